Source: an optimization exercise on an open RTL-to-GDS flow (aim: small area, a short achievable clock period and few clock cycles per item). Production flows keep margins and buffers that such runs may drop. The RTL was checked by simulation tests, not by an equivalence proof against the original design. The runs stand in the order in which they began. Some may have run side by side, so a run need not build on the results above it, and the first need not be the original design. Not every run is shown, and edits may drop behaviour that the tests do not exercise.

$ cat flow/run.sh
#!/bin/bash
# synth_recipe.tcl (not shown) runs the flow's synth.tcl, then flattens the netlist and writes it again
# the make line also repeats each setting of config.mk as NAME=value (left out here)
make -C /OpenROAD-flow-scripts/flow DESIGN_CONFIG=/design/flow/config.mk WORK_HOME=/design/flow/orfs CLKGATE_MAP_FILE= SYNTH_SCRIPT=/design/flow/synth_recipe.tcl finish
$ cat flow/config.mk
export PLATFORM = sky130hd
export DESIGN_NAME = hue_px
export DESIGN_NICKNAME = hue_px
export VERILOG_FILES = /design/flow/design.v
export SDC_FILE = /design/flow/constraint.sdc
export NUM_CORES = 4
export LEC_CHECK = 0
export CAP_MARGIN = 20
export CORE_MARGIN = 2
export CORE_UTILIZATION = 40
export SLEW_MARGIN = 20
$ cat flow/constraint.sdc
create_clock -name core_clock -period 16.0 [get_ports {clk}]
set_input_delay 3.2000 -clock core_clock [delete_from_list [all_inputs] [get_ports {clk}]]
set_output_delay 3.2000 -clock core_clock [all_outputs]
set_load 0.01 [all_outputs]
$ cat flow/design.v
module hue_px (
    input  wire        clk,
    input  wire        rst,
    input  wire        in_valid,
    output wire        in_ready,
    input  wire [1:0]  in_op,
    input  wire [15:0] in_a,
    input  wire [15:0] in_b,
    input  wire [7:0]  in_c,
    input  wire [15:0] in_hue,
    output wire        out_valid,
    input  wire        out_ready,
    output wire [15:0] out_a,
    output wire [15:0] out_b,
    output wire [7:0]  out_c
);
    localparam OP_RGB2HSV  = 2'd0;
    localparam OP_HSV2RGB  = 2'd1;
    localparam OP_COLORIZE = 2'd2;
    localparam OP_BUCKET   = 2'd3;
    localparam [35:0] DEN = 36'd251654400;    
    localparam NW = 37;                       
    localparam DW = 29;                       
    localparam S_IDLE = 2'd0;
    localparam S_LOAD = 2'd1;
    localparam S_DIV  = 2'd2;
    localparam S_DONE = 2'd3;
    reg [1:0]  op;
    reg [15:0] ra, rb, rhue;
    reg [7:0]  rc;
    wire [7:0] pr = ra[7:0];
    wire [7:0] pg = rb[7:0];
    wire [7:0] pb = rc;
    wire [7:0] mx = (pr >= pg && pr >= pb) ? pr : (pg >= pb ? pg : pb);
    wire [7:0] mn = (pr <= pg && pr <= pb) ? pr : (pg <= pb ? pg : pb);
    wire [7:0] d  = mx - mn;
    reg signed [11:0] m_s;
    always @(*) begin
        if (mx == pr && pg >= pb)
            m_s = $signed({4'b0, pg}) - $signed({4'b0, pb});
        else if (mx == pr)
            m_s = $signed({4'b0, pg}) - $signed({4'b0, pb}) + 12'sd6 * $signed({4'b0, d});
        else if (mx == pg)
            m_s = $signed({4'b0, pb}) - $signed({4'b0, pr}) + 12'sd2 * $signed({4'b0, d});
        else
            m_s = $signed({4'b0, pr}) - $signed({4'b0, pg}) + 12'sd4 * $signed({4'b0, d});
    end
    wire [10:0] m = m_s[10:0];                
    wire [15:0] hsel = (op == OP_COLORIZE) ? rhue : ra;
    wire [15:0] hm   = (hsel >= 16'd46080) ? hsel - 16'd46080 :
                       (hsel >= 16'd23040) ? hsel - 16'd23040 : hsel;
    reg [2:0] sector;
    always @(*) begin
        if      (hm < 16'd3840)  sector = 3'd0;
        else if (hm < 16'd7680)  sector = 3'd1;
        else if (hm < 16'd11520) sector = 3'd2;
        else if (hm < 16'd15360) sector = 3'd3;
        else if (hm < 16'd19200) sector = 3'd4;
        else                     sector = 3'd5;
    end
    wire [15:0] t = hm - 16'd7680 * {14'b0, sector[2:1]};    
    wire [15:0] w_full = (t >= 16'd3840) ? 16'd7680 - t : t;
    wire [11:0] w = w_full[11:0];
    wire [23:0] vs = rc * rb;                                    
    wire [35:0] cn_hsv = {12'b0, vs} * 36'd3840;
    wire [35:0] xn_hsv = {12'b0, vs} * {24'b0, w};
    wire [35:0] mn_hsv = {28'b0, rc} * DEN - cn_hsv;
    wire [35:0] cn_col = {28'b0, d} * 36'd3840;
    wire [35:0] xn_col = {28'b0, d} * {24'b0, w};
    wire [35:0] mn_col = {28'b0, mn} * 36'd3840;
    wire [35:0] cn = (op == OP_COLORIZE) ? cn_col : cn_hsv;
    wire [35:0] xn = (op == OP_COLORIZE) ? xn_col : xn_hsv;
    wire [35:0] mo = (op == OP_COLORIZE) ? mn_col : mn_hsv;
    reg [35:0] cr, cg, cb;
    always @(*) begin
        case (sector)
            3'd0:    begin cr = cn;    cg = xn;    cb = 36'd0; end
            3'd1:    begin cr = xn;    cg = cn;    cb = 36'd0; end
            3'd2:    begin cr = 36'd0; cg = cn;    cb = xn;    end
            3'd3:    begin cr = 36'd0; cg = xn;    cb = cn;    end
            3'd4:    begin cr = xn;    cg = 36'd0; cb = cn;    end
            default: begin cr = cn;    cg = 36'd0; cb = xn;    end
        endcase
    end
    wire [35:0] scale = (op == OP_COLORIZE) ? 36'd3840 : DEN;
    reg [1:0] slot;
    reg [NW-1:0] num_sel;
    reg [DW-1:0] den_sel;
    always @(*) begin
        num_sel = {NW{1'b0}};
        den_sel = {DW{1'b0}};
        case (op)
            OP_RGB2HSV: begin
                if (slot == 2'd0) begin           
                    num_sel = 37'd131070 * {29'b0, d} + {29'b0, mx};
                    den_sel = {20'b0, mx, 1'b0};
                end else begin                    
                    num_sel = 37'd7680 * {26'b0, m} + {29'b0, d};
                    den_sel = {20'b0, d, 1'b0};
                end
            end
            OP_BUCKET: begin                      
                num_sel = 37'd60 * {26'b0, m};
                den_sel = {21'b0, d};
            end
            default: begin                        
                case (slot)
                    2'd0:    num_sel = {(cr + mo), 1'b0} + {1'b0, scale};
                    2'd1:    num_sel = {(cg + mo), 1'b0} + {1'b0, scale};
                    default: num_sel = {(cb + mo), 1'b0} + {1'b0, scale};
                endcase
                den_sel = {scale[27:0], 1'b0};
            end
        endcase
    end
    wire [1:0] last_slot = (op == OP_RGB2HSV) ? 2'd1 :
                           (op == OP_BUCKET)  ? 2'd0 : 2'd2;
    reg [NW-1:0] nq;         
    reg [DW:0]   rem;
    reg [DW-1:0] den;
    reg [5:0]    iter;
    wire [DW+1:0] rem_sh  = {rem, nq[NW-1]};
    wire [DW+1:0] rem_sub = rem_sh - {2'b0, den};
    wire          q_bit   = ~rem_sub[DW+1];
    wire [NW-1:0] nq_next = {nq[NW-2:0], q_bit};
    wire [7:0]  q_clamp255 = (nq_next > 37'd255) ? 8'd255 : nq_next[7:0];
    wire [8:0]  q_clamp359 = (nq_next > 37'd359) ? 9'd359 : nq_next[8:0];
    wire        zero_div   = (den == {DW{1'b0}});
    reg [1:0]  state;
    reg [15:0] res_a, res_b;
    reg [7:0]  res_c;
    always @(posedge clk) begin
        if (rst) begin
            state <= S_IDLE;
            slot  <= 2'd0;
            iter  <= 6'd0;
        end else begin
            case (state)
                S_IDLE: begin
                    if (in_valid) begin
                        op    <= in_op;
                        ra    <= in_a;
                        rb    <= in_b;
                        rc    <= in_c;
                        rhue  <= in_hue;
                        slot  <= 2'd0;
                        state <= S_LOAD;
                    end
                end
                S_LOAD: begin
                    nq    <= num_sel;
                    den   <= den_sel;
                    rem   <= {(DW+1){1'b0}};
                    iter  <= 6'd0;
                    state <= S_DIV;
                end
                S_DIV: begin
                    nq   <= nq_next;
                    rem  <= q_bit ? rem_sub[DW:0] : rem_sh[DW:0];
                    iter <= iter + 6'd1;
                    if (iter == NW - 1) begin
                        case (op)
                            OP_RGB2HSV: begin
                                if (slot == 2'd0) begin
                                    res_b <= zero_div ? 16'd0 : nq_next[15:0];
                                    res_c <= mx;
                                end else begin
                                    res_a <= zero_div ? 16'd0 : nq_next[15:0];
                                end
                            end
                            OP_BUCKET: begin
                                res_a <= zero_div ? 16'd0 : {7'b0, q_clamp359};
                                res_b <= 16'd0;
                                res_c <= 8'd0;
                            end
                            default: begin
                                case (slot)
                                    2'd0:    res_a <= {8'b0, q_clamp255};
                                    2'd1:    res_b <= {8'b0, q_clamp255};
                                    default: res_c <= q_clamp255;
                                endcase
                            end
                        endcase
                        if (slot == last_slot) begin
                            state <= S_DONE;
                        end else begin
                            slot  <= slot + 2'd1;
                            state <= S_LOAD;
                        end
                    end
                end
                S_DONE: begin
                    if (out_ready)
                        state <= S_IDLE;
                end
            endcase
        end
    end
    assign in_ready  = (state == S_IDLE);
    assign out_valid = (state == S_DONE);
    assign out_a     = res_a;
    assign out_b     = res_b;
    assign out_c     = res_c;
endmodule
==> flow_summary.html, run 1 <==
<table>
<tr><th>Metric</th><th>Value</th></tr>
<tr><th colspan="2">Layout</th></tr>
<tr><td>Commonest cells after routing, fill and taps aside</td><td>inv_1 (825), fa_1 (541), nand2_1 (534)</td></tr>
<tr><td>Growth of design area from synthesis to finish</td><td>8.89%</td></tr>
<tr><td>Ratio of cells with drive above 1 in the final layout</td><td>0.0479</td></tr>
<tr><td>Net count, final</td><td>6276</td></tr>
<tr><td>Number of non-filler instances in the completed layout</td><td>6588</td></tr>
<tr><td>Most common cell after layout, fill and taps aside</td><td>inv_1</td></tr>
<tr><th colspan="2">Clocking</th></tr>
<tr><td>Number of hold buffers added after CTS</td><td>0</td></tr>
<tr><td>Number of levels the H-tree was split into</td><td>4</td></tr>
<tr><td>TritonCTS clock tree</td><td>done</td></tr>
<tr><td>Clock tree buffer depth</td><td>2</td></tr>
<tr><td>Insertion delay of the later-clocked pin in the worst-skew pair</td><td>0.53 ns</td></tr>
<tr><td>Number of buffers created by CTS</td><td>17</td></tr>
<tr><td>Clock transition at the registers of the reported paths</td><td>0.08 ns</td></tr>
<tr><td>Clock Sinks</td><td>187</td></tr>
<tr><td>Clock root buffer</td><td>clkbuf_16</td></tr>
<tr><th colspan="2">Status</th></tr>
<tr><td>Result of the run</td><td>no timing/DRC/antenna violations</td></tr>
<tr><th colspan="2">Setup path</th></tr>
<tr><td>WP data required</td><td>16.26 ns</td></tr>
<tr><td>Beginning of the worst register-to-register path</td><td>op[0]$_DFFE_PP_</td></tr>
<tr><td>Total buffers and inverters traversed by the critical path</td><td>13</td></tr>
<tr><td>Slowest Stage Delay on Critical Path</td><td>0.57 ns</td></tr>
<tr><td>Library cell appearing most often on the critical path</td><td>inv_1</td></tr>
<tr><td>Number of cells on the worst reg-to-reg path</td><td>63</td></tr>
<tr><td>Slowest-stage cell, CP</td><td>fa_1</td></tr>
<tr><td>Data arrival time of the worst path</td><td>15.40 ns</td></tr>
<tr><td>Startpoint type of the worst setup path</td><td>flop</td></tr>
<tr><td>CP delay by family, top</td><td>adder cells</td></tr>
<tr><td>Register-to-register setup slack</td><td>0.86 ns</td></tr>
<tr><td>Capturing point of the worst reg2reg path</td><td>nq[36]$_DFFE_PP_</td></tr>
<tr><td>Crit-path max FO</td><td>19</td></tr>
<tr><td>Category of the worst setup path capture point</td><td>flop</td></tr>
<tr><td>Critical path class</td><td>reg2reg</td></tr>
<tr><th colspan="2">Logic synthesis</th></tr>
<tr><td>Flip-flop and latch count after synthesis</td><td>187</td></tr>
<tr><td>Most common flop cell mapped by yosys</td><td>edfxtp_1</td></tr>
<tr><td>Share of synthesized area occupied by flip-flops and latches</td><td>0.126</td></tr>
<tr><td>Ys Warns</td><td>1</td></tr>
<tr><td>Post-synth EDFFs</td><td>177</td></tr>
<tr><td>Post-synthesis instance total</td><td>5090</td></tr>
<tr><td>Unique masters post-synth</td><td>98</td></tr>
<tr><td>Mean cell area of the mapped netlist</td><td>8.57 um2</td></tr>
<tr><td>Synthesized netlist net count</td><td>6206</td></tr>
<tr><td>Async set or reset register ratio after synthesis</td><td>0</td></tr>
<tr><td>Mapped cell area</td><td>43600 um2</td></tr>
<tr><th colspan="2">Placed design</th></tr>
<tr><td>Count of input and output buffers</td><td>103</td></tr>
<tr><td>Setup WS pre-CTS</td><td>0.653 ns</td></tr>
<tr><td>Placer's final routability congestion estimate</td><td>0.964</td></tr>
<tr><td>Estimated wirelength of the detail-placed design</td><td>110 mm</td></tr>
<tr><td>Placed cell count</td><td>6547</td></tr>
<tr><th colspan="2">Timing</th></tr>
<tr><td>Fmax</td><td>0.0660 GHz</td></tr>
<tr><td>Final hold violation count</td><td>0</td></tr>
<tr><td>Max Clock Skew</td><td>0.0139 ns</td></tr>
<tr><td>Ratio of final minimum period to clock period</td><td>0.947</td></tr>
<tr><td>Slack of the critical path</td><td>0.856 ns</td></tr>
<tr><td>Transition time of the tightest slew-check pin</td><td>1.05 ns</td></tr>
<tr><td>Worst hold slack</td><td>0.510 ns</td></tr>
<tr><td>Max-slew violation count</td><td>0</td></tr>
<tr><td>Setup violation total in the final timing report</td><td>0</td></tr>
<tr><td>Final critical-path required period</td><td>15.14 ns</td></tr>
<tr><td>Normalized max-slew margin</td><td>0.280</td></tr>
<tr><th colspan="2">GRT</th></tr>
<tr><td>Vias in the first global route</td><td>35700</td></tr>
<tr><td>Number of antenna violations at the first check in global routing</td><td>0</td></tr>
<tr><td>Wire length of the first global-routing pass</td><td>207 mm</td></tr>
<tr><td>Remaining global-route overflow</td><td>0</td></tr>
<tr><td>Overall routing resource usage</td><td>0.238</td></tr>
<tr><td>Largest net degree at the start of global routing</td><td>68</td></tr>
<tr><th colspan="2">Drt</th></tr>
<tr><td>1st-pass router iterations</td><td>6</td></tr>
<tr><td>Total Routed Length</td><td>132 mm</td></tr>
<tr><td>Wire length per cell after detailed routing</td><td>20.0 um</td></tr>
<tr><td>Post-route antenna net violation count</td><td>0</td></tr>
<tr><td>Via-to-Cell Ratio</td><td>5.50</td></tr>
<tr><td>Routed via count</td><td>36200</td></tr>
<tr><td>Number of DRC violations after detailed routing</td><td>0</td></tr>
<tr><td>Violation count after the first detailed-routing iteration</td><td>2885</td></tr>
<tr><th colspan="2">Die</th></tr>
<tr><td>Number of I/O pins</td><td>104</td></tr>
<tr><td>Std-Cell Rows</td><td>121</td></tr>
<tr><td>Die Area</td><td>112000 um2</td></tr>
<tr><td>Chip width</td><td>334 um</td></tr>
<tr><td>Core area</td><td>109000 um2</td></tr>
<tr><td>Effective utilization at floorplan</td><td>0.402</td></tr>
<tr><td>Die boundary height</td><td>334 um</td></tr>
<tr><th colspan="2">Worst hold path</th></tr>
<tr><td>Min-delay worst type</td><td>reg2reg</td></tr>
<tr><td>Worst hold path endpoint</td><td>iter[1]$_SDFFE_PP0N_</td></tr>
<tr><td>Hold wc startpoint</td><td>iter[1]$_SDFFE_PP0N_</td></tr>
<tr><td>Worst hold path depth</td><td>2</td></tr>
<tr><th colspan="2">Run</th></tr>
<tr><td>Max-Cap Viols</td><td>0</td></tr>
</table>
sequential cells by signal, summed over array words and instances (netlist names):
| name | count |
|---|---|
| den | 12 |
| iter | 6 |
| nq | 37 |
| op | 2 |
| ra | 16 |
| rb | 16 |
| rc | 8 |
| rem | 30 |
| res_a | 16 |
| res_b | 16 |
| res_c | 8 |
| rhue | 16 |
| slot | 2 |
| state | 2 |
cells in the mapped netlist, types with 18 or more instances:
library cell / number / area [um2]
nor4_1: 24 / 150
a221oi_1: 21 / 184
xnor2_1: 240 / 2100
and2_1: 110 / 688
o21bai_1: 67 / 503
o21a_1: 45 / 338
xor2_1: 106 / 928
inv_1: 825 / 3100
clkbuf_1: 151 / 567
nand3_1: 65 / 325
mux2_2: 18 / 203
a31oi_1: 29 / 181
and3_1: 40 / 250
ha_1: 513 / 6420
o21ai_0: 205 / 1030
nor3_1: 72 / 360
edfxtp_1: 177 / 5320
mux2i_1: 80 / 801
a211oi_1: 27 / 203
nor2b_1: 49 / 307
o211ai_1: 25 / 188
nand2_1: 534 / 2000
a21oi_1: 285 / 1430
a21boi_0: 18 / 135
fa_1: 541 / 10800
o22ai_1: 29 / 181
a21o_1: 83 / 623
nor2_1: 369 / 1390
or3_1: 25 / 156
nand2b_1: 36 / 225
nand4_1: 23 / 144
layout make-up:
cell class                 instances  area (um2)
clock inverter                    15         173
timing repair buffer             225        1950
multi-input combinational       3899       34500
inverter                         830        3120
clock buffer                      17         425
antenna                            1        2.50
tap                             1414        1770
fill                           10800       61000
sequential                       187        5520
kinds of logic (layout without fill, tap and decap cells):
logic type               after synthesis  in the layout  synth area share
AO/OA/AOI/OAI                        986            986             0.147
XOR/XNOR                             349            349            0.0711
adder cells (fa/ha/maj)             1054           1054             0.395
buffers and inverters               1004           1087            0.0869
flip-flops                           187            187             0.126
multiplexers                         100            100            0.0238
other                                  1              2         0.0000860
AND/OR/NAND/NOR                     1409           1409             0.149
worst register-to-register path, delay by kind of cell, from the launching register on:
kind / cells / cell delay [ns]
AO/OA/AOI/OAI: 20 / 4.16
XOR/XNOR: 7 / 1.30
adder cells (fa/ha/maj): 11 / 4.61
buffers and inverters: 13 / 1.80
flip-flops: 1 / 0.43
multiplexers: 1 / 0.41
AND/OR/NAND/NOR: 11 / 2.23
layer usage:
metal	global-route usage	wire length, um
met4	0.0838	4790
met3	0.0297	7680
met1	0.328	58700
met5	0	0
met2	0.386	60500
per-stage QoR:
step | setup TNS (ns) | utilization | instance area, um2
floorplan | 0 | - | 43600
global placement | 0 | 0.431 | 46800
detailed placement | 0 | 0.431 | 46800
CTS | 0 | 0.437 | 47400
global route | -0.0124 | 0.438 | 47500
finish | 0 | 0.438 | 47500
how the worst max path moves through the flow:
| stage | startpoint | to | slack [ns] | cells past startpoint |
|---|---|---|---|---|
| floorplan | op[0]$_DFFE_PP_ | nq[36]$_DFFE_PP_ | 1.32 | 63 |
| global placement | op[0]$_DFFE_PP_ | nq[36]$_DFFE_PP_ | 0.84 | 61 |
| detailed placement | op[0]$_DFFE_PP_ | nq[36]$_DFFE_PP_ | 0.65 | 61 |
| CTS | op[0]$_DFFE_PP_ | nq[36]$_DFFE_PP_ | 0.57 | 63 |
| global route | op[0]$_DFFE_PP_ | nq[36]$_DFFE_PP_ | -0.01 | 65 |
| finish | op[0]$_DFFE_PP_ | nq[36]$_DFFE_PP_ | 0.86 | 63 |
what timing repair did:
item | 4_1_cts | 5_1_grt
setup buffers | 0 | 7
gates resized for setup | 0 | 6
hold endpoints to repair | 0 | 0
setup endpoints to repair | 0 | 2
Testbench counts, summed over its fixed seeds: cycles 864,054, items 9,600.
Power of run 1 is not shown: default switching activity piles up to over one toggle a cycle in this logic, so the estimate is an artifact.
==> run 2: changes to the inputs <==
==> flow/design.v (replaced) <==
module hue_px (
    input  wire        clk,
    input  wire        rst,
    input  wire        in_valid,
    output wire        in_ready,
    input  wire [1:0]  in_op,
    input  wire [15:0] in_a,
    input  wire [15:0] in_b,
    input  wire [7:0]  in_c,
    input  wire [15:0] in_hue,
    output wire        out_valid,
    input  wire        out_ready,
    output wire [15:0] out_a,
    output wire [15:0] out_b,
    output wire [7:0]  out_c
);
    localparam NST = 6;                       
    function integer srows(input integer k);
        case (k) 1: srows = 2; 2: srows = 3; 3: srows = 3; 4: srows = 3; 5: srows = 3; default: srows = 2; endcase
    endfunction
    function integer hrows(input integer k);
        case (k) 1: hrows = 2; 2: hrows = 3; 3: hrows = 3; 4: hrows = 3; 5: hrows = 1; default: hrows = 0; endcase
    endfunction
    wire en = !(out_valid && !out_ready);
    assign in_ready = en;
    wire [7:0] pr = in_a[7:0], pg = in_b[7:0], pb = in_c;
    wire r_ge_g = pr >= pg, r_ge_b = pr >= pb, g_ge_b = pg >= pb, b_ge_r = pb >= pr;
    wire mx_r = r_ge_g && r_ge_b;
    wire mx_g = !mx_r && g_ge_b;
    wire [7:0] mx = mx_r ? pr : (g_ge_b ? pg : pb);
    wire [7:0] mn = (!r_ge_g && !r_ge_b) ? pr : (!g_ge_b ? pg : pb);
    wire [7:0] d  = mx - mn;
    reg [1:0] base; reg neg; reg [7:0] e;
    always @(*) begin
        if (mx_r && g_ge_b)  begin base = 2'd0; neg = 1'b0;    e = pg - pb; end
        else if (mx_r)       begin base = 2'd3; neg = 1'b1;    e = pb - pg; end
        else if (mx_g)       begin base = 2'd1; neg = !b_ge_r; e = b_ge_r ? pb - pr : pr - pb; end
        else                 begin base = 2'd2; neg = !r_ge_g; e = r_ge_g ? pr - pg : pg - pr; end
    end
    reg        v1;
    reg [1:0]  op1;
    reg [15:0] f1, f2;
    reg [7:0]  f3;
    always @(posedge clk) begin
        if (rst) v1 <= 1'b0;
        else if (en) v1 <= in_valid;
        if (en) begin
            op1 <= in_op;
            f1  <= (in_op == 2'd1) ? in_a : (in_op == 2'd2) ? in_hue : {5'b0, neg, base, e};
            f2  <= (in_op == 2'd1) ? in_b : {mx, d};
            f3  <= in_c;
        end
    end
    wire [7:0]  mx1 = f2[15:8];
    wire [7:0]  d1  = f2[7:0];
    wire [23:0] sn  = {d1, 16'b0} - {16'b0, d1} + {17'b0, mx1[7:1]};
    wire [11:0] e15 = {f1[7:0], 4'b0} - {4'b0, f1[7:0]};
    genvar k;
    generate for (k = 1; k <= NST; k = k + 1) begin : st
        reg        vv;
        reg [1:0]  opp, hbase;
        reg        hneg;
        reg [7:0]  srem, smx, hrem, hd;
        reg [15:0] snq;
        reg [11:0] hnq;
        wire       pv, pneg;
        wire [1:0] pop, pbase;
        wire [7:0] psr, pmx, phr, pd;
        wire [15:0] psq;
        wire [11:0] phq;
        if (k == 1) begin : first
            assign pv = v1; assign pop = op1; assign pneg = f1[10]; assign pbase = f1[9:8];
            assign psr = sn[23:16]; assign psq = sn[15:0]; assign pmx = mx1;
            assign phr = e15[11:4]; assign phq = {e15[3:0], 8'b0}; assign pd = d1;
        end else begin : next
            assign pv = st[k-1].vv; assign pop = st[k-1].opp; assign pneg = st[k-1].hneg; assign pbase = st[k-1].hbase;
            assign psr = st[k-1].srem; assign psq = st[k-1].snq; assign pmx = st[k-1].smx;
            assign phr = st[k-1].hrem; assign phq = st[k-1].hnq; assign pd = st[k-1].hd;
        end
        reg [7:0]  sr, hr;
        reg [15:0] sq;
        reg [11:0] hq;
        reg [8:0]  t;
        reg [9:0]  df;
        integer j;
        always @(*) begin
            sr = psr; sq = psq; hr = phr; hq = phq;
            for (j = 0; j < srows(k); j = j + 1) begin
                t  = {sr, sq[15]};
                df = {1'b0, t} - {2'b0, pmx};
                sq = {sq[14:0], !df[9]};
                sr = df[9] ? t[7:0] : df[7:0];
            end
            for (j = 0; j < hrows(k); j = j + 1) begin
                t  = {hr, hq[11]};
                df = {1'b0, t} - {2'b0, pd};
                hq = {hq[10:0], !df[9]};
                hr = df[9] ? t[7:0] : df[7:0];
            end
        end
        always @(posedge clk) begin
            if (rst) vv <= 1'b0;
            else if (en) vv <= pv;
            if (en) begin
                opp <= pop; srem <= sr; snq <= sq; hrem <= hr; hnq <= hq;
                smx <= pmx; hd <= pd; hbase <= pbase; hneg <= pneg;
            end
        end
    end endgenerate
    wire        is1_1 = (op1 == 2'd1);
    wire [15:0] hm = (f1 >= 16'd46080) ? f1 - 16'd46080 :
                     (f1 >= 16'd23040) ? f1 - 16'd23040 : f1;
    reg [2:0] sec;
    always @(*) begin
        if      (hm < 16'd3840)  sec = 3'd0;
        else if (hm < 16'd7680)  sec = 3'd1;
        else if (hm < 16'd11520) sec = 3'd2;
        else if (hm < 16'd15360) sec = 3'd3;
        else if (hm < 16'd19200) sec = 3'd4;
        else                     sec = 3'd5;
    end
    wire [15:0] tt = hm - 16'd7680 * {14'b0, sec[2:1]};
    wire [11:0] u  = (tt >= 16'd3840) ? tt - 16'd3840 : 16'd3840 - tt;
    wire [23:0] A  = is1_1 ? f3 * f2 : {16'b0, d1};
    reg        is1_2;
    reg [23:0] a2;
    reg [11:0] u2;
    reg [2:0]  sec2, sec3;
    reg [7:0]  bv2, bv3, mn2, z3;
    always @(posedge clk) if (en) begin
        is1_2 <= is1_1;
        a2    <= A;
        u2    <= u;
        sec2  <= sec;
        bv2   <= is1_1 ? f3 : mx1;
        mn2   <= mx1 - d1;
    end
    wire [35:0] P  = a2 * u2 + (is1_2 ? 36'd125827199 : 36'd1919);
    wire [23:0] Z  = a2 + 24'd32767;
    wire [16:0] hl2 = Z[23:16] + Z[15:0];
    wire [7:0]  z1 = Z[23:16] + {7'b0, (hl2 >= 17'd65535)};
    reg        is1_3;
    reg [27:0] x3;
    always @(posedge clk) if (en) begin
        is1_3 <= is1_2;
        x3    <= P[35:8];
        sec3  <= sec2;
        bv3   <= bv2;
        z3    <= is1_2 ? bv2 - z1 : mn2;
    end
    wire [11:0] xhi = x3[27:16];
    wire [16:0] hl  = xhi + x3[15:0];
    wire [11:0] Y   = is1_3 ? xhi + {11'b0, (hl >= 17'd65535)} : x3[11:0];
    wire [27:0] Yk  = ({16'b0, Y} + 28'd1) * 28'd4369;
    wire [7:0]  xch = bv3 - Yk[23:16];
    reg [7:0] cr, cg, cb;
    always @(*) begin
        case (sec3)
            3'd0:    begin cr = bv3; cg = xch; cb = z3;  end
            3'd1:    begin cr = xch; cg = bv3; cb = z3;  end
            3'd2:    begin cr = z3;  cg = bv3; cb = xch; end
            3'd3:    begin cr = z3;  cg = xch; cb = bv3; end
            3'd4:    begin cr = xch; cg = z3;  cb = bv3; end
            default: begin cr = bv3; cg = z3;  cb = xch; end
        endcase
    end
    generate for (k = 4; k <= NST + 1; k = k + 1) begin : rp
        reg [23:0] rgb;
        if (k == 4) begin : first
            always @(posedge clk) if (en) rgb <= {cr, cg, cb};
        end else begin : next
            always @(posedge clk) if (en) rgb <= rp[k-1].rgb;
        end
    end endgenerate
    wire [23:0] rgbo = rp[NST+1].rgb;
    wire [11:0] hq6 = st[NST].hnq;
    wire [7:0]  hr6 = st[NST].hrem;
    wire [7:0]  hd6 = st[NST].hd;
    wire [14:0] b3840 = {st[NST].hbase, 1'b0} * 15'd3840;
    reg [14:0] Q; reg [7:0] R;
    always @(*) begin
        if (!st[NST].hneg)       begin Q = b3840 + {3'b0, hq6};         R = hr6; end
        else if (hr6 == 8'd0) begin Q = b3840 - {3'b0, hq6};         R = 8'd0; end
        else                  begin Q = b3840 - {3'b0, hq6} - 15'd1; R = hd6 - hr6; end
    end
    wire        dz = (hd6 == 8'd0);
    wire [15:0] H  = dz ? 16'd0 : {1'b0, Q} + {15'b0, ({R, 1'b0} >= {1'b0, hd6})};
    wire [8:0]  bk = dz ? 9'd0 : ((Q[14:6] > 9'd359) ? 9'd359 : Q[14:6]);
    wire [15:0] S  = (st[NST].smx == 8'd0) ? 16'd0 : st[NST].snq;
    reg        ov;
    reg [15:0] oa, ob;
    reg [7:0]  oc;
    always @(posedge clk) begin
        if (rst) ov <= 1'b0;
        else if (en) ov <= st[NST].vv;
        if (en) begin
            case (st[NST].opp)
                2'd0:    begin oa <= H; ob <= S; oc <= st[NST].smx; end
                2'd3:    begin oa <= {7'b0, bk}; ob <= 16'd0; oc <= 8'd0; end
                default: begin oa <= {8'b0, rgbo[23:16]}; ob <= {8'b0, rgbo[15:8]}; oc <= rgbo[7:0]; end
            endcase
        end
    end
    assign out_valid = ov;
    assign out_a = oa;
    assign out_b = ob;
    assign out_c = oc;
endmodule
==> run 2 against run 1 <==
First-iteration DRC count decreased by 15%. Cell count increased by 9.7%. Non-clock buffer count decreased by 77. Final area increased by 26%. Via count increased by 4.0%. Core utilization increased by 0.54 points. Critical path type unchanged. Critical endpoint is now rp[4].rgb[23]$_DFFE_PN_. Largest cell class unchanged.
==> flow_summary.html, run 2 <==
<table>
<tr><th>Metric</th><th>Value</th></tr>
<tr><th colspan="2">Status</th></tr>
<tr><td>Result of the run</td><td>no timing/DRC/antenna violations</td></tr>
<tr><th colspan="2">Clocking</th></tr>
<tr><td>Clock transition at the registers of the reported paths</td><td>0.06 ns</td></tr>
<tr><td>Number of setup buffers added after CTS</td><td>0</td></tr>
<tr><td>Number of buffers created by CTS</td><td>73</td></tr>
<tr><td>Number of levels the H-tree was split into</td><td>3</td></tr>
<tr><td>Clock root buffer</td><td>clkbuf_16</td></tr>
<tr><td>Clock Sinks</td><td>650</td></tr>
<tr><td>Insertion delay of the later-clocked pin in the worst-skew pair</td><td>0.67 ns</td></tr>
<tr><td>Clock tree buffer depth</td><td>3</td></tr>
<tr><td>Resized cells post-CTS</td><td>0</td></tr>
<tr><td>Number of hold buffers added after CTS</td><td>0</td></tr>
<tr><td>TritonCTS clock tree</td><td>done</td></tr>
<tr><th colspan="2">Logic synthesis</th></tr>
<tr><td>Share of synthesized area occupied by flip-flops and latches</td><td>0.355</td></tr>
<tr><td>Post-synthesis instance total</td><td>5324</td></tr>
<tr><td>Async set or reset register ratio after synthesis</td><td>0</td></tr>
<tr><td>Mean cell area of the mapped netlist</td><td>10.3 um2</td></tr>
<tr><td>Ys Warns</td><td>1</td></tr>
<tr><td>Post-synth top cells</td><td>edfxtp_1 (642), inv_1 (640), nand2_1 (555)</td></tr>
<tr><td>Most common cell in the netlist</td><td>edfxtp_1</td></tr>
<tr><td>Largest area contributor in the netlist</td><td>edfxtp_1</td></tr>
<tr><td>Fraction of synthesized cell area taken by the top area cell type</td><td>0.352</td></tr>
<tr><td>Flip-flop and latch count after synthesis</td><td>650</td></tr>
<tr><td>Most common flop cell mapped by yosys</td><td>edfxtp_1</td></tr>
<tr><td>Leading cell types by total area after synthesis</td><td>edfxtp_1 (35%), fa_1 (13%), ha_1 (13%)</td></tr>
<tr><td>Mapped cell area</td><td>54800 um2</td></tr>
<tr><td>Unique masters post-synth</td><td>91</td></tr>
<tr><td>Post-synth EDFFs</td><td>642</td></tr>
<tr><td>Synthesized netlist net count</td><td>6303</td></tr>
<tr><th colspan="2">Placed design</th></tr>
<tr><td>Placer's final routability congestion estimate</td><td>0.889</td></tr>
<tr><td>Estimated wirelength of the detail-placed design</td><td>94.4 mm</td></tr>
<tr><td>Count of input and output buffers</td><td>103</td></tr>
<tr><th colspan="2">Drt</th></tr>
<tr><td>Via-to-Cell Ratio</td><td>5.21</td></tr>
<tr><td>Routed via count</td><td>37700</td></tr>
<tr><td>Metal3 WL</td><td>5.12 mm</td></tr>
<tr><td>Total Routed Length</td><td>123 mm</td></tr>
<tr><td>Routed metal-1 wirelength</td><td>57.6 mm</td></tr>
<tr><td>Number of DRC violations after detailed routing</td><td>0</td></tr>
<tr><td>Wire length per cell after detailed routing</td><td>17.1 um</td></tr>
<tr><td>Violation count after the first detailed-routing iteration</td><td>2444</td></tr>
<tr><td>Post-route antenna net violation count</td><td>0</td></tr>
<tr><td>1st-pass router iterations</td><td>5</td></tr>
<tr><td>Met2 routed WL</td><td>57.8 mm</td></tr>
<tr><td>Uppermost layer routed</td><td>met4</td></tr>
<tr><th colspan="2">GRT</th></tr>
<tr><td>Overall routing resource usage</td><td>0.178</td></tr>
<tr><td>Wire length of the first global-routing pass</td><td>202 mm</td></tr>
<tr><td>Largest net degree at the start of global routing</td><td>159</td></tr>
<tr><td>Vias in the first global route</td><td>38100</td></tr>
<tr><td>Remaining global-route overflow</td><td>0</td></tr>
<tr><td>Number of antenna violations at the first check in global routing</td><td>2</td></tr>
<tr><th colspan="2">Die</th></tr>
<tr><td>Chip width</td><td>374 um</td></tr>
<tr><td>Core area</td><td>136000 um2</td></tr>
<tr><td>Std-Cell Rows</td><td>135</td></tr>
<tr><td>Die Area</td><td>140000 um2</td></tr>
<tr><td>Die boundary height</td><td>374 um</td></tr>
<tr><td>Effective utilization at floorplan</td><td>0.404</td></tr>
<tr><td>Number of I/O pins</td><td>104</td></tr>
<tr><th colspan="2">Run</th></tr>
<tr><td>Max-Cap Viols</td><td>0</td></tr>
<tr><th colspan="2">Worst hold path</th></tr>
<tr><td>Min-delay worst type</td><td>reg2reg</td></tr>
<tr><th colspan="2">Layout</th></tr>
<tr><td>Register ranked first by flip-flop count</td><td>rp.rgb</td></tr>
<tr><td>Biggest regs</td><td>rp.rgb x96, st.snq x95, st.hnq x51</td></tr>
<tr><td>Growth of design area from synthesis to finish</td><td>9.74%</td></tr>
<tr><td>Most common cell after layout, fill and taps aside</td><td>edfxtp_1</td></tr>
<tr><td>Layout filler cell count</td><td>12700</td></tr>
<tr><td>Antenna diode count</td><td>0</td></tr>
<tr><td>Commonest cells after routing, fill and taps aside</td><td>edfxtp_1 (642), inv_1 (640), nand2_1 (555)</td></tr>
<tr><td>Ratio of cells with drive above 1 in the final layout</td><td>0.0590</td></tr>
<tr><td>Net count, final</td><td>6368</td></tr>
<tr><td>Number of flip-flops in the largest register</td><td>96</td></tr>
<tr><th colspan="2">Setup path</th></tr>
<tr><td>Slowest Stage Delay on Critical Path</td><td>0.65 ns</td></tr>
<tr><td>Startpoint type of the worst setup path</td><td>flop</td></tr>
<tr><td>Crit-path max FO</td><td>6</td></tr>
<tr><td>Register-to-register setup slack</td><td>4.85 ns</td></tr>
<tr><td>WP data required</td><td>16.47 ns</td></tr>
<tr><td>Critical path class</td><td>reg2reg</td></tr>
<tr><td>Category of the worst setup path capture point</td><td>flop</td></tr>
<tr><td>Slowest-stage cell, CP</td><td>a2111oi_0</td></tr>
<tr><td>Data arrival time of the worst path</td><td>11.61 ns</td></tr>
<tr><th colspan="2">Timing</th></tr>
<tr><td>Ratio of final minimum period to clock period</td><td>0.697</td></tr>
<tr><td>Max Clock Skew</td><td>0.0284 ns</td></tr>
<tr><td>Fmax</td><td>0.0897 GHz</td></tr>
<tr><td>Final critical-path required period</td><td>11.15 ns</td></tr>
<tr><td>Setup violation total in the final timing report</td><td>0</td></tr>
<tr><td>Final hold violation count</td><td>0</td></tr>
<tr><td>Transition time of the tightest slew-check pin</td><td>1.16 ns</td></tr>
<tr><td>Max-slew violation count</td><td>0</td></tr>
<tr><td>Total Negative Setup Slacks</td><td>0 ns</td></tr>
<tr><td>Normalized max-slew margin</td><td>0.230</td></tr>
<tr><td>RSZ-0062 raised after global routing</td><td>false</td></tr>
</table>
==> run 2: final cells by class <==
| class | count | area, um2 | share of cell area |
|---|---|---|---|
| sequential | 650 | 19400 | 0.324 |
| inverter | 644 | 2430 | 0.0405 |
| clock buffer | 91 | 1920 | 0.0319 |
| timing repair buffer | 148 | 1370 | 0.0228 |
| clock inverter | 40 | 432 | 0.00718 |
| tap | 1781 | 2230 | 0.0371 |
| multi-input combinational | 3872 | 32300 | 0.537 |
==> run 2: layer usage <==
metal | global-route usage | vias to the layer above
li1 | - | 18400
met1 | 0.246 | 18300
met2 | 0.295 | 760
met3 | 0.0236 | 157
met4 | 0.0471 | 0
met5 | 0 | -
==> run 2: cells by family (layout without fill, tap and decap cells) <==
family / after synthesis / after routing / share of synthesized area
adder cells (fa/ha/maj): 917 / 917 / 0.260
flip-flops: 650 / 650 / 0.355
AO/OA/AOI/OAI: 972 / 972 / 0.110
multiplexers: 175 / 175 / 0.0350
buffers and inverters: 802 / 923 / 0.0559
AND/OR/NAND/NOR: 1469 / 1469 / 0.129
XOR/XNOR: 339 / 339 / 0.0545
==> run 2: stage by stage <==
stage,cell area [um2],cells,hold WS [ns],setup slack [ns],util
after floorplan,54800,5324,0.400,3.47,-
after global placement,57700,7095,0.400,5.13,0.426
after detailed placement,57700,7095,0.405,4.85,0.426
after CTS,60100,7226,0.395,4.79,0.443
after global routing,60100,7226,0.408,3.80,0.443
final,60100,7226,0.404,4.85,0.443
==> run 2: worst max-delay path, delay by kind of cell, from the launching register on <==
kind,cells,cell delay (ns)
compound gates,20,4.21
buf+inv,2,0.21
fa+ha+maj,7,2.07
flops,1,0.49
simple gates,10,2.33
xor+xnor,6,1.47
mux,1,0.14
==> run 2: final timing paths <==
path	start	end	cells after the start
max reg2reg	x3[18]$_DFFE_PN_	rp[4].rgb[23]$_DFFE_PN_	46
max	x3[18]$_DFFE_PN_	rp[4].rgb[23]$_DFFE_PN_	46
min reg2reg	st[4].snq[5]$_DFFE_PN_	st[5].snq[8]$_DFFE_PN_	0
min	st[4].snq[5]$_DFFE_PN_	st[5].snq[8]$_DFFE_PN_	0
Testbench counts for the RTL of run 2, summed over its fixed seeds: cycles 9,664, items 9,600.
Power of run 2 is left out for the same reason.
==> run 3: changes to the inputs <==
==> flow/design.v (replaced) <==
module hue_px (
    input  wire        clk,
    input  wire        rst,
    input  wire        in_valid,
    output wire        in_ready,
    input  wire [1:0]  in_op,
    input  wire [15:0] in_a,
    input  wire [15:0] in_b,
    input  wire [7:0]  in_c,
    input  wire [15:0] in_hue,
    output wire        out_valid,
    input  wire        out_ready,
    output wire [15:0] out_a,
    output wire [15:0] out_b,
    output wire [7:0]  out_c
);
    localparam NST = 10;                      
    function integer srows(input integer k);
        srows = (k < 2) ? 0 : (k == 2 || k == NST) ? 1 : 2;
    endfunction
    function integer sdone(input integer k);
        integer i;
        begin sdone = 0; for (i = 1; i < k; i = i + 1) sdone = sdone + srows(i); end
    endfunction
    function integer hrows(input integer k);
        hrows = (k < 2) ? 0 : (k == 2) ? 1 : (k <= 7) ? 2 : (k == 8) ? 1 : 0;
    endfunction
    function integer hdone(input integer k);
        integer i;
        begin hdone = 0; for (i = 1; i < k; i = i + 1) hdone = hdone + hrows(i); end
    endfunction
    localparam HPOST = 9;                     
    reg  kv;                                  
    wire en = !kv;
    assign in_ready = en;
    reg        v0;
    reg [1:0]  op0;
    reg [15:0] f1, f2;
    reg [7:0]  f3;
    always @(posedge clk) begin
        if (rst) v0 <= 1'b0;
        else if (en) v0 <= in_valid;
        if (en) begin
            op0 <= in_op;
            f1  <= (in_op == 2'd2) ? in_hue : in_a;
            f2  <= (in_op == 2'd2) ? {in_a[7:0], in_b[7:0]} : in_b;
            f3  <= in_c;
        end
    end
    wire [7:0] pr = (op0 == 2'd2) ? f2[15:8] : f1[7:0];
    wire [7:0] pg = f2[7:0];
    wire [7:0] pb = f3;
    wire r_ge_g = pr >= pg, r_ge_b = pr >= pb, g_ge_b = pg >= pb, b_ge_r = pb >= pr;
    wire mx_r = r_ge_g && r_ge_b;
    wire mx_g = !mx_r && g_ge_b;
    wire [7:0] mx = mx_r ? pr : (g_ge_b ? pg : pb);
    wire [7:0] mn = (!r_ge_g && !r_ge_b) ? pr : (!g_ge_b ? pg : pb);
    wire [7:0] d  = mx - mn;
    reg [1:0] base; reg neg; reg [7:0] e;
    always @(*) begin
        if (mx_r && g_ge_b)  begin base = 2'd0; neg = 1'b0;    e = pg - pb; end
        else if (mx_r)       begin base = 2'd3; neg = 1'b1;    e = pb - pg; end
        else if (mx_g)       begin base = 2'd1; neg = !b_ge_r; e = b_ge_r ? pb - pr : pr - pb; end
        else                 begin base = 2'd2; neg = !r_ge_g; e = r_ge_g ? pr - pg : pg - pr; end
    end
    wire [15:0] hm = (f1 >= 16'd46080) ? f1 - 16'd46080 :
                     (f1 >= 16'd23040) ? f1 - 16'd23040 : f1;
    reg [2:0] sec;
    always @(*) begin
        if      (hm < 16'd3840)  sec = 3'd0;
        else if (hm < 16'd7680)  sec = 3'd1;
        else if (hm < 16'd11520) sec = 3'd2;
        else if (hm < 16'd15360) sec = 3'd3;
        else if (hm < 16'd19200) sec = 3'd4;
        else                     sec = 3'd5;
    end
    wire [15:0] tt = hm - 16'd7680 * {14'b0, sec[2:1]};
    wire [11:0] u  = (tt >= 16'd3840) ? tt - 16'd3840 : 16'd3840 - tt;
    wire        is1 = (op0 == 2'd1);
    wire [23:0] A  = is1 ? f3 * f2 : {16'b0, d};
    genvar k;
    generate for (k = 1; k <= NST; k = k + 1) begin : st
        reg        vv;
        reg [1:0]  opp, hb;
        reg        hg;
        reg [7:0]  smx, srem, hd, hrem;
        reg [15:0] snq;
        reg [3:0]  hn;
        reg [11:0] hq;
        wire       pv;
        wire [1:0] pop;
        if (k == 1) begin : f
            assign pv = v0; assign pop = op0;
        end else begin : n
            assign pv = st[k-1].vv; assign pop = st[k-1].opp;
        end
        wire isdiv = (pop[0] == pop[1]);       
        wire pis1  = pop[0];                    
        reg [1:0]  nhb;
        reg        nhg;
        reg [7:0]  nsmx, nsrem, nhd, nhrem;
        reg [15:0] nsnq;
        reg [3:0]  nhn;
        reg [11:0] nhq;
        if (k == 1) begin : c1
            always @(*) begin
                nsmx = is1 ? f3 : mx; nhd = d; nhrem = e; {nhg, nhb} = isdiv ? {neg, base} : sec;
                nsnq = A[15:0]; nsrem = A[23:16]; nhq = u; nhn = 4'd0;
            end
        end else begin : cd
            wire [7:0]  pmx = st[k-1].smx;
            wire [7:0]  pd  = st[k-1].hd;
            reg [7:0]  sr, hr;
            reg [15:0] sq;
            reg [3:0]  hnb;
            reg [11:0] hqb;
            reg [8:0]  t;
            reg [9:0]  df;
            reg [11:0] e15;
            reg [23:0] ns;
            integer j;
            always @(*) begin
                if (k == 2) begin
                    ns  = {pd, 16'b0} - {16'b0, pd} + {17'b0, pmx[7:1]};    
                    sr  = ns[23:16]; sq = ns[15:0];
                    e15 = {st[k-1].hrem, 4'b0} - {4'b0, st[k-1].hrem};       
                    hr  = e15[11:4]; hnb = e15[3:0]; hqb = 12'd0;
                end else begin
                    ns = 24'd0; e15 = 12'd0;
                    sr = st[k-1].srem; sq = st[k-1].snq;
                    hr = st[k-1].hrem; hnb = st[k-1].hn; hqb = st[k-1].hq;
                end
                for (j = 0; j < srows(k); j = j + 1) begin
                    t  = {sr, sq[15]};
                    df = {1'b0, t} - {2'b0, pmx};
                    sq = {sq[14:0], !df[9]};
                    sr = df[9] ? t[7:0] : df[7:0];
                end
                for (j = 0; j < hrows(k); j = j + 1) begin
                    t   = {hr, hnb[3]};
                    df  = {1'b0, t} - {2'b0, pd};
                    hnb = {hnb[2:0], 1'b0};
                    hqb = {hqb[10:0], !df[9]};
                    hr  = df[9] ? t[7:0] : df[7:0];
                end
            end
            if (k == HPOST) begin : hp
                wire [14:0] b3840 = {st[k-1].hb, 1'b0} * 15'd3840;
                reg [14:0] Q; reg [7:0] R;
                always @(*) begin
                    if (!st[k-1].hg)  begin Q = b3840 + {3'b0, hqb};         R = hr; end
                    else if (hr == 8'd0) begin Q = b3840 - {3'b0, hqb};      R = 8'd0; end
                    else              begin Q = b3840 - {3'b0, hqb} - 15'd1; R = pd - hr; end
                end
                wire        dz = (pd == 8'd0);
                wire [15:0] H  = dz ? 16'd0 : {1'b0, Q} + {15'b0, ({R, 1'b0} >= {1'b0, pd})};
                wire [8:0]  bk = dz ? 9'd0 : ((Q[14:6] > 9'd359) ? 9'd359 : Q[14:6]);
                wire [15:0] hres = pop[0] ? {7'b0, bk} : H;
                always @(*) begin
                    nsmx = pmx;
                    nsrem = isdiv ? sr : st[k-1].srem; nsnq = isdiv ? sq : st[k-1].snq;
                    nhd = pd; nhb = 2'd0; nhg = 1'b0; nhn = 4'd0;
                    nhq = hres[11:0]; nhrem = {4'b0, hres[15:12]};
                end
            end else if (k > HPOST) begin : ha
                always @(*) begin
                    nsmx = pmx;
                    nsrem = isdiv ? sr : st[k-1].srem; nsnq = isdiv ? sq : st[k-1].snq;
                    nhd = pd; nhb = 2'd0; nhg = 1'b0; nhn = 4'd0;
                    nhq = st[k-1].hq; nhrem = st[k-1].hrem;
                end
            end else if (k == 2) begin : c2
                wire [23:0] a2 = {st[k-1].srem, st[k-1].snq};
                wire [35:0] P  = a2 * st[k-1].hq + (pis1 ? 36'd125827199 : 36'd1919);
                wire [23:0] Z  = a2 + 24'd32767;
                wire [16:0] hl2 = Z[23:16] + Z[15:0];
                wire [7:0]  z1 = Z[23:16] + {7'b0, (hl2 >= 17'd65535)};
                wire [7:0]  zc = pis1 ? pmx - z1 : pmx - pd;
                always @(*) begin
                    nsmx = pmx; nhd = pd;
                    if (isdiv) begin
                        nsrem = sr; nsnq = sq; nhrem = hr; nhn = hnb; nhq = hqb;
                        nhb = st[k-1].hb; nhg = st[k-1].hg;
                    end else begin
                        nsnq = P[23:8]; nsrem = P[35:28]; nhn = P[27:24]; nhq = hqb;
                        nhrem = zc; nhb = st[k-1].hb; nhg = st[k-1].hg;
                    end
                end
            end else if (k == 3) begin : c3
                wire [11:0] xhi = {st[k-1].srem, st[k-1].hn};
                wire [16:0] hl  = xhi + st[k-1].snq;
                wire [11:0] Y   = pis1 ? xhi + {11'b0, (hl >= 17'd65535)} : st[k-1].snq[11:0];
                always @(*) begin
                    nsmx = pmx; nhd = pd; nhn = (hdone(k) + hrows(k) >= 4) ? 4'd0 : hnb;
                    nhb = st[k-1].hb; nhg = st[k-1].hg;
                    nhq = hqb;
                    if (isdiv) begin
                        nsrem = sr; nsnq = sq; nhrem = hr;
                    end else begin
                        nsrem = sr; nsnq = {4'b0, Y}; nhrem = st[k-1].hrem;
                    end
                end
            end else if (k == 4) begin : c4
                wire [11:0] Y   = st[k-1].snq[11:0];
                wire [27:0] Yk  = ({16'b0, Y} + 28'd1) * 28'd4369;
                wire [7:0]  bv  = pmx;
                wire [7:0]  z   = st[k-1].hrem;
                wire [7:0]  xch = bv - Yk[23:16];
                reg [7:0] cr, cg, cb;
                always @(*) begin
                    case ({st[k-1].hg, st[k-1].hb})
                        3'd0:    begin cr = bv;  cg = xch; cb = z;   end
                        3'd1:    begin cr = xch; cg = bv;  cb = z;   end
                        3'd2:    begin cr = z;   cg = bv;  cb = xch; end
                        3'd3:    begin cr = z;   cg = xch; cb = bv;  end
                        3'd4:    begin cr = xch; cg = z;   cb = bv;  end
                        default: begin cr = bv;  cg = z;   cb = xch; end
                    endcase
                    nsmx = pmx; nhd = pd; nhn = (hdone(k) + hrows(k) >= 4) ? 4'd0 : hnb; nhrem = hr; nhq = hqb;
                    nhb = st[k-1].hb; nhg = st[k-1].hg;
                    if (isdiv) begin nsrem = sr; nsnq = sq; end
                    else begin nsrem = cb; nsnq = {cr, cg}; end
                end
            end else begin : cn
                always @(*) begin
                    nsmx = pmx; nhd = pd; nhn = (hdone(k) + hrows(k) >= 4) ? 4'd0 : hnb; nhrem = hr; nhq = hqb;
                    nhb = st[k-1].hb; nhg = st[k-1].hg;
                    if (isdiv) begin nsrem = sr; nsnq = sq; end
                    else begin nsrem = st[k-1].srem; nsnq = st[k-1].snq; end
                end
            end
        end
        always @(posedge clk) begin
            if (rst) vv <= 1'b0;
            else if (en) vv <= pv;
            if (en) begin
                opp <= pop; smx <= nsmx; srem <= nsrem; snq <= nsnq;
                hd <= nhd; hrem <= nhrem; hn <= nhn; hq <= nhq; hb <= nhb; hg <= nhg;
            end
        end
    end endgenerate
    wire [1:0]  lop = st[NST].opp;
    wire [15:0] S   = (st[NST].smx == 8'd0) ? 16'd0 : st[NST].snq;
    wire [15:0] hres = {st[NST].hrem[3:0], st[NST].hq};
    reg  [39:0] x;
    always @(*) begin
        case (lop)
            2'd0:    x = {hres, S, st[NST].smx};
            2'd3:    x = {hres, 24'd0};
            default: x = {8'b0, st[NST].snq[15:8], 8'b0, st[NST].snq[7:0], st[NST].srem};
        endcase
    end
    wire xv = st[NST].vv;
    reg        ov;
    reg [39:0] od, kd;
    always @(posedge clk) begin
        if (rst) begin
            ov <= 1'b0;
            kv <= 1'b0;
        end else if (kv) begin
            if (out_ready) kv <= 1'b0;
        end else if (!ov || out_ready) begin
            ov <= xv;
        end else if (xv) begin
            kv <= 1'b1;
        end
        if (kv) begin
            if (out_ready) od <= kd;
        end else if (!ov || out_ready) begin
            od <= x;
        end else begin
            kd <= x;
        end
    end
    assign out_valid = ov;
    assign out_a = od[39:24];
    assign out_b = od[23:8];
    assign out_c = od[7:0];
endmodule
==> run 3 against run 2 <==
Still clean. Core utilization is essentially flat. First-iteration DRC count down 1.6%. Maximum frequency up 57%. Setup slack improved by 4.0 ns. Area after synthesis rose by 11%. Via count is 14% higher. Register-to-register slack better by 4.0 ns. Die area up 11%.
==> flow_summary.html, run 3 <==
<table>
<tr><th>Metric</th><th>Value</th></tr>
<tr><th colspan="2">Layout</th></tr>
<tr><td>Layout filler cell count</td><td>14200</td></tr>
<tr><td>Ratio of cells with drive above 1 in the final layout</td><td>0.0782</td></tr>
<tr><td>Antenna diode count</td><td>0</td></tr>
<tr><td>FF+latch area</td><td>21600 um2</td></tr>
<tr><td>Growth of design area from synthesis to finish</td><td>10.2%</td></tr>
<tr><td>Register ranked first by flip-flop count</td><td>st.snq</td></tr>
<tr><td>Biggest regs</td><td>st.snq x160, st.hq x84</td></tr>
<tr><td>Multi-input logic area</td><td>36100 um2</td></tr>
<tr><td>Most common cell after layout, fill and taps aside</td><td>edfxtp_1</td></tr>
<tr><td>Net count, final</td><td>7030</td></tr>
<tr><td>Commonest cells after routing, fill and taps aside</td><td>edfxtp_1 (712), inv_1 (695), nand2_1 (676)</td></tr>
<tr><td>Number of flip-flops in the largest register</td><td>160</td></tr>
<tr><th colspan="2">Placed design</th></tr>
<tr><td>Placer's final routability congestion estimate</td><td>0.894</td></tr>
<tr><td>Estimated wirelength of the detail-placed design</td><td>109 mm</td></tr>
<tr><td>Setup WS pre-CTS</td><td>8.99 ns</td></tr>
<tr><td>Count of input and output buffers</td><td>103</td></tr>
<tr><th colspan="2">Clocking</th></tr>
<tr><td>Number of levels the H-tree was split into</td><td>3</td></tr>
<tr><td>Clock transition at the registers of the reported paths</td><td>0.06 ns</td></tr>
<tr><td>Clock tree buffer depth</td><td>3</td></tr>
<tr><td>Number of setup buffers added after CTS</td><td>0</td></tr>
<tr><td>Number of hold buffers added after CTS</td><td>0</td></tr>
<tr><td>TritonCTS clock tree</td><td>done</td></tr>
<tr><td>Resized cells post-CTS</td><td>0</td></tr>
<tr><td>Clock Sinks</td><td>725</td></tr>
<tr><td>Insertion delay of the later-clocked pin in the worst-skew pair</td><td>0.71 ns</td></tr>
<tr><td>Number of buffers created by CTS</td><td>84</td></tr>
<tr><td>Clock root buffer</td><td>clkbuf_16</td></tr>
<tr><th colspan="2">Logic synthesis</th></tr>
<tr><td>Post-synth EDFFs</td><td>712</td></tr>
<tr><td>Mean cell area of the mapped netlist</td><td>10.2 um2</td></tr>
<tr><td>Largest area contributor in the netlist</td><td>edfxtp_1</td></tr>
<tr><td>Post-synthesis instance total</td><td>5984</td></tr>
<tr><td>Leading cell types by total area after synthesis</td><td>edfxtp_1 (35%), fa_1 (12%), ha_1 (12%)</td></tr>
<tr><td>Unique masters post-synth</td><td>94</td></tr>
<tr><td>Most common flop cell mapped by yosys</td><td>edfxtp_1</td></tr>
<tr><td>Post-synth top cells</td><td>edfxtp_1 (712), inv_1 (695), nand2_1 (676)</td></tr>
<tr><td>Async set or reset register ratio after synthesis</td><td>0</td></tr>
<tr><td>Ys Warns</td><td>1</td></tr>
<tr><td>Synthesized netlist net count</td><td>6984</td></tr>
<tr><td>Fraction of synthesized cell area taken by the top area cell type</td><td>0.351</td></tr>
<tr><td>Flip-flop and latch count after synthesis</td><td>725</td></tr>
<tr><td>Mapped cell area</td><td>60900 um2</td></tr>
<tr><td>Most common cell in the netlist</td><td>edfxtp_1</td></tr>
<tr><td>Share of synthesized area occupied by flip-flops and latches</td><td>0.355</td></tr>
<tr><th colspan="2">Drt</th></tr>
<tr><td>Number of DRC violations after detailed routing</td><td>0</td></tr>
<tr><td>Post-route antenna net violation count</td><td>0</td></tr>
<tr><td>Routed via count</td><td>42900</td></tr>
<tr><td>Via-to-Cell Ratio</td><td>5.27</td></tr>
<tr><td>1st-pass router iterations</td><td>7</td></tr>
<tr><td>Total Routed Length</td><td>140 mm</td></tr>
<tr><td>Wire length per cell after detailed routing</td><td>17.3 um</td></tr>
<tr><td>Violation count after the first detailed-routing iteration</td><td>2404</td></tr>
<tr><th colspan="2">GRT</th></tr>
<tr><td>Wire length of the first global-routing pass</td><td>230 mm</td></tr>
<tr><td>Routing layer with the top usage in global route</td><td>met2</td></tr>
<tr><td>Vias in the first global route</td><td>44100</td></tr>
<tr><td>Met1 global-route usage</td><td>0.221</td></tr>
<tr><td>Grt met2 use</td><td>0.327</td></tr>
<tr><td>Largest net degree at the start of global routing</td><td>176</td></tr>
<tr><td>Number of antenna violations at the first check in global routing</td><td>0</td></tr>
<tr><td>GR met3 Demand/Resource</td><td>0.0217</td></tr>
<tr><td>Remaining global-route overflow</td><td>0</td></tr>
<tr><td>Overall routing resource usage</td><td>0.181</td></tr>
<tr><th colspan="2">Setup path</th></tr>
<tr><td>Slowest Stage Delay on Critical Path</td><td>0.77 ns</td></tr>
<tr><td>WP data required</td><td>16.49 ns</td></tr>
<tr><td>Data arrival time of the worst path</td><td>7.60 ns</td></tr>
<tr><td>Library cell appearing most often on the critical path</td><td>o21ai_0</td></tr>
<tr><td>Crit-path max FO</td><td>20</td></tr>
<tr><td>Category of the worst setup path capture point</td><td>flop</td></tr>
<tr><td>Total buffers and inverters traversed by the critical path</td><td>3</td></tr>
<tr><td>Startpoint type of the worst setup path</td><td>flop</td></tr>
<tr><td>Slowest-stage cell, CP</td><td>mux2i_1</td></tr>
<tr><td>Cells traversed along the worst timing path</td><td>inv_1, ha_1, mux2i_1, inv_1, ha_1, nand2_1, a21boi_0, o21ai_0, a211o_1, o21ai_0, nand2_1, inv_1, o21ai_0, ha_1, o21ai_0, a21oi_1, o21ai_0, nand2b_1, a21o_1, a21oi_1, or4_1, a31oi_1</td></tr>
<tr><td>CP delay by family, top</td><td>compound AO/OA/AOI/OAI gates</td></tr>
<tr><td>Critical path class</td><td>reg2reg</td></tr>
<tr><th colspan="2">Timing</th></tr>
<tr><td>Total Negative Setup Slacks</td><td>0 ns</td></tr>
<tr><td>Ratio of final minimum period to clock period</td><td>0.444</td></tr>
<tr><td>Max-slew violation count</td><td>0</td></tr>
<tr><td>Transition time of the tightest slew-check pin</td><td>1.09 ns</td></tr>
<tr><td>Fmax</td><td>0.141 GHz</td></tr>
<tr><td>Final critical-path required period</td><td>7.11 ns</td></tr>
<tr><td>Slack of the critical path</td><td>8.89 ns</td></tr>
<tr><td>Max Clock Skew</td><td>0.0775 ns</td></tr>
<tr><td>RSZ-0062 raised after global routing</td><td>false</td></tr>
<tr><td>Normalized max-slew margin</td><td>0.271</td></tr>
<tr><td>Final hold violation count</td><td>0</td></tr>
<tr><td>Setup violation total in the final timing report</td><td>0</td></tr>
<tr><th colspan="2">Status</th></tr>
<tr><td>Result of the run</td><td>no timing/DRC/antenna violations</td></tr>
<tr><th colspan="2">Die</th></tr>
<tr><td>Number of I/O pins</td><td>104</td></tr>
<tr><td>Die boundary height</td><td>394 um</td></tr>
<tr><td>Chip width</td><td>394 um</td></tr>
<tr><td>Die Area</td><td>156000 um2</td></tr>
<tr><td>Core area</td><td>152000 um2</td></tr>
<tr><td>Effective utilization at floorplan</td><td>0.402</td></tr>
<tr><td>Std-Cell Rows</td><td>143</td></tr>
<tr><th colspan="2">Worst hold path</th></tr>
<tr><td>Min-delay worst type</td><td>reg2reg</td></tr>
<tr><th colspan="2">Run</th></tr>
<tr><td>Max-Cap Viols</td><td>0</td></tr>
</table>
-- run 3: stage by stage --
stage,std cells,util,hold slack (ns),area (um2)
finish,8130,0.443,0.404,67200
global route,8130,0.443,0.405,67200
CTS,8130,0.443,0.397,67100
detailed placement,7974,0.424,0.405,64200
global placement,7974,0.424,0.401,64200
floorplan,5984,-,0.400,60900
-- run 3: cells by family (layout without fill, tap and decap cells) --
| logic type | count (synthesis) | count (layout) | synth area share |
|---|---|---|---|
| XOR/XNOR | 324 | 324 | 0.0467 |
| multiplexers | 372 | 372 | 0.0662 |
| flip-flops | 725 | 725 | 0.355 |
| AO/OA/AOI/OAI | 1056 | 1056 | 0.111 |
| AND/OR/NAND/NOR | 1686 | 1686 | 0.128 |
| buffers and inverters | 883 | 999 | 0.0547 |
| adder cells (fa/ha/maj) | 938 | 938 | 0.239 |
-- run 3: final cells by class --
cell class,count,area share
well taps,2030,0.0378
inverters,701,0.0393
multi-input cells,4376,0.537
clock inverters,58,0.0117
clock buffers,98,0.0321
flip-flops and latches,725,0.322
repair buffers,142,0.0199
-- run 3: metal layers --
metal	share of wire	wire length, um	up-vias
met3	0.038	5340	259
met2	0.50	70300	898
met5	0	0	-
met1	0.43	59600	20900
met4	0.035	4960	0
li1	-	-	20900
-- run 3: worst paths after layout --
check	from	end	slack (ns)	cells past startpoint
worst max-delay path	op0[0]$_DFFE_PN_	st[1].snq[7]$_DFFE_PN_	8.89	22
worst min-delay path	st[4].hq[3]$_DFFE_PN_	st[5].hq[5]$_DFFE_PN_	0.40	0
worst max register to register	op0[0]$_DFFE_PN_	st[1].snq[7]$_DFFE_PN_	8.89	22
worst min register to register	st[4].hq[3]$_DFFE_PN_	st[5].hq[5]$_DFFE_PN_	0.40	0
Testbench counts for the RTL of run 3, summed over its fixed seeds: cycles 9,696, items 9,600.
Power of run 3 is left out for the same reason.
==> run 4: changes to the inputs <==
--- a/flow/config.mk
+++ b/flow/config.mk
@@ -5,6 +5,7 @@
 export SDC_FILE = /design/flow/constraint.sdc
 export NUM_CORES = 4
 export LEC_CHECK = 0
+export ABC_AREA = 1
 export CAP_MARGIN = 20
 export CORE_MARGIN = 2
 export CORE_UTILIZATION = 40
==> run 4 against run 3 <==
Still clean. Wire length increased by 6.7%. Clock skew is 0.021 ns lower. Area after synthesis rose by 1.2%. Final area grew 0.51%. Setup slack improved by 0.27 ns. Critical path type unchanged. Highest routed layer unchanged.
==> flow_summary.html, run 4 <==
<table>
<tr><th>Metric</th><th>Value</th></tr>
<tr><th colspan="2">Setup path</th></tr>
<tr><td>Crit-path max FO</td><td>14</td></tr>
<tr><td>Slowest-stage cell, CP</td><td>edfxtp_1</td></tr>
<tr><td>Category of the worst setup path capture point</td><td>flop</td></tr>
<tr><td>Beginning of the worst register-to-register path</td><td>st[1].snq[0]$_DFFE_PN_</td></tr>
<tr><td>Worst setup path startpoint</td><td>st[1].snq[0]$_DFFE_PN_</td></tr>
<tr><td>Library cell appearing most often on the critical path</td><td>nor2_1</td></tr>
<tr><td>Startpoint type of the worst setup path</td><td>flop</td></tr>
<tr><td>Critical path class</td><td>reg2reg</td></tr>
<tr><td>WP data required</td><td>16.56 ns</td></tr>
<tr><td>Slowest Stage Delay on Critical Path</td><td>0.58 ns</td></tr>
<tr><td>Data arrival time of the worst path</td><td>7.40 ns</td></tr>
<tr><th colspan="2">Placed design</th></tr>
<tr><td>Estimated wirelength of the detail-placed design</td><td>118 mm</td></tr>
<tr><td>Placer's final routability congestion estimate</td><td>0.939</td></tr>
<tr><td>Count of input and output buffers</td><td>103</td></tr>
<tr><th colspan="2">Logic synthesis</th></tr>
<tr><td>Ys Warns</td><td>1</td></tr>
<tr><td>Fraction of synthesized cell area taken by the top area cell type</td><td>0.347</td></tr>
<tr><td>Most common cell in the netlist</td><td>nand2_1</td></tr>
<tr><td>Mean cell area of the mapped netlist</td><td>8.58 um2</td></tr>
<tr><td>Mapped cell area</td><td>61700 um2</td></tr>
<tr><td>Most common flop cell mapped by yosys</td><td>edfxtp_1</td></tr>
<tr><td>Async set or reset register ratio after synthesis</td><td>0</td></tr>
<tr><td>Unique masters post-synth</td><td>63</td></tr>
<tr><td>Post-synthesis instance total</td><td>7189</td></tr>
<tr><td>Flip-flop and latch count after synthesis</td><td>725</td></tr>
<tr><td>Synthesized netlist net count</td><td>8189</td></tr>
<tr><td>Post-synth EDFFs</td><td>712</td></tr>
<tr><td>Share of synthesized area occupied by flip-flops and latches</td><td>0.351</td></tr>
<tr><td>Leading cell types by total area after synthesis</td><td>edfxtp_1 (35%), fa_1 (12%), ha_1 (11%)</td></tr>
<tr><td>Post-synth top cells</td><td>nand2_1 (1689), inv_1 (1259), edfxtp_1 (712)</td></tr>
<tr><td>Largest area contributor in the netlist</td><td>edfxtp_1</td></tr>
<tr><th colspan="2">Clocking</th></tr>
<tr><td>Clock root buffer</td><td>clkbuf_16</td></tr>
<tr><td>Clock tree buffer depth</td><td>3</td></tr>
<tr><td>Number of hold buffers added after CTS</td><td>0</td></tr>
<tr><td>Number of setup buffers added after CTS</td><td>0</td></tr>
<tr><td>Number of levels the H-tree was split into</td><td>3</td></tr>
<tr><td>Clock transition at the registers of the reported paths</td><td>0.06 ns</td></tr>
<tr><td>Resized cells post-CTS</td><td>0</td></tr>
<tr><td>Clock Sinks</td><td>725</td></tr>
<tr><td>TritonCTS clock tree</td><td>done</td></tr>
<tr><td>Number of buffers created by CTS</td><td>85</td></tr>
<tr><td>Insertion delay of the later-clocked pin in the worst-skew pair</td><td>0.71 ns</td></tr>
<tr><th colspan="2">Worst hold path</th></tr>
<tr><td>Hold wc startpoint</td><td>st[9].hq[8]$_DFFE_PN_</td></tr>
<tr><td>Min-delay worst type</td><td>reg2reg</td></tr>
<tr><th colspan="2">Die</th></tr>
<tr><td>Die Area</td><td>157000 um2</td></tr>
<tr><td>Std-Cell Rows</td><td>144</td></tr>
<tr><td>Core area</td><td>154000 um2</td></tr>
<tr><td>Die boundary height</td><td>397 um</td></tr>
<tr><td>Effective utilization at floorplan</td><td>0.402</td></tr>
<tr><td>Chip width</td><td>397 um</td></tr>
<tr><td>Number of I/O pins</td><td>104</td></tr>
<tr><th colspan="2">GRT</th></tr>
<tr><td>Vias in the first global route</td><td>47600</td></tr>
<tr><td>Met1 global-route usage</td><td>0.238</td></tr>
<tr><td>GR met3 Demand/Resource</td><td>0.0219</td></tr>
<tr><td>Remaining global-route overflow</td><td>0</td></tr>
<tr><td>Grt met2 use</td><td>0.345</td></tr>
<tr><td>Routing layer with the top usage in global route</td><td>met2</td></tr>
<tr><td>Largest net degree at the start of global routing</td><td>163</td></tr>
<tr><td>Number of antenna violations at the first check in global routing</td><td>0</td></tr>
<tr><td>Overall routing resource usage</td><td>0.192</td></tr>
<tr><td>Wire length of the first global-routing pass</td><td>246 mm</td></tr>
<tr><th colspan="2">Layout</th></tr>
<tr><td>Commonest cells after routing, fill and taps aside</td><td>nand2_1 (1689), inv_1 (1259), edfxtp_1 (712)</td></tr>
<tr><td>Most common cell after layout, fill and taps aside</td><td>nand2_1</td></tr>
<tr><td>Net count, final</td><td>8216</td></tr>
<tr><td>Layout filler cell count</td><td>14900</td></tr>
<tr><td>Biggest regs</td><td>st.snq x160, st.hq x84</td></tr>
<tr><td>Number of flip-flops in the largest register</td><td>160</td></tr>
<tr><td>Antenna diode count</td><td>0</td></tr>
<tr><td>Ratio of cells with drive above 1 in the final layout</td><td>0.0424</td></tr>
<tr><td>Register ranked first by flip-flop count</td><td>st.snq</td></tr>
<tr><td>Growth of design area from synthesis to finish</td><td>9.50%</td></tr>
<tr><th colspan="2">Drt</th></tr>
<tr><td>Violation count after the first detailed-routing iteration</td><td>2894</td></tr>
<tr><td>Number of DRC violations after detailed routing</td><td>0</td></tr>
<tr><td>Total Routed Length</td><td>150 mm</td></tr>
<tr><td>Routed via count</td><td>47200</td></tr>
<tr><td>1st-pass router iterations</td><td>7</td></tr>
<tr><td>Via-to-Cell Ratio</td><td>5.06</td></tr>
<tr><td>Wire length per cell after detailed routing</td><td>16.0 um</td></tr>
<tr><td>Post-route antenna net violation count</td><td>0</td></tr>
<tr><th colspan="2">Status</th></tr>
<tr><td>Result of the run</td><td>no timing/DRC/antenna violations</td></tr>
<tr><th colspan="2">Timing</th></tr>
<tr><td>Final hold violation count</td><td>0</td></tr>
<tr><td>Final critical-path required period</td><td>6.84 ns</td></tr>
<tr><td>Ratio of final minimum period to clock period</td><td>0.428</td></tr>
<tr><td>Setup violation total in the final timing report</td><td>0</td></tr>
<tr><td>Transition time of the tightest slew-check pin</td><td>1.06 ns</td></tr>
<tr><td>Total Negative Setup Slacks</td><td>0 ns</td></tr>
<tr><td>Fmax</td><td>0.146 GHz</td></tr>
<tr><td>Normalized max-slew margin</td><td>0.296</td></tr>
<tr><td>RSZ-0062 raised after global routing</td><td>false</td></tr>
<tr><td>Max Clock Skew</td><td>0.0560 ns</td></tr>
<tr><td>Max-slew violation count</td><td>0</td></tr>
<tr><th colspan="2">Run</th></tr>
<tr><td>Max-Cap Viols</td><td>0</td></tr>
</table>
## run 4: cell types whose count changed after synthesis, sizes merged, moves of 145 or more
| cell | previous run | this run |
|---|---|---|
| inv | 697 | 1275 |
| o21ai | 313 | 540 |
| mux2 | 248 | 23 |
| nand2 | 676 | 1717 |
| nand3 | 69 | 230 |
| a21oi | 252 | 407 |
| and2 | 148 | 3 |
## run 4: critical path: cells and delay by family (launching register included)
family	cells	cell delay, ns
XOR/XNOR	1	0.22
adder cells (fa/ha/maj)	6	1.87
AND/OR/NAND/NOR	21	2.44
AO/OA/AOI/OAI	7	0.98
flip-flops	1	0.58
buffers and inverters	7	0.66
## run 4: logic make-up after synthesis
logic type,Yosys count,share of synthesized area
buf+inv,1480,0.0910
simple gates,2524,0.168
fa+ha+maj,938,0.236
xor+xnor,274,0.0390
flops,725,0.351
mux,27,0.00485
compound gates,1221,0.110
## run 4: path summary, 6_finish.rpt
path | cells past startpoint | endpoint | slack, ns
setup / recovery | 42 | st[2].hrem[6]$_DFFE_PN_ | 9.16
hold reg to reg | 0 | st[10].hq[8]$_DFFE_PN_ | 0.39
hold / removal | 0 | st[10].hq[8]$_DFFE_PN_ | 0.39
setup reg to reg | 42 | st[2].hrem[6]$_DFFE_PN_ | 9.16
## run 4: through the flow
stage               instances  instance area (um2)  utilization  worst slack [ns]  hold WS, ns
floorplan                7189                61700            -              4.39        0.400
global placement         9172                64700        0.422              9.34        0.401
detailed placement       9172                64700        0.422              9.23        0.405
CTS                      9329                67500        0.440              9.26        0.388
global route             9330                67500        0.440              8.47        0.401
finish                   9330                67500        0.440              9.16        0.394
## run 4: final cells by class
type / count / area, um2 / share of cell area
sequential: 725 / 21600 / 0.321
timing repair buffer: 135 / 1300 / 0.0192
clock buffer: 102 / 2190 / 0.0324
inverter: 1285 / 4830 / 0.0715
multi-input combinational: 4984 / 34400 / 0.510
tap: 2044 / 2560 / 0.0379
clock inverter: 55 / 569 / 0.00843
## run 4: layer usage
metal / part of all wire / up-vias / routed length (um)
met3: 0.041 / 278 / 6080
met4: 0.034 / 0 / 5100
li1: - / 23500 / -
met5: 0 / - / 0
met2: 0.50 / 1004 / 74700
met1: 0.43 / 22400 / 63800
Power of run 4 is left out for the same reason.
==> run 5: changes to the inputs <==
--- a/flow/design.v
+++ b/flow/design.v
@@ -35,21 +35,22 @@
     assign in_ready = en;
     reg        v0;
     reg [1:0]  op0;
-    reg [15:0] f1, f2;
-    reg [7:0]  f3;
+    reg [7:0]  fr, fg, fc, fy, ft;
     always @(posedge clk) begin
         if (rst) v0 <= 1'b0;
         else if (en) v0 <= in_valid;
         if (en) begin
             op0 <= in_op;
-            f1  <= (in_op == 2'd2) ? in_hue : in_a;
-            f2  <= (in_op == 2'd2) ? {in_a[7:0], in_b[7:0]} : in_b;
-            f3  <= in_c;
-        end
-    end
-    wire [7:0] pr = (op0 == 2'd2) ? f2[15:8] : f1[7:0];
-    wire [7:0] pg = f2[7:0];
-    wire [7:0] pb = f3;
+            fr  <= in_a[7:0];
+            fg  <= in_b[7:0];
+            fc  <= in_c;
+            fy  <= (in_op == 2'd2) ? in_hue[15:8] : in_a[15:8];
+            ft  <= (in_op == 2'd2) ? in_hue[7:0]  : in_b[15:8];
+        end
+    end
+    wire [7:0] pr = fr;
+    wire [7:0] pg = fg;
+    wire [7:0] pb = fc;
     wire r_ge_g = pr >= pg, r_ge_b = pr >= pb, g_ge_b = pg >= pb, b_ge_r = pb >= pr;
     wire mx_r = r_ge_g && r_ge_b;
     wire mx_g = !mx_r && g_ge_b;
@@ -63,21 +64,32 @@
         else if (mx_g)       begin base = 2'd1; neg = !b_ge_r; e = b_ge_r ? pb - pr : pr - pb; end
         else                 begin base = 2'd2; neg = !r_ge_g; e = r_ge_g ? pr - pg : pg - pr; end
     end
-    wire [15:0] hm = (f1 >= 16'd46080) ? f1 - 16'd46080 :
-                     (f1 >= 16'd23040) ? f1 - 16'd23040 : f1;
-    reg [2:0] sec;
+    wire [15:0] hsel = {fy, (op0 == 2'd2) ? ft : fr};
+    reg  [4:0]  hn5;
+    integer q;
     always @(*) begin
-        if      (hm < 16'd3840)  sec = 3'd0;
-        else if (hm < 16'd7680)  sec = 3'd1;
-        else if (hm < 16'd11520) sec = 3'd2;
-        else if (hm < 16'd15360) sec = 3'd3;
-        else if (hm < 16'd19200) sec = 3'd4;
-        else                     sec = 3'd5;
-    end
-    wire [15:0] tt = hm - 16'd7680 * {14'b0, sec[2:1]};
-    wire [11:0] u  = (tt >= 16'd3840) ? tt - 16'd3840 : 16'd3840 - tt;
+        hn5 = 5'd0;
+        for (q = 1; q <= 17; q = q + 1)
+            if (hsel >= q * 3840) hn5 = q;
+    end
+    reg [2:0]  sec;
+    reg [15:0] hlo;
+    always @(*) begin
+        case (hn5)
+            5'd0, 5'd6,  5'd12: sec = 3'd0;
+            5'd1, 5'd7,  5'd13: sec = 3'd1;
+            5'd2, 5'd8,  5'd14: sec = 3'd2;
+            5'd3, 5'd9,  5'd15: sec = 3'd3;
+            5'd4, 5'd10, 5'd16: sec = 3'd4;
+            default:            sec = 3'd5;
+        endcase
+        hlo = hn5 * 16'd3840;
+    end
+    wire [15:0] ofs = hsel - hlo;                  
+    wire [15:0] ofn = (hlo + 16'd3840) - hsel;     
+    wire [11:0] u   = sec[0] ? ofs[11:0] : ofn[11:0];
     wire        is1 = (op0 == 2'd1);
-    wire [23:0] A  = is1 ? f3 * f2 : {16'b0, d};
+    wire [23:0] A   = is1 ? fc * {ft, fg} : {16'b0, d};
     genvar k;
     generate for (k = 1; k <= NST; k = k + 1) begin : st
         reg        vv;
@@ -87,6 +99,7 @@
         reg [15:0] snq;
         reg [3:0]  hn;
         reg [11:0] hq;
+        reg [9:0]  xa;                          
         wire       pv;
         wire [1:0] pop;
         if (k == 1) begin : f
@@ -104,7 +117,7 @@
         reg [11:0] nhq;
         if (k == 1) begin : c1
             always @(*) begin
-                nsmx = is1 ? f3 : mx; nhd = d; nhrem = e; {nhg, nhb} = isdiv ? {neg, base} : sec;
+                nsmx = is1 ? fc : mx; nhd = d; nhrem = e; {nhg, nhb} = isdiv ? {neg, base} : sec;
                 nsnq = A[15:0]; nsrem = A[23:16]; nhq = u; nhn = 4'd0;
             end
         end else begin : cd
@@ -171,25 +184,33 @@
                 end
             end else if (k == 2) begin : c2
                 wire [23:0] a2 = {st[k-1].srem, st[k-1].snq};
-                wire [35:0] P  = a2 * st[k-1].hq + (pis1 ? 36'd125827199 : 36'd1919);
-                wire [23:0] Z  = a2 + 24'd32767;
-                wire [16:0] hl2 = Z[23:16] + Z[15:0];
-                wire [7:0]  z1 = Z[23:16] + {7'b0, (hl2 >= 17'd65535)};
-                wire [7:0]  zc = pis1 ? pmx - z1 : pmx - pd;
-                always @(*) begin
-                    nsmx = pmx; nhd = pd;
+                wire [11:0] uu = st[k-1].hq;
+                wire [30:0] PL = a2 * uu[5:0] + (pis1 ? 31'd125827199 : 31'd1919);
+                wire [29:0] PH = a2 * uu[11:6];
+                wire [16:0] hl2 = {9'b0, a2[23:16]} + {1'b0, a2[15:0]};
+                wire [7:0]  vz  = pmx - a2[23:16];
+                wire [1:0]  zd  = {1'b0, (hl2 >= 17'd32768)};
+                wire [7:0]  zc  = pis1 ? vz - {6'b0, zd} : pmx - pd;
+                always @(*) begin
+                    nsmx = pmx; nhb = st[k-1].hb; nhg = st[k-1].hg;
                     if (isdiv) begin
-                        nsrem = sr; nsnq = sq; nhrem = hr; nhn = hnb; nhq = hqb;
-                        nhb = st[k-1].hb; nhg = st[k-1].hg;
+                        nsrem = sr; nsnq = sq; nhrem = hr; nhn = hnb; nhq = hqb; nhd = pd;
                     end else begin
-                        nsnq = P[23:8]; nsrem = P[35:28]; nhn = P[27:24]; nhq = hqb;
-                        nhrem = zc; nhb = st[k-1].hb; nhg = st[k-1].hg;
+                        {nsrem, nsnq, nhn} = {PL[30:6], 3'b0};
+                        {nhq, nhd} = PH[29:10];
+                        nhrem = zc;
                     end
                 end
+                always @(posedge clk) if (en) xa <= PH[9:0];
             end else if (k == 3) begin : c3
-                wire [11:0] xhi = {st[k-1].srem, st[k-1].hn};
-                wire [16:0] hl  = xhi + st[k-1].snq;
-                wire [11:0] Y   = pis1 ? xhi + {11'b0, (hl >= 17'd65535)} : st[k-1].snq[11:0];
+                wire [29:0] PH  = {st[k-1].hq, st[k-1].hd, st[k-1].xa};
+                wire [24:0] PLh = {st[k-1].srem, st[k-1].snq, st[k-1].hn[3]};
+                wire [29:0] P6  = PH + {5'b0, PLh};            
+                wire [27:0] X   = P6[29:2];
+                wire [11:0] xhi = X[27:16];
+                wire [16:0] hl  = xhi + X[15:0];
+                wire        cy  = pis1 && (hl >= 17'd65535);
+                wire [11:0] Y   = pis1 ? xhi : X[11:0];
                 always @(*) begin
                     nsmx = pmx; nhd = pd; nhn = (hdone(k) + hrows(k) >= 4) ? 4'd0 : hnb;
                     nhb = st[k-1].hb; nhg = st[k-1].hg;
@@ -197,15 +218,22 @@
                     if (isdiv) begin
                         nsrem = sr; nsnq = sq; nhrem = hr;
                     end else begin
-                        nsrem = sr; nsnq = {4'b0, Y}; nhrem = st[k-1].hrem;
+                        nsrem = sr; nsnq = {3'b0, cy, Y}; nhrem = st[k-1].hrem;
                     end
                 end
             end else if (k == 4) begin : c4
-                wire [11:0] Y   = st[k-1].snq[11:0];
-                wire [27:0] Yk  = ({16'b0, Y} + 28'd1) * 28'd4369;
+                wire [12:0] Y1  = {1'b0, st[k-1].snq[11:0]} + {12'b0, st[k-1].snq[12]} + 13'd1;
+                wire [28:0] Yk  = Y1 * 16'd4369;
+                always @(*) begin
+                    nsmx = pmx; nhd = pd; nhn = (hdone(k) + hrows(k) >= 4) ? 4'd0 : hnb; nhq = hqb;
+                    nhb = st[k-1].hb; nhg = st[k-1].hg;
+                    if (isdiv) begin nsrem = sr; nsnq = sq; nhrem = hr; end
+                    else begin nsrem = sr; nsnq = {8'b0, Yk[23:16]}; nhrem = st[k-1].hrem; end
+                end
+            end else if (k == 5) begin : c5
                 wire [7:0]  bv  = pmx;
                 wire [7:0]  z   = st[k-1].hrem;
-                wire [7:0]  xch = bv - Yk[23:16];
+                wire [7:0]  xch = bv - st[k-1].snq[7:0];
                 reg [7:0] cr, cg, cb;
                 always @(*) begin
                     case ({st[k-1].hg, st[k-1].hb})
--- a/flow/config.mk
+++ b/flow/config.mk
@@ -5,7 +5,6 @@
 export SDC_FILE = /design/flow/constraint.sdc
 export NUM_CORES = 4
 export LEC_CHECK = 0
-export ABC_AREA = 1
 export CAP_MARGIN = 20
 export CORE_MARGIN = 2
 export CORE_UTILIZATION = 40
==> run 5 against run 4 <==
Flip-flop and latch count is 19 higher. Cell count shrank 11%. Critical path depth shrank 26. Area after synthesis rose by 0.43%. First-iteration DRC count down 9.5%. Non-clock buffer count rose by 3. Wire length is 3.0% lower.
==> flow_summary.html, run 5 <==
<table>
<tr><th>Metric</th><th>Value</th></tr>
<tr><th colspan="2">Clocking</th></tr>
<tr><td>Clock tree buffer depth</td><td>3</td></tr>
<tr><td>Clock Sinks</td><td>744</td></tr>
<tr><td>Clock transition at the registers of the reported paths</td><td>0.07 ns</td></tr>
<tr><td>TritonCTS clock tree</td><td>done</td></tr>
<tr><td>Number of levels the H-tree was split into</td><td>3</td></tr>
<tr><td>Clock root buffer</td><td>clkbuf_16</td></tr>
<tr><td>Number of buffers created by CTS</td><td>88</td></tr>
<tr><td>Number of setup buffers added after CTS</td><td>0</td></tr>
<tr><td>Resized cells post-CTS</td><td>0</td></tr>
<tr><td>Number of hold buffers added after CTS</td><td>0</td></tr>
<tr><td>Insertion delay of the later-clocked pin in the worst-skew pair</td><td>0.72 ns</td></tr>
<tr><th colspan="2">Drt</th></tr>
<tr><td>Via-to-Cell Ratio</td><td>5.32</td></tr>
<tr><td>1st-pass router iterations</td><td>6</td></tr>
<tr><td>Routed via count</td><td>44000</td></tr>
<tr><td>Post-route antenna net violation count</td><td>0</td></tr>
<tr><td>Wire length per cell after detailed routing</td><td>17.5 um</td></tr>
<tr><td>Violation count after the first detailed-routing iteration</td><td>2618</td></tr>
<tr><td>Total Routed Length</td><td>145 mm</td></tr>
<tr><td>Number of DRC violations after detailed routing</td><td>0</td></tr>
<tr><th colspan="2">Logic synthesis</th></tr>
<tr><td>Fraction of synthesized area in multiplexers</td><td>0.0608</td></tr>
<tr><td>Most common flop cell mapped by yosys</td><td>edfxtp_1</td></tr>
<tr><td>Most common cell in the netlist</td><td>edfxtp_1</td></tr>
<tr><td>Leading cell types by total area after synthesis</td><td>edfxtp_1 (35%), ha_1 (12%), fa_1 (11%)</td></tr>
<tr><td>Largest family of logic cells by synthesized area</td><td>adder cells</td></tr>
<tr><td>Xor/xnor cell area share of the yosys netlist</td><td>0.0464</td></tr>
<tr><td>Flip-flop and latch count after synthesis</td><td>744</td></tr>
<tr><td>Ys Warns</td><td>1</td></tr>
<tr><td>Simple-Gate Fraction of Synth Area</td><td>0.129</td></tr>
<tr><td>Adder-cell share of the synthesized area</td><td>0.228</td></tr>
<tr><td>Async set or reset register ratio after synthesis</td><td>0</td></tr>
<tr><td>Fraction of synthesized cell area taken by the top area cell type</td><td>0.354</td></tr>
<tr><td>Mapped cell area</td><td>61900 um2</td></tr>
<tr><td>Share of the synthesized area in compound gates (AO/OA/AOI/OAI)</td><td>0.124</td></tr>
<tr><td>Share of synthesized area occupied by flip-flops and latches</td><td>0.359</td></tr>
<tr><td>Post-synthesis instance total</td><td>6123</td></tr>
<tr><td>Post-synth EDFFs</td><td>731</td></tr>
<tr><td>Synthesized netlist net count</td><td>7112</td></tr>
<tr><td>Post-synth top cells</td><td>edfxtp_1 (731), nand2_1 (699), inv_1 (680)</td></tr>
<tr><td>Largest area contributor in the netlist</td><td>edfxtp_1</td></tr>
<tr><td>Unique masters post-synth</td><td>105</td></tr>
<tr><td>Mean cell area of the mapped netlist</td><td>10.1 um2</td></tr>
<tr><th colspan="2">Worst hold path</th></tr>
<tr><td>Min-delay worst type</td><td>reg2reg</td></tr>
<tr><td>Worst hold path depth</td><td>0</td></tr>
<tr><td>Worst hold path endpoint</td><td>st[6].hg$_DFFE_PN_</td></tr>
<tr><td>Hold wc startpoint</td><td>st[5].hg$_DFFE_PN_</td></tr>
<tr><th colspan="2">Setup path</th></tr>
<tr><td>Category of the worst setup path capture point</td><td>flop</td></tr>
<tr><td>Beginning of the worst register-to-register path</td><td>st[1].hq[3]$_DFFE_PN_</td></tr>
<tr><td>Startpoint type of the worst setup path</td><td>flop</td></tr>
<tr><td>Crit-path max FO</td><td>24</td></tr>
<tr><td>Critical path class</td><td>reg2reg</td></tr>
<tr><td>Capturing point of the worst reg2reg path</td><td>st[2].srem[4]$_DFFE_PN_</td></tr>
<tr><td>WP data required</td><td>16.41 ns</td></tr>
<tr><td>Number of cells on the worst reg-to-reg path</td><td>16</td></tr>
<tr><td>Data arrival time of the worst path</td><td>6.82 ns</td></tr>
<tr><td>Register-to-register setup slack</td><td>9.59 ns</td></tr>
<tr><th colspan="2">Layout</th></tr>
<tr><td>Ratio of cells with drive above 1 in the final layout</td><td>0.0804</td></tr>
<tr><td>Net count, final</td><td>7152</td></tr>
<tr><td>Biggest regs</td><td>st.snq x160, st.hq x95</td></tr>
<tr><td>Register ranked first by flip-flop count</td><td>st.snq</td></tr>
<tr><td>Number of flip-flops in the largest register</td><td>160</td></tr>
<tr><td>Fraction of the core area covered by cells at the end of the flow</td><td>0.443</td></tr>
<tr><td>Most common cell after layout, fill and taps aside</td><td>edfxtp_1</td></tr>
<tr><td>Commonest cells after routing, fill and taps aside</td><td>edfxtp_1 (731), nand2_1 (699), inv_1 (680)</td></tr>
<tr><td>Growth of design area from synthesis to finish</td><td>9.99%</td></tr>
<tr><th colspan="2">Timing</th></tr>
<tr><td>Fmax</td><td>0.156 GHz</td></tr>
<tr><td>Setup violation total in the final timing report</td><td>0</td></tr>
<tr><td>Transition time of the tightest slew-check pin</td><td>1.06 ns</td></tr>
<tr><td>Ratio of final minimum period to clock period</td><td>0.401</td></tr>
<tr><td>Total Negative Setup Slacks</td><td>0 ns</td></tr>
<tr><td>RSZ-0062 raised after global routing</td><td>false</td></tr>
<tr><td>Final hold violation count</td><td>0</td></tr>
<tr><td>Final critical-path required period</td><td>6.41 ns</td></tr>
<tr><td>Max Clock Skew</td><td>0.0673 ns</td></tr>
<tr><td>Max-slew violation count</td><td>0</td></tr>
<tr><td>Normalized max-slew margin</td><td>0.291</td></tr>
<tr><th colspan="2">Run</th></tr>
<tr><td>Max-Cap Viols</td><td>0</td></tr>
<tr><th colspan="2">Die</th></tr>
<tr><td>Die Area</td><td>158000 um2</td></tr>
<tr><td>Effective utilization at floorplan</td><td>0.403</td></tr>
<tr><td>Number of I/O pins</td><td>104</td></tr>
<tr><td>Std-Cell Rows</td><td>144</td></tr>
<tr><td>Core area</td><td>154000 um2</td></tr>
<tr><td>Die boundary height</td><td>397 um</td></tr>
<tr><td>Chip width</td><td>397 um</td></tr>
<tr><th colspan="2">GRT</th></tr>
<tr><td>Number of antenna violations at the first check in global routing</td><td>1</td></tr>
<tr><td>Overall routing resource usage</td><td>0.185</td></tr>
<tr><td>Vias in the first global route</td><td>45100</td></tr>
<tr><td>Wire length of the first global-routing pass</td><td>237 mm</td></tr>
<tr><td>Largest net degree at the start of global routing</td><td>179</td></tr>
<tr><td>Remaining global-route overflow</td><td>0</td></tr>
<tr><th colspan="2">Status</th></tr>
<tr><td>Result of the run</td><td>no timing/DRC/antenna violations</td></tr>
<tr><th colspan="2">Placed design</th></tr>
<tr><td>Estimated wirelength of the detail-placed design</td><td>111 mm</td></tr>
<tr><td>Count of input and output buffers</td><td>103</td></tr>
<tr><td>Placer's final routability congestion estimate</td><td>0.927</td></tr>
</table>
-- run 5: worst max-delay path, stage by stage (launching register included) --
cell and delay, ns:
edfxtp_1 0.94, nand2_1 0.17, fa_1 0.52, inv_1 0.06, fa_1 0.50, fa_1 0.58, fa_1 0.43, ha_1 0.37
a21oi_1 0.16, o21ai_0 0.21, a211o_1 0.34, a311oi_1 0.47, o211ai_1 0.32, a21o_1 0.27, a21o_1 0.20, a2111oi_0 0.50
a211oi_1 0.08
-- run 5: metal layers --
layer | part of all wire | vias to the layer above | GRT usage
met1 | 0.42 | 21400 | 0.225
met4 | 0.033 | 0 | 0.0599
met5 | 0 | - | 0
met3 | 0.042 | 257 | 0.0255
li1 | - | 21400 | -
met2 | 0.50 | 924 | 0.335
-- run 5: layout make-up --
type | count | area [um2]
fillers | 14600 | 85700
well taps | 2044 | 2560
clock buffers | 102 | 2250
flip-flops and latches | 744 | 22200
multi-input cells | 4503 | 36500
repair buffers | 138 | 1320
diodes | 2 | 5.00
inverters | 688 | 2590
clock inverters | 56 | 701
-- run 5: worst max path at each step --
stage                     startpoint                       to  slack (ns)  cells after the start
5_1_grt        st[1].hq[2]$_DFFE_PN_  st[2].srem[4]$_DFFE_PN_        9.19                     16
3_3_place_gp   st[1].hq[2]$_DFFE_PN_  st[2].srem[4]$_DFFE_PN_        9.86                     16
3_5_place_dp   st[1].hq[2]$_DFFE_PN_  st[2].srem[4]$_DFFE_PN_        9.69                     16
4_1_cts        st[1].hq[2]$_DFFE_PN_  st[2].srem[4]$_DFFE_PN_        9.63                     16
6_report       st[1].hq[3]$_DFFE_PN_  st[2].srem[4]$_DFFE_PN_        9.59                     16
2_1_floorplan          kv$_SDFF_PP0_                 in_ready        3.92                      3
-- run 5: cell families (layout without fill, tap and decap cells) --
family	Yosys count	in the layout
other cells	0	2
fa+ha+maj	930	930
compound gates	1186	1186
mux	346	346
flops	744	744
xor+xnor	326	326
simple gates	1715	1715
buf+inv	876	984
-- run 5: per-stage QoR --
stage / cells / setup WS (ns) / instance area [um2] / hold WS [ns]
3_5_place_dp: 8117 / 9.69 / 65200 / 0.405
4_1_cts: 8275 / 9.63 / 68100 / 0.390
3_3_place_gp: 8117 / 9.86 / 65200 / 0.401
5_1_grt: 8275 / 9.19 / 68100 / 0.401
6_report: 8277 / 9.59 / 68100 / 0.393
2_1_floorplan: 6123 / 3.92 / 61900 / 0.400
Testbench counts for the RTL of run 5, summed over its fixed seeds: cycles 9,696, items 9,600.
Power of run 5 is left out for the same reason.
==> run 6: changes to the inputs <==
--- a/flow/config.mk
+++ b/flow/config.mk
@@ -5,6 +5,7 @@
 export SDC_FILE = /design/flow/constraint.sdc
 export NUM_CORES = 4
 export LEC_CHECK = 0
+export ABC_AREA = 1
 export CAP_MARGIN = 20
 export CORE_MARGIN = 2
 export CORE_UTILIZATION = 40
==> run 6 against run 5 <==
Still clean on timing, DRC and antenna. Setup slack better by 0.27 ns. Area after synthesis is 0.14% higher. Register-to-register slack better by 0.66 ns. First-iteration DRC count is 19% higher. Critical path depth is 13 lower. Clock-buffer cell count is 3 lower. Cell count is 14% higher. Synthesized cell count is 19% higher.
==> flow_summary.html, run 6 <==
<table>
<tr><th>Metric</th><th>Value</th></tr>
<tr><th colspan="2">Status</th></tr>
<tr><td>Result of the run</td><td>no timing/DRC/antenna violations</td></tr>
<tr><th colspan="2">Logic synthesis</th></tr>
<tr><td>Fraction of synthesized cell area taken by the top area cell type</td><td>0.354</td></tr>
<tr><td>Post-synth EDFFs</td><td>731</td></tr>
<tr><td>Largest family of logic cells by synthesized area</td><td>adder cells</td></tr>
<tr><td>Simple-Gate Fraction of Synth Area</td><td>0.170</td></tr>
<tr><td>Largest area contributor in the netlist</td><td>edfxtp_1</td></tr>
<tr><td>Async set or reset register ratio after synthesis</td><td>0</td></tr>
<tr><td>Xor/xnor cell area share of the yosys netlist</td><td>0.0384</td></tr>
<tr><td>Post-synth top cells</td><td>nand2_1 (1754), inv_1 (1228), edfxtp_1 (731)</td></tr>
<tr><td>Leading cell types by total area after synthesis</td><td>edfxtp_1 (35%), ha_1 (12%), fa_1 (11%)</td></tr>
<tr><td>Ys Warns</td><td>1</td></tr>
<tr><td>Synthesized netlist net count</td><td>8249</td></tr>
<tr><td>Unique masters post-synth</td><td>66</td></tr>
<tr><td>Share of synthesized area occupied by flip-flops and latches</td><td>0.358</td></tr>
<tr><td>Share of the synthesized area in compound gates (AO/OA/AOI/OAI)</td><td>0.116</td></tr>
<tr><td>Flip-flop and latch count after synthesis</td><td>744</td></tr>
<tr><td>Most common flop cell mapped by yosys</td><td>edfxtp_1</td></tr>
<tr><td>Fraction of synthesized area in multiplexers</td><td>0.00325</td></tr>
<tr><td>Most common cell in the netlist</td><td>nand2_1</td></tr>
<tr><td>Post-synthesis instance total</td><td>7260</td></tr>
<tr><td>Mapped cell area</td><td>62000 um2</td></tr>
<tr><td>Mean cell area of the mapped netlist</td><td>8.54 um2</td></tr>
<tr><td>Adder-cell share of the synthesized area</td><td>0.227</td></tr>
<tr><th colspan="2">Timing</th></tr>
<tr><td>Worst hold slack</td><td>0.412 ns</td></tr>
<tr><td>Transition time of the tightest slew-check pin</td><td>1.12 ns</td></tr>
<tr><td>Total Negative Setup Slacks</td><td>0 ns</td></tr>
<tr><td>Fmax</td><td>0.163 GHz</td></tr>
<tr><td>RSZ-0062 raised after global routing</td><td>false</td></tr>
<tr><td>Final critical-path required period</td><td>6.14 ns</td></tr>
<tr><td>Setup violation total in the final timing report</td><td>0</td></tr>
<tr><td>Max-slew violation count</td><td>0</td></tr>
<tr><td>Ratio of final minimum period to clock period</td><td>0.384</td></tr>
<tr><td>Max Clock Skew</td><td>0.0432 ns</td></tr>
<tr><td>Final hold violation count</td><td>0</td></tr>
<tr><td>Normalized max-slew margin</td><td>0.255</td></tr>
<tr><th colspan="2">GRT</th></tr>
<tr><td>Largest net degree at the start of global routing</td><td>142</td></tr>
<tr><td>Vias in the first global route</td><td>48200</td></tr>
<tr><td>Number of antenna violations at the first check in global routing</td><td>0</td></tr>
<tr><td>Wire length of the first global-routing pass</td><td>255 mm</td></tr>
<tr><td>Overall routing resource usage</td><td>0.201</td></tr>
<tr><td>Remaining global-route overflow</td><td>0</td></tr>
<tr><th colspan="2">Drt</th></tr>
<tr><td>Post-route antenna net violation count</td><td>0</td></tr>
<tr><td>Wire length per cell after detailed routing</td><td>16.8 um</td></tr>
<tr><td>Via-to-Cell Ratio</td><td>5.13</td></tr>
<tr><td>Routed via count</td><td>48200</td></tr>
<tr><td>Number of DRC violations after detailed routing</td><td>0</td></tr>
<tr><td>Violation count after the first detailed-routing iteration</td><td>3118</td></tr>
<tr><td>Total Routed Length</td><td>158 mm</td></tr>
<tr><td>1st-pass router iterations</td><td>6</td></tr>
<tr><th colspan="2">Clocking</th></tr>
<tr><td>Clock transition at the registers of the reported paths</td><td>0.06 ns</td></tr>
<tr><td>Number of buffers created by CTS</td><td>86</td></tr>
<tr><td>Clock tree buffer depth</td><td>3</td></tr>
<tr><td>TritonCTS clock tree</td><td>done</td></tr>
<tr><td>Number of levels the H-tree was split into</td><td>3</td></tr>
<tr><td>Number of hold buffers added after CTS</td><td>0</td></tr>
<tr><td>Insertion delay of the later-clocked pin in the worst-skew pair</td><td>0.72 ns</td></tr>
<tr><td>Clock Sinks</td><td>744</td></tr>
<tr><td>Clock root buffer</td><td>clkbuf_16</td></tr>
<tr><td>Resized cells post-CTS</td><td>0</td></tr>
<tr><td>Number of setup buffers added after CTS</td><td>0</td></tr>
<tr><th colspan="2">Setup path</th></tr>
<tr><td>Capturing point of the worst reg2reg path</td><td>st[1].srem[5]$_SDFFCE_PN0N_</td></tr>
<tr><td>Register-to-register setup slack</td><td>10.25 ns</td></tr>
<tr><td>Cells traversed along the worst timing path</td><td>buf_4, inv_8, clkdlybuf4s50_1</td></tr>
<tr><td>WP data required</td><td>12.80 ns</td></tr>
<tr><td>Critical path class</td><td>reg2out</td></tr>
<tr><td>Beginning of the worst register-to-register path</td><td>fc[4]$_DFFE_PN_</td></tr>
<tr><td>Number of cells on the worst reg-to-reg path</td><td>18</td></tr>
<tr><td>Total stage count of the critical path</td><td>3</td></tr>
<tr><td>Startpoint type of the worst setup path</td><td>flop</td></tr>
<tr><td>Slowest-stage cell, CP</td><td>clkdlybuf4s50_1</td></tr>
<tr><td>Crit-path max FO</td><td>99</td></tr>
<tr><td>Total buffers and inverters traversed by the critical path</td><td>3</td></tr>
<tr><td>Data arrival time of the worst path</td><td>2.94 ns</td></tr>
<tr><td>CP delay by family, top</td><td>buffers and inverters</td></tr>
<tr><td>Category of the worst setup path capture point</td><td>output port</td></tr>
<tr><td>Slowest Stage Delay on Critical Path</td><td>1.06 ns</td></tr>
<tr><th colspan="2">Layout</th></tr>
<tr><td>Ratio of cells with drive above 1 in the final layout</td><td>0.0379</td></tr>
<tr><td>Biggest regs</td><td>st.snq x160, st.hq x95</td></tr>
<tr><td>Layout filler cell count</td><td>15100</td></tr>
<tr><td>Net count, final</td><td>8282</td></tr>
<tr><td>Growth of design area from synthesis to finish</td><td>9.65%</td></tr>
<tr><td>Commonest cells after routing, fill and taps aside</td><td>nand2_1 (1754), inv_1 (1227), edfxtp_1 (731)</td></tr>
<tr><td>Multi-input logic area</td><td>34400 um2</td></tr>
<tr><td>Register ranked first by flip-flop count</td><td>st.snq</td></tr>
<tr><td>FF+latch area</td><td>22200 um2</td></tr>
<tr><td>Number of flip-flops in the largest register</td><td>160</td></tr>
<tr><td>Number of non-filler instances in the completed layout</td><td>9405</td></tr>
<tr><td>Antenna diode count</td><td>0</td></tr>
<tr><td>Most common cell after layout, fill and taps aside</td><td>nand2_1</td></tr>
<tr><th colspan="2">Die</th></tr>
<tr><td>Core area</td><td>154000 um2</td></tr>
<tr><td>Chip width</td><td>398 um</td></tr>
<tr><td>Die boundary height</td><td>398 um</td></tr>
<tr><td>Number of I/O pins</td><td>104</td></tr>
<tr><td>Effective utilization at floorplan</td><td>0.403</td></tr>
<tr><td>Die Area</td><td>158000 um2</td></tr>
<tr><td>Std-Cell Rows</td><td>144</td></tr>
<tr><th colspan="2">Worst hold path</th></tr>
<tr><td>Worst hold path depth</td><td>0</td></tr>
<tr><td>Worst hold path endpoint</td><td>st[7].hq[8]$_DFFE_PN_</td></tr>
<tr><td>Hold wc startpoint</td><td>st[6].hq[6]$_DFFE_PN_</td></tr>
<tr><td>Min-delay worst type</td><td>reg2reg</td></tr>
<tr><th colspan="2">Placed design</th></tr>
<tr><td>Placer's final routability congestion estimate</td><td>0.930</td></tr>
<tr><td>Placed cell count</td><td>9249</td></tr>
<tr><td>Count of input and output buffers</td><td>103</td></tr>
<tr><td>Estimated wirelength of the detail-placed design</td><td>124 mm</td></tr>
<tr><th colspan="2">Run</th></tr>
<tr><td>Max-Cap Viols</td><td>0</td></tr>
</table>
==> run 6: changes by cell type in the layout (fill, tap and decap cells not counted), sizes merged, moves of 115 or more <==
cell   previous run  this run
nand2           699      1769
a21oi           291       479
o21ai           337       499
nand3            62       232
inv             687      1245
mux2            243        17
xnor2           210        95
==> run 6: worst max-delay path by stage <==
stage	to	slack (ns)	from
final	in_ready	9.86	kv$_SDFF_PP0_
after global routing	in_ready	9.52	kv$_SDFF_PP0_
after CTS	in_ready	9.66	kv$_SDFF_PP0_
after detailed placement	st[1].srem[5]$_SDFFCE_PN0N_	10.33	fc[4]$_DFFE_PN_
after global placement	in_ready	10.42	kv$_SDFF_PP0_
after floorplan	in_ready	4.16	kv$_SDFF_PP0_
==> run 6: per-stage QoR <==
step / util / instance area (um2) / worst slack (ns)
global placement: 0.423 / 65100 / 10.42
floorplan: - / 62000 / 4.16
finish: 0.441 / 68000 / 9.86
detailed placement: 0.423 / 65200 / 10.33
global route: 0.441 / 68000 / 9.52
CTS: 0.441 / 68000 / 9.66
==> run 6: cells by family (layout without fill, tap and decap cells) <==
kind of cell	Yosys count	count (layout)
compound gates	1290	1290
buf+inv	1430	1531
mux	18	18
fa+ha+maj	927	927
flops	744	744
xor+xnor	271	271
simple gates	2580	2580
==> run 6: layer usage <==
layer / track usage / up-vias / wire (um) / part of all wire
met5: 0 / - / 0 / 0
met4: 0.0703 / 0 / 5860 / 0.037
met3: 0.0284 / 293 / 6930 / 0.044
met2: 0.356 / 1055 / 78100 / 0.50
met1: 0.248 / 23000 / 66800 / 0.42
li1: - / 23900 / - / -
==> run 6: cell type report <==
class	count	share of cell area
clock buffers	99	0.0327
clock inverters	57	0.00916
inverters	1244	0.0688
multi-input cells	5086	0.506
flip-flops and latches	744	0.327
well taps	2044	0.0376
repair buffers	131	0.0187
Power of run 6 is left out for the same reason.
==> run 7: changes to the inputs <==
--- a/flow/design.v
+++ b/flow/design.v
@@ -30,9 +30,9 @@
         begin hdone = 0; for (i = 1; i < k; i = i + 1) hdone = hdone + hrows(i); end
     endfunction
     localparam HPOST = 9;                     
-    reg  kv;                                  
+    reg  kv, rdy;                             
     wire en = !kv;
-    assign in_ready = en;
+    assign in_ready = rdy;                
     reg        v0;
     reg [1:0]  op0;
     reg [7:0]  fr, fg, fc, fy, ft;
@@ -281,16 +281,21 @@
     wire xv = st[NST].vv;
     reg        ov;
     reg [39:0] od, kd;
+    reg        kv_n;
+    always @(*) begin
+        if (kv)                    kv_n = !out_ready;
+        else if (!ov || out_ready) kv_n = 1'b0;
+        else                       kv_n = xv;
+    end
     always @(posedge clk) begin
         if (rst) begin
-            ov <= 1'b0;
-            kv <= 1'b0;
-        end else if (kv) begin
-            if (out_ready) kv <= 1'b0;
-        end else if (!ov || out_ready) begin
-            ov <= xv;
-        end else if (xv) begin
-            kv <= 1'b1;
+            ov  <= 1'b0;
+            kv  <= 1'b0;
+            rdy <= 1'b1;
+        end else begin
+            kv  <= kv_n;
+            rdy <= !kv_n;
+            if (!kv && (!ov || out_ready)) ov <= xv;
         end
         if (kv) begin
             if (out_ready) od <= kd;
==> run 7 against run 6 <==
Non-clock buffer count rose by 3. Flip-flop and latch count rose by 1. First-iteration DRC count decreased by 4.5%. Core utilization is 0.084 points higher. Global-route usage decreased by 0.15 points. Sequential share of layout area is essentially flat. Final area rose by 0.19%. Synthesized cell count is 0.18% higher. Maximum frequency grew 7.1%. Critical endpoint is now st[1].srem[5]$_SDFFCE_PN0N_. Largest cell class unchanged.
==> flow_summary.html, run 7 <==
<table>
<tr><th>Metric</th><th>Value</th></tr>
<tr><th colspan="2">Status</th></tr>
<tr><td>Result of the run</td><td>no timing/DRC/antenna violations</td></tr>
<tr><th colspan="2">Logic synthesis</th></tr>
<tr><td>Most common cell in the netlist</td><td>nand2_1</td></tr>
<tr><td>Fraction of synthesized cell area taken by the top area cell type</td><td>0.353</td></tr>
<tr><td>Post-synth top cells</td><td>nand2_1 (1715), inv_1 (1226), edfxtp_1 (731)</td></tr>
<tr><td>Mean cell area of the mapped netlist</td><td>8.54 um2</td></tr>
<tr><td>Largest area contributor in the netlist</td><td>edfxtp_1</td></tr>
<tr><td>Async set or reset register ratio after synthesis</td><td>0</td></tr>
<tr><td>Ys Warns</td><td>1</td></tr>
<tr><td>Share of synthesized area occupied by flip-flops and latches</td><td>0.358</td></tr>
<tr><td>Post-synth EDFFs</td><td>731</td></tr>
<tr><td>Synthesized netlist net count</td><td>8262</td></tr>
<tr><td>Mapped cell area</td><td>62100 um2</td></tr>
<tr><td>Flip-flop and latch count after synthesis</td><td>745</td></tr>
<tr><td>Most common flop cell mapped by yosys</td><td>edfxtp_1</td></tr>
<tr><td>Post-synthesis instance total</td><td>7273</td></tr>
<tr><td>Unique masters post-synth</td><td>68</td></tr>
<tr><td>Leading cell types by total area after synthesis</td><td>edfxtp_1 (35%), ha_1 (12%), fa_1 (11%)</td></tr>
<tr><th colspan="2">Drt</th></tr>
<tr><td>Number of DRC violations after detailed routing</td><td>0</td></tr>
<tr><td>Post-route antenna net violation count</td><td>0</td></tr>
<tr><td>1st-pass router iterations</td><td>6</td></tr>
<tr><td>Via-to-Cell Ratio</td><td>5.12</td></tr>
<tr><td>Wire length per cell after detailed routing</td><td>16.5 um</td></tr>
<tr><td>Total Routed Length</td><td>156 mm</td></tr>
<tr><td>Routed via count</td><td>48200</td></tr>
<tr><td>Violation count after the first detailed-routing iteration</td><td>2979</td></tr>
<tr><th colspan="2">Timing</th></tr>
<tr><td>RSZ-0062 raised after global routing</td><td>false</td></tr>
<tr><td>Fmax</td><td>0.174 GHz</td></tr>
<tr><td>Max-slew violation count</td><td>0</td></tr>
<tr><td>Final critical-path required period</td><td>5.74 ns</td></tr>
<tr><td>Ratio of final minimum period to clock period</td><td>0.358</td></tr>
<tr><td>Total Negative Setup Slacks</td><td>0 ns</td></tr>
<tr><td>Transition time of the tightest slew-check pin</td><td>1.11 ns</td></tr>
<tr><td>Final hold violation count</td><td>0</td></tr>
<tr><td>Setup violation total in the final timing report</td><td>0</td></tr>
<tr><td>Normalized max-slew margin</td><td>0.259</td></tr>
<tr><td>Max Clock Skew</td><td>0.0324 ns</td></tr>
<tr><th colspan="2">Die</th></tr>
<tr><td>Effective utilization at floorplan</td><td>0.403</td></tr>
<tr><td>Core area</td><td>154000 um2</td></tr>
<tr><td>Chip width</td><td>398 um</td></tr>
<tr><td>Die boundary height</td><td>398 um</td></tr>
<tr><td>Die Area</td><td>158000 um2</td></tr>
<tr><td>Number of I/O pins</td><td>104</td></tr>
<tr><td>Std-Cell Rows</td><td>144</td></tr>
<tr><th colspan="2">GRT</th></tr>
<tr><td>Number of antenna violations at the first check in global routing</td><td>1</td></tr>
<tr><td>Vias in the first global route</td><td>48600</td></tr>
<tr><td>Overall routing resource usage</td><td>0.199</td></tr>
<tr><td>Wire length of the first global-routing pass</td><td>254 mm</td></tr>
<tr><td>Largest net degree at the start of global routing</td><td>122</td></tr>
<tr><td>Remaining global-route overflow</td><td>0</td></tr>
<tr><th colspan="2">Clocking</th></tr>
<tr><td>Clock tree buffer depth</td><td>3</td></tr>
<tr><td>Insertion delay of the later-clocked pin in the worst-skew pair</td><td>0.70 ns</td></tr>
<tr><td>Clock root buffer</td><td>clkbuf_16</td></tr>
<tr><td>Number of hold buffers added after CTS</td><td>0</td></tr>
<tr><td>Clock Sinks</td><td>745</td></tr>
<tr><td>Clock transition at the registers of the reported paths</td><td>0.06 ns</td></tr>
<tr><td>TritonCTS clock tree</td><td>done</td></tr>
<tr><td>Number of buffers created by CTS</td><td>84</td></tr>
<tr><td>Resized cells post-CTS</td><td>0</td></tr>
<tr><td>Number of levels the H-tree was split into</td><td>3</td></tr>
<tr><td>Number of setup buffers added after CTS</td><td>0</td></tr>
<tr><th colspan="2">Run</th></tr>
<tr><td>Max-Cap Viols</td><td>0</td></tr>
<tr><th colspan="2">Layout</th></tr>
<tr><td>Final non-filler cell area</td><td>68100 um2</td></tr>
<tr><td>Register ranked first by flip-flop count</td><td>st.snq</td></tr>
<tr><td>Number of flip-flops in the largest register</td><td>160</td></tr>
<tr><td>Commonest cells after routing, fill and taps aside</td><td>nand2_1 (1715), inv_1 (1226), edfxtp_1 (731)</td></tr>
<tr><td>Growth of design area from synthesis to finish</td><td>9.70%</td></tr>
<tr><td>Net count, final</td><td>8297</td></tr>
<tr><td>Ratio of cells with drive above 1 in the final layout</td><td>0.0391</td></tr>
<tr><td>Most common cell after layout, fill and taps aside</td><td>nand2_1</td></tr>
<tr><td>Biggest regs</td><td>st.snq x160, st.hq x95</td></tr>
<tr><th colspan="2">Setup path</th></tr>
<tr><td>Slowest-stage cell, CP</td><td>edfxtp_1</td></tr>
<tr><td>WP data required</td><td>16.44 ns</td></tr>
<tr><td>Critical path class</td><td>reg2reg</td></tr>
<tr><td>Slowest Stage Delay on Critical Path</td><td>0.87 ns</td></tr>
<tr><td>Cells traversed along the worst timing path</td><td>nand2_1, fa_1, fa_1, inv_1, fa_1, fa_1, ha_1, nand2_1, o21ai_0, nor2_1, o21ai_0, a31oi_1, o21ai_0, a21oi_1, o21bai_1, nand2_1, nand2_1, nor2_1</td></tr>
<tr><td>Data arrival time of the worst path</td><td>6.18 ns</td></tr>
<tr><td>Category of the worst setup path capture point</td><td>flop</td></tr>
<tr><td>Crit-path max FO</td><td>20</td></tr>
<tr><td>Startpoint type of the worst setup path</td><td>flop</td></tr>
<tr><th colspan="2">Worst hold path</th></tr>
<tr><td>Min-delay worst type</td><td>reg2reg</td></tr>
<tr><th colspan="2">Placed design</th></tr>
<tr><td>Placed cell areas</td><td>65200 um2</td></tr>
<tr><td>Count of input and output buffers</td><td>103</td></tr>
<tr><td>Estimated wirelength of the detail-placed design</td><td>123 mm</td></tr>
<tr><td>Placer's final routability congestion estimate</td><td>0.944</td></tr>
</table>
## run 7: final cells by class
| type | instances | area, um2 |
|---|---|---|
| Inverter | 1244 | 4680 |
| Timing Repair Buffer | 134 | 1290 |
| Clock buffer | 97 | 2190 |
| Sequential cell | 745 | 22200 |
| Multi-Input combinational cell | 5099 | 34500 |
| Antenna cell | 1 | 2.50 |
| Tap cell | 2044 | 2560 |
| Clock inverter | 55 | 677 |
| Fill cell | 15000 | 85900 |
## run 7: logic make-up (layout without fill, tap and decap cells)
logic type,after synthesis,in the layout,synth area share
fa+ha+maj,927,927,0.227
mux,19,19,0.00342
compound gates,1299,1299,0.117
xor+xnor,264,264,0.0374
other cells,0,1,0
buf+inv,1429,1530,0.0868
flops,745,745,0.358
simple gates,2590,2590,0.171
## run 7: worst max-delay path, delay by kind of cell (launching register included)
family,cells,cell delay (ns)
adders and majority gates,5,2.46
AOI/OAI and AO/OA,6,1.54
DFF,1,0.87
and+or+nand+nor,6,0.57
buffers and inverters,1,0.06
## run 7: layer usage
layer	routed length, um	share of wire	global-route usage
met1	65600	0.42	0.245
met2	78200	0.50	0.358
met3	6740	0.043	0.0256
met4	4990	0.032	0.0645
met5	0	0	0
## run 7: final timing paths
path / cells after the start / from / slack [ns] / endpoint
max reg2reg: 18 / fc[7]$_DFFE_PN_ / 10.26 / st[1].srem[5]$_SDFFCE_PN0N_
min: 0 / st[3].hq[0]$_DFFE_PN_ / 0.41 / st[4].hq[2]$_DFFE_PN_
max: 18 / fc[7]$_DFFE_PN_ / 10.26 / st[1].srem[5]$_SDFFCE_PN0N_
min reg2reg: 0 / st[3].hq[0]$_DFFE_PN_ / 0.41 / st[4].hq[2]$_DFFE_PN_
## run 7: through the flow
step | worst slack, ns | instances | hold WS (ns) | util
3_3_place_gp | 10.47 | 9264 | 0.401 | 0.423
5_1_grt | 9.73 | 9418 | 0.419 | 0.442
4_1_cts | 10.33 | 9417 | 0.407 | 0.442
3_5_place_dp | 10.35 | 9265 | 0.405 | 0.423
6_report | 10.26 | 9419 | 0.409 | 0.442
2_1_floorplan | 6.62 | 7273 | 0.400 | -
Testbench counts for the RTL of run 7, summed over its fixed seeds: cycles 9,696, items 9,600.
Power of run 7 is left out for the same reason.
==> run 8: changes to the inputs <==
--- a/flow/config.mk
+++ b/flow/config.mk
@@ -8,5 +8,5 @@
 export ABC_AREA = 1
 export CAP_MARGIN = 20
 export CORE_MARGIN = 2
-export CORE_UTILIZATION = 40
+export CORE_UTILIZATION = 65
 export SLEW_MARGIN = 20
==> run 8 against run 7 <==
Still clean. Core utilization rose by 26 points. Clock skew fell by 0.016 ns. Global-route usage rose by 12 points. Flip-flop and latch count did not move. Sequential share of layout area rose by 0.54 points. Register-to-register slack improved by 0.15 ns. Die area fell by 38%. Clock-buffer cell count rose by 3. Synthesized cell count did not move. Non-clock buffer count fell by 7. Final area fell by 1.6%. Critical path type unchanged. Critical endpoint unchanged.
==> flow_summary.html, run 8 <==
<table>
<tr><th>Metric</th><th>Value</th></tr>
<tr><th colspan="2">Status</th></tr>
<tr><td>Result of the run</td><td>no timing/DRC/antenna violations</td></tr>
<tr><th colspan="2">Die</th></tr>
<tr><td>Core area</td><td>94900 um2</td></tr>
<tr><td>Chip width</td><td>313 um</td></tr>
<tr><td>Die boundary height</td><td>313 um</td></tr>
<tr><td>Effective utilization at floorplan</td><td>0.655</td></tr>
<tr><td>Std-Cell Rows</td><td>113</td></tr>
<tr><td>Die Area</td><td>98000 um2</td></tr>
<tr><td>Number of I/O pins</td><td>104</td></tr>
<tr><th colspan="2">GRT</th></tr>
<tr><td>Remaining global-route overflow</td><td>0</td></tr>
<tr><td>Overall routing resource usage</td><td>0.314</td></tr>
<tr><td>Wire length of the first global-routing pass</td><td>248 mm</td></tr>
<tr><td>Number of antenna violations at the first check in global routing</td><td>2</td></tr>
<tr><td>Vias in the first global route</td><td>49100</td></tr>
<tr><td>Largest net degree at the start of global routing</td><td>186</td></tr>
<tr><th colspan="2">Layout</th></tr>
<tr><td>Biggest regs</td><td>st.snq x160, st.hq x95</td></tr>
<tr><td>Fraction of the core area covered by cells at the end of the flow</td><td>0.706</td></tr>
<tr><td>Number of flip-flops in the largest register</td><td>160</td></tr>
<tr><td>Growth of design area from synthesis to finish</td><td>7.91%</td></tr>
<tr><td>Ratio of cells with drive above 1 in the final layout</td><td>0.0385</td></tr>
<tr><td>Net count, final</td><td>8290</td></tr>
<tr><td>Most common cell after layout, fill and taps aside</td><td>nand2_1</td></tr>
<tr><td>Commonest cells after routing, fill and taps aside</td><td>nand2_1 (1715), inv_1 (1226), edfxtp_1 (731)</td></tr>
<tr><td>Antenna diode count</td><td>0</td></tr>
<tr><td>Register ranked first by flip-flop count</td><td>st.snq</td></tr>
<tr><th colspan="2">Setup path</th></tr>
<tr><td>WP data required</td><td>16.40 ns</td></tr>
<tr><td>Category of the worst setup path capture point</td><td>flop</td></tr>
<tr><td>Critical path class</td><td>reg2reg</td></tr>
<tr><td>Startpoint type of the worst setup path</td><td>flop</td></tr>
<tr><td>Slowest-stage cell, CP</td><td>edfxtp_1</td></tr>
<tr><td>Slowest Stage Delay on Critical Path</td><td>0.90 ns</td></tr>
<tr><td>Data arrival time of the worst path</td><td>5.98 ns</td></tr>
<tr><td>Crit-path max FO</td><td>21</td></tr>
<tr><td>Cells traversed along the worst timing path</td><td>nand2_1, fa_1, fa_1, inv_1, fa_1, fa_1, ha_1, nand2_1, o21ai_0, nor2_1, o21ai_0, a31oi_1, o21ai_0, a21oi_1, o21bai_1, nand2_1, nand2_1, nor2_1</td></tr>
<tr><th colspan="2">Logic synthesis</th></tr>
<tr><td>Synthesized netlist net count</td><td>8262</td></tr>
<tr><td>Mean cell area of the mapped netlist</td><td>8.54 um2</td></tr>
<tr><td>Async set or reset register ratio after synthesis</td><td>0</td></tr>
<tr><td>Largest area contributor in the netlist</td><td>edfxtp_1</td></tr>
<tr><td>Leading cell types by total area after synthesis</td><td>edfxtp_1 (35%), ha_1 (12%), fa_1 (11%)</td></tr>
<tr><td>Most common flop cell mapped by yosys</td><td>edfxtp_1</td></tr>
<tr><td>Flip-flop and latch count after synthesis</td><td>745</td></tr>
<tr><td>Fraction of synthesized cell area taken by the top area cell type</td><td>0.353</td></tr>
<tr><td>Mapped cell area</td><td>62100 um2</td></tr>
<tr><td>Most common cell in the netlist</td><td>nand2_1</td></tr>
<tr><td>Post-synthesis instance total</td><td>7273</td></tr>
<tr><td>Post-synth top cells</td><td>nand2_1 (1715), inv_1 (1226), edfxtp_1 (731)</td></tr>
<tr><td>Ys Warns</td><td>1</td></tr>
<tr><td>Share of synthesized area occupied by flip-flops and latches</td><td>0.358</td></tr>
<tr><td>Unique masters post-synth</td><td>68</td></tr>
<tr><td>Post-synth EDFFs</td><td>731</td></tr>
<tr><th colspan="2">Clocking</th></tr>
<tr><td>Number of hold buffers added after CTS</td><td>0</td></tr>
<tr><td>Clock transition at the registers of the reported paths</td><td>0.06 ns</td></tr>
<tr><td>Clock root buffer</td><td>clkbuf_16</td></tr>
<tr><td>Clock Sinks</td><td>745</td></tr>
<tr><td>Insertion delay of the later-clocked pin in the worst-skew pair</td><td>0.66 ns</td></tr>
<tr><td>Number of buffers created by CTS</td><td>84</td></tr>
<tr><td>Clock tree buffer depth</td><td>3</td></tr>
<tr><td>Number of levels the H-tree was split into</td><td>3</td></tr>
<tr><td>Resized cells post-CTS</td><td>0</td></tr>
<tr><td>Number of setup buffers added after CTS</td><td>0</td></tr>
<tr><td>TritonCTS clock tree</td><td>done</td></tr>
<tr><th colspan="2">Timing</th></tr>
<tr><td>Setup violation total in the final timing report</td><td>0</td></tr>
<tr><td>Slack of the critical path</td><td>10.42 ns</td></tr>
<tr><td>Normalized max-slew margin</td><td>0.295</td></tr>
<tr><td>Final hold violation count</td><td>0</td></tr>
<tr><td>Total Negative Setup Slacks</td><td>0 ns</td></tr>
<tr><td>Max-slew violation count</td><td>0</td></tr>
<tr><td>Transition time of the tightest slew-check pin</td><td>1.04 ns</td></tr>
<tr><td>RSZ-0062 raised after global routing</td><td>false</td></tr>
<tr><td>Ratio of final minimum period to clock period</td><td>0.349</td></tr>
<tr><td>Final critical-path required period</td><td>5.58 ns</td></tr>
<tr><td>Max Clock Skew</td><td>0.0168 ns</td></tr>
<tr><td>Fmax</td><td>0.179 GHz</td></tr>
<tr><th colspan="2">Placed design</th></tr>
<tr><td>Count of input and output buffers</td><td>103</td></tr>
<tr><td>Placer's final routability congestion estimate</td><td>0.988</td></tr>
<tr><td>Estimated wirelength of the detail-placed design</td><td>120 mm</td></tr>
<tr><td>Setup WS pre-CTS</td><td>10.50 ns</td></tr>
<tr><th colspan="2">Drt</th></tr>
<tr><td>Wire length per cell after detailed routing</td><td>17.6 um</td></tr>
<tr><td>Total Routed Length</td><td>152 mm</td></tr>
<tr><td>Post-route antenna net violation count</td><td>0</td></tr>
<tr><td>Via-to-Cell Ratio</td><td>5.71</td></tr>
<tr><td>Routed via count</td><td>49300</td></tr>
<tr><td>Violation count after the first detailed-routing iteration</td><td>3964</td></tr>
<tr><td>Number of DRC violations after detailed routing</td><td>0</td></tr>
<tr><td>1st-pass router iterations</td><td>6</td></tr>
<tr><th colspan="2">Worst hold path</th></tr>
<tr><td>Min-delay worst type</td><td>reg2reg</td></tr>
<tr><th colspan="2">Run</th></tr>
<tr><td>Max-Cap Viols</td><td>0</td></tr>
</table>
run 8: cell type report:
cell class,instances,area [um2]
multi-input cells,5099,34500
repair buffers,127,1250
flip-flops and latches,745,22200
clock buffers,100,2210
clock inverters,53,559
well taps,1265,1580
fillers,7473,27900
inverters,1244,4680
run 8: layer usage:
metal / GRT usage / up-vias / part of all wire
li1: - / 23900 / -
met1: 0.389 / 23400 / 0.40
met2: 0.555 / 1563 / 0.49
met3: 0.0357 / 431 / 0.057
met4: 0.140 / 0 / 0.047
met5: 0 / - / 0
run 8: stage by stage:
| stage | hold WS, ns | cells | cell area, um2 |
|---|---|---|---|
| 2_1_floorplan | 0.400 | 7273 | 62100 |
| 3_3_place_gp | 0.400 | 8479 | 64200 |
| 3_5_place_dp | 0.405 | 8479 | 64200 |
| 4_1_cts | 0.417 | 8632 | 67000 |
| 5_1_grt | 0.421 | 8633 | 67000 |
| 6_report | 0.414 | 8633 | 67000 |
run 8: path summary, 6_finish.rpt:
path              depth (start not counted)  slack [ns]             startpoint                     endpoint
setup / recovery                         18       10.42        fc[4]$_DFFE_PN_  st[1].srem[5]$_SDFFCE_PN0N_
hold / removal                            0        0.41  st[5].hq[5]$_DFFE_PN_        st[6].hq[7]$_DFFE_PN_
setup reg to reg                         18       10.42        fc[4]$_DFFE_PN_  st[1].srem[5]$_SDFFCE_PN0N_
hold reg to reg                           0        0.41  st[5].hq[5]$_DFFE_PN_        st[6].hq[7]$_DFFE_PN_
run 8: logic make-up after synthesis:
family          Yosys count  synth area share
simple gates           2590             0.171
buf+inv                1429            0.0868
compound gates         1299             0.117
fa+ha+maj               927             0.227
flops                   745             0.358
xor+xnor                264            0.0374
mux                      19           0.00342
run 8: worst max-delay path: cells and delay by family, from the launching register on:
kind,cells,cell delay [ns]
buf+inv,1,0.06
compound gates,6,1.40
flops,1,0.90
simple gates,6,0.56
fa+ha+maj,5,2.40
Power of run 8 is left out for the same reason.
==> run 9: changes to the inputs <==
--- a/flow/config.mk
+++ b/flow/config.mk
@@ -9,4 +9,5 @@
 export CAP_MARGIN = 20
 export CORE_MARGIN = 2
 export CORE_UTILIZATION = 65
+export CTS_BUF_LIST = sky130_fd_sc_hd__clkbuf_4 sky130_fd_sc_hd__clkbuf_8
 export SLEW_MARGIN = 20
==> run 9 against run 8 <==
Wire length is 0.34% higher. Clock-buffer cell count is 73 higher. Area after synthesis is the same. Via count is 0.16% higher. Register-to-register slack about the same. Core utilization fell by 0.17 points. Non-clock buffer count unchanged. Highest routed layer unchanged. Synthesized cell count stayed put. Die area unchanged. Global-route usage up 0.083 points. Still clean on timing, DRC and antenna. Flip-flop and latch count did not move. Maximum frequency shrank 0.25%.
==> flow_summary.html, run 9 <==
<table>
<tr><th>Metric</th><th>Value</th></tr>
<tr><th colspan="2">Status</th></tr>
<tr><td>Result of the run</td><td>no timing/DRC/antenna violations</td></tr>
<tr><th colspan="2">Die</th></tr>
<tr><td>Number of I/O pins</td><td>104</td></tr>
<tr><td>Die Area</td><td>98000 um2</td></tr>
<tr><td>Std-Cell Rows</td><td>113</td></tr>
<tr><td>Chip width</td><td>313 um</td></tr>
<tr><td>Effective utilization at floorplan</td><td>0.655</td></tr>
<tr><td>Die boundary height</td><td>313 um</td></tr>
<tr><td>Core area</td><td>94900 um2</td></tr>
<tr><th colspan="2">Drt</th></tr>
<tr><td>Routed via count</td><td>49400</td></tr>
<tr><td>Number of DRC violations after detailed routing</td><td>0</td></tr>
<tr><td>Post-route antenna net violation count</td><td>0</td></tr>
<tr><td>Total Routed Length</td><td>153 mm</td></tr>
<tr><td>Via-to-Cell Ratio</td><td>5.67</td></tr>
<tr><td>Wire length per cell after detailed routing</td><td>17.5 um</td></tr>
<tr><td>1st-pass router iterations</td><td>6</td></tr>
<tr><td>Violation count after the first detailed-routing iteration</td><td>3910</td></tr>
<tr><th colspan="2">Timing</th></tr>
<tr><td>Normalized max-slew margin</td><td>0.296</td></tr>
<tr><td>Ratio of final minimum period to clock period</td><td>0.350</td></tr>
<tr><td>Max-slew violation count</td><td>0</td></tr>
<tr><td>Setup violation total in the final timing report</td><td>0</td></tr>
<tr><td>Final hold violation count</td><td>0</td></tr>
<tr><td>Final critical-path required period</td><td>5.60 ns</td></tr>
<tr><td>Fmax</td><td>0.179 GHz</td></tr>
<tr><td>RSZ-0062 raised after global routing</td><td>false</td></tr>
<tr><td>Total Negative Setup Slacks</td><td>0 ns</td></tr>
<tr><td>Transition time of the tightest slew-check pin</td><td>1.06 ns</td></tr>
<tr><td>Max Clock Skew</td><td>0.0425 ns</td></tr>
<tr><th colspan="2">GRT</th></tr>
<tr><td>Largest net degree at the start of global routing</td><td>186</td></tr>
<tr><td>Remaining global-route overflow</td><td>0</td></tr>
<tr><td>Vias in the first global route</td><td>49400</td></tr>
<tr><td>Wire length of the first global-routing pass</td><td>249 mm</td></tr>
<tr><td>Number of antenna violations at the first check in global routing</td><td>3</td></tr>
<tr><td>Overall routing resource usage</td><td>0.315</td></tr>
<tr><th colspan="2">Clocking</th></tr>
<tr><td>Number of buffers created by CTS</td><td>121</td></tr>
<tr><td>Number of setup buffers added after CTS</td><td>0</td></tr>
<tr><td>Clock transition at the registers of the reported paths</td><td>0.07 ns</td></tr>
<tr><td>Number of levels the H-tree was split into</td><td>3</td></tr>
<tr><td>Number of hold buffers added after CTS</td><td>0</td></tr>
<tr><td>Clock Sinks</td><td>745</td></tr>
<tr><td>Resized cells post-CTS</td><td>0</td></tr>
<tr><td>TritonCTS clock tree</td><td>done</td></tr>
<tr><td>Clock tree buffer depth</td><td>3</td></tr>
<tr><td>Insertion delay of the later-clocked pin in the worst-skew pair</td><td>0.80 ns</td></tr>
<tr><td>Clock root buffer</td><td>clkbuf_8</td></tr>
<tr><th colspan="2">Placed design</th></tr>
<tr><td>Placer's final routability congestion estimate</td><td>0.988</td></tr>
<tr><td>Estimated wirelength of the detail-placed design</td><td>120 mm</td></tr>
<tr><td>Count of input and output buffers</td><td>103</td></tr>
<tr><td>Placed cell areas</td><td>64200 um2</td></tr>
<tr><th colspan="2">Logic synthesis</th></tr>
<tr><td>Largest area contributor in the netlist</td><td>edfxtp_1</td></tr>
<tr><td>Unique masters post-synth</td><td>68</td></tr>
<tr><td>Ys Warns</td><td>1</td></tr>
<tr><td>Most common cell in the netlist</td><td>nand2_1</td></tr>
<tr><td>Share of synthesized area occupied by flip-flops and latches</td><td>0.358</td></tr>
<tr><td>Most common flop cell mapped by yosys</td><td>edfxtp_1</td></tr>
<tr><td>Post-synthesis instance total</td><td>7273</td></tr>
<tr><td>Leading cell types by total area after synthesis</td><td>edfxtp_1 (35%), ha_1 (12%), fa_1 (11%)</td></tr>
<tr><td>Flip-flop and latch count after synthesis</td><td>745</td></tr>
<tr><td>Synthesized netlist net count</td><td>8262</td></tr>
<tr><td>Post-synth EDFFs</td><td>731</td></tr>
<tr><td>Mapped cell area</td><td>62100 um2</td></tr>
<tr><td>Post-synth top cells</td><td>nand2_1 (1715), inv_1 (1226), edfxtp_1 (731)</td></tr>
<tr><td>Mean cell area of the mapped netlist</td><td>8.54 um2</td></tr>
<tr><td>Fraction of synthesized cell area taken by the top area cell type</td><td>0.353</td></tr>
<tr><td>Async set or reset register ratio after synthesis</td><td>0</td></tr>
<tr><th colspan="2">Setup path</th></tr>
<tr><td>Startpoint type of the worst setup path</td><td>flop</td></tr>
<tr><td>Crit-path max FO</td><td>20</td></tr>
<tr><td>Beginning of the worst register-to-register path</td><td>fc[7]$_DFFE_PN_</td></tr>
<tr><td>Register-to-register setup slack</td><td>10.40 ns</td></tr>
<tr><td>WP data required</td><td>16.52 ns</td></tr>
<tr><td>Data arrival time of the worst path</td><td>6.12 ns</td></tr>
<tr><td>Worst setup path startpoint</td><td>fc[7]$_DFFE_PN_</td></tr>
<tr><td>Critical path class</td><td>reg2reg</td></tr>
<tr><td>Capturing point of the worst reg2reg path</td><td>st[1].srem[5]$_SDFFCE_PN0N_</td></tr>
<tr><td>Number of cells on the worst reg-to-reg path</td><td>18</td></tr>
<tr><td>Category of the worst setup path capture point</td><td>flop</td></tr>
<tr><th colspan="2">Worst hold path</th></tr>
<tr><td>Worst hold path depth</td><td>0</td></tr>
<tr><td>Min-delay worst type</td><td>reg2reg</td></tr>
<tr><td>Worst hold path endpoint</td><td>st[8].hq[3]$_DFFE_PN_</td></tr>
<tr><td>Hold wc startpoint</td><td>st[7].hq[2]$_DFFE_PN_</td></tr>
<tr><th colspan="2">Layout</th></tr>
<tr><td>Biggest regs</td><td>st.snq x160, st.hq x95</td></tr>
<tr><td>Most common cell after layout, fill and taps aside</td><td>nand2_1</td></tr>
<tr><td>Net count, final</td><td>8327</td></tr>
<tr><td>Number of flip-flops in the largest register</td><td>160</td></tr>
<tr><td>Commonest cells after routing, fill and taps aside</td><td>nand2_1 (1715), inv_1 (1226), edfxtp_1 (731)</td></tr>
<tr><td>Growth of design area from synthesis to finish</td><td>7.65%</td></tr>
<tr><td>Ratio of cells with drive above 1 in the final layout</td><td>0.0480</td></tr>
<tr><td>Final non-filler cell area</td><td>66900 um2</td></tr>
<tr><td>Register ranked first by flip-flop count</td><td>st.snq</td></tr>
<tr><th colspan="2">Run</th></tr>
<tr><td>Max-Cap Viols</td><td>0</td></tr>
</table>
==> run 9: how the worst max path moves through the flow <==
stage / end / slack, ns
2_1_floorplan: fc[0]$_DFFE_PN_ / 6.62
3_3_place_gp: st[1].srem[5]$_SDFFCE_PN0N_ / 10.57
3_5_place_dp: st[2].snq[14]$_DFFE_PN_ / 10.50
4_1_cts: st[4].snq[6]$_DFFE_PN_ / 10.50
5_1_grt: st[1].srem[5]$_SDFFCE_PN0N_ / 10.04
6_report: st[1].srem[5]$_SDFFCE_PN0N_ / 10.40
==> run 9: layer usage <==
metal,share of wire,GRT usage
met2,0.49,0.554
met4,0.048,0.144
met5,0,0
met3,0.058,0.0372
met1,0.40,0.389
==> run 9: cell families after synthesis <==
| group | share of synthesized area |
|---|---|
| AO/OA/AOI/OAI | 0.117 |
| XOR/XNOR | 0.0374 |
| multiplexers | 0.00342 |
| buffers and inverters | 0.0868 |
| AND/OR/NAND/NOR | 0.171 |
| flip-flops | 0.358 |
| adder cells (fa/ha/maj) | 0.227 |
==> run 9: critical path, stage by stage (launching register included) <==
cell and delay, ns:
edfxtp_1 0.85, nand2_1 0.17, fa_1 0.55, fa_1 0.56, inv_1 0.06, fa_1 0.51, fa_1 0.49, ha_1 0.36
nand2_1 0.11, o21ai_0 0.17, nor2_1 0.08, o21ai_0 0.29, a31oi_1 0.17, o21ai_0 0.39, a21oi_1 0.17, o21bai_1 0.20
nand2_1 0.09, nand2_1 0.07, nor2_1 0.04
==> run 9: through the flow <==
step	util	hold slack, ns	setup WS, ns	cells
floorplan	-	0.400	6.62	7273
global placement	0.677	0.400	10.57	8479
detailed placement	0.677	0.405	10.50	8479
CTS	0.704	0.403	10.50	8703
global route	0.705	0.423	10.04	8705
finish	0.705	0.403	10.40	8705
==> run 9: area by class of cell <==
cell class,count,area [um2]
clock inverter,51,518
fill,7553,28000
sequential,745,22200
multi-input combinational,5099,34500
antenna,1,2.50
clock buffer,173,2090
inverter,1244,4680
timing repair buffer,127,1250
tap,1265,1580
Power of run 9 is left out for the same reason.
==> run 10: changes to the inputs <==
--- a/flow/design.v
+++ b/flow/design.v
@@ -14,9 +14,9 @@
     output wire [15:0] out_b,
     output wire [7:0]  out_c
 );
-    localparam NST = 10;                      
+    localparam NST = 9;                       
     function integer srows(input integer k);
-        srows = (k < 2) ? 0 : (k == 2 || k == NST) ? 1 : 2;
+        srows = (k < 2) ? 0 : (k == NST) ? 1 : 2;      
     endfunction
     function integer sdone(input integer k);
         integer i;
@@ -88,6 +88,12 @@
     wire [15:0] ofs = hsel - hlo;                  
     wire [15:0] ofn = (hlo + 16'd3840) - hsel;     
     wire [11:0] u   = sec[0] ? ofs[11:0] : ofn[11:0];
+    wire [8:0]  mn2  = {mn, 1'b0};
+    wire        sbo  = mn2 < {1'b0, mx};
+    wire        sq15 = mn2 <= {1'b0, mx};
+    wire [7:0]  slo  = {1'b0, mx[7:1]} - d;
+    wire [8:0]  ra   = {1'b0, mx} - mn2 - {8'b0, sbo};
+    wire [7:0]  sr1  = sq15 ? ra[7:0] : {d[6:0], 1'b0};
     wire        is1 = (op0 == 2'd1);
     wire [23:0] A   = is1 ? fc * {ft, fg} : {16'b0, d};
     genvar k;
@@ -118,7 +124,7 @@
         if (k == 1) begin : c1
             always @(*) begin
                 nsmx = is1 ? fc : mx; nhd = d; nhrem = e; {nhg, nhb} = isdiv ? {neg, base} : sec;
-                nsnq = A[15:0]; nsrem = A[23:16]; nhq = u; nhn = 4'd0;
+                nsnq = isdiv ? {{7{sbo}}, slo, sq15} : A[15:0]; nsrem = isdiv ? sr1 : A[23:16]; nhq = u; nhn = 4'd0;
             end
         end else begin : cd
             wire [7:0]  pmx = st[k-1].smx;
@@ -134,8 +140,8 @@
             integer j;
             always @(*) begin
                 if (k == 2) begin
-                    ns  = {pd, 16'b0} - {16'b0, pd} + {17'b0, pmx[7:1]};    
-                    sr  = ns[23:16]; sq = ns[15:0];
+                    ns  = 24'd0;
+                    sr  = st[k-1].srem; sq = st[k-1].snq;
                     e15 = {st[k-1].hrem, 4'b0} - {4'b0, st[k-1].hrem};       
                     hr  = e15[11:4]; hnb = e15[3:0]; hqb = 12'd0;
                 end else begin
--- a/flow/config.mk
+++ b/flow/config.mk
@@ -9,5 +9,4 @@
 export CAP_MARGIN = 20
 export CORE_MARGIN = 2
 export CORE_UTILIZATION = 65
-export CTS_BUF_LIST = sky130_fd_sc_hd__clkbuf_4 sky130_fd_sc_hd__clkbuf_8
 export SLEW_MARGIN = 20
==> run 10 against run 9 <==
Still clean. Critical path depth is 6 higher. Wire length is essentially flat. Area after synthesis is 2.8% lower. Core utilization rose by 0.40 points. Register-to-register slack lost 0.84 ns. Clock-buffer cell count shrank 84. Synthesized cell count down 2.1%. Cell count is 3.0% lower.
==> flow_summary.html, run 10 <==
<table>
<tr><th>Metric</th><th>Value</th></tr>
<tr><th colspan="2">Drt</th></tr>
<tr><td>Number of DRC violations after detailed routing</td><td>0</td></tr>
<tr><td>Post-route antenna net violation count</td><td>0</td></tr>
<tr><td>Wire length per cell after detailed routing</td><td>18.1 um</td></tr>
<tr><td>1st-pass router iterations</td><td>9</td></tr>
<tr><td>Routed metal-1 wirelength</td><td>60.2 mm</td></tr>
<tr><td>Metal3 WL</td><td>10.0 mm</td></tr>
<tr><td>Routed via count</td><td>48400</td></tr>
<tr><td>Total Routed Length</td><td>153 mm</td></tr>
<tr><td>Uppermost layer routed</td><td>met5</td></tr>
<tr><td>Via-to-Cell Ratio</td><td>5.73</td></tr>
<tr><td>Met2 routed WL</td><td>75.3 mm</td></tr>
<tr><td>Violation count after the first detailed-routing iteration</td><td>3779</td></tr>
<tr><th colspan="2">Setup path</th></tr>
<tr><td>Cells traversed along the worst timing path</td><td>inv_1, ha_1, nand2_1, inv_1, a221oi_1, nand3_2, o211ai_1, o21ai_0, ha_1, a21oi_1, o31a_1, o211ai_1, a21oi_2, ha_1, fa_1, a21oi_1, or2_2, a21oi_1, nor2_1, nor2_1, xor2_1, nand2_1, nand3_1, nand2_1</td></tr>
<tr><td>WP data required</td><td>16.39 ns</td></tr>
<tr><td>Capturing point of the worst reg2reg path</td><td>st[1].srem[6]$_DFFE_PN_</td></tr>
<tr><td>Critical path class</td><td>reg2reg</td></tr>
<tr><td>Beginning of the worst register-to-register path</td><td>fc[7]$_DFFE_PN_</td></tr>
<tr><td>Crit-path max FO</td><td>35</td></tr>
<tr><td>Data arrival time of the worst path</td><td>6.83 ns</td></tr>
<tr><td>Slowest Stage Delay on Critical Path</td><td>0.77 ns</td></tr>
<tr><td>Category of the worst setup path capture point</td><td>flop</td></tr>
<tr><td>Number of cells on the worst reg-to-reg path</td><td>24</td></tr>
<tr><td>Slowest-stage cell, CP</td><td>edfxtp_1</td></tr>
<tr><td>Register-to-register setup slack</td><td>9.56 ns</td></tr>
<tr><td>Startpoint type of the worst setup path</td><td>flop</td></tr>
<tr><th colspan="2">Die</th></tr>
<tr><td>Chip width</td><td>309 um</td></tr>
<tr><td>Die boundary height</td><td>309 um</td></tr>
<tr><td>Core area</td><td>91800 um2</td></tr>
<tr><td>Die Area</td><td>95400 um2</td></tr>
<tr><td>Number of I/O pins</td><td>104</td></tr>
<tr><td>Effective utilization at floorplan</td><td>0.658</td></tr>
<tr><td>Std-Cell Rows</td><td>111</td></tr>
<tr><th colspan="2">Timing</th></tr>
<tr><td>Final critical-path required period</td><td>6.44 ns</td></tr>
<tr><td>RSZ-0062 raised after global routing</td><td>false</td></tr>
<tr><td>Fmax</td><td>0.155 GHz</td></tr>
<tr><td>Ratio of final minimum period to clock period</td><td>0.402</td></tr>
<tr><td>Max Clock Skew</td><td>0.0332 ns</td></tr>
<tr><td>Setup violation total in the final timing report</td><td>0</td></tr>
<tr><td>Total Negative Setup Slacks</td><td>0 ns</td></tr>
<tr><td>Final hold violation count</td><td>0</td></tr>
<tr><td>Max-slew violation count</td><td>0</td></tr>
<tr><td>Normalized max-slew margin</td><td>0.255</td></tr>
<tr><td>Transition time of the tightest slew-check pin</td><td>1.12 ns</td></tr>
<tr><th colspan="2">Layout</th></tr>
<tr><td>Biggest regs</td><td>st.snq x144, st.hq x83</td></tr>
<tr><td>Most common cell after layout, fill and taps aside</td><td>nand2_1</td></tr>
<tr><td>Fraction of the core area covered by cells at the end of the flow</td><td>0.709</td></tr>
<tr><td>Net count, final</td><td>8140</td></tr>
<tr><td>Number of flip-flops in the largest register</td><td>144</td></tr>
<tr><td>Register ranked first by flip-flop count</td><td>st.snq</td></tr>
<tr><td>Commonest cells after routing, fill and taps aside</td><td>nand2_1 (1597), inv_1 (1240), edfxtp_1 (681)</td></tr>
<tr><td>Growth of design area from synthesis to finish</td><td>7.74%</td></tr>
<tr><td>Layout filler cell count</td><td>7171</td></tr>
<tr><td>Ratio of cells with drive above 1 in the final layout</td><td>0.0390</td></tr>
<tr><td>Antenna diode count</td><td>0</td></tr>
<tr><th colspan="2">Clocking</th></tr>
<tr><td>Number of hold buffers added after CTS</td><td>0</td></tr>
<tr><td>Number of setup buffers added after CTS</td><td>0</td></tr>
<tr><td>Number of buffers created by CTS</td><td>77</td></tr>
<tr><td>Resized cells post-CTS</td><td>0</td></tr>
<tr><td>Clock Sinks</td><td>694</td></tr>
<tr><td>TritonCTS clock tree</td><td>done</td></tr>
<tr><td>Clock tree buffer depth</td><td>3</td></tr>
<tr><td>Insertion delay of the later-clocked pin in the worst-skew pair</td><td>0.66 ns</td></tr>
<tr><td>Clock root buffer</td><td>clkbuf_16</td></tr>
<tr><td>Clock transition at the registers of the reported paths</td><td>0.06 ns</td></tr>
<tr><td>Number of levels the H-tree was split into</td><td>3</td></tr>
<tr><th colspan="2">Logic synthesis</th></tr>
<tr><td>Synthesized netlist net count</td><td>8114</td></tr>
<tr><td>Post-synth top cells</td><td>nand2_1 (1597), inv_1 (1240), edfxtp_1 (681)</td></tr>
<tr><td>Unique masters post-synth</td><td>68</td></tr>
<tr><td>Ys Warns</td><td>1</td></tr>
<tr><td>Async set or reset register ratio after synthesis</td><td>0</td></tr>
<tr><td>Most common flop cell mapped by yosys</td><td>edfxtp_1</td></tr>
<tr><td>Largest area contributor in the netlist</td><td>edfxtp_1</td></tr>
<tr><td>Post-synth EDFFs</td><td>681</td></tr>
<tr><td>Flip-flop and latch count after synthesis</td><td>694</td></tr>
<tr><td>Share of synthesized area occupied by flip-flops and latches</td><td>0.343</td></tr>
<tr><td>Most common cell in the netlist</td><td>nand2_1</td></tr>
<tr><td>Post-synthesis instance total</td><td>7118</td></tr>
<tr><td>Mean cell area of the mapped netlist</td><td>8.48 um2</td></tr>
<tr><td>Leading cell types by total area after synthesis</td><td>edfxtp_1 (34%), ha_1 (12%), fa_1 (11%)</td></tr>
<tr><td>Mapped cell area</td><td>60400 um2</td></tr>
<tr><td>Fraction of synthesized cell area taken by the top area cell type</td><td>0.339</td></tr>
<tr><th colspan="2">Placed design</th></tr>
<tr><td>Estimated wirelength of the detail-placed design</td><td>120 mm</td></tr>
<tr><td>Count of input and output buffers</td><td>103</td></tr>
<tr><td>Placer's final routability congestion estimate</td><td>0.976</td></tr>
<tr><th colspan="2">GRT</th></tr>
<tr><td>Vias in the first global route</td><td>48000</td></tr>
<tr><td>Number of antenna violations at the first check in global routing</td><td>1</td></tr>
<tr><td>Largest net degree at the start of global routing</td><td>163</td></tr>
<tr><td>Remaining global-route overflow</td><td>0</td></tr>
<tr><td>Wire length of the first global-routing pass</td><td>246 mm</td></tr>
<tr><td>Overall routing resource usage</td><td>0.325</td></tr>
<tr><th colspan="2">Worst hold path</th></tr>
<tr><td>Min-delay worst type</td><td>reg2reg</td></tr>
<tr><td>Worst hold path depth</td><td>0</td></tr>
<tr><td>Hold wc startpoint</td><td>st[5].hb[1]$_DFFE_PN_</td></tr>
<tr><td>Worst hold path endpoint</td><td>st[6].hb[1]$_DFFE_PN_</td></tr>
<tr><th colspan="2">Status</th></tr>
<tr><td>Result of the run</td><td>no timing/DRC/antenna violations</td></tr>
<tr><th colspan="2">Run</th></tr>
<tr><td>Max-Cap Viols</td><td>0</td></tr>
</table>
run 10: cell count changes in the layout (fill, tap and decap cells not counted), sizes merged, moves of 9 or more:
| cell | delta |
|---|---|
| nand2 | -118 |
| clkbuf | -84 |
| edfxtp | -50 |
| nor2 | -28 |
| nand3 | -21 |
| a31oi | -15 |
| inv | +15 |
| a21o | -12 |
| a21oi | +12 |
| o21a | -11 |
| o21ai | +10 |
| xor2 | +10 |
| nor3 | +9 |
run 10: cells by family after synthesis:
logic type | after synthesis | share of synthesized area
AO/OA/AOI/OAI | 1318 | 0.123
XOR/XNOR | 267 | 0.0388
AND/OR/NAND/NOR | 2438 | 0.166
adder cells (fa/ha/maj) | 934 | 0.235
flip-flops | 694 | 0.343
buffers and inverters | 1447 | 0.0907
multiplexers | 20 | 0.00367
run 10: layout make-up:
| cell class | instances | area [um2] | share of cell area |
|---|---|---|---|
| clock buffers | 89 | 1970 | 0.0303 |
| clock inverters | 50 | 574 | 0.00883 |
| inverters | 1260 | 4740 | 0.0728 |
| multi-input cells | 4977 | 34200 | 0.526 |
| flip-flops and latches | 694 | 20700 | 0.318 |
| well taps | 1243 | 1560 | 0.0239 |
| repair buffers | 134 | 1290 | 0.0198 |
run 10: routing by layer:
metal | GRT usage | up-vias
met4 | 0.142 | 2
met3 | 0.0483 | 403
met5 | 0 | -
met1 | 0.395 | 23000
met2 | 0.576 | 1611
li1 | - | 23400
run 10: worst max-delay path by stage:
stage	startpoint	slack [ns]	cells past startpoint	end
detailed placement	fc[7]$_DFFE_PN_	9.71	24	st[1].srem[6]$_DFFE_PN_
CTS	fc[7]$_DFFE_PN_	9.69	24	st[1].srem[6]$_DFFE_PN_
floorplan	kv$_SDFF_PP0_	7.11	3	fc[0]$_DFFE_PN_
finish	fc[7]$_DFFE_PN_	9.56	24	st[1].srem[6]$_DFFE_PN_
global route	fc[7]$_DFFE_PN_	9.05	24	st[1].srem[6]$_DFFE_PN_
global placement	fc[7]$_DFFE_PN_	9.78	24	st[1].srem[6]$_DFFE_PN_
run 10: stage by stage:
stage,instance area (um2),instances,setup WS (ns),hold slack [ns]
after global routing,65100,8447,9.05,0.424
final,65100,8447,9.56,0.411
after CTS,65000,8446,9.69,0.409
after global placement,62500,8307,9.78,0.401
after floorplan,60400,7118,7.11,0.400
after detailed placement,62500,8307,9.71,0.405
run 10: worst max-delay path: cells and delay by family, from the launching register on:
family	cells	cell delay (ns)
compound gates	9	2.10
fa+ha+maj	4	1.59
simple gates	8	1.23
flops	1	0.77
buf+inv	2	0.34
xor+xnor	1	0.13
Testbench counts for the RTL of run 10, summed over its fixed seeds: cycles 9,688, items 9,600.
Power of run 10 is left out for the same reason.
==> run 11: changes to the inputs <==
--- a/flow/config.mk
+++ b/flow/config.mk
@@ -8,5 +8,5 @@
 export ABC_AREA = 1
 export CAP_MARGIN = 20
 export CORE_MARGIN = 2
-export CORE_UTILIZATION = 65
+export CORE_UTILIZATION = 70
 export SLEW_MARGIN = 20
==> run 11 against run 10 <==
Final area down 0.21%. Wire length is 3.3% higher. Non-clock buffer count is 2 lower. Worst hold slack gained 0.0075 ns. Clock-buffer cell count increased by 9. Via count grew 2.3%. Still clean. Die area fell by 7.1%. Cell count decreased by 1.2%. Highest routed layer unchanged. Global-route usage grew 3.2 points.
==> flow_summary.html, run 11 <==
<table>
<tr><th>Metric</th><th>Value</th></tr>
<tr><th colspan="2">Layout</th></tr>
<tr><td>Commonest cells after routing, fill and taps aside</td><td>nand2_1 (1597), inv_1 (1240), edfxtp_1 (681)</td></tr>
<tr><td>Fraction of the core area covered by cells at the end of the flow</td><td>0.761</td></tr>
<tr><td>Growth of design area from synthesis to finish</td><td>7.52%</td></tr>
<tr><td>Number of non-filler instances in the completed layout</td><td>8349</td></tr>
<tr><td>Antenna diode count</td><td>0</td></tr>
<tr><td>Net count, final</td><td>8138</td></tr>
<tr><td>Number of flip-flops in the largest register</td><td>144</td></tr>
<tr><td>Most common cell after layout, fill and taps aside</td><td>nand2_1</td></tr>
<tr><td>Ratio of cells with drive above 1 in the final layout</td><td>0.0391</td></tr>
<tr><td>Register ranked first by flip-flop count</td><td>st.snq</td></tr>
<tr><td>Biggest regs</td><td>st.snq x144, st.hq x83</td></tr>
<tr><th colspan="2">Drt</th></tr>
<tr><td>Number of DRC violations after detailed routing</td><td>0</td></tr>
<tr><td>Violation count after the first detailed-routing iteration</td><td>4310</td></tr>
<tr><td>Total Routed Length</td><td>158 mm</td></tr>
<tr><td>1st-pass router iterations</td><td>6</td></tr>
<tr><td>Routed via count</td><td>49500</td></tr>
<tr><td>Post-route antenna net violation count</td><td>0</td></tr>
<tr><td>Met2 routed WL</td><td>76.7 mm</td></tr>
<tr><td>Uppermost layer routed</td><td>met5</td></tr>
<tr><td>Routed metal-1 wirelength</td><td>60.1 mm</td></tr>
<tr><td>Wire length per cell after detailed routing</td><td>18.9 um</td></tr>
<tr><td>Via-to-Cell Ratio</td><td>5.93</td></tr>
<tr><td>Metal3 WL</td><td>12.0 mm</td></tr>
<tr><th colspan="2">Timing</th></tr>
<tr><td>Final critical-path required period</td><td>6.25 ns</td></tr>
<tr><td>Transition time of the tightest slew-check pin</td><td>1.16 ns</td></tr>
<tr><td>Worst hold slack</td><td>0.418 ns</td></tr>
<tr><td>Total Negative Setup Slacks</td><td>0 ns</td></tr>
<tr><td>Max-slew violation count</td><td>0</td></tr>
<tr><td>Ratio of final minimum period to clock period</td><td>0.390</td></tr>
<tr><td>Max Clock Skew</td><td>0.0212 ns</td></tr>
<tr><td>Normalized max-slew margin</td><td>0.229</td></tr>
<tr><td>RSZ-0062 raised after global routing</td><td>false</td></tr>
<tr><td>Final hold violation count</td><td>0</td></tr>
<tr><td>Setup violation total in the final timing report</td><td>0</td></tr>
<tr><td>Fmax</td><td>0.160 GHz</td></tr>
<tr><th colspan="2">Clocking</th></tr>
<tr><td>Number of hold buffers added after CTS</td><td>0</td></tr>
<tr><td>Resized cells post-CTS</td><td>0</td></tr>
<tr><td>Clock transition at the registers of the reported paths</td><td>0.06 ns</td></tr>
<tr><td>Number of levels the H-tree was split into</td><td>3</td></tr>
<tr><td>Number of setup buffers added after CTS</td><td>0</td></tr>
<tr><td>Clock root buffer</td><td>clkbuf_16</td></tr>
<tr><td>TritonCTS clock tree</td><td>done</td></tr>
<tr><td>Insertion delay of the later-clocked pin in the worst-skew pair</td><td>0.64 ns</td></tr>
<tr><td>Clock tree buffer depth</td><td>3</td></tr>
<tr><td>Clock Sinks</td><td>694</td></tr>
<tr><td>Number of buffers created by CTS</td><td>77</td></tr>
<tr><th colspan="2">Setup path</th></tr>
<tr><td>CP delay by family, top</td><td>compound AO/OA/AOI/OAI gates</td></tr>
<tr><td>Startpoint type of the worst setup path</td><td>flop</td></tr>
<tr><td>WP data required</td><td>16.36 ns</td></tr>
<tr><td>Crit-path max FO</td><td>35</td></tr>
<tr><td>Critical path class</td><td>reg2reg</td></tr>
<tr><td>Slowest-stage cell, CP</td><td>edfxtp_1</td></tr>
<tr><td>Category of the worst setup path capture point</td><td>flop</td></tr>
<tr><td>Total buffers and inverters traversed by the critical path</td><td>3</td></tr>
<tr><td>Slowest Stage Delay on Critical Path</td><td>0.79 ns</td></tr>
<tr><td>Data arrival time of the worst path</td><td>6.61 ns</td></tr>
<tr><td>Library cell appearing most often on the critical path</td><td>nand2_1</td></tr>
<tr><th colspan="2">Logic synthesis</th></tr>
<tr><td>Largest area contributor in the netlist</td><td>edfxtp_1</td></tr>
<tr><td>Synthesized netlist net count</td><td>8114</td></tr>
<tr><td>Fraction of synthesized cell area taken by the top area cell type</td><td>0.339</td></tr>
<tr><td>Most common cell in the netlist</td><td>nand2_1</td></tr>
<tr><td>Ys Warns</td><td>1</td></tr>
<tr><td>Post-synthesis instance total</td><td>7118</td></tr>
<tr><td>Leading cell types by total area after synthesis</td><td>edfxtp_1 (34%), ha_1 (12%), fa_1 (11%)</td></tr>
<tr><td>Most common flop cell mapped by yosys</td><td>edfxtp_1</td></tr>
<tr><td>Share of synthesized area occupied by flip-flops and latches</td><td>0.343</td></tr>
<tr><td>Post-synth top cells</td><td>nand2_1 (1597), inv_1 (1240), edfxtp_1 (681)</td></tr>
<tr><td>Unique masters post-synth</td><td>68</td></tr>
<tr><td>Mapped cell area</td><td>60400 um2</td></tr>
<tr><td>Mean cell area of the mapped netlist</td><td>8.48 um2</td></tr>
<tr><td>Flip-flop and latch count after synthesis</td><td>694</td></tr>
<tr><td>Async set or reset register ratio after synthesis</td><td>0</td></tr>
<tr><td>Post-synth EDFFs</td><td>681</td></tr>
<tr><th colspan="2">GRT</th></tr>
<tr><td>Largest net degree at the start of global routing</td><td>182</td></tr>
<tr><td>Number of antenna violations at the first check in global routing</td><td>1</td></tr>
<tr><td>Overall routing resource usage</td><td>0.358</td></tr>
<tr><td>Vias in the first global route</td><td>50100</td></tr>
<tr><td>Wire length of the first global-routing pass</td><td>255 mm</td></tr>
<tr><td>Remaining global-route overflow</td><td>0</td></tr>
<tr><th colspan="2">Run</th></tr>
<tr><td>Max-Cap Viols</td><td>0</td></tr>
<tr><th colspan="2">Worst hold path</th></tr>
<tr><td>Min-delay worst type</td><td>reg2reg</td></tr>
<tr><th colspan="2">Die</th></tr>
<tr><td>Die Area</td><td>88600 um2</td></tr>
<tr><td>Number of I/O pins</td><td>104</td></tr>
<tr><td>Core area</td><td>85300 um2</td></tr>
<tr><td>Std-Cell Rows</td><td>107</td></tr>
<tr><td>Effective utilization at floorplan</td><td>0.708</td></tr>
<tr><td>Chip width</td><td>298 um</td></tr>
<tr><td>Die boundary height</td><td>298 um</td></tr>
<tr><th colspan="2">Placed design</th></tr>
<tr><td>Count of input and output buffers</td><td>103</td></tr>
<tr><td>Estimated wirelength of the detail-placed design</td><td>121 mm</td></tr>
<tr><td>Placed cell count</td><td>8204</td></tr>
<tr><td>Placer's final routability congestion estimate</td><td>0.983</td></tr>
<tr><th colspan="2">Status</th></tr>
<tr><td>Result of the run</td><td>no timing/DRC/antenna violations</td></tr>
</table>
==> run 11: cell counts after synthesis <==
No cell type changed its count.
==> run 11: cell type report <==
cell class	count	area, um2
multi-input combinational	4977	34200
sequential	694	20700
fill	6011	20400
inverter	1260	4740
clock buffer	98	2080
tap	1144	1430
timing repair buffer	132	1310
clock inverter	44	434
==> run 11: cell families after synthesis <==
group	count (synthesis)	synth area share
fa+ha+maj	934	0.235
xor+xnor	267	0.0388
mux	20	0.00367
compound gates	1318	0.123
simple gates	2438	0.166
buf+inv	1447	0.0907
flops	694	0.343
==> run 11: final timing paths <==
kind,startpoint,end,slack (ns),cells past startpoint
worst max register to register,fc[7]$_DFFE_PN_,st[1].srem[6]$_DFFE_PN_,9.75,26
worst min register to register,st[5].hq[0]$_DFFE_PN_,st[6].hq[2]$_DFFE_PN_,0.42,0
worst max-delay path,fc[7]$_DFFE_PN_,st[1].srem[6]$_DFFE_PN_,9.75,26
worst min-delay path,st[5].hq[0]$_DFFE_PN_,st[6].hq[2]$_DFFE_PN_,0.42,0
==> run 11: per-layer routing <==
layer | global-route usage | vias to the layer above
met3 | 0.0610 | 498
met2 | 0.618 | 2064
met4 | 0.180 | 2
li1 | - | 23400
met1 | 0.432 | 23500
met5 | 0 | -
==> run 11: worst register-to-register path: stages, from the launching register on <==
cell      delay [ns]
edfxtp_1        0.79
inv_1           0.24
ha_1            0.42
nand2_1         0.13
inv_1           0.05
a221oi_1        0.35
nand3_2         0.62
nand2_1         0.22
o211ai_1        0.10
o21ai_0         0.26
inv_1           0.15
ha_1            0.44
a21oi_1         0.11
o31a_1          0.26
o211ai_1        0.31
a21oi_2         0.09
ha_1            0.23
fa_1            0.40
a21oi_1         0.15
or2_2           0.14
a21oi_1         0.07
nor2_1          0.08
nor2_1          0.05
xor2_1          0.12
nand2_1         0.07
nand3_1         0.09
nand2_1         0.05
==> run 11: stage by stage <==
stage | area, um2 | setup slack (ns)
floorplan | 60400 | 7.11
global placement | 62400 | 9.93
detailed placement | 62400 | 9.88
CTS | 64900 | 9.85
global route | 64900 | 9.09
finish | 64900 | 9.75
Power of run 11 is left out for the same reason.
==> run 12: changes to the inputs <==
--- a/flow/design.v
+++ b/flow/design.v
@@ -14,28 +14,29 @@
     output wire [15:0] out_b,
     output wire [7:0]  out_c
 );
-    localparam NST = 9;                       
+    localparam NST = 8;                       
     function integer srows(input integer k);
-        srows = (k < 2) ? 0 : (k == NST) ? 1 : 2;      
+        srows = (k < 2) ? 0 : 2;                       
     endfunction
     function integer sdone(input integer k);
         integer i;
         begin sdone = 0; for (i = 1; i < k; i = i + 1) sdone = sdone + srows(i); end
     endfunction
     function integer hrows(input integer k);
-        hrows = (k < 2) ? 0 : (k == 2) ? 1 : (k <= 7) ? 2 : (k == 8) ? 1 : 0;
+        hrows = (k < 2 || k > 7) ? 0 : 2;
     endfunction
     function integer hdone(input integer k);
         integer i;
         begin hdone = 0; for (i = 1; i < k; i = i + 1) hdone = hdone + hrows(i); end
     endfunction
-    localparam HPOST = 9;                     
+    localparam HPOST = 8;                     
     reg  kv, rdy;                             
     wire en = !kv;
     assign in_ready = rdy;                
     reg        v0;
     reg [1:0]  op0;
     reg [7:0]  fr, fg, fc, fy, ft;
+    reg        frg, frb, fgb, fbr;           
     always @(posedge clk) begin
         if (rst) v0 <= 1'b0;
         else if (en) v0 <= in_valid;
@@ -46,12 +47,16 @@
             fc  <= in_c;
             fy  <= (in_op == 2'd2) ? in_hue[15:8] : in_a[15:8];
             ft  <= (in_op == 2'd2) ? in_hue[7:0]  : in_b[15:8];
+            frg <= in_a[7:0] >= in_b[7:0];
+            frb <= in_a[7:0] >= in_c;
+            fgb <= in_b[7:0] >= in_c;
+            fbr <= in_c >= in_a[7:0];
         end
     end
     wire [7:0] pr = fr;
     wire [7:0] pg = fg;
     wire [7:0] pb = fc;
-    wire r_ge_g = pr >= pg, r_ge_b = pr >= pb, g_ge_b = pg >= pb, b_ge_r = pb >= pr;
+    wire r_ge_g = frg, r_ge_b = frb, g_ge_b = fgb, b_ge_r = fbr;
     wire mx_r = r_ge_g && r_ge_b;
     wire mx_g = !mx_r && g_ge_b;
     wire [7:0] mx = mx_r ? pr : (g_ge_b ? pg : pb);
@@ -88,12 +93,16 @@
     wire [15:0] ofs = hsel - hlo;                  
     wire [15:0] ofn = (hlo + 16'd3840) - hsel;     
     wire [11:0] u   = sec[0] ? ofs[11:0] : ofn[11:0];
-    wire [8:0]  mn2  = {mn, 1'b0};
-    wire        sbo  = mn2 < {1'b0, mx};
-    wire        sq15 = mn2 <= {1'b0, mx};
+    wire        sbo  = {mn, 1'b0} < {1'b0, mx};
     wire [7:0]  slo  = {1'b0, mx[7:1]} - d;
-    wire [8:0]  ra   = {1'b0, mx} - mn2 - {8'b0, sbo};
-    wire [7:0]  sr1  = sq15 ? ra[7:0] : {d[6:0], 1'b0};
+    wire [10:0] m4   = {1'b0, mn, 1'b0, sbo};
+    wire [10:0] mx1x = {3'b0, mx};
+    wire [10:0] mx2x = {2'b0, mx, 1'b0};
+    wire [10:0] mx4x = {1'b0, mx, 2'b0};
+    wire [10:0] c0 = mx4x - m4, c1 = mx2x + mx1x - m4, c2 = mx2x - m4, c3 = mx1x - m4;
+    wire [1:0]  sqq  = !c3[10] ? 2'd3 : !c2[10] ? 2'd2 : !c1[10] ? 2'd1 : 2'd0;
+    wire [7:0]  sr2  = !c3[10] ? c3[7:0] : !c2[10] ? c2[7:0] : !c1[10] ? c1[7:0] : c0[7:0];
+    wire [11:0] e15  = {e, 4'b0} - {4'b0, e};
     wire        is1 = (op0 == 2'd1);
     wire [23:0] A   = is1 ? fc * {ft, fg} : {16'b0, d};
     genvar k;
@@ -123,8 +132,9 @@
         reg [11:0] nhq;
         if (k == 1) begin : c1
             always @(*) begin
-                nsmx = is1 ? fc : mx; nhd = d; nhrem = e; {nhg, nhb} = isdiv ? {neg, base} : sec;
-                nsnq = isdiv ? {{7{sbo}}, slo, sq15} : A[15:0]; nsrem = isdiv ? sr1 : A[23:16]; nhq = u; nhn = 4'd0;
+                nsmx = is1 ? fc : mx; nhd = d; nhrem = e15[11:4]; {nhg, nhb} = isdiv ? {neg, base} : sec;
+                nsnq = isdiv ? {{6{sbo}}, slo, sqq} : A[15:0]; nsrem = isdiv ? sr2 : A[23:16];
+                nhq = isdiv ? 12'd0 : u; nhn = isdiv ? e15[3:0] : 4'd0;
             end
         end else begin : cd
             wire [7:0]  pmx = st[k-1].smx;
@@ -135,20 +145,10 @@
             reg [11:0] hqb;
             reg [8:0]  t;
             reg [9:0]  df;
-            reg [11:0] e15;
-            reg [23:0] ns;
             integer j;
             always @(*) begin
-                if (k == 2) begin
-                    ns  = 24'd0;
-                    sr  = st[k-1].srem; sq = st[k-1].snq;
-                    e15 = {st[k-1].hrem, 4'b0} - {4'b0, st[k-1].hrem};       
-                    hr  = e15[11:4]; hnb = e15[3:0]; hqb = 12'd0;
-                end else begin
-                    ns = 24'd0; e15 = 12'd0;
-                    sr = st[k-1].srem; sq = st[k-1].snq;
-                    hr = st[k-1].hrem; hnb = st[k-1].hn; hqb = st[k-1].hq;
-                end
+                sr = st[k-1].srem; sq = st[k-1].snq;
+                hr = st[k-1].hrem; hnb = st[k-1].hn; hqb = st[k-1].hq;
                 for (j = 0; j < srows(k); j = j + 1) begin
                     t  = {sr, sq[15]};
                     df = {1'b0, t} - {2'b0, pmx};
--- a/flow/config.mk
+++ b/flow/config.mk
@@ -8,5 +8,5 @@
 export ABC_AREA = 1
 export CAP_MARGIN = 20
 export CORE_MARGIN = 2
-export CORE_UTILIZATION = 70
+export CORE_UTILIZATION = 65
 export SLEW_MARGIN = 20
==> run 12 against run 11 <==
Clock-buffer cell count decreased by 5. Synthesized cell count increased by 2.7%. First-iteration DRC count increased by 8.6%. Maximum frequency increased by 9.4%. Global-route usage decreased by 1.5 points. Setup slack improved by 0.53 ns. Critical path depth increased by 1. Final area decreased by 0.65%. Via count increased by 0.14%. Sequential share of layout area decreased by 2.3 points. Area after synthesis decreased by 0.40%. Wire length increased by 1.5%. Still clean.
==> flow_summary.html, run 12 <==
<table>
<tr><th>Metric</th><th>Value</th></tr>
<tr><th colspan="2">Drt</th></tr>
<tr><td>Routed via count</td><td>49600</td></tr>
<tr><td>Wire length per cell after detailed routing</td><td>18.6 um</td></tr>
<tr><td>Via-to-Cell Ratio</td><td>5.79</td></tr>
<tr><td>Number of DRC violations after detailed routing</td><td>0</td></tr>
<tr><td>Violation count after the first detailed-routing iteration</td><td>4679</td></tr>
<tr><td>Total Routed Length</td><td>160 mm</td></tr>
<tr><td>1st-pass router iterations</td><td>8</td></tr>
<tr><td>Post-route antenna net violation count</td><td>0</td></tr>
<tr><th colspan="2">Layout</th></tr>
<tr><td>Growth of design area from synthesis to finish</td><td>7.25%</td></tr>
<tr><td>Register ranked first by flip-flop count</td><td>st.snq</td></tr>
<tr><td>Net count, final</td><td>8357</td></tr>
<tr><td>Fraction of the core area covered by cells at the end of the flow</td><td>0.704</td></tr>
<tr><td>Most common cell after layout, fill and taps aside</td><td>nand2_1</td></tr>
<tr><td>Commonest cells after routing, fill and taps aside</td><td>nand2_1 (1646), inv_1 (1268), ha_1 (634)</td></tr>
<tr><td>Number of flip-flops in the largest register</td><td>128</td></tr>
<tr><td>Biggest regs</td><td>st.snq x128, st.hq x76</td></tr>
<tr><td>Layout filler cell count</td><td>7413</td></tr>
<tr><td>Ratio of cells with drive above 1 in the final layout</td><td>0.0393</td></tr>
<tr><th colspan="2">Setup path</th></tr>
<tr><td>Slowest Stage Delay on Critical Path</td><td>1.01 ns</td></tr>
<tr><td>Beginning of the worst register-to-register path</td><td>fc[3]$_DFFE_PN_</td></tr>
<tr><td>Data arrival time of the worst path</td><td>6.10 ns</td></tr>
<tr><td>Worst setup path startpoint</td><td>fc[3]$_DFFE_PN_</td></tr>
<tr><td>WP data required</td><td>16.38 ns</td></tr>
<tr><td>Critical path class</td><td>reg2reg</td></tr>
<tr><td>Startpoint type of the worst setup path</td><td>flop</td></tr>
<tr><td>Crit-path max FO</td><td>20</td></tr>
<tr><td>Category of the worst setup path capture point</td><td>flop</td></tr>
<tr><td>Slowest-stage cell, CP</td><td>edfxtp_1</td></tr>
<tr><th colspan="2">GRT</th></tr>
<tr><td>Vias in the first global route</td><td>48900</td></tr>
<tr><td>Wire length of the first global-routing pass</td><td>257 mm</td></tr>
<tr><td>Overall routing resource usage</td><td>0.343</td></tr>
<tr><td>Number of antenna violations at the first check in global routing</td><td>1</td></tr>
<tr><td>Remaining global-route overflow</td><td>0</td></tr>
<tr><td>Largest net degree at the start of global routing</td><td>177</td></tr>
<tr><th colspan="2">Logic synthesis</th></tr>
<tr><td>Flip-flop and latch count after synthesis</td><td>639</td></tr>
<tr><td>Share of synthesized area occupied by flip-flops and latches</td><td>0.317</td></tr>
<tr><td>Async set or reset register ratio after synthesis</td><td>0</td></tr>
<tr><td>Synthesized netlist net count</td><td>8339</td></tr>
<tr><td>Most common cell in the netlist</td><td>nand2_1</td></tr>
<tr><td>Fraction of synthesized cell area taken by the top area cell type</td><td>0.313</td></tr>
<tr><td>Leading cell types by total area after synthesis</td><td>edfxtp_1 (31%), ha_1 (13%), fa_1 (11%)</td></tr>
<tr><td>Ys Warns</td><td>1</td></tr>
<tr><td>Post-synth EDFFs</td><td>627</td></tr>
<tr><td>Largest area contributor in the netlist</td><td>edfxtp_1</td></tr>
<tr><td>Unique masters post-synth</td><td>74</td></tr>
<tr><td>Mean cell area of the mapped netlist</td><td>8.23 um2</td></tr>
<tr><td>Most common flop cell mapped by yosys</td><td>edfxtp_1</td></tr>
<tr><td>Mapped cell area</td><td>60100 um2</td></tr>
<tr><td>Post-synth top cells</td><td>nand2_1 (1646), inv_1 (1268), ha_1 (634)</td></tr>
<tr><td>Post-synthesis instance total</td><td>7307</td></tr>
<tr><th colspan="2">Die</th></tr>
<tr><td>Die Area</td><td>95000 um2</td></tr>
<tr><td>Die boundary height</td><td>308 um</td></tr>
<tr><td>Effective utilization at floorplan</td><td>0.656</td></tr>
<tr><td>Core area</td><td>91700 um2</td></tr>
<tr><td>Std-Cell Rows</td><td>111</td></tr>
<tr><td>Number of I/O pins</td><td>104</td></tr>
<tr><td>Chip width</td><td>308 um</td></tr>
<tr><th colspan="2">Clocking</th></tr>
<tr><td>Insertion delay of the later-clocked pin in the worst-skew pair</td><td>0.64 ns</td></tr>
<tr><td>Clock tree buffer depth</td><td>3</td></tr>
<tr><td>Clock transition at the registers of the reported paths</td><td>0.05 ns</td></tr>
<tr><td>Clock root buffer</td><td>clkbuf_16</td></tr>
<tr><td>Number of buffers created by CTS</td><td>74</td></tr>
<tr><td>Number of setup buffers added after CTS</td><td>0</td></tr>
<tr><td>Number of levels the H-tree was split into</td><td>3</td></tr>
<tr><td>Number of hold buffers added after CTS</td><td>0</td></tr>
<tr><td>TritonCTS clock tree</td><td>done</td></tr>
<tr><td>Clock Sinks</td><td>639</td></tr>
<tr><td>Resized cells post-CTS</td><td>0</td></tr>
<tr><th colspan="2">Timing</th></tr>
<tr><td>Total Negative Setup Slacks</td><td>0 ns</td></tr>
<tr><td>RSZ-0062 raised after global routing</td><td>false</td></tr>
<tr><td>Setup violation total in the final timing report</td><td>0</td></tr>
<tr><td>Fmax</td><td>0.175 GHz</td></tr>
<tr><td>Transition time of the tightest slew-check pin</td><td>1.12 ns</td></tr>
<tr><td>Ratio of final minimum period to clock period</td><td>0.357</td></tr>
<tr><td>Final critical-path required period</td><td>5.71 ns</td></tr>
<tr><td>Max-slew violation count</td><td>0</td></tr>
<tr><td>Normalized max-slew margin</td><td>0.256</td></tr>
<tr><td>Final hold violation count</td><td>0</td></tr>
<tr><td>Max Clock Skew</td><td>0.0247 ns</td></tr>
<tr><th colspan="2">Worst hold path</th></tr>
<tr><td>Hold wc startpoint</td><td>st[5].hq[1]$_DFFE_PN_</td></tr>
<tr><td>Min-delay worst type</td><td>reg2reg</td></tr>
<tr><th colspan="2">Run</th></tr>
<tr><td>Max-Cap Viols</td><td>0</td></tr>
<tr><th colspan="2">Placed design</th></tr>
<tr><td>Estimated wirelength of the detail-placed design</td><td>125 mm</td></tr>
<tr><td>Count of input and output buffers</td><td>103</td></tr>
<tr><td>Placer's final routability congestion estimate</td><td>1.02</td></tr>
<tr><th colspan="2">Status</th></tr>
<tr><td>Result of the run</td><td>no timing/DRC/antenna violations</td></tr>
</table>
## run 12: cell count changes in the layout (fill, tap and decap cells not counted), sizes merged, moves of 19 or more
cell	change
edfxtp	-54
a21oi	+20
ha	+32
nand2	+51
nand3	+22
or2	+19
inv	+32
nor2	+33
## run 12: cells by family (layout without fill, tap and decap cells)
logic type | Yosys count | count (layout) | synth area share
buffers and inverters | 1485 | 1561 | 0.0936
DFF | 639 | 639 | 0.317
other | 0 | 1 | 0
AOI/OAI and AO/OA | 1347 | 1347 | 0.125
and+or+nand+nor | 2580 | 2580 | 0.178
xor gates and xnor gates | 262 | 262 | 0.0382
muxes | 24 | 24 | 0.00441
adders and majority gates | 970 | 970 | 0.244
## run 12: worst paths after layout
path / end / slack (ns) / cells past startpoint
setup reg to reg: st[1].srem[7]$_DFFE_PN_ / 10.29 / 27
hold reg to reg: st[6].hq[3]$_DFFE_PN_ / 0.41 / 0
hold / removal: st[6].hq[3]$_DFFE_PN_ / 0.41 / 0
setup / recovery: st[1].srem[7]$_DFFE_PN_ / 10.29 / 27
## run 12: metal layers
layer | track usage | vias up | share of wire
met5 | 0 | - | 0.000081
met4 | 0.190 | 2 | 0.062
met3 | 0.0423 | 482 | 0.068
met2 | 0.579 | 1874 | 0.47
met1 | 0.427 | 23300 | 0.40
li1 | - | 24000 | -
## run 12: critical path, delay by kind of cell (launching register included)
kind                       cells  cell delay [ns]
adders and majority gates      4             1.36
AOI/OAI and AO/OA              8             1.31
DFF                            1             1.01
and+or+nand+nor                9             0.99
buffers and inverters          5             0.63
xor gates and xnor gates       1             0.14
## run 12: layout make-up
class | instances | area [um2] | area share
multi-input cells | 5183 | 35500 | 0.550
flip-flops and latches | 639 | 19100 | 0.296
inverters | 1292 | 4860 | 0.0753
clock buffers | 93 | 1970 | 0.0306
well taps | 1186 | 1480 | 0.0230
repair buffers | 135 | 1310 | 0.0203
clock inverters | 41 | 332 | 0.00514
diodes | 1 | 2.50 | 0.0000388
## run 12: metrics by stage
stage          cells  worst slack, ns  instance area (um2)  hold WS, ns
2_1_floorplan   7307             7.87                60100        0.400
3_3_place_gp    8433            10.51                62200        0.401
3_5_place_dp    8434            10.37                62200        0.405
4_1_cts         8568            10.37                64500        0.412
5_1_grt         8569             9.91                64500        0.422
6_report        8570            10.29                64500        0.410
Testbench counts for the RTL of run 12, summed over its fixed seeds: cycles 9,680, items 9,600.
Power of run 12 is not shown: the default activity estimate is doubtful for this run.
==> run 13: changes to the inputs <==
--- a/flow/config.mk
+++ b/flow/config.mk
@@ -9,4 +9,5 @@
 export CAP_MARGIN = 20
 export CORE_MARGIN = 2
 export CORE_UTILIZATION = 65
+export PLACE_DENSITY = 0.8
 export SLEW_MARGIN = 20
==> run 13 against run 12 <==
Wire length increased by 2.1%. Core utilization increased by 0.085 points. Die area unchanged. Clock-buffer cell count increased by 3. First-iteration DRC count decreased by 6.9%. Setup slack got worse by 0.18 ns. Sequential share of layout area about the same. Critical path depth decreased by 3. Maximum frequency decreased by 3.1%. Critical path type unchanged. Non-clock buffer count increased by 3. Still clean.
==> flow_summary.html, run 13 <==
<table>
<tr><th>Metric</th><th>Value</th></tr>
<tr><th colspan="2">Clocking</th></tr>
<tr><td>TritonCTS clock tree</td><td>done</td></tr>
<tr><td>Insertion delay of the later-clocked pin in the worst-skew pair</td><td>0.65 ns</td></tr>
<tr><td>Number of levels the H-tree was split into</td><td>3</td></tr>
<tr><td>Resized cells post-CTS</td><td>0</td></tr>
<tr><td>Number of hold buffers added after CTS</td><td>0</td></tr>
<tr><td>Number of setup buffers added after CTS</td><td>0</td></tr>
<tr><td>Number of buffers created by CTS</td><td>74</td></tr>
<tr><td>Clock tree buffer depth</td><td>3</td></tr>
<tr><td>Clock Sinks</td><td>639</td></tr>
<tr><td>Clock root buffer</td><td>clkbuf_16</td></tr>
<tr><td>Clock transition at the registers of the reported paths</td><td>0.06 ns</td></tr>
<tr><th colspan="2">Logic synthesis</th></tr>
<tr><td>Post-synthesis instance total</td><td>7307</td></tr>
<tr><td>Post-synth top cells</td><td>nand2_1 (1646), inv_1 (1268), ha_1 (634)</td></tr>
<tr><td>Most common cell in the netlist</td><td>nand2_1</td></tr>
<tr><td>Leading cell types by total area after synthesis</td><td>edfxtp_1 (31%), ha_1 (13%), fa_1 (11%)</td></tr>
<tr><td>Synthesized netlist net count</td><td>8339</td></tr>
<tr><td>Most common flop cell mapped by yosys</td><td>edfxtp_1</td></tr>
<tr><td>Mapped cell area</td><td>60100 um2</td></tr>
<tr><td>Ys Warns</td><td>1</td></tr>
<tr><td>Fraction of synthesized cell area taken by the top area cell type</td><td>0.313</td></tr>
<tr><td>Post-synth EDFFs</td><td>627</td></tr>
<tr><td>Unique masters post-synth</td><td>74</td></tr>
<tr><td>Mean cell area of the mapped netlist</td><td>8.23 um2</td></tr>
<tr><td>Largest area contributor in the netlist</td><td>edfxtp_1</td></tr>
<tr><td>Share of synthesized area occupied by flip-flops and latches</td><td>0.317</td></tr>
<tr><td>Flip-flop and latch count after synthesis</td><td>639</td></tr>
<tr><td>Async set or reset register ratio after synthesis</td><td>0</td></tr>
<tr><th colspan="2">GRT</th></tr>
<tr><td>Overall routing resource usage</td><td>0.347</td></tr>
<tr><td>Remaining global-route overflow</td><td>0</td></tr>
<tr><td>Wire length of the first global-routing pass</td><td>259 mm</td></tr>
<tr><td>Number of antenna violations at the first check in global routing</td><td>0</td></tr>
<tr><td>Largest net degree at the start of global routing</td><td>182</td></tr>
<tr><td>Vias in the first global route</td><td>48900</td></tr>
<tr><th colspan="2">Timing</th></tr>
<tr><td>Final critical-path required period</td><td>5.89 ns</td></tr>
<tr><td>Max Clock Skew</td><td>0.0225 ns</td></tr>
<tr><td>Max-slew violation count</td><td>0</td></tr>
<tr><td>Final hold violation count</td><td>0</td></tr>
<tr><td>Normalized max-slew margin</td><td>0.189</td></tr>
<tr><td>Ratio of final minimum period to clock period</td><td>0.368</td></tr>
<tr><td>Total Negative Setup Slacks</td><td>0 ns</td></tr>
<tr><td>Setup violation total in the final timing report</td><td>0</td></tr>
<tr><td>RSZ-0062 raised after global routing</td><td>false</td></tr>
<tr><td>Fmax</td><td>0.170 GHz</td></tr>
<tr><td>Transition time of the tightest slew-check pin</td><td>1.22 ns</td></tr>
<tr><th colspan="2">Layout</th></tr>
<tr><td>Growth of design area from synthesis to finish</td><td>7.38%</td></tr>
<tr><td>Register ranked first by flip-flop count</td><td>st.snq</td></tr>
<tr><td>Commonest cells after routing, fill and taps aside</td><td>nand2_1 (1646), inv_1 (1268), ha_1 (634)</td></tr>
<tr><td>Number of flip-flops in the largest register</td><td>128</td></tr>
<tr><td>Most common cell after layout, fill and taps aside</td><td>nand2_1</td></tr>
<tr><td>Biggest regs</td><td>st.snq x128, st.hq x76</td></tr>
<tr><td>Net count, final</td><td>8360</td></tr>
<tr><td>Ratio of cells with drive above 1 in the final layout</td><td>0.0398</td></tr>
<tr><td>Antenna diode count</td><td>0</td></tr>
<tr><th colspan="2">Drt</th></tr>
<tr><td>Number of DRC violations after detailed routing</td><td>0</td></tr>
<tr><td>Wire length per cell after detailed routing</td><td>19.0 um</td></tr>
<tr><td>1st-pass router iterations</td><td>5</td></tr>
<tr><td>Total Routed Length</td><td>163 mm</td></tr>
<tr><td>Routed via count</td><td>49800</td></tr>
<tr><td>Post-route antenna net violation count</td><td>0</td></tr>
<tr><td>Via-to-Cell Ratio</td><td>5.80</td></tr>
<tr><td>Violation count after the first detailed-routing iteration</td><td>4354</td></tr>
<tr><th colspan="2">Placed design</th></tr>
<tr><td>Placer's final routability congestion estimate</td><td>0.992</td></tr>
<tr><td>Estimated wirelength of the detail-placed design</td><td>129 mm</td></tr>
<tr><td>Count of input and output buffers</td><td>103</td></tr>
<tr><th colspan="2">Die</th></tr>
<tr><td>Core area</td><td>91700 um2</td></tr>
<tr><td>Chip width</td><td>308 um</td></tr>
<tr><td>Std-Cell Rows</td><td>111</td></tr>
<tr><td>Die Area</td><td>95000 um2</td></tr>
<tr><td>Die boundary height</td><td>308 um</td></tr>
<tr><td>Effective utilization at floorplan</td><td>0.656</td></tr>
<tr><td>Number of I/O pins</td><td>104</td></tr>
<tr><th colspan="2">Status</th></tr>
<tr><td>Result of the run</td><td>no timing/DRC/antenna violations</td></tr>
<tr><th colspan="2">Setup path</th></tr>
<tr><td>WP data required</td><td>16.33 ns</td></tr>
<tr><td>Crit-path max FO</td><td>14</td></tr>
<tr><td>Category of the worst setup path capture point</td><td>flop</td></tr>
<tr><td>Startpoint type of the worst setup path</td><td>flop</td></tr>
<tr><td>Data arrival time of the worst path</td><td>6.23 ns</td></tr>
<tr><td>Critical path class</td><td>reg2reg</td></tr>
<tr><th colspan="2">Run</th></tr>
<tr><td>Max-Cap Viols</td><td>0</td></tr>
<tr><th colspan="2">Worst hold path</th></tr>
<tr><td>Min-delay worst type</td><td>reg2reg</td></tr>
</table>
-- run 13: cell counts after synthesis --
No cell type changed its count.
-- run 13: layer usage --
metal | part of all wire | up-vias | GRT usage
met5 | 0 | - | 0
met4 | 0.050 | 0 | 0.164
met3 | 0.073 | 402 | 0.0522
met2 | 0.48 | 1906 | 0.591
met1 | 0.40 | 23500 | 0.436
li1 | - | 24000 | -
-- run 13: critical path, cell delays in order, from the launching register on --
cell	delay [ns]
edfxtp_1	0.58
or2_0	0.74
inv_1	0.17
o21ai_0	0.59
inv_1	0.30
ha_1	0.26
a21oi_1	0.11
o21ai_0	0.08
o21a_1	0.17
nor2_1	0.11
nand2_2	0.13
inv_1	0.14
ha_1	0.19
ha_1	0.19
o21ai_0	0.15
nand2_1	0.09
nand2_1	0.05
a21oi_1	0.21
nor2_1	0.08
o21a_1	0.16
o21ai_0	0.18
buf_4	0.22
inv_1	0.10
o21ai_0	0.38
o211ai_1	0.21
-- run 13: final timing paths --
kind | start | endpoint | slack (ns) | cells past startpoint
worst max-delay path | frg$_DFFE_PN_ | st[1].snq[1]$_DFFE_PN_ | 10.11 | 24
worst min-delay path | st[6].hq[7]$_DFFE_PN_ | st[7].hq[9]$_DFFE_PN_ | 0.41 | 0
worst max register to register | frg$_DFFE_PN_ | st[1].snq[1]$_DFFE_PN_ | 10.11 | 24
worst min register to register | st[6].hq[7]$_DFFE_PN_ | st[7].hq[9]$_DFFE_PN_ | 0.41 | 0
-- run 13: logic make-up after synthesis --
logic type               share of synthesized area
AND/OR/NAND/NOR                              0.178
buffers and inverters                       0.0936
AO/OA/AOI/OAI                                0.125
adder cells (fa/ha/maj)                      0.244
flip-flops                                   0.317
XOR/XNOR                                    0.0382
multiplexers                               0.00441
-- run 13: layout make-up --
type                       instances  area (um2)
timing repair buffer             138        1330
clock inverter                    39         364
inverter                        1292        4860
clock buffer                      96        2010
fill                            7187       27100
tap                             1186        1480
multi-input combinational       5183       35500
sequential                       639       19100
-- run 13: through the flow --
stage | cells | area [um2] | util | worst slack, ns | hold WS [ns]
final | 8573 | 64600 | 0.705 | 10.11 | 0.413
after floorplan | 7307 | 60100 | - | 7.87 | 0.400
after global placement | 8435 | 62200 | 0.678 | 10.41 | 0.401
after global routing | 8573 | 64600 | 0.705 | 9.61 | 0.420
after CTS | 8572 | 64600 | 0.705 | 10.31 | 0.414
after detailed placement | 8437 | 62200 | 0.679 | 10.34 | 0.405
Power of run 13 is not shown: the default activity estimate is doubtful for this run.
==> run 14: changes to the inputs <==
--- a/flow/config.mk
+++ b/flow/config.mk
@@ -8,6 +8,6 @@
 export ABC_AREA = 1
 export CAP_MARGIN = 20
 export CORE_MARGIN = 2
-export CORE_UTILIZATION = 65
-export PLACE_DENSITY = 0.8
+export CORE_UTILIZATION = 55
+export PLACE_DENSITY = 0.7
 export SLEW_MARGIN = 20
==> run 14 against run 13 <==
Area after synthesis did not move. Final area rose by 0.64%. Cell count rose by 2.7%. Global-route usage fell by 5.3 points. Critical path depth fell by 7.
==> flow_summary.html, run 14 <==
<table>
<tr><th>Metric</th><th>Value</th></tr>
<tr><th colspan="2">Drt</th></tr>
<tr><td>Wire length per cell after detailed routing</td><td>18.5 um</td></tr>
<tr><td>Violation count after the first detailed-routing iteration</td><td>3951</td></tr>
<tr><td>Via-to-Cell Ratio</td><td>5.59</td></tr>
<tr><td>Routed via count</td><td>49200</td></tr>
<tr><td>Total Routed Length</td><td>163 mm</td></tr>
<tr><td>1st-pass router iterations</td><td>6</td></tr>
<tr><td>Number of DRC violations after detailed routing</td><td>0</td></tr>
<tr><td>Post-route antenna net violation count</td><td>0</td></tr>
<tr><th colspan="2">Placed design</th></tr>
<tr><td>Count of input and output buffers</td><td>103</td></tr>
<tr><td>Estimated wirelength of the detail-placed design</td><td>128 mm</td></tr>
<tr><td>Placer's final routability congestion estimate</td><td>0.992</td></tr>
<tr><td>Setup WS pre-CTS</td><td>10.27 ns</td></tr>
<tr><th colspan="2">Layout</th></tr>
<tr><td>Biggest regs</td><td>st.snq x128, st.hq x76</td></tr>
<tr><td>Antenna diode count</td><td>0</td></tr>
<tr><td>Most common cell after layout, fill and taps aside</td><td>nand2_1</td></tr>
<tr><td>Number of flip-flops in the largest register</td><td>128</td></tr>
<tr><td>Net count, final</td><td>8363</td></tr>
<tr><td>Register ranked first by flip-flop count</td><td>st.snq</td></tr>
<tr><td>Commonest cells after routing, fill and taps aside</td><td>nand2_1 (1646), inv_1 (1268), ha_1 (634)</td></tr>
<tr><td>Ratio of cells with drive above 1 in the final layout</td><td>0.0407</td></tr>
<tr><td>Layout filler cell count</td><td>9700</td></tr>
<tr><td>Growth of design area from synthesis to finish</td><td>8.06%</td></tr>
<tr><td>Fraction of the core area covered by cells at the end of the flow</td><td>0.598</td></tr>
<tr><th colspan="2">Clocking</th></tr>
<tr><td>Resized cells post-CTS</td><td>0</td></tr>
<tr><td>Clock root buffer</td><td>clkbuf_16</td></tr>
<tr><td>Number of setup buffers added after CTS</td><td>0</td></tr>
<tr><td>Number of hold buffers added after CTS</td><td>0</td></tr>
<tr><td>Clock Sinks</td><td>639</td></tr>
<tr><td>TritonCTS clock tree</td><td>done</td></tr>
<tr><td>Number of buffers created by CTS</td><td>77</td></tr>
<tr><td>Clock tree buffer depth</td><td>3</td></tr>
<tr><td>Number of levels the H-tree was split into</td><td>3</td></tr>
<tr><td>Clock transition at the registers of the reported paths</td><td>0.06 ns</td></tr>
<tr><td>Insertion delay of the later-clocked pin in the worst-skew pair</td><td>0.69 ns</td></tr>
<tr><th colspan="2">Logic synthesis</th></tr>
<tr><td>Simple-Gate Fraction of Synth Area</td><td>0.178</td></tr>
<tr><td>Largest area contributor in the netlist</td><td>edfxtp_1</td></tr>
<tr><td>Share of the synthesized area in compound gates (AO/OA/AOI/OAI)</td><td>0.125</td></tr>
<tr><td>Leading cell types by total area after synthesis</td><td>edfxtp_1 (31%), ha_1 (13%), fa_1 (11%)</td></tr>
<tr><td>Most common flop cell mapped by yosys</td><td>edfxtp_1</td></tr>
<tr><td>Ys Warns</td><td>1</td></tr>
<tr><td>Adder-cell share of the synthesized area</td><td>0.244</td></tr>
<tr><td>Post-synthesis instance total</td><td>7307</td></tr>
<tr><td>Fraction of synthesized area in multiplexers</td><td>0.00441</td></tr>
<tr><td>Fraction of synthesized cell area taken by the top area cell type</td><td>0.313</td></tr>
<tr><td>Async set or reset register ratio after synthesis</td><td>0</td></tr>
<tr><td>Post-synth EDFFs</td><td>627</td></tr>
<tr><td>Most common cell in the netlist</td><td>nand2_1</td></tr>
<tr><td>Mean cell area of the mapped netlist</td><td>8.23 um2</td></tr>
<tr><td>Flip-flop and latch count after synthesis</td><td>639</td></tr>
<tr><td>Xor/xnor cell area share of the yosys netlist</td><td>0.0382</td></tr>
<tr><td>Share of synthesized area occupied by flip-flops and latches</td><td>0.317</td></tr>
<tr><td>Synthesized netlist net count</td><td>8339</td></tr>
<tr><td>Post-synth top cells</td><td>nand2_1 (1646), inv_1 (1268), ha_1 (634)</td></tr>
<tr><td>Largest family of logic cells by synthesized area</td><td>adder cells</td></tr>
<tr><td>Unique masters post-synth</td><td>74</td></tr>
<tr><td>Mapped cell area</td><td>60100 um2</td></tr>
<tr><th colspan="2">Timing</th></tr>
<tr><td>Max Clock Skew</td><td>0.0378 ns</td></tr>
<tr><td>Total Negative Setup Slacks</td><td>0 ns</td></tr>
<tr><td>RSZ-0062 raised after global routing</td><td>false</td></tr>
<tr><td>Final hold violation count</td><td>0</td></tr>
<tr><td>Normalized max-slew margin</td><td>0.246</td></tr>
<tr><td>Slack of the critical path</td><td>10.17 ns</td></tr>
<tr><td>Ratio of final minimum period to clock period</td><td>0.364</td></tr>
<tr><td>Max-slew violation count</td><td>0</td></tr>
<tr><td>Worst hold slack</td><td>0.407 ns</td></tr>
<tr><td>Transition time of the tightest slew-check pin</td><td>1.13 ns</td></tr>
<tr><td>Fmax</td><td>0.171 GHz</td></tr>
<tr><td>Final critical-path required period</td><td>5.83 ns</td></tr>
<tr><td>Setup violation total in the final timing report</td><td>0</td></tr>
<tr><th colspan="2">Setup path</th></tr>
<tr><td>Crit-path max FO</td><td>25</td></tr>
<tr><td>WP data required</td><td>16.44 ns</td></tr>
<tr><td>Critical path class</td><td>reg2reg</td></tr>
<tr><td>Data arrival time of the worst path</td><td>6.27 ns</td></tr>
<tr><td>Startpoint type of the worst setup path</td><td>flop</td></tr>
<tr><td>Category of the worst setup path capture point</td><td>flop</td></tr>
<tr><th colspan="2">Die</th></tr>
<tr><td>Effective utilization at floorplan</td><td>0.553</td></tr>
<tr><td>Std-Cell Rows</td><td>121</td></tr>
<tr><td>Die boundary height</td><td>335 um</td></tr>
<tr><td>Chip width</td><td>335 um</td></tr>
<tr><td>Die Area</td><td>112000 um2</td></tr>
<tr><td>Core area</td><td>109000 um2</td></tr>
<tr><td>Number of I/O pins</td><td>104</td></tr>
<tr><th colspan="2">GRT</th></tr>
<tr><td>Vias in the first global route</td><td>48100</td></tr>
<tr><td>Remaining global-route overflow</td><td>0</td></tr>
<tr><td>Overall routing resource usage</td><td>0.294</td></tr>
<tr><td>Largest net degree at the start of global routing</td><td>181</td></tr>
<tr><td>Number of antenna violations at the first check in global routing</td><td>2</td></tr>
<tr><td>Wire length of the first global-routing pass</td><td>260 mm</td></tr>
<tr><th colspan="2">Worst hold path</th></tr>
<tr><td>Min-delay worst type</td><td>reg2reg</td></tr>
<tr><th colspan="2">Status</th></tr>
<tr><td>Result of the run</td><td>no timing/DRC/antenna violations</td></tr>
<tr><th colspan="2">Run</th></tr>
<tr><td>Max-Cap Viols</td><td>0</td></tr>
</table>
## run 14: cell types whose count changed in the layout (fill, tap and decap cells not counted), moves of 2 or more
cell	delta
clkbuf_1	-4
buf_4	+2
clkinv_8	-2
clkinv_2	+5
clkbuf_8	-3
clkinvlp_4	-2
clkinv_16	+5
clkinv_4	+3
## run 14: per-layer routing
layer / routed length [um] / vias up / global-route usage
met5: 12 / - / 0
met4: 6380 / 2 / 0.109
met3: 10500 / 323 / 0.0413
met2: 77800 / 1586 / 0.499
met1: 68500 / 23300 / 0.382
li1: - / 24000 / -
## run 14: area by class of cell
cell class              instances  area (um2)  area share
repair buffers                138        1320      0.0203
inverters                    1292        4860      0.0748
well taps                    1414        1770      0.0272
clock inverters                47         533     0.00820
multi-input cells            5183       35500       0.546
flip-flops and latches        639       19100       0.293
clock buffers                  90        1980      0.0304
## run 14: logic make-up after synthesis
logic type	Yosys count
buffers and inverters	1485
xor gates and xnor gates	262
and+or+nand+nor	2580
AOI/OAI and AO/OA	1347
adders and majority gates	970
DFF	639
muxes	24
## run 14: final timing paths
kind	startpoint	endpoint	slack (ns)	depth (start not counted)
setup reg to reg	st[1].hq[1]$_SDFFCE_PP0N_	st[2].snq[12]$_DFFE_PN_	10.17	17
hold reg to reg	st[2].hg$_DFFE_PN_	st[3].hg$_DFFE_PN_	0.41	0
hold / removal	st[2].hg$_DFFE_PN_	st[3].hg$_DFFE_PN_	0.41	0
setup / recovery	st[1].hq[1]$_SDFFCE_PP0N_	st[2].snq[12]$_DFFE_PN_	10.17	17
## run 14: worst max-delay path, stage by stage (launching register included)
cell	delay, ns
edfxtp_1	1.05
nand2_1	0.18
fa_1	0.54
inv_1	0.05
fa_1	0.46
fa_1	0.52
fa_1	0.50
ha_1	0.38
a21o_1	0.24
a31oi_1	0.22
o211ai_1	0.22
a21oi_1	0.32
inv_1	0.12
a21oi_1	0.23
o21ai_0	0.13
or2_2	0.28
nand3_1	0.06
nand2_1	0.08
## run 14: stage by stage
stage / std cells / area [um2]
4_1_cts: 8803 / 65000
2_1_floorplan: 7307 / 60100
5_1_grt: 8803 / 65000
6_report: 8803 / 65000
3_3_place_gp: 8665 / 62500
3_5_place_dp: 8666 / 62500
Power of run 14 is not shown: the default activity estimate is doubtful for this run.

-- re-timing with driven ports --
How much do the figures lean on ideal ports? The routed layouts below were timed once more, with nothing changed but the port constraints. Step 1 sets driving cells, clkbuf_16 on the clock port and buf_2 on the other inputs (assumed; they add their load-dependent delay and slew). Step 2 adds t to the input delays and takes it off the output delays; t is the mean of the earliest and latest rising clock arrival at the registers after step 1. Input paths then give back, and output paths get back, about the clock's delay inside the block. Slacks: ideal / step 1 / step 2; pairs: ideal / step 1.
| run | shift t [ns] | slack for setup (ns) | worst slew at a driven data input, ns |
|---|---|---|---|
| run 1 | 0.591 | 0.856 / 0.856 / 0.856 | 0.06 |
| run 2 | 0.724 | 4.853 / 4.853 / 4.853 | 0.05 |
| run 3 | 0.744 | 8.892 / 8.892 / 8.892 | 0.04 |
| run 4 | 0.762 | 9.160 / 9.160 / 9.160 | 0.06 |
| run 5 | 0.760 | 9.589 / 9.589 / 9.589 | 0.04 |
| run 6 | 0.774 | 9.860 / 9.782 / 10.255 | 0.04 |
| run 7 | 0.757 | 10.264 / 10.264 / 10.264 | 0.06 |
| run 8 | 0.728 | 10.418 / 10.418 / 10.418 | 0.05 |
| run 9 | 0.853 | 10.405 / 10.405 / 10.405 | 0.05 |
| run 10 | 0.724 | 9.564 / 9.564 / 9.564 | 0.07 |
| run 11 | 0.698 | 9.753 / 9.753 / 9.753 | 0.07 |
| run 12 | 0.708 | 10.287 / 10.287 / 10.287 | 0.06 |
| run 13 | 0.706 | 10.107 / 10.107 / 10.107 | 0.06 |
| run 14 | 0.740 | 10.168 / 10.168 / 10.168 | 0.07 |
After both steps every run listed still meets setup and hold.
